From an optimization exercise on the open Yosys and OpenROAD flow, aimed at a short achievable clock period and few clock cycles; shortcuts taken in it are not production practice.
Function was checked by simulation only, so behaviour that the tests miss may differ from the original.
The runs stand in the order in which they began. Some may have run side by side, so a run need not build on the results above it, and the first need not be the original design.
Some runs may be left out. An edit can pass the tests and still lose a function that they never use.
Power is estimated from default activity; no workload was simulated.

File: design/flow/design.v
module cwrv_regfile (
    input  wire        clk,
    input  wire        rst,
    input  wire [4:0]  ra1,
    output wire [31:0] rd1,
    input  wire [4:0]  ra2,
    output wire [31:0] rd2,
    input  wire        we,
    input  wire [4:0]  wa,
    input  wire [31:0] wd
);
    reg [31:0] regs [0:31];
    integer i;
    always @(posedge clk) begin
        if (rst) begin
            for (i = 0; i < 32; i = i + 1)
                regs[i] <= 32'd0;
        end else if (we) begin
            regs[wa] <= wd;
        end
    end
    assign rd1 = regs[ra1];
    assign rd2 = regs[ra2];
endmodule
module cwrv_core (
    input  wire        clk,
    input  wire        rst,
    input  wire [31:0] boot_pc,
    input  wire [31:0] arena_lo,
    input  wire [31:0] arena_hi,
    output reg         mem_req,
    output reg         mem_we,
    output reg  [31:0] mem_addr,
    output reg  [1:0]  mem_size,
    output reg  [31:0] mem_wdata,
    input  wire        mem_gnt,
    input  wire        mem_rvalid,
    input  wire [31:0] mem_rdata,
    input  wire [3:0]  mem_rfault,
    output wire        ecall_req,
    output wire [31:0] ecall_id,
    output wire [31:0] ecall_arg,
    input  wire        ecall_ack,
    input  wire [31:0] ecall_ret,
    input  wire        ecall_fault,
    output reg         alive,
    output reg         ret_valid,
    output reg  [31:0] ret_pc,
    output reg         ret_we,
    output reg  [4:0]  ret_rd,
    output reg  [31:0] ret_wdata
);
    localparam S_FETCH = 3'd0,
               S_FWAIT = 3'd1,
               S_EXEC  = 3'd2,
               S_MEM   = 3'd3,
               S_MWAIT = 3'd4,
               S_ECALL = 3'd5,
               S_DEAD  = 3'd6;
    reg [2:0]  state;
    reg [31:0] pc;
    reg [31:0] ir;
    reg [3:0]  ifault;
    wire [15:0] h    = ir[15:0];
    wire        is_c = (ir[1:0] != 2'b11);
    wire [1:0]  cq   = h[1:0];
    wire [2:0]  cf3  = h[15:13];
    wire [4:0]  crd  = h[11:7];
    wire [31:0] c_imm6   = {{26{h[12]}}, h[12], h[6:2]};
    wire [31:0] c_imm16  = {{22{h[12]}}, h[12], h[4:3], h[5], h[2], h[6], 4'b0000};
    wire [31:0] c_lwoff  = {24'd0, h[3:2], h[12], h[6:4], 2'b00};
    wire [31:0] c_swoff  = {24'd0, h[8:7], h[12:9], 2'b00};
    wire c_nop   = (h == 16'h0001);
    wire c_addi  = (cq == 2'b01) && (cf3 == 3'b000);
    wire c_li    = (cq == 2'b01) && (cf3 == 3'b010);
    wire c_a16   = (cq == 2'b01) && (cf3 == 3'b011) && (crd == 5'd2) && (c_imm16 != 32'd0);
    wire c_lui   = (cq == 2'b01) && (cf3 == 3'b011) && (crd != 5'd2) && ({h[12], h[6:2]} != 6'd0);
    wire c_slli  = (cq == 2'b10) && (cf3 == 3'b000) && !h[12];
    wire c_lwsp  = (cq == 2'b10) && (cf3 == 3'b010) && (crd != 5'd0);
    wire c_swsp  = (cq == 2'b10) && (cf3 == 3'b110);
    wire c_legal = c_addi | c_li | c_a16 | c_lui | c_slli | c_lwsp | c_swsp;
    wire [6:0] opc = ir[6:0];
    wire [2:0] f3  = ir[14:12];
    wire [6:0] f7  = ir[31:25];
    wire op_lui   = (opc == 7'b0110111);
    wire op_auipc = (opc == 7'b0010111);
    wire op_jal   = (opc == 7'b1101111);
    wire op_jalr  = (opc == 7'b1100111) && (f3 == 3'b000);
    wire op_br    = (opc == 7'b1100011) && (f3 != 3'b010) && (f3 != 3'b011);
    wire op_load  = (opc == 7'b0000011) && (f3 != 3'b011) && (f3 != 3'b110) && (f3 != 3'b111);
    wire op_store = (opc == 7'b0100011) && (f3[2] == 1'b0) && (f3 != 3'b011);
    wire op_imm   = (opc == 7'b0010011) &&
                    ((f3 != 3'b001 && f3 != 3'b101) ||
                     (f3 == 3'b001 && f7 == 7'b0000000) ||
                     (f3 == 3'b101 && (f7 == 7'b0000000 || f7 == 7'b0100000)));
    wire op_reg   = (opc == 7'b0110011) &&
                    ((f7 == 7'b0000000) ||
                     (f7 == 7'b0100000 && (f3 == 3'b000 || f3 == 3'b101)));
    wire op_ecall = (ir == 32'h00000073);
    wire w_legal  = op_lui | op_auipc | op_jal | op_jalr | op_br | op_load |
                    op_store | op_imm | op_reg | op_ecall;
    wire is_load  = is_c ? c_lwsp : op_load;
    wire is_store = is_c ? c_swsp : op_store;
    wire fetch_fault = (ifault[1:0] != 2'b00) || (!c_legal && (ifault[3:2] != 2'b00));
    wire illegal     = is_c ? !c_legal : !w_legal;
    wire [31:0] immI = {{20{ir[31]}}, ir[31:20]};
    wire [31:0] immS = {{20{ir[31]}}, ir[31:25], ir[11:7]};
    wire [31:0] immB = {{19{ir[31]}}, ir[31], ir[7], ir[30:25], ir[11:8], 1'b0};
    wire [31:0] immU = {ir[31:12], 12'd0};
    wire [31:0] immJ = {{11{ir[31]}}, ir[31], ir[19:12], ir[20], ir[30:21], 1'b0};
    reg  [4:0]  ra1, ra2, wa;
    wire [31:0] rs1v, rs2v;
    reg         rf_we;
    reg  [31:0] rf_wd;
    always @(*) begin
        if (state == S_ECALL) begin
            ra1 = 5'd17;
            ra2 = 5'd10;
        end else if (is_c) begin
            ra1 = (c_lwsp || c_swsp || c_a16) ? 5'd2 : crd;
            ra2 = h[6:2];
        end else begin
            ra1 = ir[19:15];
            ra2 = ir[24:20];
        end
    end
    cwrv_regfile u_rf (
        .clk (clk),
        .rst (rst),
        .ra1 (ra1),
        .rd1 (rs1v),
        .ra2 (ra2),
        .rd2 (rs2v),
        .we  (rf_we),
        .wa  (wa),
        .wd  (rf_wd)
    );
    wire [31:0] alu_b  = (opc == 7'b0110011) ? rs2v : immI;
    wire [4:0]  shamt  = alu_b[4:0];
    reg  [31:0] alu_y;
    always @(*) begin
        case (f3)
            3'b000: alu_y = (op_reg && f7[5]) ? rs1v - alu_b : rs1v + alu_b;
            3'b001: alu_y = rs1v << shamt;
            3'b010: alu_y = {31'd0, $signed(rs1v) < $signed(alu_b)};
            3'b011: alu_y = {31'd0, rs1v < alu_b};
            3'b100: alu_y = rs1v ^ alu_b;
            3'b101: alu_y = f7[5] ? $unsigned($signed(rs1v) >>> shamt) : rs1v >> shamt;
            3'b110: alu_y = rs1v | alu_b;
            default: alu_y = rs1v & alu_b;
        endcase
    end
    reg br_taken;
    always @(*) begin
        case (f3)
            3'b000:  br_taken = (rs1v == rs2v);
            3'b001:  br_taken = (rs1v != rs2v);
            3'b100:  br_taken = ($signed(rs1v) < $signed(rs2v));
            3'b101:  br_taken = ($signed(rs1v) >= $signed(rs2v));
            3'b110:  br_taken = (rs1v < rs2v);
            default: br_taken = (rs1v >= rs2v);
        endcase
    end
    wire [31:0] pc_len = pc + (is_c ? 32'd2 : 32'd4);
    reg  [31:0] ex_val;
    reg         ex_we;
    reg  [31:0] ex_npc;
    always @(*) begin
        ex_val = 32'd0;
        ex_we  = 1'b0;
        ex_npc = pc_len;
        if (is_c) begin
            if (c_addi) begin
                ex_val = rs1v + c_imm6;
                ex_we  = !c_nop;
            end else if (c_li) begin
                ex_val = c_imm6;
                ex_we  = 1'b1;
            end else if (c_a16) begin
                ex_val = rs1v + c_imm16;
                ex_we  = 1'b1;
            end else if (c_lui) begin
                ex_val = {c_imm6[19:0], 12'd0};
                ex_we  = 1'b1;
            end else if (c_slli) begin
                ex_val = rs1v << h[6:2];
                ex_we  = 1'b1;
            end
        end else begin
            if (op_lui) begin
                ex_val = immU;
                ex_we  = 1'b1;
            end else if (op_auipc) begin
                ex_val = pc + immU;
                ex_we  = 1'b1;
            end else if (op_jal) begin
                ex_val = pc + 32'd4;
                ex_we  = 1'b1;
                ex_npc = pc + immJ;
            end else if (op_jalr) begin
                ex_val = pc + 32'd4;
                ex_we  = 1'b1;
                ex_npc = (rs1v + immI) & 32'hFFFF_FFFE;
            end else if (op_br) begin
                if (br_taken)
                    ex_npc = pc + immB;
            end else if (op_imm || op_reg) begin
                ex_val = alu_y;
                ex_we  = 1'b1;
            end
        end
    end
    wire [31:0] ls_off  = is_c ? (c_lwsp ? c_lwoff : c_swoff) : (op_load ? immI : immS);
    wire [31:0] ls_addr = rs1v + ls_off;
    wire [1:0]  ls_size = is_c ? 2'b10 : f3[1:0];
    wire [2:0]  ld_kind = is_c ? 3'b010 : f3;
    wire ls_fault = (ls_size == 2'b00) ? mem_rfault[0] :
                    (ls_size == 2'b01) ? (mem_rfault[1:0] != 2'b00) :
                                         (mem_rfault != 4'b0000);
    reg [31:0] ld_val;
    always @(*) begin
        case (ld_kind)
            3'b000:  ld_val = {{24{mem_rdata[7]}}, mem_rdata[7:0]};
            3'b001:  ld_val = {{16{mem_rdata[15]}}, mem_rdata[15:0]};
            3'b100:  ld_val = {24'd0, mem_rdata[7:0]};
            3'b101:  ld_val = {16'd0, mem_rdata[15:0]};
            default: ld_val = mem_rdata;
        endcase
    end
    function in_arena;
        input [31:0] a;
        begin
            in_arena = (a >= arena_lo) && (a <= arena_hi);
        end
    endfunction
    always @(*) begin
        mem_req   = 1'b0;
        mem_we    = 1'b0;
        mem_addr  = pc;
        mem_size  = 2'b10;
        mem_wdata = rs2v;
        if (state == S_FETCH) begin
            mem_req = 1'b1;
        end else if (state == S_MEM) begin
            mem_req  = 1'b1;
            mem_we   = is_store;
            mem_addr = ls_addr;
            mem_size = ls_size;
        end
    end
    assign ecall_req = (state == S_ECALL);
    assign ecall_id  = rs1v;
    assign ecall_arg = rs2v;
    always @(*) begin
        rf_we = 1'b0;
        wa    = is_c ? crd : ir[11:7];
        rf_wd = ex_val;
        case (state)
            S_EXEC: begin
                rf_we = !fetch_fault && !illegal && !is_load && !is_store && !op_ecall && ex_we;
            end
            S_MWAIT: begin
                rf_we = mem_rvalid && is_load && !ls_fault;
                rf_wd = ld_val;
            end
            S_ECALL: begin
                rf_we = ecall_ack && !ecall_fault;
                wa    = 5'd10;
                rf_wd = ecall_ret;
            end
            default: ;
        endcase
    end
    always @(posedge clk) begin
        if (rst) begin
            state     <= S_FETCH;
            pc        <= boot_pc;
            ir        <= 32'd0;
            ifault    <= 4'd0;
            alive     <= 1'b1;
            ret_valid <= 1'b0;
            ret_pc    <= 32'd0;
            ret_we    <= 1'b0;
            ret_rd    <= 5'd0;
            ret_wdata <= 32'd0;
        end else begin
            ret_valid <= 1'b0;
            case (state)
                S_FETCH: begin
                    if (mem_gnt)
                        state <= S_FWAIT;
                end
                S_FWAIT: begin
                    if (mem_rvalid) begin
                        ir     <= mem_rdata;
                        ifault <= mem_rfault;
                        state  <= S_EXEC;
                    end
                end
                S_EXEC: begin
                    if (fetch_fault || illegal) begin
                        alive <= 1'b0;
                        state <= S_DEAD;
                    end else if (is_load || is_store) begin
                        state <= S_MEM;
                    end else if (op_ecall) begin
                        state <= S_ECALL;
                    end else begin
                        ret_valid <= 1'b1;
                        ret_pc    <= pc;
                        ret_we    <= ex_we;
                        ret_rd    <= wa;
                        ret_wdata <= ex_val;
                        pc        <= ex_npc;
                        if (in_arena(ex_npc)) begin
                            state <= S_FETCH;
                        end else begin
                            alive <= 1'b0;
                            state <= S_DEAD;
                        end
                    end
                end
                S_MEM: begin
                    if (mem_gnt)
                        state <= S_MWAIT;
                end
                S_MWAIT: begin
                    if (mem_rvalid) begin
                        if (ls_fault) begin
                            alive <= 1'b0;
                            state <= S_DEAD;
                        end else begin
                            ret_valid <= 1'b1;
                            ret_pc    <= pc;
                            ret_we    <= is_load;
                            ret_rd    <= wa;
                            ret_wdata <= is_load ? ld_val : 32'd0;
                            pc        <= pc_len;
                            if (in_arena(pc_len)) begin
                                state <= S_FETCH;
                            end else begin
                                alive <= 1'b0;
                                state <= S_DEAD;
                            end
                        end
                    end
                end
                S_ECALL: begin
                    if (ecall_ack) begin
                        if (ecall_fault) begin
                            alive <= 1'b0;
                            state <= S_DEAD;
                        end else begin
                            ret_valid <= 1'b1;
                            ret_pc    <= pc;
                            ret_we    <= 1'b1;
                            ret_rd    <= 5'd10;
                            ret_wdata <= ecall_ret;
                            pc        <= pc + 32'd4;
                            if (in_arena(pc + 32'd4)) begin
                                state <= S_FETCH;
                            end else begin
                                alive <= 1'b0;
                                state <= S_DEAD;
                            end
                        end
                    end
                end
                default: begin
                    state <= S_DEAD;
                end
            endcase
        end
    end
endmodule
File: design/flow/run.sh
#!/bin/bash
# synth_recipe.tcl (not shown) runs the flow's synth.tcl, then flattens the netlist and writes it again
# the make line also repeats each setting of config.mk as NAME=value (left out here)
make -C /OpenROAD-flow-scripts/flow DESIGN_CONFIG=/design/flow/config.mk WORK_HOME=/design/flow/orfs CLKGATE_MAP_FILE= SYNTH_SCRIPT=/design/flow/synth_recipe.tcl finish
File: design/flow/config.mk
export PLATFORM = sky130hd
export DESIGN_NAME = cwrv_core
export DESIGN_NICKNAME = cwrv_core
export VERILOG_FILES = /design/flow/design.v
export SDC_FILE = /design/flow/constraint.sdc
export NUM_CORES = 4
export LEC_CHECK = 0
export CAP_MARGIN = 20
export CELL_PAD_IN_SITES_DETAIL_PLACEMENT = 1
export CELL_PAD_IN_SITES_GLOBAL_PLACEMENT = 2
export CORE_MARGIN = 2
export CORE_UTILIZATION = 30
export SLEW_MARGIN = 20
File: design/flow/constraint.sdc
create_clock -name core_clock -period 15.0 [get_ports {clk}]
set_input_delay 3.0000 -clock core_clock [delete_from_list [all_inputs] [get_ports {clk}]]
set_output_delay 3.0000 -clock core_clock [all_outputs]
set_load 0.01 [all_outputs]
==> results of run 1 <==
-- final cells by class --
cell class / instances / area, µm² / area share, %
clock inverters: 76 / 812.0 / 0.7616
repair buffers: 799 / 7231 / 6.782
clock buffers: 198 / 4209 / 3.948
flip-flops and latches: 1167 / 33940 / 31.83
inverters: 274 / 1033 / 0.9693
multi-input cells: 8444 / 54190 / 50.83
diodes: 30 / 75.07 / 0.07041
well taps: 4100 / 5130 / 4.811
-- where the power goes --
part           total, mW  switching, mW  leakage [nW]  internal, mW
logic               10.6           7.49          25.2          3.07
clock network       3.92           1.67          2.46          2.26
registers           4.03          0.274          11.8          3.76
-- logic make-up after synthesis --
logic type | synth area share (%)
AOI/OAI and AO/OA | 21.35
xor gates and xnor gates | 2.204
adders and majority gates | 6.607
buffers and inverters | 5.911
DFF | 36.64
muxes | 5.641
and+or+nand+nor | 21.65
-- sequential cells by signal (all words and copies together), names as in the netlist, 3 cells and up --
register / count
state: 3
ir: 32
ifault: 4
ret_pc: 32
ret_wdata: 32
pc: 32
u_rf.regs: 1024
ret_rd: 5
-- metal layers --
layer | GRT usage, % | share of wire, %
met5 | 0 | 0.021
met4 | 25.25 | 7.3
met3 | 7.742 | 9.1
met2 | 59.37 | 43
met1 | 51.13 | 41
-- cell usage after synthesis (41+ instances only) --
cell type  count  share of area [%]
nor2_1      1357                5.5
mux4_2        69                1.7
nor2b_1      117               0.79
and2_1        48               0.32
nand2b_1      59               0.40
buf_4         68               0.55
a21o_1       148                1.2
o31ai_1       66               0.54
and3_1       489                3.3
clkbuf_1     657                2.7
o22ai_1       46               0.31
nand4_1       94               0.64
ha_1         473                6.4
edfxtp_1    1056                 34
a22oi_1       46               0.37
buf_2        184               0.99
nor3_1       143               0.77
nand3_1      310                1.7
o221ai_1      43               0.41
o21ai_0      554                3.0
buf_1         47               0.19
dfxtp_1      111                2.4
a31oi_1      113               0.76
o211ai_1     100               0.81
inv_1        258                1.0
xor2_1        80               0.76
a211oi_1     411                3.3
a311oi_1     162                1.5
or3_1         41               0.28
mux2_2        55               0.67
mux2i_1      295                3.2
a221oi_1      94               0.89
nand2_1     1564                6.3
o21a_1        97               0.79
xnor2_1      153                1.4
a21oi_1      561                3.0
-- how the worst max path moves through the flow --
stage | end | slack [ns] | depth (start not counted)
global route | mem_addr[31] | 1.73 | 29
floorplan | mem_addr[30] | 5.81 | 30
global placement | state[2] | 2.11 | 40
finish | state[2] | 2.08 | 40
detailed placement | state[2] | 2.41 | 40
CTS | mem_addr[30] | 2.35 | 28
-- worst register-to-register path: cells and delay by family, from the launching register on --
family	cells	cell delay (ns)
buffers and inverters	4	1.73
DFF	1	0.76
AOI/OAI and AO/OA	16	4.89
adders and majority gates	2	0.67
and+or+nand+nor	16	4.10
muxes	2	0.58
-- stage by stage --
step	area [µm²]	instances	hold slack, ns
after detailed placement	101500	14783	0.4492
after CTS	106500	15057	0.4553
final	106600	15088	0.4532
after global placement	101400	14775	0.4455
after global routing	106600	15059	0.4846
after floorplan	92610	10874	0.4359
==> report_table.html, run 1 <==
<table>
<tr><th>Metric</th><th>Value</th></tr>
<tr><th colspan="2">Route</th></tr>
<tr><td>Final routed DRC violation total</td><td>0</td></tr>
<tr><td>DR pass1 iterations</td><td>6</td></tr>
<tr><td>Routed len/inst</td><td>roughly 43 µm</td></tr>
<tr><td>Initial drt markers</td><td>12404</td></tr>
<tr><td>Routed Antenna Nets</td><td>0</td></tr>
<tr><td>Vias post-DR</td><td>98392</td></tr>
<tr><td>Wirelength, routed</td><td>642100 µm</td></tr>
<tr><td>Avg Vias per Cell</td><td>between 6 and 7</td></tr>
<tr><th colspan="2">Setup path</th></tr>
<tr><td>R2R Path Start</td><td>state[1]</td></tr>
<tr><td>WP data required</td><td>~16 ns</td></tr>
<tr><td>Arrival time at the worst endpoint</td><td>13.57 ns</td></tr>
<tr><td>Maximum fanout along the worst path</td><td>58</td></tr>
<tr><td>Length in cells of the worst reg-to-reg path</td><td>40</td></tr>
<tr><td>R2R Setup Slk</td><td>a little over 2 ns</td></tr>
<tr><td>Longest individual stage delay on the worst path</td><td>0.89 ns</td></tr>
<tr><td>Number of buffer and inverter stages on the critical path</td><td>4</td></tr>
<tr><td>Cell occurring most often along the worst timing path</td><td>o21ai_0</td></tr>
<tr><td>Capturing point of the worst reg2reg path</td><td>state[2]</td></tr>
<tr><td>Kind of capture point of the worst setup path</td><td>register</td></tr>
<tr><td>Standard cell with the maximum stage delay on the critical path</td><td>o31ai_4</td></tr>
<tr><td>Sort of element at the start of the critical path</td><td>register</td></tr>
<tr><td>Setup Crit Path Kind</td><td>register to register</td></tr>
<tr><td>CP Launch Point</td><td>state[1]</td></tr>
<tr><td>Top delay family on crit path</td><td>compound AO/OA/AOI/OAI gates</td></tr>
<tr><th colspan="2">Floorplan</th></tr>
<tr><td>Die height</td><td>559.6 µm</td></tr>
<tr><td>CORE AREA</td><td>between 300000 and 400000 µm²</td></tr>
<tr><td>Die Footprint</td><td>approximately 310000 µm²</td></tr>
<tr><td>Initial core utilization</td><td>30.21%</td></tr>
<tr><td>Number of ports placed on the die boundary</td><td>approximately 380</td></tr>
<tr><td>Number of rows in the core area</td><td>203</td></tr>
<tr><td>Die W</td><td>559.6 µm</td></tr>
<tr><th colspan="2">Logic synthesis</th></tr>
<tr><td>Most frequently used flop master after synthesis</td><td>edfxtp_1</td></tr>
<tr><td>Number of synthesized flops with an enable pin</td><td>approximately 1100</td></tr>
<tr><td>Count of synthesis-stage warnings from yosys</td><td>2</td></tr>
<tr><td>Async set or reset register ratio after synthesis</td><td>0%</td></tr>
<tr><td>Cell area after synthesis</td><td>92610 µm²</td></tr>
<tr><td>Number of storage elements in the synthesis netlist</td><td>between 1000 and 1500</td></tr>
<tr><td>Post-synthesis sequential area ratio</td><td>36.64%</td></tr>
<tr><td>Count of distinct cell types in the synthesized netlist</td><td>116</td></tr>
<tr><td>Post-Syn Area per Cell</td><td>8.516 µm²</td></tr>
<tr><td>Synthesized Nets</td><td>11527</td></tr>
<tr><td>Post-Syn Instances</td><td>10874</td></tr>
<tr><th colspan="2">Clock network</th></tr>
<tr><td>Post-cts gate resize count</td><td>0</td></tr>
<tr><td>Total setup buffers inserted after CTS</td><td>0</td></tr>
<tr><td>Later-pin clock latency in the skew report</td><td>between 0.9 and 1 ns</td></tr>
<tr><td>Hold buffer count at CTS</td><td>0</td></tr>
<tr><td># clock sinks</td><td>1167</td></tr>
<tr><td>TritonCTS clock tree</td><td>done</td></tr>
<tr><td>Clock root buffer master</td><td>clkbuf_16</td></tr>
<tr><td>Clock slew seen by the registers of the worst setup and hold paths</td><td>0.06 ns</td></tr>
<tr><td>Maximum buffer depth of the clock tree</td><td>4</td></tr>
<tr><td>Number of H-tree branching levels</td><td>4</td></tr>
<tr><td>TritonCTS buffer count</td><td>157</td></tr>
<tr><th colspan="2">GRT</th></tr>
<tr><td>GR Overflow Total</td><td>0</td></tr>
<tr><td>Initial antenna violation count</td><td>slightly below 50</td></tr>
<tr><td>Global-route wire length before repair</td><td>856500 µm</td></tr>
<tr><td>Via count of the first global-routing pass</td><td>~96000</td></tr>
<tr><td>Pin count of the biggest net entering global routing</td><td>around 180</td></tr>
<tr><td>Global-route total usage across every layer</td><td>39.31%</td></tr>
<tr><th colspan="2">Place</th></tr>
<tr><td>Final GP Congestion</td><td>1.023</td></tr>
<tr><td>Post-DP HPWL</td><td>440400 µm</td></tr>
<tr><td>Pre-CTS setup slack</td><td>2.410 ns</td></tr>
<tr><td>Number of buffers added on ports</td><td>374</td></tr>
<tr><th colspan="2">STA</th></tr>
<tr><td>Final sum of negative setup slack</td><td>0 ns</td></tr>
<tr><td>Minimum period implied by the final worst setup slack</td><td>roughly 13 ns</td></tr>
<tr><td>Worst-case headroom to the max-slew limit</td><td>9.956%</td></tr>
<tr><td>Transition time at the pin with the least slew margin</td><td>1.337 ns</td></tr>
<tr><td>Final cycle utilization of the critical path</td><td>86.14%</td></tr>
<tr><td>Fin. max-slew vios</td><td>0</td></tr>
<tr><td>Hold Vio Cnt, Final</td><td>0</td></tr>
<tr><td>Number of setup violations in the final report</td><td>0</td></tr>
<tr><td>Setup skew after layout</td><td>0.1415 ns</td></tr>
<tr><td>Unrepaired setup endpoints after global routing</td><td>no</td></tr>
<tr><td>Peak Freq</td><td>between 70 and 80 MHz</td></tr>
<tr><td>Post-layout worst setup margin</td><td>2.078 ns</td></tr>
<tr><th colspan="2">Job</th></tr>
<tr><td># Max-Cap Violations</td><td>0</td></tr>
<tr><th colspan="2">Final layout</th></tr>
<tr><td>Fraction of final layout cells sized beyond drive strength 1</td><td>9.828%</td></tr>
<tr><td># fillers</td><td>35493</td></tr>
<tr><td>Most common cell after layout, fill and taps aside</td><td>nand2_1</td></tr>
<tr><td>Total Nets Final</td><td>11496</td></tr>
<tr><td>Final Core Density</td><td>a little over a third</td></tr>
<tr><td>Most frequent cells in the layout</td><td>nand2_1, nor2_1, edfxtp_1, a21oi_1, o21ai_0</td></tr>
<tr><td>Growth of design area from synthesis to finish</td><td>15.13%</td></tr>
<tr><th colspan="2">Power</th></tr>
<tr><td>Total power of the final layout</td><td>18.51 mW</td></tr>
<tr><td>Static leakage power</td><td>39.45 nW</td></tr>
<tr><td>Power density over cell area</td><td>~170 nW/µm²</td></tr>
<tr><td>VDD IR max</td><td>between 100 and 150 µV</td></tr>
<tr><th colspan="2">Hold path</th></tr>
<tr><td>Hold wc startpoint</td><td>ret_pc[0]</td></tr>
<tr><td>Min-delay worst type</td><td>register to register</td></tr>
<tr><td>Hold Path End</td><td>ret_pc[0]</td></tr>
<tr><td>Depth of the worst hold-timing path</td><td>2</td></tr>
<tr><th colspan="2">Run status</th></tr>
<tr><td>Status</td><td>timing/DRC/antenna clean</td></tr>
</table>
Testbench counts, summed over its fixed seeds: cycles 497,696.
==> run 2, diff against run 1 <==
==> design/flow/design.v (replaced) <==
module cwrv_regfile (
    input  wire        clk,
    input  wire        rst,
    input  wire [4:0]  ra1,
    output wire [31:0] rd1,
    input  wire [4:0]  ra2,
    output wire [31:0] rd2,
    input  wire        we,
    input  wire [4:0]  wa,
    input  wire [31:0] wd
);
    reg [31:0] regs [0:31];
    integer i;
    always @(posedge clk) begin
        if (rst) begin
            for (i = 0; i < 32; i = i + 1)
                regs[i] <= 32'd0;
        end else if (we) begin
            regs[wa] <= wd;
        end
    end
    assign rd1 = regs[ra1];
    assign rd2 = regs[ra2];
endmodule
module cwrv_core (
    input  wire        clk,
    input  wire        rst,
    input  wire [31:0] boot_pc,
    input  wire [31:0] arena_lo,
    input  wire [31:0] arena_hi,
    output reg         mem_req,
    output reg         mem_we,
    output reg  [31:0] mem_addr,
    output reg  [1:0]  mem_size,
    output reg  [31:0] mem_wdata,
    input  wire        mem_gnt,
    input  wire        mem_rvalid,
    input  wire [31:0] mem_rdata,
    input  wire [3:0]  mem_rfault,
    output reg         ecall_req,
    output reg  [31:0] ecall_id,
    output reg  [31:0] ecall_arg,
    input  wire        ecall_ack,
    input  wire [31:0] ecall_ret,
    input  wire        ecall_fault,
    output reg         alive,
    output reg         ret_valid,
    output reg  [31:0] ret_pc,
    output reg         ret_we,
    output reg  [4:0]  ret_rd,
    output reg  [31:0] ret_wdata
);
    localparam QN = 12;              
    integer i;
    reg [31:0] fpc;                  
    reg        req_data;             
    reg [3:0]  t_data, t_drop;       
    reg [2:0]  ntag;
    reg [18*QN-1:0] qv;              
    reg [3:0]  qcnt;
    reg [31:0] d_pc;
    reg        d_halt;
    reg        x_valid;
    reg [31:0] x_pc, x_pclen, x_tgt, x_imm, x_a, x_b;
    reg [4:0]  x_ra1, x_ra2, x_rd;
    reg        x_use1, x_use2;
    reg [2:0]  x_fn;
    reg        x_sub, x_bimm;
    reg [1:0]  x_pvsel;              
    reg        x_br, x_jal, x_jalr, x_load, x_store, x_ecall, x_we, x_pred, x_die;
    reg [2:0]  x_ldk;
    reg        m_valid;
    reg [31:0] m_pc, m_npc, m_res, m_addr, m_wdata;
    reg [4:0]  m_rd;
    reg        m_we, m_load, m_store, m_ecall, m_die, m_granted;
    reg [2:0]  m_ldk;
    reg        w_valid;
    reg [31:0] w_pc, w_res;
    reg [4:0]  w_rd;
    reg        w_we, w_load, w_store, w_ecall, w_die, w_abad;
    reg [2:0]  w_ldk;
    wire [15:0] h   = qv[15:0];
    wire [31:0] ir  = {qv[33:18], qv[15:0]};
    wire        f0  = qv[17:16] != 2'b00;
    wire        f1  = qv[35:34] != 2'b00;
    wire        q3  = (h[1:0] == 2'b11);
    wire [1:0]  cq   = h[1:0];
    wire [2:0]  cf3  = h[15:13];
    wire [4:0]  crd  = h[11:7];
    wire [31:0] c_imm6   = {{26{h[12]}}, h[12], h[6:2]};
    wire [31:0] c_imm16  = {{22{h[12]}}, h[12], h[4:3], h[5], h[2], h[6], 4'b0000};
    wire [31:0] c_lwoff  = {24'd0, h[3:2], h[12], h[6:4], 2'b00};
    wire [31:0] c_swoff  = {24'd0, h[8:7], h[12:9], 2'b00};
    wire c_nop   = (h == 16'h0001);
    wire c_addi  = (cq == 2'b01) && (cf3 == 3'b000);
    wire c_li    = (cq == 2'b01) && (cf3 == 3'b010);
    wire c_a16   = (cq == 2'b01) && (cf3 == 3'b011) && (crd == 5'd2) && ({h[12], h[6:2]} != 6'd0);
    wire c_lui   = (cq == 2'b01) && (cf3 == 3'b011) && (crd != 5'd2) && ({h[12], h[6:2]} != 6'd0);
    wire c_slli  = (cq == 2'b10) && (cf3 == 3'b000) && !h[12];
    wire c_lwsp  = (cq == 2'b10) && (cf3 == 3'b010) && (crd != 5'd0);
    wire c_swsp  = (cq == 2'b10) && (cf3 == 3'b110);
    wire c_legal = c_addi | c_li | c_a16 | c_lui | c_slli | c_lwsp | c_swsp;
    wire [6:0] opc = ir[6:0];
    wire [2:0] f3  = ir[14:12];
    wire [6:0] f7  = ir[31:25];
    wire op_lui   = (opc == 7'b0110111);
    wire op_auipc = (opc == 7'b0010111);
    wire op_jal   = (opc == 7'b1101111);
    wire op_jalr  = (opc == 7'b1100111) && (f3 == 3'b000);
    wire op_br    = (opc == 7'b1100011) && (f3 != 3'b010) && (f3 != 3'b011);
    wire op_load  = (opc == 7'b0000011) && (f3 != 3'b011) && (f3 != 3'b110) && (f3 != 3'b111);
    wire op_store = (opc == 7'b0100011) && (f3[2] == 1'b0) && (f3 != 3'b011);
    wire op_imm   = (opc == 7'b0010011) &&
                    ((f3 != 3'b001 && f3 != 3'b101) ||
                     (f3 == 3'b001 && f7 == 7'b0000000) ||
                     (f3 == 3'b101 && (f7 == 7'b0000000 || f7 == 7'b0100000)));
    wire op_reg   = (opc == 7'b0110011) &&
                    ((f7 == 7'b0000000) ||
                     (f7 == 7'b0100000 && (f3 == 3'b000 || f3 == 3'b101)));
    wire op_ecall = (ir == 32'h00000073);
    wire w_legal  = op_lui | op_auipc | op_jal | op_jalr | op_br | op_load |
                    op_store | op_imm | op_reg | op_ecall;
    wire [31:0] immI = {{20{ir[31]}}, ir[31:20]};
    wire [31:0] immS = {{20{ir[31]}}, ir[31:25], ir[11:7]};
    wire [31:0] immB = {{19{ir[31]}}, ir[31], ir[7], ir[30:25], ir[11:8], 1'b0};
    wire [31:0] immU = {ir[31:12], 12'd0};
    wire [31:0] immJ = {{11{ir[31]}}, ir[31], ir[19:12], ir[20], ir[30:21], 1'b0};
    wire d_need2 = q3 && !f0;
    wire d_avail = (qcnt >= 4'd2) || (qcnt == 4'd1 && !d_need2);
    wire d_die   = f0 || (!q3 && !c_legal) || (q3 && (f1 || !w_legal));
    wire d_ok    = !d_die;
    reg [4:0]  d_ra1, d_ra2, d_rd;
    reg        d_use1, d_use2, d_we, d_sub, d_bimm;
    reg [2:0]  d_fn;
    reg [31:0] d_imm;
    reg [1:0]  d_pvsel;
    reg [2:0]  d_ldk;
    always @(*) begin
        d_ra1 = ir[19:15];
        d_ra2 = ir[24:20];
        d_rd  = ir[11:7];
        d_use1 = 1'b0;
        d_use2 = 1'b0;
        d_we   = 1'b0;
        d_sub  = 1'b0;
        d_bimm = 1'b1;
        d_fn   = 3'b000;
        d_imm  = immI;
        d_pvsel = 2'd0;
        d_ldk  = f3;
        if (!q3) begin
            d_ra1 = (c_lwsp || c_swsp || c_a16) ? 5'd2 : crd;
            d_ra2 = h[6:2];
            d_rd  = crd;
            d_ldk = 3'b010;
            if (c_addi) begin
                d_use1 = 1'b1; d_we = !c_nop; d_imm = c_imm6;
            end else if (c_li) begin
                d_we = 1'b1; d_imm = c_imm6;
            end else if (c_a16) begin
                d_use1 = 1'b1; d_we = 1'b1; d_imm = c_imm16;
            end else if (c_lui) begin
                d_we = 1'b1; d_imm = {c_imm6[19:0], 12'd0};
            end else if (c_slli) begin
                d_use1 = 1'b1; d_we = 1'b1; d_fn = 3'b001; d_imm = {27'd0, h[6:2]};
            end else if (c_lwsp) begin
                d_use1 = 1'b1; d_we = 1'b1; d_imm = c_lwoff;
            end else if (c_swsp) begin
                d_use1 = 1'b1; d_use2 = 1'b1; d_imm = c_swoff;
            end
        end else begin
            if (op_lui) begin
                d_we = 1'b1; d_imm = immU;
            end else if (op_auipc) begin
                d_we = 1'b1; d_pvsel = 2'd2;
            end else if (op_jal) begin
                d_we = 1'b1; d_pvsel = 2'd1;
            end else if (op_jalr) begin
                d_use1 = 1'b1; d_we = 1'b1; d_pvsel = 2'd1;
            end else if (op_br) begin
                d_use1 = 1'b1; d_use2 = 1'b1; d_fn = f3; d_bimm = 1'b0;
            end else if (op_load) begin
                d_use1 = 1'b1; d_we = 1'b1;
            end else if (op_store) begin
                d_use1 = 1'b1; d_use2 = 1'b1; d_imm = immS; d_ldk = {1'b0, f3[1:0]};
            end else if (op_imm) begin
                d_use1 = 1'b1; d_we = 1'b1; d_fn = f3; d_sub = (f3 == 3'b101) && f7[5];
            end else if (op_reg) begin
                d_use1 = 1'b1; d_use2 = 1'b1; d_we = 1'b1; d_fn = f3; d_sub = f7[5];
                d_bimm = 1'b0;
            end else if (op_ecall) begin
                d_ra1 = 5'd17; d_ra2 = 5'd10; d_use1 = 1'b1; d_use2 = 1'b1;
                d_we = 1'b1; d_rd = 5'd10;
            end
        end
    end
    wire d_load  = q3 ? op_load  : c_lwsp;
    wire d_store = q3 ? op_store : c_swsp;
    wire d_br    = q3 && op_br;
    wire d_jal   = q3 && op_jal;
    wire d_jalr  = q3 && op_jalr;
    wire d_ecall = q3 && op_ecall;
    wire [31:0] d_timm  = op_jal ? immJ : op_br ? immB : immU;
    wire [31:0] d_tgt   = d_pc + d_timm;
    wire [31:0] d_pclen = d_pc + (q3 ? 32'd4 : 32'd2);
    wire        d_pred  = d_ok && (d_jal || (d_br && ir[31]));
    wire [31:0] rf1, rf2;
    cwrv_regfile u_rf (
        .clk (clk),
        .rst (rst),
        .ra1 (d_ra1),
        .rd1 (rf1),
        .ra2 (d_ra2),
        .rd2 (rf2),
        .we  (ret_valid && ret_we),
        .wa  (ret_rd),
        .wd  (ret_wdata)
    );
    wire r_fw = ret_valid && ret_we;
    wire [31:0] d_rv1 = (r_fw && ret_rd == d_ra1) ? ret_wdata : rf1;
    wire [31:0] d_rv2 = (r_fw && ret_rd == d_ra2) ? ret_wdata : rf2;
    wire m_late = m_load || m_ecall;
    wire w_late = w_load || w_ecall;
    wire m_fw = m_valid && m_we;
    wire w_fw = w_valid && w_we;
    wire haz1 = x_use1 && ((m_fw && m_late && m_rd == x_ra1) || (w_fw && w_late && w_rd == x_ra1));
    wire haz2 = x_use2 && ((m_fw && m_late && m_rd == x_ra2) || (w_fw && w_late && w_rd == x_ra2));
    wire x_haz = haz1 || haz2;
    wire [31:0] fa = (x_use1 && m_fw && m_rd == x_ra1) ? m_res :
                     (x_use1 && w_fw && w_rd == x_ra1) ? w_res :
                     (x_use1 && r_fw && ret_rd == x_ra1) ? ret_wdata : x_a;
    wire [31:0] fb = (x_use2 && m_fw && m_rd == x_ra2) ? m_res :
                     (x_use2 && w_fw && w_rd == x_ra2) ? w_res :
                     (x_use2 && r_fw && ret_rd == x_ra2) ? ret_wdata : x_b;
    wire [31:0] opb   = x_bimm ? x_imm : fb;
    wire [4:0]  shamt = opb[4:0];
    wire [31:0] sum   = x_sub ? fa - opb : fa + opb;
    reg  [31:0] alu_y;
    always @(*) begin
        case (x_fn)
            3'b000:  alu_y = sum;
            3'b001:  alu_y = fa << shamt;
            3'b010:  alu_y = {31'd0, $signed(fa) < $signed(opb)};
            3'b011:  alu_y = {31'd0, fa < opb};
            3'b100:  alu_y = fa ^ opb;
            3'b101:  alu_y = x_sub ? $unsigned($signed(fa) >>> shamt) : fa >> shamt;
            3'b110:  alu_y = fa | opb;
            default: alu_y = fa & opb;
        endcase
    end
    wire [31:0] x_res = (x_pvsel == 2'd1) ? x_pclen : (x_pvsel == 2'd2) ? x_tgt : alu_y;
    wire [31:0] x_agu = fa + x_imm;
    reg br_taken;
    always @(*) begin
        case (x_fn)
            3'b000:  br_taken = (fa == fb);
            3'b001:  br_taken = (fa != fb);
            3'b100:  br_taken = ($signed(fa) < $signed(fb));
            3'b101:  br_taken = ($signed(fa) >= $signed(fb));
            3'b110:  br_taken = (fa < fb);
            default: br_taken = (fa >= fb);
        endcase
    end
    wire        x_taken = x_jal || (x_br && br_taken);
    wire [31:0] x_npc   = x_jalr ? {x_agu[31:1], 1'b0} : x_taken ? x_tgt : x_pclen;
    wire        x_mis   = x_jalr || (x_br && (br_taken != x_pred));
    wire m_mem  = m_load || m_store;
    wire m_abad = (m_npc < arena_lo) || (m_npc > arena_hi);
    wire m_safe = !m_mem && !m_ecall && !m_die && !m_abad;
    wire w_mem   = w_load || w_store;
    wire rsp_data  = mem_rvalid && (ntag != 3'd0) && t_data[0];
    wire rsp_fetch = mem_rvalid && (ntag != 3'd0) && !t_data[0] && !t_drop[0];
    wire [1:0] w_size = w_ldk[1:0];
    wire ls_fault = (w_size == 2'b00) ? mem_rfault[0] :
                    (w_size == 2'b01) ? (mem_rfault[1:0] != 2'b00) :
                                        (mem_rfault != 4'b0000);
    reg [31:0] ld_val;
    always @(*) begin
        case (w_ldk)
            3'b000:  ld_val = {{24{mem_rdata[7]}}, mem_rdata[7:0]};
            3'b001:  ld_val = {{16{mem_rdata[15]}}, mem_rdata[15:0]};
            3'b100:  ld_val = {24'd0, mem_rdata[7:0]};
            3'b101:  ld_val = {16'd0, mem_rdata[15:0]};
            default: ld_val = mem_rdata;
        endcase
    end
    wire w_done  = w_valid && (w_mem ? rsp_data : w_ecall ? (ecall_req && ecall_ack) : 1'b1);
    wire w_fault = w_die || (w_mem && ls_fault) || (w_ecall && ecall_fault);
    wire w_kill  = alive && w_done && (w_fault || w_abad);
    wire w_ret   = alive && w_done && !w_fault;
    wire live    = alive && !w_kill;
    wire granted   = mem_req && mem_gnt;
    wire d_granted = granted && req_data;
    wire f_granted = granted && !req_data;
    wire w_free  = !w_valid || w_done;
    wire m_adv   = m_valid && (!m_mem || m_granted || d_granted) && w_free;
    wire m_free  = !m_valid || m_adv;
    wire x_adv   = x_valid && !x_haz && m_free;
    wire x_free  = !x_valid || x_adv;
    wire e_block = (x_valid && x_ecall) || (m_valid && m_ecall) || (w_valid && w_ecall);
    wire d_adv   = alive && d_avail && !d_halt && !e_block && x_free;
    wire st_flush = d_granted && m_store;
    wire x_go     = x_adv && !st_flush;
    wire x_redir  = x_go && x_mis;
    wire d_go     = d_adv && !st_flush && !x_redir;
    wire d_redir  = d_go && d_pred;
    wire flush    = st_flush || x_redir || d_redir;
    wire [31:0] redir_pc = st_flush ? m_npc : x_redir ? x_npc : d_tgt;
    wire       mn_fromx = m_free;
    wire       mn_valid = mn_fromx ? x_go : m_valid;
    wire       mn_load  = mn_fromx ? x_load  : m_load;
    wire       mn_store = mn_fromx ? x_store : m_store;
    wire       mn_sent  = mn_fromx ? 1'b0 : (m_granted || d_granted);
    wire [31:0] mn_addr = mn_fromx ? x_agu : m_addr;
    wire [31:0] mn_wd   = mn_fromx ? fb : m_wdata;
    wire [1:0]  mn_size = mn_fromx ? x_ldk[1:0] : m_ldk[1:0];
    wire tags_ok = ({1'b0, ntag} + {3'b0, mem_req}) <= 4'd3;
    wire store_ok = w_free && (!m_adv || m_safe);
    wire req_d_n  = live && tags_ok && mn_valid && (mn_load || mn_store) && !mn_sent &&
                    (mn_load || store_ok);
    reg [2:0] nfetch;
    always @(*) begin
        nfetch = 3'd0;
        for (i = 0; i < 4; i = i + 1)
            if (i < ntag && !t_data[i] && !t_drop[i]) nfetch = nfetch + 3'd1;
    end
    wire cur_f   = mem_req && !req_data;
    wire space   = ({1'b0, qcnt} + {1'b0, nfetch, 1'b0} + {3'b0, cur_f, 1'b0} + 5'd2) <= QN;
    wire req_f_n = live && !req_d_n && tags_ok && (flush || space);
    wire [31:0] fpc_n = flush ? redir_pc : f_granted ? fpc + 32'd4 : fpc;
    wire [1:0] d_pop = d_go ? (q3 ? 2'd2 : 2'd1) : 2'd0;
    wire [3:0] q_rem = qcnt - {2'b0, d_pop};
    wire [18*QN-1:0] q_sh = (d_pop == 2'd2) ? {36'd0, qv[18*QN-1:36]} :
                            (d_pop == 2'd1) ? {18'd0, qv[18*QN-1:18]} : qv;
    always @(posedge clk) begin
        if (rst) begin
            fpc       <= boot_pc;
            d_pc      <= boot_pc;
            req_data  <= 1'b0;
            ntag      <= 3'd0;
            t_data    <= 4'd0;
            t_drop    <= 4'd0;
            qcnt      <= 4'd0;
            d_halt    <= 1'b0;
            x_valid   <= 1'b0;
            m_valid   <= 1'b0;
            m_granted <= 1'b0;
            w_valid   <= 1'b0;
            alive     <= 1'b1;
            ret_valid <= 1'b0;
            ret_pc    <= 32'd0;
            ret_we    <= 1'b0;
            ret_rd    <= 5'd0;
            ret_wdata <= 32'd0;
            ecall_req <= 1'b0;
            ecall_id  <= 32'd0;
            ecall_arg <= 32'd0;
            mem_req   <= 1'b0;
            mem_we    <= 1'b0;
            mem_addr  <= 32'd0;
            mem_size  <= 2'b10;
            mem_wdata <= 32'd0;
        end else begin
            mem_req   <= req_d_n || req_f_n;
            mem_we    <= req_d_n && mn_store;
            mem_addr  <= req_d_n ? mn_addr : fpc_n;
            mem_size  <= req_d_n ? mn_size : 2'b10;
            mem_wdata <= mn_wd;
            req_data  <= req_d_n;
            fpc       <= fpc_n;
            begin : tags
                reg [3:0] td, tp;
                reg [2:0] n;
                td = t_data;
                tp = t_drop;
                n  = ntag;
                if (flush) tp = tp | ~td;
                if (mem_rvalid && n != 3'd0) begin
                    td = {1'b0, td[3:1]};
                    tp = {1'b0, tp[3:1]};
                    n  = n - 3'd1;
                end
                if (granted) begin
                    td[n[1:0]] = req_data;
                    tp[n[1:0]] = !req_data && flush;
                    n = n + 3'd1;
                end
                t_data <= td;
                t_drop <= tp;
                ntag   <= n;
            end
            if (flush) begin
                qcnt <= 4'd0;
            end else begin
                for (i = 0; i < QN; i = i + 1) begin
                    if (i < q_rem)
                        qv[18*i +: 18] <= q_sh[18*i +: 18];
                    else if (i == q_rem)
                        qv[18*i +: 18] <= {mem_rfault[1:0], mem_rdata[15:0]};
                    else if (i == q_rem + 1)
                        qv[18*i +: 18] <= {mem_rfault[3:2], mem_rdata[31:16]};
                end
                qcnt <= q_rem + (rsp_fetch ? 4'd2 : 4'd0);
            end
            if (flush)
                d_pc <= redir_pc;
            else if (d_go)
                d_pc <= d_pclen;
            if (st_flush || x_redir)
                d_halt <= 1'b0;
            else if (d_go && d_die)
                d_halt <= 1'b1;
            if (x_free || st_flush) begin
                x_valid <= d_go;
                x_pc    <= d_pc;
                x_pclen <= d_pclen;
                x_tgt   <= d_tgt;
                x_imm   <= d_imm;
                x_a     <= d_use1 ? d_rv1 : 32'd0;
                x_b     <= d_rv2;
                x_ra1   <= d_ra1;
                x_ra2   <= d_ra2;
                x_use1  <= d_use1 && d_ok;
                x_use2  <= d_use2 && d_ok;
                x_rd    <= d_rd;
                x_fn    <= d_fn;
                x_sub   <= d_sub;
                x_bimm  <= d_bimm;
                x_pvsel <= d_pvsel;
                x_br    <= d_ok && d_br;
                x_jal   <= d_ok && d_jal;
                x_jalr  <= d_ok && d_jalr;
                x_load  <= d_ok && d_load;
                x_store <= d_ok && d_store;
                x_ecall <= d_ok && d_ecall;
                x_we    <= d_ok && d_we;
                x_pred  <= d_pred;
                x_die   <= d_die;
                x_ldk   <= d_ldk;
            end else begin
                x_a <= fa;
                x_b <= fb;
            end
            if (m_free) begin
                m_valid   <= x_go;
                m_granted <= 1'b0;
                m_pc      <= x_pc;
                m_npc     <= x_npc;
                m_res     <= x_res;
                m_addr    <= x_agu;
                m_wdata   <= fb;
                m_rd      <= x_rd;
                m_we      <= x_we;
                m_load    <= x_load;
                m_store   <= x_store;
                m_ecall   <= x_ecall;
                m_die     <= x_die;
                m_ldk     <= x_ldk;
                if (x_go && x_ecall) begin
                    ecall_id  <= fa;
                    ecall_arg <= fb;
                end
            end else if (d_granted) begin
                m_granted <= 1'b1;
            end
            if (w_free) begin
                w_valid <= m_adv;
                w_pc    <= m_pc;
                w_res   <= m_res;
                w_rd    <= m_rd;
                w_we    <= m_we;
                w_load  <= m_load;
                w_store <= m_store;
                w_ecall <= m_ecall;
                w_die   <= m_die;
                w_abad  <= m_abad;
                w_ldk   <= m_ldk;
            end
            ecall_req <= live && w_valid && w_ecall && !(ecall_req && ecall_ack);
            ret_valid <= w_ret;
            if (w_ret) begin
                ret_pc    <= w_pc;
                ret_we    <= w_we;
                ret_rd    <= w_rd;
                ret_wdata <= w_load ? ld_val : w_ecall ? ecall_ret : w_res;
            end
            if (w_kill)
                alive <= 1'b0;
        end
    end
endmodule
==> report_table.html, run 2 <==
<table>
<tr><th>Metric</th><th>Value</th></tr>
<tr><th colspan="2">Setup path</th></tr>
<tr><td>Longest individual stage delay on the worst path</td><td>1.00 ns (+0.11 ns)</td></tr>
<tr><td>WP data required</td><td>15.62 ns (-0.03 ns)</td></tr>
<tr><td>R2R Path Start</td><td>ret_rd[1]</td></tr>
<tr><td>Kind of capture point of the worst setup path</td><td>register</td></tr>
<tr><td>Logic depth of the worst setup path including buffers</td><td>30 (-25%)</td></tr>
<tr><td>Sort of element at the start of the critical path</td><td>register</td></tr>
<tr><td>Number of buffer and inverter stages on the critical path</td><td>7 (+3)</td></tr>
<tr><td>Top delay family on crit path</td><td>simple AND/OR/NAND/NOR gates</td></tr>
<tr><td>Arrival time at the worst endpoint</td><td>12.64 ns (-0.93 ns)</td></tr>
<tr><td>Length in cells of the worst reg-to-reg path</td><td>30 (-25%)</td></tr>
<tr><td>Cell occurring most often along the worst timing path</td><td>buf_4</td></tr>
<tr><td>Maximum fanout along the worst path</td><td>43 (-26%)</td></tr>
<tr><td>R2R Setup Slk</td><td>2.98 ns (+0.90 ns)</td></tr>
<tr><td>Standard cell with the maximum stage delay on the critical path</td><td>nor2_1</td></tr>
<tr><td>Capturing point of the worst reg2reg path</td><td>qv[46]</td></tr>
<tr><td>Setup Crit Path Kind</td><td>register to register</td></tr>
<tr><th colspan="2">STA</th></tr>
<tr><td>Transition time at the pin with the least slew margin</td><td>1.342 ns (+0.005203 ns)</td></tr>
<tr><td>Setup skew after layout</td><td>0.07082 ns (-0.07063 ns)</td></tr>
<tr><td>Final sum of negative setup slack</td><td>0 ns (unchanged)</td></tr>
<tr><td>Number of setup violations in the final report</td><td>0 (unchanged)</td></tr>
<tr><td>Minimum period implied by the final worst setup slack</td><td>12.02 ns (-0.8972 ns)</td></tr>
<tr><td>Peak Freq</td><td>83.16 MHz (+7.5%)</td></tr>
<tr><td>Final cycle utilization of the critical path</td><td>80.16% (-6.0 points)</td></tr>
<tr><td>Unrepaired setup endpoints after global routing</td><td>no</td></tr>
<tr><td>Hold Vio Cnt, Final</td><td>0 (unchanged)</td></tr>
<tr><td>Worst-case headroom to the max-slew limit</td><td>10.55% (+0.59 points)</td></tr>
<tr><td>Fin. max-slew vios</td><td>0 (unchanged)</td></tr>
<tr><th colspan="2">Logic synthesis</th></tr>
<tr><td>Post-Syn Area per Cell</td><td>8.795 µm² (+3.3%)</td></tr>
<tr><td>Xor and xnor fraction of the mapped netlist area</td><td>1.393% (-0.81 points)</td></tr>
<tr><td>Number of synthesized flops with an enable pin</td><td>1749 (+66%)</td></tr>
<tr><td>Count of distinct cell types in the synthesized netlist</td><td>98 (-16%)</td></tr>
<tr><td>Fraction of post-synthesis cell area in the top cell type by area</td><td>44.18% (+9.9 points)</td></tr>
<tr><td>Most numerous cell types in the synthesized netlist</td><td>nand2_1, edfxtp_1, nor3_1</td></tr>
<tr><td>Mux cell area share after synthesis</td><td>2.541% (-3.1 points)</td></tr>
<tr><td>Count of synthesis-stage warnings from yosys</td><td>2 (unchanged)</td></tr>
<tr><td>Cell area after synthesis</td><td>118900 µm² (+28%)</td></tr>
<tr><td>Most common cell in the synthesized netlist</td><td>nand2_1</td></tr>
<tr><td>Cell types with the largest area share after synthesis</td><td>edfxtp_1, nand2_1, nor3_1, nand3_1, dfxtp_1</td></tr>
<tr><td>Number of storage elements in the synthesis netlist</td><td>2007 (+72%)</td></tr>
<tr><td>Share of synthesized cell area in full adder, half adder and majority cells</td><td>3.017% (-3.6 points)</td></tr>
<tr><td>Post-synthesis sequential area ratio</td><td>48.53% (+12 points)</td></tr>
<tr><td>Most frequently used flop master after synthesis</td><td>edfxtp_1</td></tr>
<tr><td>Compound-Gate Fraction of Synth Area</td><td>14.63% (-6.7 points)</td></tr>
<tr><td>Simple-gate portion of the synthesized area</td><td>24.79% (+3.1 points)</td></tr>
<tr><td>Dominant cell type by area after synthesis</td><td>edfxtp_1</td></tr>
<tr><td>Synthesized Nets</td><td>13968 (+21%)</td></tr>
<tr><td>Post-Syn Instances</td><td>13515 (+24%)</td></tr>
<tr><td>Dominant combinational cell family by area after synthesis</td><td>simple AND/OR/NAND/NOR gates</td></tr>
<tr><td>Async set or reset register ratio after synthesis</td><td>0% (unchanged)</td></tr>
<tr><th colspan="2">Run status</th></tr>
<tr><td>Status</td><td>timing/DRC/antenna clean</td></tr>
<tr><th colspan="2">Clock network</th></tr>
<tr><td># clock sinks</td><td>2007 (+72%)</td></tr>
<tr><td>TritonCTS buffer count</td><td>263 (+68%)</td></tr>
<tr><td>Hold buffer count at CTS</td><td>0 (unchanged)</td></tr>
<tr><td>Later-pin clock latency in the skew report</td><td>0.96 ns (+0.04 ns)</td></tr>
<tr><td>Maximum buffer depth of the clock tree</td><td>4 (unchanged)</td></tr>
<tr><td>Number of H-tree branching levels</td><td>5 (+1)</td></tr>
<tr><td>Clock slew seen by the registers of the worst setup and hold paths</td><td>0.06 ns (about the same)</td></tr>
<tr><td>Clock root buffer master</td><td>clkbuf_16</td></tr>
<tr><td>Total setup buffers inserted after CTS</td><td>0 (unchanged)</td></tr>
<tr><td>Post-cts gate resize count</td><td>0 (unchanged)</td></tr>
<tr><td>TritonCTS clock tree</td><td>done</td></tr>
<tr><th colspan="2">Power</th></tr>
<tr><td>VDD IR max</td><td>204.9 µV (+100%)</td></tr>
<tr><td>Total power of the final layout</td><td>38.14 mW (+110%)</td></tr>
<tr><td>Proportion of power drawn by flip-flops and latches</td><td>24.7% (+2.9 points)</td></tr>
<tr><td>Power density over cell area</td><td>278.2 nW/µm² (+60%)</td></tr>
<tr><td>Part of the total power dissipated in the clock network</td><td>17.0% (-4.2 points)</td></tr>
<tr><td>Static leakage power</td><td>48.87 nW (+24%)</td></tr>
<tr><td>Internal power of the cells</td><td>17.62 mW (+94%)</td></tr>
<tr><td>Fraction of power spent switching nets</td><td>53.79% (+2.8 points)</td></tr>
<tr><td>Share of power burned in combinational logic</td><td>58.4% (+1.4 points)</td></tr>
<tr><td>Switching power</td><td>20.51 mW (+120%)</td></tr>
<tr><th colspan="2">GRT</th></tr>
<tr><td>Pin count of the biggest net entering global routing</td><td>145 (-19%)</td></tr>
<tr><td>Global-route total usage across every layer</td><td>33.48% (-5.8 points)</td></tr>
<tr><td>Global-route wire length before repair</td><td>949900 µm (+11%)</td></tr>
<tr><td>GR Overflow Total</td><td>0 (unchanged)</td></tr>
<tr><td>Via count of the first global-routing pass</td><td>113141 (+18%)</td></tr>
<tr><td>Initial antenna violation count</td><td>62 (+27%)</td></tr>
<tr><th colspan="2">Place</th></tr>
<tr><td>Final GP Congestion</td><td>1.000 (-2.2%)</td></tr>
<tr><td>Post-DP HPWL</td><td>471800 µm (+7.1%)</td></tr>
<tr><td>Area post-placement</td><td>128500 µm² (+27%)</td></tr>
<tr><td>Number of buffers added on ports</td><td>374 (unchanged)</td></tr>
<tr><th colspan="2">Hold path</th></tr>
<tr><td>Hold Path End</td><td>m_ldk[2]</td></tr>
<tr><td>Hold wc startpoint</td><td>x_ldk[2]</td></tr>
<tr><td>Min-delay worst type</td><td>register to register</td></tr>
<tr><td>Depth of the worst hold-timing path</td><td>0 (-2)</td></tr>
<tr><th colspan="2">Route</th></tr>
<tr><td>Initial drt markers</td><td>13358 (+7.7%)</td></tr>
<tr><td>Final routed DRC violation total</td><td>0 (unchanged)</td></tr>
<tr><td>Routed Antenna Nets</td><td>0 (unchanged)</td></tr>
<tr><td>DR pass1 iterations</td><td>8 (+2)</td></tr>
<tr><td>Wirelength, routed</td><td>694100 µm (+8.1%)</td></tr>
<tr><td>Vias post-DR</td><td>115105 (+17%)</td></tr>
<tr><td>Routed len/inst</td><td>37.01 µm (-13%)</td></tr>
<tr><td>Avg Vias per Cell</td><td>6.137 (-5.9%)</td></tr>
<tr><th colspan="2">Floorplan</th></tr>
<tr><td>Initial core utilization</td><td>30.08% (-0.12 points)</td></tr>
<tr><td>CORE AREA</td><td>395100 µm² (+29%)</td></tr>
<tr><td>Die Footprint</td><td>401300 µm² (+28%)</td></tr>
<tr><td>Die height</td><td>633.5 µm (+13%)</td></tr>
<tr><td>Die W</td><td>633.5 µm (+13%)</td></tr>
<tr><td>Number of rows in the core area</td><td>231 (+14%)</td></tr>
<tr><td>Number of ports placed on the die boundary</td><td>375 (unchanged)</td></tr>
<tr><th colspan="2">Final layout</th></tr>
<tr><td># fillers</td><td>44897 (+26%)</td></tr>
<tr><td>Fraction of final layout cells sized beyond drive strength 1</td><td>7.831% (-2.0 points)</td></tr>
<tr><td>Top reg by flops</td><td>u_rf.regs</td></tr>
<tr><td>Final standard cell area without fillers</td><td>137100 µm² (+29%)</td></tr>
<tr><td>Growth of design area from synthesis to finish</td><td>15.34%</td></tr>
<tr><td>Number of flip-flops in the largest register</td><td>1024 (unchanged)</td></tr>
<tr><td>Most common cell after layout, fill and taps aside</td><td>nand2_1</td></tr>
<tr><td>Most frequent cells in the layout</td><td>nand2_1, edfxtp_1, nor3_1, nand3_1, a21oi_1</td></tr>
<tr><td>Total Nets Final</td><td>13748 (+20%)</td></tr>
<tr><td>Biggest registers after layout</td><td>u_rf.regs: 1024 flops, qv: 216 flops</td></tr>
<tr><th colspan="2">Job</th></tr>
<tr><td># Max-Cap Violations</td><td>0 (unchanged)</td></tr>
</table>
==> run 2: cell types whose count changed in the layout (fill, tap and decap cells not counted), sizes merged, moves of 112 or more <==
cell | before | now
a311oi | 162 | 334
nand3 | 310 | 1042
nand2 | 1569 | 3033
ha | 473 | 277
edfxtp | 1056 | 1749
and3 | 490 | 296
o21ai | 575 | 421
dfxtp | 111 | 258
nor2 | 1391 | 640
clkbuf | 198 | 349
nor3 | 144 | 1220
a211oi | 420 | 218
a31oi | 114 | 226
==> run 2: how the worst max path moves through the flow <==
| stage | from | end | slack [ns] |
|---|---|---|---|
| global route | ret_rd[1] | qv[152] | 2.40 |
| finish | ret_rd[1] | qv[46] | 2.98 |
| floorplan | rst | u_rf.regs[15][0] | 3.17 |
| CTS | ret_rd[1] | qv[152] | 3.18 |
| detailed placement | ret_rd[1] | qv[146] | 3.21 |
| global placement | ret_rd[1] | qv[150] | 3.28 |
==> run 2: area by class of cell <==
| type | instances | area (µm²) | area share [%] |
|---|---|---|---|
| Tap cell | 5242 | 6559 | 4.784 |
| Clock inverter | 119 | 1315 | 0.9591 |
| Antenna cell | 18 | 45.04 | 0.03285 |
| Multi-Input combinational cell | 9957 | 55950 | 40.81 |
| Inverter | 263 | 1031 | 0.7520 |
| Timing Repair Buffer | 803 | 7281 | 5.310 |
| Sequential cell | 2007 | 57690 | 42.07 |
| Clock buffer | 348 | 7233 | 5.276 |
==> run 2: routing by layer <==
metal  up-vias  part of all wire [%]  GRT usage [%]
li1      48659                     -              -
met1     60322                    44          46.90
met2      5096                    44          51.18
met3      1008                   7.2          4.767
met4        20                   5.0          14.59
met5         -                 0.016              0
==> run 2: power by group through the flow <==
stage | clock, mW | combinational, mW | sequential [mW]
final | 6.47 | 22.3 | 9.41
after CTS | 6.56 | 21.9 | 9.31
after global routing | 6.75 | 23.3 | 9.41
after detailed placement | 0 | 21.8 | 9.41
after global placement | 0 | 21.6 | 9.43
after floorplan | 0 | 11.9 | 8.55
==> run 2: worst reg2reg max path, delay by kind of cell, from the launching register on <==
kind,cells,cell delay (ns)
flops,1,0.69
compound gates,9,2.95
xor+xnor,2,0.33
buf+inv,7,2.12
simple gates,10,5.02
fa+ha+maj,2,0.63
==> run 2: logic make-up (layout without fill, tap and decap cells) <==
family / Yosys count / count (layout)
buffers and inverters: 1551 / 1533
muxes: 293 / 293
DFF: 2007 / 2007
and+or+nand+nor: 6608 / 6608
other: 0 / 18
AOI/OAI and AO/OA: 2584 / 2584
adders and majority gates: 283 / 283
xor gates and xnor gates: 189 / 189
==> run 2: through the flow <==
step	utilization (%)	setup slack, ns	std cells	hold slack [ns]
5_1_grt	34.69	2.399	18741	0.4102
3_5_place_dp	32.51	3.208	18269	0.4062
4_1_cts	34.68	3.179	18736	0.4043
2_1_floorplan	-	3.170	13515	0.4003
3_3_place_gp	32.48	3.285	18263	0.4010
6_report	34.70	2.976	18757	0.4005
Testbench counts for the RTL of run 2, summed over its fixed seeds: cycles 282,912.
==> run 3, diff against run 2 <==
--- a/design/flow/design.v
+++ b/design/flow/design.v
@@ -51,23 +51,36 @@
     output reg  [31:0] ret_wdata
 );
     localparam QN = 12;              
+    localparam QW = 20;              
+    localparam NB = 8;               
     integer i;
     reg [31:0] fpc;                  
     reg        req_data;             
-    reg [3:0]  t_data, t_drop;       
+    reg [3:0]  t_data, t_drop, t_hit, t_k;    
     reg [2:0]  ntag;
-    reg [18*QN-1:0] qv;              
+    reg [NB-1:0]    b_v, b_k;
+    reg [32*NB-1:0] b_f, b_t;
+    reg [2:0]       b_rr;
+    reg             bu_inv, bu_ins, bu_k;
+    reg [31:0]      bu_f, bu_t;
+    reg [31:0]      a_lo, a_hi;
+    reg [127:0] tf;
+    reg [2:0]   tcnt;
+    reg [QW*QN-1:0] qv;
     reg [3:0]  qcnt;
     reg [31:0] d_pc;
     reg        d_halt;
+    reg        pf, pk;
+    reg [31:0] pf_pc;
     reg        x_valid;
-    reg [31:0] x_pc, x_pclen, x_tgt, x_imm, x_a, x_b;
+    reg [31:0] x_pc, x_pclen, x_tgt, x_imm, x_a, x_b, x_pt, x_f;
     reg [4:0]  x_ra1, x_ra2, x_rd;
     reg        x_use1, x_use2;
     reg [2:0]  x_fn;
     reg        x_sub, x_bimm;
     reg [1:0]  x_pvsel;              
-    reg        x_br, x_jal, x_jalr, x_load, x_store, x_ecall, x_we, x_pred, x_die;
+    reg        x_br, x_jal, x_jalr, x_load, x_store, x_ecall, x_we, x_die;
+    reg        x_ptk, x_mark, x_k;
     reg [2:0]  x_ldk;
     reg        m_valid;
     reg [31:0] m_pc, m_npc, m_res, m_addr, m_wdata;
@@ -80,9 +93,13 @@
     reg        w_we, w_load, w_store, w_ecall, w_die, w_abad;
     reg [2:0]  w_ldk;
     wire [15:0] h   = qv[15:0];
-    wire [31:0] ir  = {qv[33:18], qv[15:0]};
+    wire [31:0] ir  = {qv[35:20], qv[15:0]};
     wire        f0  = qv[17:16] != 2'b00;
-    wire        f1  = qv[35:34] != 2'b00;
+    wire        f1  = qv[37:36] != 2'b00;
+    wire        p0  = qv[18];
+    wire        p1  = qv[38];
+    wire        mk0 = qv[19];
+    wire        mk1 = qv[39];
     wire        q3  = (h[1:0] == 2'b11);
     wire [1:0]  cq   = h[1:0];
     wire [2:0]  cf3  = h[15:13];
@@ -203,7 +220,12 @@
     wire [31:0] d_timm  = op_jal ? immJ : op_br ? immB : immU;
     wire [31:0] d_tgt   = d_pc + d_timm;
     wire [31:0] d_pclen = d_pc + (q3 ? 32'd4 : 32'd2);
-    wire        d_pred  = d_ok && (d_jal || (d_br && ir[31]));
+    wire        d_mark  = q3 ? mk1 : mk0;
+    wire        d_fix   = q3 && mk0 && !f0;      
+    wire [31:0] d_tf    = tf[31:0];
+    wire        d_pos   = q3 ? p1 : p0;
+    wire [31:0] d_fa    = d_pc + (q3 ? (p1 ? 32'd0 : 32'd2) : (p0 ? 32'hFFFF_FFFE : 32'd0));
+    wire        d_pst   = d_ok && !d_mark && (d_jal || (d_br && ir[31]));
     wire [31:0] rf1, rf2;
     cwrv_regfile u_rf (
         .clk (clk),
@@ -263,9 +285,10 @@
     end
     wire        x_taken = x_jal || (x_br && br_taken);
     wire [31:0] x_npc   = x_jalr ? {x_agu[31:1], 1'b0} : x_taken ? x_tgt : x_pclen;
-    wire        x_mis   = x_jalr || (x_br && (br_taken != x_pred));
+    wire        x_tne   = (x_tgt != x_pt);
+    wire        x_mis   = x_jalr || (x_ptk ? (!x_taken || x_tne) : x_taken);
     wire m_mem  = m_load || m_store;
-    wire m_abad = (m_npc < arena_lo) || (m_npc > arena_hi);
+    wire m_abad = (m_npc < a_lo) || (m_npc > a_hi);
     wire m_safe = !m_mem && !m_ecall && !m_die && !m_abad;
     wire w_mem   = w_load || w_store;
     wire rsp_data  = mem_rvalid && (ntag != 3'd0) && t_data[0];
@@ -295,26 +318,40 @@
     wire w_free  = !w_valid || w_done;
     wire m_adv   = m_valid && (!m_mem || m_granted || d_granted) && w_free;
     wire m_free  = !m_valid || m_adv;
-    wire x_adv   = x_valid && !x_haz && m_free;
-    wire x_free  = !x_valid || x_adv;
+    wire x_adv   = x_valid && !x_haz && m_free && !pk && !(m_valid && m_store);
+    wire x_free  = !x_valid || x_adv || pk;
     wire e_block = (x_valid && x_ecall) || (m_valid && m_ecall) || (w_valid && w_ecall);
-    wire d_adv   = alive && d_avail && !d_halt && !e_block && x_free;
-    wire st_flush = d_granted && m_store;
-    wire x_go     = x_adv && !st_flush;
-    wire x_redir  = x_go && x_mis;
-    wire d_go     = d_adv && !st_flush && !x_redir;
-    wire d_redir  = d_go && d_pred;
-    wire flush    = st_flush || x_redir || d_redir;
-    wire [31:0] redir_pc = st_flush ? m_npc : x_redir ? x_npc : d_tgt;
+    wire d_can   = alive && d_avail && !d_halt && !e_block && !pf;
+    wire d_go    = d_can && !d_fix && x_free;
+    wire r_st  = d_granted && m_store;
+    wire r_x   = x_adv && x_mis;
+    wire r_d   = (d_go && d_pst) || (d_can && d_fix);
+    wire redir = r_st || r_x || r_d;
+    wire [31:0] redir_pc = r_st ? m_npc : r_x ? x_npc : d_fix ? d_pc : d_tgt;
+    reg [NB-1:0] b_hitv;
+    reg [31:0]   b_ht;
+    reg          b_hk;
+    always @(*) begin
+        b_ht = 32'd0;
+        b_hk = 1'b0;
+        for (i = 0; i < NB; i = i + 1) begin
+            b_hitv[i] = b_v[i] && (b_f[32*i +: 32] == fpc);
+            if (b_hitv[i]) begin
+                b_ht = b_ht | b_t[32*i +: 32];
+                b_hk = b_hk | b_k[i];
+            end
+        end
+    end
+    wire b_hit = |b_hitv;
     wire       mn_fromx = m_free;
-    wire       mn_valid = mn_fromx ? x_go : m_valid;
+    wire       mn_valid = mn_fromx ? x_adv : m_valid;
     wire       mn_load  = mn_fromx ? x_load  : m_load;
     wire       mn_store = mn_fromx ? x_store : m_store;
     wire       mn_sent  = mn_fromx ? 1'b0 : (m_granted || d_granted);
     wire [31:0] mn_addr = mn_fromx ? x_agu : m_addr;
     wire [31:0] mn_wd   = mn_fromx ? fb : m_wdata;
     wire [1:0]  mn_size = mn_fromx ? x_ldk[1:0] : m_ldk[1:0];
-    wire tags_ok = ({1'b0, ntag} + {3'b0, mem_req}) <= 4'd3;
+    wire tags_ok  = ({1'b0, ntag} + {3'b0, mem_req}) <= 4'd3;
     wire store_ok = w_free && (!m_adv || m_safe);
     wire req_d_n  = live && tags_ok && mn_valid && (mn_load || mn_store) && !mn_sent &&
                     (mn_load || store_ok);
@@ -326,12 +363,28 @@
     end
     wire cur_f   = mem_req && !req_data;
     wire space   = ({1'b0, qcnt} + {1'b0, nfetch, 1'b0} + {3'b0, cur_f, 1'b0} + 5'd2) <= QN;
-    wire req_f_n = live && !req_d_n && tags_ok && (flush || space);
-    wire [31:0] fpc_n = flush ? redir_pc : f_granted ? fpc + 32'd4 : fpc;
+    wire req_f_n = live && !req_d_n && tags_ok && (tcnt <= 3'd2) && (redir || pf || space);
+    wire f_hit   = f_granted && b_hit && !redir;
+    wire [31:0] fpc_n = redir ? redir_pc : f_granted ? (b_hit ? b_ht : fpc + 32'd4) : fpc;
     wire [1:0] d_pop = d_go ? (q3 ? 2'd2 : 2'd1) : 2'd0;
     wire [3:0] q_rem = qcnt - {2'b0, d_pop};
-    wire [18*QN-1:0] q_sh = (d_pop == 2'd2) ? {36'd0, qv[18*QN-1:36]} :
-                            (d_pop == 2'd1) ? {18'd0, qv[18*QN-1:18]} : qv;
+    wire          push1 = t_hit[0] && !t_k[0];       
+    wire [QW-1:0] e0 = {push1, 1'b0, mem_rfault[1:0], mem_rdata[15:0]};
+    wire [QW-1:0] e1 = {t_hit[0], 1'b1, mem_rfault[3:2], mem_rdata[31:16]};
+    reg [QW*QN-1:0] q_in;
+    always @(*) begin
+        q_in = qv;
+        for (i = 0; i < QN; i = i + 1) begin
+            if (rsp_fetch && i == qcnt)     q_in[QW*i +: QW] = e0;
+            if (rsp_fetch && i == qcnt + 1) q_in[QW*i +: QW] = e1;
+        end
+    end
+    wire [QW*QN-1:0] q_sh = (d_pop == 2'd2) ? {{2*QW{1'b0}}, q_in[QW*QN-1:2*QW]} :
+                            (d_pop == 2'd1) ? {{QW{1'b0}}, q_in[QW*QN-1:QW]} : q_in;
+    always @(posedge clk) begin
+        a_lo <= arena_lo;
+        a_hi <= arena_hi;
+    end
     always @(posedge clk) begin
         if (rst) begin
             fpc       <= boot_pc;
@@ -340,8 +393,17 @@
             ntag      <= 3'd0;
             t_data    <= 4'd0;
             t_drop    <= 4'd0;
+            t_hit     <= 4'd0;
+            t_k       <= 4'd0;
+            b_v       <= {NB{1'b0}};
+            bu_inv    <= 1'b0;
+            bu_ins    <= 1'b0;
+            b_rr      <= 3'd0;
+            tcnt      <= 3'd0;
             qcnt      <= 4'd0;
             d_halt    <= 1'b0;
+            pf        <= 1'b0;
+            pk        <= 1'b0;
             x_valid   <= 1'b0;
             m_valid   <= 1'b0;
             m_granted <= 1'b0;
@@ -369,48 +431,94 @@
             req_data  <= req_d_n;
             fpc       <= fpc_n;
             begin : tags
-                reg [3:0] td, tp;
+                reg [3:0] td, tp, th, tk;
                 reg [2:0] n;
                 td = t_data;
                 tp = t_drop;
+                th = t_hit;
+                tk = t_k;
                 n  = ntag;
-                if (flush) tp = tp | ~td;
+                if (redir) tp = tp | ~td;
                 if (mem_rvalid && n != 3'd0) begin
                     td = {1'b0, td[3:1]};
                     tp = {1'b0, tp[3:1]};
+                    th = {1'b0, th[3:1]};
+                    tk = {1'b0, tk[3:1]};
                     n  = n - 3'd1;
                 end
                 if (granted) begin
                     td[n[1:0]] = req_data;
-                    tp[n[1:0]] = !req_data && flush;
+                    tp[n[1:0]] = !req_data && redir;
+                    th[n[1:0]] = !req_data && b_hit;
+                    tk[n[1:0]] = b_hk;
                     n = n + 3'd1;
                 end
                 t_data <= td;
                 t_drop <= tp;
+                t_hit  <= th;
+                t_k    <= tk;
                 ntag   <= n;
             end
-            if (flush) begin
+            bu_inv <= r_x && x_mark;
+            bu_ins <= (r_x || (x_adv && !x_mark)) && x_taken && !x_jalr;
+            bu_f   <= x_f;
+            bu_t   <= x_tgt;
+            bu_k   <= x_k;
+            if (d_can && d_fix) begin
+                b_v <= {NB{1'b0}};
+            end else if (bu_inv || bu_ins) begin
+                begin : btbw
+                    reg [NB-1:0] v;
+                    v = b_v;
+                    if (bu_inv)
+                        for (i = 0; i < NB; i = i + 1)
+                            if (b_f[32*i +: 32] == bu_f) v[i] = 1'b0;
+                    if (bu_ins) begin
+                        v[b_rr] = 1'b1;
+                        b_f[32*b_rr +: 32] <= bu_f;
+                        b_t[32*b_rr +: 32] <= bu_t;
+                        b_k[b_rr] <= bu_k;
+                        b_rr <= b_rr + 3'd1;
+                    end
+                    b_v <= v;
+                end
+            end
+            begin : tfifo
+                reg [127:0] t;
+                reg [2:0]   n;
+                t = tf;
+                n = tcnt;
+                if (pf) n = 3'd0;
+                else if (d_go && d_mark) begin
+                    t = {32'd0, t[127:32]};
+                    n = n - 3'd1;
+                end
+                if (f_hit) begin
+                    t[32*n[1:0] +: 32] = b_ht;
+                    n = n + 3'd1;
+                end
+                tf   <= t;
+                tcnt <= n;
+            end
+            pf <= redir;
+            pk <= r_st || r_x;
+            if (redir)
+                pf_pc <= redir_pc;
+            if (pf) begin
                 qcnt <= 4'd0;
             end else begin
-                for (i = 0; i < QN; i = i + 1) begin
-                    if (i < q_rem)
-                        qv[18*i +: 18] <= q_sh[18*i +: 18];
-                    else if (i == q_rem)
-                        qv[18*i +: 18] <= {mem_rfault[1:0], mem_rdata[15:0]};
-                    else if (i == q_rem + 1)
-                        qv[18*i +: 18] <= {mem_rfault[3:2], mem_rdata[31:16]};
-                end
-                qcnt <= q_rem + (rsp_fetch ? 4'd2 : 4'd0);
+                qv <= q_sh;
+                qcnt <= q_rem + (rsp_fetch ? (push1 ? 4'd1 : 4'd2) : 4'd0);
             end
-            if (flush)
-                d_pc <= redir_pc;
+            if (pf)
+                d_pc <= pf_pc;
             else if (d_go)
-                d_pc <= d_pclen;
-            if (st_flush || x_redir)
+                d_pc <= d_mark ? d_tf : d_pclen;
+            if (pf)
                 d_halt <= 1'b0;
             else if (d_go && d_die)
                 d_halt <= 1'b1;
-            if (x_free || st_flush) begin
+            if (x_free) begin
                 x_valid <= d_go;
                 x_pc    <= d_pc;
                 x_pclen <= d_pclen;
@@ -434,7 +542,11 @@
                 x_store <= d_ok && d_store;
                 x_ecall <= d_ok && d_ecall;
                 x_we    <= d_ok && d_we;
-                x_pred  <= d_pred;
+                x_ptk   <= d_mark || d_pst;
+                x_pt    <= d_mark ? d_tf : d_tgt;
+                x_mark  <= d_mark;
+                x_f     <= d_fa;
+                x_k     <= d_pos;
                 x_die   <= d_die;
                 x_ldk   <= d_ldk;
             end else begin
@@ -442,7 +554,7 @@
                 x_b <= fb;
             end
             if (m_free) begin
-                m_valid   <= x_go;
+                m_valid   <= x_adv;
                 m_granted <= 1'b0;
                 m_pc      <= x_pc;
                 m_npc     <= x_npc;
@@ -456,7 +568,7 @@
                 m_ecall   <= x_ecall;
                 m_die     <= x_die;
                 m_ldk     <= x_ldk;
-                if (x_go && x_ecall) begin
+                if (x_adv && x_ecall) begin
                     ecall_id  <= fa;
                     ecall_arg <= fb;
                 end
==> design/flow/flow/run.sh (new file) <==
#!/bin/bash
set -euo pipefail
bash standard.sh SETUP_SLACK_MARGIN=9 finish > standard.log 2>&1
==> design/flow/standard.sh (new file) <==
#!/bin/bash
# synth_recipe.tcl (not shown) runs the flow's synth.tcl, then flattens the netlist and writes it again
# the make line also repeats each setting of config.mk as NAME=value (left out here)
make -C /OpenROAD-flow-scripts/flow DESIGN_CONFIG=/design/flow/config.mk WORK_HOME=/design/flow/orfs CLKGATE_MAP_FILE= SYNTH_SCRIPT=/design/flow/synth_recipe.tcl "${@:-finish}"
--- a/design/flow/config.mk
+++ b/design/flow/config.mk
@@ -11,3 +11,4 @@
 export CORE_MARGIN = 2
 export CORE_UTILIZATION = 30
 export SLEW_MARGIN = 20
+export TNS_END_PERCENT = 5
removed: design/flow/run.sh
==> report_table.html, run 3 <==
<table>
<tr><th>Metric</th><th>Value</th></tr>
<tr><th colspan="2">Run status</th></tr>
<tr><td>Status</td><td>timing/DRC/antenna clean</td></tr>
<tr><th colspan="2">Final layout</th></tr>
<tr><td>Growth of design area from synthesis to finish</td><td>18.28%</td></tr>
<tr><td>Fraction of final layout cells sized beyond drive strength 1</td><td>11.33% (+3.5 points)</td></tr>
<tr><td>Number of flip-flops in the largest register</td><td>1024 (unchanged)</td></tr>
<tr><td>Top reg by flops</td><td>u_rf.regs</td></tr>
<tr><td>Most frequent cells in the layout</td><td>nand2_1, edfxtp_1, nand3_1, a21oi_1, nor2_1</td></tr>
<tr><td>Final standard cell area without fillers</td><td>201000 µm² (+47%)</td></tr>
<tr><td>Total Nets Final</td><td>18598 (+35%)</td></tr>
<tr><td>Biggest registers after layout</td><td>u_rf.regs: 1024 flops, b_f: 256 flops, b_t: 256 flops</td></tr>
<tr><td>Most common cell after layout, fill and taps aside</td><td>nand2_1</td></tr>
<tr><th colspan="2">Power</th></tr>
<tr><td>Fraction of power spent switching nets</td><td>49.93% (-3.9 points)</td></tr>
<tr><td>Proportion of power drawn by flip-flops and latches</td><td>26.7% (+2.0 points)</td></tr>
<tr><td>Internal power of the cells</td><td>24.25 mW (+38%)</td></tr>
<tr><td>Switching power</td><td>24.18 mW (+18%)</td></tr>
<tr><td>Part of the total power dissipated in the clock network</td><td>18.9% (+1.9 points)</td></tr>
<tr><td>Static leakage power</td><td>73.26 nW (+50%)</td></tr>
<tr><td>Total power of the final layout</td><td>48.44 mW (+27%)</td></tr>
<tr><td>VDD IR max</td><td>249.4 µV (+22%)</td></tr>
<tr><td>Power density over cell area</td><td>241.0 nW/µm² (-13%)</td></tr>
<tr><td>Share of power burned in combinational logic</td><td>54.4% (-4.0 points)</td></tr>
<tr><th colspan="2">Logic synthesis</th></tr>
<tr><td>Count of synthesis-stage warnings from yosys</td><td>2 (unchanged)</td></tr>
<tr><td>Post-synthesis sequential area ratio</td><td>49.74% (+1.2 points)</td></tr>
<tr><td>Dominant cell type by area after synthesis</td><td>edfxtp_1</td></tr>
<tr><td>Post-Syn Area per Cell</td><td>9.365 µm² (+6.5%)</td></tr>
<tr><td>Number of storage elements in the synthesis netlist</td><td>2930 (+46%)</td></tr>
<tr><td>Most common cell in the synthesized netlist</td><td>nand2_1</td></tr>
<tr><td>Count of distinct cell types in the synthesized netlist</td><td>112 (+14%)</td></tr>
<tr><td>Number of synthesized flops with an enable pin</td><td>2582 (+48%)</td></tr>
<tr><td>Cell types with the largest area share after synthesis</td><td>edfxtp_1, nand2_1, dfxtp_1, nand3_1, clkbuf_1</td></tr>
<tr><td>Synthesized Nets</td><td>18647 (+33%)</td></tr>
<tr><td>Fraction of post-synthesis cell area in the top cell type by area</td><td>45.64% (+1.5 points)</td></tr>
<tr><td>Most frequently used flop master after synthesis</td><td>edfxtp_1</td></tr>
<tr><td>Post-Syn Instances</td><td>18141 (+34%)</td></tr>
<tr><td>Cell area after synthesis</td><td>169900 µm² (+43%)</td></tr>
<tr><td>Async set or reset register ratio after synthesis</td><td>0% (unchanged)</td></tr>
<tr><td>Most numerous cell types in the synthesized netlist</td><td>nand2_1, edfxtp_1, clkbuf_1</td></tr>
<tr><th colspan="2">Setup path</th></tr>
<tr><td>Setup Crit Path Kind</td><td>register to register</td></tr>
<tr><td>Sort of element at the start of the critical path</td><td>register</td></tr>
<tr><td>Maximum fanout along the worst path</td><td>84 (+95%)</td></tr>
<tr><td>R2R Path Start</td><td>qv[15]</td></tr>
<tr><td>Kind of capture point of the worst setup path</td><td>register</td></tr>
<tr><td>WP data required</td><td>15.83 ns (+0.21 ns)</td></tr>
<tr><td>CP Launch Point</td><td>qv[15]</td></tr>
<tr><td>Critical path endpoint</td><td>x_a[0]</td></tr>
<tr><td>Capturing point of the worst reg2reg path</td><td>x_a[0]</td></tr>
<tr><td>R2R Setup Slk</td><td>8.73 ns (+5.75 ns)</td></tr>
<tr><td>Arrival time at the worst endpoint</td><td>7.10 ns (-5.54 ns)</td></tr>
<tr><td>Length in cells of the worst reg-to-reg path</td><td>14 (-53%)</td></tr>
<tr><th colspan="2">Clock network</th></tr>
<tr><td>TritonCTS buffer count</td><td>372 (+41%)</td></tr>
<tr><td>Hold buffer count at CTS</td><td>0 (unchanged)</td></tr>
<tr><td>Number of H-tree branching levels</td><td>5 (unchanged)</td></tr>
<tr><td>Later-pin clock latency in the skew report</td><td>1.06 ns (+0.10 ns)</td></tr>
<tr><td>Clock slew seen by the registers of the worst setup and hold paths</td><td>0.06 ns (about the same)</td></tr>
<tr><td>Maximum buffer depth of the clock tree</td><td>4 (unchanged)</td></tr>
<tr><td>TritonCTS clock tree</td><td>done</td></tr>
<tr><td># clock sinks</td><td>2930 (+46%)</td></tr>
<tr><td>Clock root buffer master</td><td>clkbuf_16</td></tr>
<tr><th colspan="2">STA</th></tr>
<tr><td>Transition time at the pin with the least slew margin</td><td>1.261 ns (-0.08072 ns)</td></tr>
<tr><td>Unrepaired setup endpoints after global routing</td><td>yes</td></tr>
<tr><td>Min Hold Slack</td><td>0.4108 ns (+0.01031 ns)</td></tr>
<tr><td>Post-layout worst setup margin</td><td>8.729 ns (+5.754 ns)</td></tr>
<tr><td>Fin. max-slew vios</td><td>0 (unchanged)</td></tr>
<tr><td>Final cycle utilization of the critical path</td><td>41.80% (-38 points)</td></tr>
<tr><td>Peak Freq</td><td>159.5 MHz (+92%)</td></tr>
<tr><td>Final sum of negative setup slack</td><td>0 ns (unchanged)</td></tr>
<tr><td>Hold Vio Cnt, Final</td><td>0 (unchanged)</td></tr>
<tr><td>Worst-case headroom to the max-slew limit</td><td>15.29% (+4.7 points)</td></tr>
<tr><td>Number of setup violations in the final report</td><td>0 (unchanged)</td></tr>
<tr><td>Setup skew after layout</td><td>0.08478 ns (+0.01396 ns)</td></tr>
<tr><td>Minimum period implied by the final worst setup slack</td><td>6.271 ns (-5.754 ns)</td></tr>
<tr><th colspan="2">GRT</th></tr>
<tr><td>GR Overflow Total</td><td>0 (unchanged)</td></tr>
<tr><td>Via count of the first global-routing pass</td><td>148223 (+31%)</td></tr>
<tr><td>Global-route total usage across every layer</td><td>30.88% (-2.6 points)</td></tr>
<tr><td>Global-route wire length before repair</td><td>1257000 µm (+32%)</td></tr>
<tr><td>Initial antenna violation count</td><td>106 (+71%)</td></tr>
<tr><td>Pin count of the biggest net entering global routing</td><td>176 (+21%)</td></tr>
<tr><th colspan="2">Place</th></tr>
<tr><td>Area post-placement</td><td>182600 µm² (+42%)</td></tr>
<tr><td>Post-DP HPWL</td><td>605900 µm (+28%)</td></tr>
<tr><td>Number of buffers added on ports</td><td>374 (unchanged)</td></tr>
<tr><td>Pre-CTS setup slack</td><td>4.991 ns (+1.783 ns)</td></tr>
<tr><td>Final GP Congestion</td><td>0.9595 (-4.1%)</td></tr>
<tr><th colspan="2">Floorplan</th></tr>
<tr><td>Number of rows in the core area</td><td>276 (+19%)</td></tr>
<tr><td>CORE AREA</td><td>564600 µm² (+43%)</td></tr>
<tr><td>Die height</td><td>756.5 µm (+19%)</td></tr>
<tr><td>Die Footprint</td><td>572400 µm² (+43%)</td></tr>
<tr><td>Die W</td><td>756.5 µm (+19%)</td></tr>
<tr><td>Number of ports placed on the die boundary</td><td>375 (unchanged)</td></tr>
<tr><td>Initial core utilization</td><td>30.09% (about the same)</td></tr>
<tr><th colspan="2">Route</th></tr>
<tr><td>Wirelength, routed</td><td>926400 µm (+33%)</td></tr>
<tr><td>Avg Vias per Cell</td><td>5.969 (-2.7%)</td></tr>
<tr><td>Routed len/inst</td><td>35.71 µm (-3.5%)</td></tr>
<tr><td>DR pass1 iterations</td><td>6 (-2)</td></tr>
<tr><td>Final routed DRC violation total</td><td>0 (unchanged)</td></tr>
<tr><td>Initial drt markers</td><td>19724 (+48%)</td></tr>
<tr><td>Routed Antenna Nets</td><td>0 (unchanged)</td></tr>
<tr><td>Vias post-DR</td><td>154859 (+35%)</td></tr>
<tr><th colspan="2">Hold path</th></tr>
<tr><td>Min-delay worst type</td><td>register to register</td></tr>
<tr><th colspan="2">Job</th></tr>
<tr><td># Max-Cap Violations</td><td>0 (unchanged)</td></tr>
</table>
==> run 3: changes by cell type after synthesis, moves of 191 or more <==
cell,before,now
clkbuf_1,1116,1397
nor3_1,1220,535
nor2_1,638,923
edfxtp_1,1749,2582
a21oi_1,653,985
a32o_1,1,192
o21ai_0,376,760
and2_1,62,728
a22o_1,7,359
nand3_1,1042,1259
nand2_1,3033,3414
xnor2_1,125,413
xor2_1,64,338
==> run 3: layout make-up <==
| type | count | area, µm² |
|---|---|---|
| inverter | 311 | 1331 |
| tap | 7506 | 9392 |
| timing repair inverter | 1 | 8.758 |
| clock buffer | 507 | 10250 |
| sequential | 2930 | 84540 |
| fill | 63336 | 363700 |
| multi-input combinational | 13222 | 81310 |
| antenna | 30 | 75.07 |
| clock inverter | 182 | 1723 |
| timing repair buffer | 1254 | 12320 |
==> run 3: metal layers <==
metal	routed length, µm	track usage, %	up-vias
met1	408000	44.03	80188
met3	76130	4.978	1516
met2	400100	46.80	7269
li1	-	-	65862
met5	157	0	-
met4	42030	11.77	24
==> run 3: how the worst min path moves through the flow <==
stage	depth (start not counted)	endpoint	start	slack, ns
6_report	0	bu_f[2]	x_f[2]	0.41
5_1_grt	0	bu_f[2]	x_f[2]	0.42
4_1_cts	0	bu_f[2]	x_f[2]	0.41
3_5_place_dp	0	bu_f[10]	x_f[10]	0.41
3_3_place_gp	0	bu_f[17]	x_f[17]	0.40
2_1_floorplan	0	bu_f[10]	x_f[10]	0.40
==> run 3: worst max-delay path, cell delays in order (launching register included) <==
cell	delay (ns)
edfxtp_1	0.60
or3b_2	0.60
a311oi_4	0.56
a211oi_4	0.20
a211oi_4	0.60
buf_6	0.37
buf_16	0.38
buf_16	0.31
nand2_1	0.09
and3_1	0.18
a311oi_1	0.37
a311oi_1	0.12
a31oi_1	0.76
o21ai_0	0.42
o32ai_1	0.33
==> run 3: power groups by stage <==
stage | Sequential [mW] | Clock [mW] | Combinational [mW]
6_report | 12.9 | 9.16 | 26.3
5_1_grt | 13.0 | 9.56 | 27.5
3_5_place_dp | 13.0 | 0 | 23.8
2_1_floorplan | 12.1 | 0 | 13.3
3_3_place_gp | 13.0 | 0 | 23.8
4_1_cts | 12.9 | 9.30 | 25.0
==> run 3: cell families after synthesis <==
| group | Yosys count | synth area share (%) |
|---|---|---|
| AO/OA/AOI/OAI | 4032 | 16.04 |
| XOR/XNOR | 751 | 3.872 |
| multiplexers | 467 | 2.785 |
| buffers and inverters | 1997 | 4.537 |
| AND/OR/NAND/NOR | 7628 | 20.52 |
| flip-flops | 2930 | 49.74 |
| adder cells (fa/ha/maj) | 336 | 2.510 |
==> run 3: stage by stage <==
step / instances / util, %
floorplan: 18141 / -
finish: 25943 / 35.59
global route: 25915 / 35.58
detailed placement: 24930 / 32.35
CTS: 25760 / 35.07
global placement: 24929 / 32.35
==> run 3: repair_timing <==
action / CTS / global route
pin swaps: 41 / 86
setup buffers: 110 / 135
hold endpoints to repair: 0 / 0
gates cloned: 31 / 17
endpoints found under the setup margin: 1526 / 709
gates resized for setup: 361 / 293
Testbench counts for the RTL of run 3, summed over its fixed seeds: cycles 247,958.
==> run 4, diff against run 3 <==
--- a/design/flow/design.v
+++ b/design/flow/design.v
@@ -5,6 +5,13 @@
     output wire [31:0] rd1,
     input  wire [4:0]  ra2,
     output wire [31:0] rd2,
+    input  wire [4:0]  ra3,
+    output wire [31:0] rd3,
+    input  wire [4:0]  ra4,
+    output wire [31:0] rd4,
+    output wire [31:0] x2,
+    output wire [31:0] x10,
+    output wire [31:0] x17,
     input  wire        we,
     input  wire [4:0]  wa,
     input  wire [31:0] wd
@@ -21,6 +28,11 @@
     end
     assign rd1 = regs[ra1];
     assign rd2 = regs[ra2];
+    assign rd3 = regs[ra3];
+    assign rd4 = regs[ra4];
+    assign x2  = regs[2];
+    assign x10 = regs[10];
+    assign x17 = regs[17];
 endmodule
 module cwrv_core (
     input  wire        clk,
@@ -70,7 +82,10 @@
     reg [3:0]  qcnt;
     reg [31:0] d_pc;
     reg        d_halt;
-    reg        pf, pk;
+    reg        pf, pk, rx;
+    reg        sk, skx;              
+    reg [31:0] sk_pc;
+    reg [31:0] rx_pc;
     reg [31:0] pf_pc;
     reg        x_valid;
     reg [31:0] x_pc, x_pclen, x_tgt, x_imm, x_a, x_b, x_pt, x_f;
@@ -79,8 +94,10 @@
     reg [2:0]  x_fn;
     reg        x_sub, x_bimm;
     reg [1:0]  x_pvsel;              
+    reg [9:0]  x_rs;
     reg        x_br, x_jal, x_jalr, x_load, x_store, x_ecall, x_we, x_die;
     reg        x_ptk, x_mark, x_k;
+    reg        x_skc;                
     reg [2:0]  x_ldk;
     reg        m_valid;
     reg [31:0] m_pc, m_npc, m_res, m_addr, m_wdata;
@@ -226,18 +243,28 @@
     wire        d_pos   = q3 ? p1 : p0;
     wire [31:0] d_fa    = d_pc + (q3 ? (p1 ? 32'd0 : 32'd2) : (p0 ? 32'hFFFF_FFFE : 32'd0));
     wire        d_pst   = d_ok && !d_mark && (d_jal || (d_br && ir[31]));
-    wire [31:0] rf1, rf2;
+    wire [31:0] rfa, rfb, rfc, rfd, rf_x2, rf_x10, rf_x17;
     cwrv_regfile u_rf (
         .clk (clk),
         .rst (rst),
-        .ra1 (d_ra1),
-        .rd1 (rf1),
-        .ra2 (d_ra2),
-        .rd2 (rf2),
+        .ra1 (ir[19:15]),
+        .rd1 (rfa),
+        .ra2 (crd),
+        .rd2 (rfb),
+        .ra3 (ir[24:20]),
+        .rd3 (rfc),
+        .ra4 (h[6:2]),
+        .rd4 (rfd),
+        .x2  (rf_x2),
+        .x10 (rf_x10),
+        .x17 (rf_x17),
         .we  (ret_valid && ret_we),
         .wa  (ret_rd),
         .wd  (ret_wdata)
     );
+    wire c_sp = c_lwsp || c_swsp || c_a16;
+    wire [31:0] rf1 = q3 ? (op_ecall ? rf_x17 : rfa) : (c_sp ? rf_x2 : rfb);
+    wire [31:0] rf2 = q3 ? (op_ecall ? rf_x10 : rfc) : rfd;
     wire r_fw = ret_valid && ret_we;
     wire [31:0] d_rv1 = (r_fw && ret_rd == d_ra1) ? ret_wdata : rf1;
     wire [31:0] d_rv2 = (r_fw && ret_rd == d_ra2) ? ret_wdata : rf2;
@@ -245,32 +272,25 @@
     wire w_late = w_load || w_ecall;
     wire m_fw = m_valid && m_we;
     wire w_fw = w_valid && w_we;
-    wire haz1 = x_use1 && ((m_fw && m_late && m_rd == x_ra1) || (w_fw && w_late && w_rd == x_ra1));
-    wire haz2 = x_use2 && ((m_fw && m_late && m_rd == x_ra2) || (w_fw && w_late && w_rd == x_ra2));
-    wire x_haz = haz1 || haz2;
-    wire [31:0] fa = (x_use1 && m_fw && m_rd == x_ra1) ? m_res :
-                     (x_use1 && w_fw && w_rd == x_ra1) ? w_res :
-                     (x_use1 && r_fw && ret_rd == x_ra1) ? ret_wdata : x_a;
-    wire [31:0] fb = (x_use2 && m_fw && m_rd == x_ra2) ? m_res :
-                     (x_use2 && w_fw && w_rd == x_ra2) ? w_res :
-                     (x_use2 && r_fw && ret_rd == x_ra2) ? ret_wdata : x_b;
+    reg  [2:0] fs_a, fs_b;
+    reg        hz_a, hz_b;
+    wire x_haz = hz_a || hz_b;
+    wire [31:0] fa = ({32{fs_a[0]}} & m_res) | ({32{fs_a[1]}} & w_res) |
+                     ({32{fs_a[2]}} & ret_wdata) | ({32{fs_a == 3'b000}} & x_a);
+    wire [31:0] fb = ({32{fs_b[0]}} & m_res) | ({32{fs_b[1]}} & w_res) |
+                     ({32{fs_b[2]}} & ret_wdata) | ({32{fs_b == 3'b000}} & x_b);
     wire [31:0] opb   = x_bimm ? x_imm : fb;
     wire [4:0]  shamt = opb[4:0];
     wire [31:0] sum   = x_sub ? fa - opb : fa + opb;
-    reg  [31:0] alu_y;
-    always @(*) begin
-        case (x_fn)
-            3'b000:  alu_y = sum;
-            3'b001:  alu_y = fa << shamt;
-            3'b010:  alu_y = {31'd0, $signed(fa) < $signed(opb)};
-            3'b011:  alu_y = {31'd0, fa < opb};
-            3'b100:  alu_y = fa ^ opb;
-            3'b101:  alu_y = x_sub ? $unsigned($signed(fa) >>> shamt) : fa >> shamt;
-            3'b110:  alu_y = fa | opb;
-            default: alu_y = fa & opb;
-        endcase
-    end
-    wire [31:0] x_res = (x_pvsel == 2'd1) ? x_pclen : (x_pvsel == 2'd2) ? x_tgt : alu_y;
+    wire [31:0] x_sll = fa << shamt;
+    wire [31:0] x_srx = x_sub ? $unsigned($signed(fa) >>> shamt) : fa >> shamt;
+    wire        x_lt  = $signed(fa) < $signed(opb);
+    wire        x_ltu = fa < opb;
+    wire [31:0] x_res = ({32{x_rs[0]}} & sum) | ({32{x_rs[1]}} & x_sll) |
+                        {31'd0, (x_rs[2] & x_lt) | (x_rs[3] & x_ltu)} |
+                        ({32{x_rs[4]}} & (fa ^ opb)) | ({32{x_rs[5]}} & x_srx) |
+                        ({32{x_rs[6]}} & (fa | opb)) | ({32{x_rs[7]}} & (fa & opb)) |
+                        ({32{x_rs[8]}} & x_pclen) | ({32{x_rs[9]}} & x_tgt);
     wire [31:0] x_agu = fa + x_imm;
     reg br_taken;
     always @(*) begin
@@ -318,16 +338,25 @@
     wire w_free  = !w_valid || w_done;
     wire m_adv   = m_valid && (!m_mem || m_granted || d_granted) && w_free;
     wire m_free  = !m_valid || m_adv;
-    wire x_adv   = x_valid && !x_haz && m_free && !pk && !(m_valid && m_store);
-    wire x_free  = !x_valid || x_adv || pk;
+    wire x_adv   = x_valid && !x_haz && m_free && !pk && !rx && !skx && !(m_valid && m_store);
+    wire x_free  = !x_valid || x_adv || pk || skx;
     wire e_block = (x_valid && x_ecall) || (m_valid && m_ecall) || (w_valid && w_ecall);
-    wire d_can   = alive && d_avail && !d_halt && !e_block && !pf;
-    wire d_go    = d_can && !d_fix && x_free;
+    wire d_can   = alive && d_avail && !d_halt && !e_block && !pf && !rx;
+    wire [31:0] sk_dist = sk_pc - d_pc;
+    wire sk_eq   = (d_pc == sk_pc);
+    wire sk_in   = (sk_dist[31:5] == 27'd0) && !sk_eq && !d_mark && !d_fix;
+    wire sk_hold = sk && !sk_eq;
+    wire d_skip  = d_can && sk_hold && sk_in;
+    wire d_skfb  = d_can && sk_hold && !sk_in;
+    wire d_go    = d_can && !d_fix && x_free && !sk_hold;
     wire r_st  = d_granted && m_store;
-    wire r_x   = x_adv && x_mis;
-    wire r_d   = (d_go && d_pst) || (d_can && d_fix);
+    wire x_skb    = x_br && x_skc && !x_ptk;
+    wire x_mis_go = x_adv && x_mis && !x_skb;
+    wire x_skip_go = x_adv && x_skb && br_taken;
+    wire r_x   = rx;
+    wire r_d   = (d_go && d_pst) || (d_can && d_fix && !sk_hold) || d_skfb;
     wire redir = r_st || r_x || r_d;
-    wire [31:0] redir_pc = r_st ? m_npc : r_x ? x_npc : d_fix ? d_pc : d_tgt;
+    wire [31:0] redir_pc = r_st ? m_npc : r_x ? rx_pc : d_skfb ? sk_pc : d_fix ? d_pc : d_tgt;
     reg [NB-1:0] b_hitv;
     reg [31:0]   b_ht;
     reg          b_hk;
@@ -364,9 +393,38 @@
     wire cur_f   = mem_req && !req_data;
     wire space   = ({1'b0, qcnt} + {1'b0, nfetch, 1'b0} + {3'b0, cur_f, 1'b0} + 5'd2) <= QN;
     wire req_f_n = live && !req_d_n && tags_ok && (tcnt <= 3'd2) && (redir || pf || space);
-    wire f_hit   = f_granted && b_hit && !redir;
+    wire f_hit   = f_granted && b_hit;
     wire [31:0] fpc_n = redir ? redir_pc : f_granted ? (b_hit ? b_ht : fpc + 32'd4) : fpc;
-    wire [1:0] d_pop = d_go ? (q3 ? 2'd2 : 2'd1) : 2'd0;
+    wire du1 = d_use1 && d_ok, du2 = d_use2 && d_ok;
+    wire e1dx = x_we && (x_rd == d_ra1), e1dm = m_we && (m_rd == d_ra1), e1dw = w_we && (w_rd == d_ra1);
+    wire e1xx = x_we && (x_rd == x_ra1), e1xm = m_we && (m_rd == x_ra1), e1xw = w_we && (w_rd == x_ra1);
+    wire e2dx = x_we && (x_rd == d_ra2), e2dm = m_we && (m_rd == d_ra2), e2dw = w_we && (w_rd == d_ra2);
+    wire e2xx = x_we && (x_rd == x_ra2), e2xm = m_we && (m_rd == x_ra2), e2xw = w_we && (w_rd == x_ra2);
+    wire xl = x_load || x_ecall;
+    wire mpv = m_free ? x_adv : m_valid;
+    wire wpv = w_free ? m_adv : w_valid;
+    wire rpv = w_ret;
+    wire a_m = x_free ? (du1 && (m_free ? e1dx : e1dm)) : (x_use1 && (m_free ? e1xx : e1xm));
+    wire a_w = x_free ? (du1 && (w_free ? e1dm : e1dw)) : (x_use1 && (w_free ? e1xm : e1xw));
+    wire a_r = x_free ? (du1 && e1dw) : (x_use1 && e1xw);
+    wire b_m = x_free ? (du2 && (m_free ? e2dx : e2dm)) : (x_use2 && (m_free ? e2xx : e2xm));
+    wire b_w = x_free ? (du2 && (w_free ? e2dm : e2dw)) : (x_use2 && (w_free ? e2xm : e2xw));
+    wire b_r = x_free ? (du2 && e2dw) : (x_use2 && e2xw);
+    wire mp_late = m_free ? xl : m_late;
+    wire wp_late = w_free ? m_late : w_late;
+    wire sam = mpv && a_m;
+    wire saw = wpv && a_w && !sam;
+    wire sar = rpv && a_r && !sam && !saw;
+    wire sbm = mpv && b_m;
+    wire sbw = wpv && b_w && !sbm;
+    wire sbr = rpv && b_r && !sbm && !sbw;
+    always @(posedge clk) begin
+        fs_a <= {sar, saw, sam};
+        fs_b <= {sbr, sbw, sbm};
+        hz_a <= (sam && mp_late) || (saw && wp_late);
+        hz_b <= (sbm && mp_late) || (sbw && wp_late);
+    end
+    wire [1:0] d_pop = (d_go || d_skip) ? (q3 ? 2'd2 : 2'd1) : 2'd0;
     wire [3:0] q_rem = qcnt - {2'b0, d_pop};
     wire          push1 = t_hit[0] && !t_k[0];       
     wire [QW-1:0] e0 = {push1, 1'b0, mem_rfault[1:0], mem_rdata[15:0]};
@@ -403,6 +461,9 @@
             qcnt      <= 4'd0;
             d_halt    <= 1'b0;
             pf        <= 1'b0;
+            rx        <= 1'b0;
+            skx       <= 1'b0;
+            sk        <= 1'b0;
             pk        <= 1'b0;
             x_valid   <= 1'b0;
             m_valid   <= 1'b0;
@@ -459,8 +520,17 @@
                 t_k    <= tk;
                 ntag   <= n;
             end
-            bu_inv <= r_x && x_mark;
-            bu_ins <= (r_x || (x_adv && !x_mark)) && x_taken && !x_jalr;
+            bu_inv <= x_mis_go && x_mark;
+            bu_ins <= (x_mis_go || (x_adv && !x_mark)) && x_taken && !x_jalr && !x_skb;
+            rx     <= x_mis_go;
+            skx    <= x_skip_go;
+            if (x_skip_go) begin
+                sk    <= 1'b1;
+                sk_pc <= x_tgt;
+            end else if (redir || (sk && d_can && sk_eq)) begin
+                sk    <= 1'b0;
+            end
+            rx_pc  <= x_npc;
             bu_f   <= x_f;
             bu_t   <= x_tgt;
             bu_k   <= x_k;
@@ -514,7 +584,9 @@
                 d_pc <= pf_pc;
             else if (d_go)
                 d_pc <= d_mark ? d_tf : d_pclen;
-            if (pf)
+            else if (d_skip)
+                d_pc <= d_pclen;
+            if (pf || skx)
                 d_halt <= 1'b0;
             else if (d_go && d_die)
                 d_halt <= 1'b1;
@@ -535,6 +607,8 @@
                 x_sub   <= d_sub;
                 x_bimm  <= d_bimm;
                 x_pvsel <= d_pvsel;
+                x_rs    <= (d_pvsel == 2'd1) ? 10'b01_0000_0000 :
+                           (d_pvsel == 2'd2) ? 10'b10_0000_0000 : (10'd1 << d_fn);
                 x_br    <= d_ok && d_br;
                 x_jal   <= d_ok && d_jal;
                 x_jalr  <= d_ok && d_jalr;
@@ -549,6 +623,7 @@
                 x_k     <= d_pos;
                 x_die   <= d_die;
                 x_ldk   <= d_ldk;
+                x_skc   <= d_br && !ir[31] && (immB[12:5] == 8'd0) && (immB[4:0] >= 5'd6);
             end else begin
                 x_a <= fa;
                 x_b <= fb;
==> design/flow/flow/run.sh (replaced) <==
#!/bin/bash
set -euo pipefail
bash standard.sh SETUP_SLACK_MARGIN=10 finish > standard.log 2>&1
==> report_table.html, run 4 <==
<table>
<tr><th>Metric</th><th>Value</th></tr>
<tr><th colspan="2">Run status</th></tr>
<tr><td>Status</td><td>timing/DRC/antenna clean</td></tr>
<tr><th colspan="2">Place</th></tr>
<tr><td>Post-DP HPWL</td><td>638300 µm (+5.4%)</td></tr>
<tr><td>Pre-CTS setup slack</td><td>6.645 ns (+1.654 ns)</td></tr>
<tr><td>Final GP Congestion</td><td>0.9482 (-1.2%)</td></tr>
<tr><td>Placed Cells incl. Taps</td><td>23907 (-4.1%)</td></tr>
<tr><td>Number of buffers added on ports</td><td>374 (unchanged)</td></tr>
<tr><th colspan="2">Logic synthesis</th></tr>
<tr><td>Cell types with the largest area share after synthesis</td><td>edfxtp_1, mux4_2, dfxtp_1, mux2i_1, nand2_1</td></tr>
<tr><td>Fraction of post-synthesis cell area in the top cell type by area</td><td>42.83% (-2.8 points)</td></tr>
<tr><td>Dominant cell type by area after synthesis</td><td>edfxtp_1</td></tr>
<tr><td>Count of distinct cell types in the synthesized netlist</td><td>108 (-3.6%)</td></tr>
<tr><td>Post-Syn Area per Cell</td><td>11.50 µm² (+23%)</td></tr>
<tr><td>Number of synthesized flops with an enable pin</td><td>2655 (+2.8%)</td></tr>
<tr><td>Most common cell in the synthesized netlist</td><td>edfxtp_1</td></tr>
<tr><td>Cell area after synthesis</td><td>186100 µm² (+9.6%)</td></tr>
<tr><td>Synthesized Nets</td><td>16730 (-10%)</td></tr>
<tr><td>Post-synthesis sequential area ratio</td><td>46.86% (-2.9 points)</td></tr>
<tr><td>Post-Syn Instances</td><td>16190 (-11%)</td></tr>
<tr><td>Most numerous cell types in the synthesized netlist</td><td>edfxtp_1, nand2_1, mux4_2</td></tr>
<tr><td>Count of synthesis-stage warnings from yosys</td><td>2 (unchanged)</td></tr>
<tr><td>Most frequently used flop master after synthesis</td><td>edfxtp_1</td></tr>
<tr><td>Number of storage elements in the synthesis netlist</td><td>3029 (+3.4%)</td></tr>
<tr><td>Async set or reset register ratio after synthesis</td><td>0% (unchanged)</td></tr>
<tr><th colspan="2">Setup path</th></tr>
<tr><td>Maximum fanout along the worst path</td><td>34 (-60%)</td></tr>
<tr><td>Number of buffer and inverter stages on the critical path</td><td>3 (unchanged)</td></tr>
<tr><td>Sort of element at the start of the critical path</td><td>register</td></tr>
<tr><td>Standard cell with the maximum stage delay on the critical path</td><td>a2111oi_2</td></tr>
<tr><td>Cell occurring most often along the worst timing path</td><td>buf_4</td></tr>
<tr><td>Crit-path cells</td><td>buf_4 &gt; nor4_1 &gt; nand3_1 &gt; or4_4 &gt; nand2_4 &gt; buf_4 &gt; buf_4 &gt; a211oi_1 &gt; a2111oi_2 &gt; a21oi_1 &gt; o22ai_1</td></tr>
<tr><td>WP data required</td><td>15.93 ns (+0.10 ns)</td></tr>
<tr><td>Top delay family on crit path</td><td>simple AND/OR/NAND/NOR gates</td></tr>
<tr><td>Arrival time at the worst endpoint</td><td>6.57 ns (-0.53 ns)</td></tr>
<tr><td>Longest individual stage delay on the worst path</td><td>1.04 ns (+0.28 ns)</td></tr>
<tr><td>Setup Crit Path Kind</td><td>register to register</td></tr>
<tr><td>Kind of capture point of the worst setup path</td><td>register</td></tr>
<tr><th colspan="2">Clock network</th></tr>
<tr><td>Number of H-tree branching levels</td><td>5 (unchanged)</td></tr>
<tr><td>TritonCTS buffer count</td><td>373 (+0.27%)</td></tr>
<tr><td>Hold buffer count at CTS</td><td>0 (unchanged)</td></tr>
<tr><td># clock sinks</td><td>3029 (+3.4%)</td></tr>
<tr><td>Clock slew seen by the registers of the worst setup and hold paths</td><td>0.06 ns (about the same)</td></tr>
<tr><td>TritonCTS clock tree</td><td>done</td></tr>
<tr><td>Later-pin clock latency in the skew report</td><td>1.09 ns (+0.03 ns)</td></tr>
<tr><td>Clock root buffer master</td><td>clkbuf_16</td></tr>
<tr><td>Maximum buffer depth of the clock tree</td><td>4 (unchanged)</td></tr>
<tr><th colspan="2">Final layout</th></tr>
<tr><td>Most common cell after layout, fill and taps aside</td><td>edfxtp_1</td></tr>
<tr><td>Number of flip-flops in the largest register</td><td>1024 (unchanged)</td></tr>
<tr><td>Total Nets Final</td><td>16897 (-9.1%)</td></tr>
<tr><td>Most frequent cells in the layout</td><td>edfxtp_1, nand2_1, mux4_2, nor3_1, o21ai_0</td></tr>
<tr><td>Final standard cell count with taps included and fillers excluded</td><td>24997 (-3.6%)</td></tr>
<tr><td>Biggest registers after layout</td><td>u_rf.regs: 1024 flops, b_f: 256 flops, b_t: 256 flops</td></tr>
<tr><td>Fraction of final layout cells sized beyond drive strength 1</td><td>20.91% (+9.6 points)</td></tr>
<tr><td>Top reg by flops</td><td>u_rf.regs</td></tr>
<tr><td>Final Core Density</td><td>35.65% (+0.061 points)</td></tr>
<tr><td>Growth of design area from synthesis to finish</td><td>18.51%</td></tr>
<tr><th colspan="2">STA</th></tr>
<tr><td>Post-layout worst setup margin</td><td>9.357 ns (+0.6271 ns)</td></tr>
<tr><td>Unrepaired setup endpoints after global routing</td><td>yes</td></tr>
<tr><td>Fin. max-slew vios</td><td>0 (unchanged)</td></tr>
<tr><td>Final sum of negative setup slack</td><td>0 ns (unchanged)</td></tr>
<tr><td>Minimum period implied by the final worst setup slack</td><td>5.643 ns (-0.6271 ns)</td></tr>
<tr><td>Transition time at the pin with the least slew margin</td><td>1.419 ns (+0.1577 ns)</td></tr>
<tr><td>Number of setup violations in the final report</td><td>0 (unchanged)</td></tr>
<tr><td>Peak Freq</td><td>177.2 MHz (+11%)</td></tr>
<tr><td>Setup skew after layout</td><td>0.1065 ns (+0.02172 ns)</td></tr>
<tr><td>Final cycle utilization of the critical path</td><td>37.62% (-4.2 points)</td></tr>
<tr><td>Hold Vio Cnt, Final</td><td>0 (unchanged)</td></tr>
<tr><td>Worst-case headroom to the max-slew limit</td><td>5.422% (-9.9 points)</td></tr>
<tr><th colspan="2">Route</th></tr>
<tr><td>Routed Antenna Nets</td><td>0 (unchanged)</td></tr>
<tr><td>Final routed DRC violation total</td><td>0 (unchanged)</td></tr>
<tr><td>Vias post-DR</td><td>153073 (-1.2%)</td></tr>
<tr><td>Wirelength, routed</td><td>964900 µm (+4.2%)</td></tr>
<tr><td>DR pass1 iterations</td><td>7 (+1)</td></tr>
<tr><td>Avg Vias per Cell</td><td>6.124 (+2.6%)</td></tr>
<tr><td>Routed len/inst</td><td>38.60 µm (+8.1%)</td></tr>
<tr><td>Initial drt markers</td><td>18993 (-3.7%)</td></tr>
<tr><th colspan="2">GRT</th></tr>
<tr><td>Global-route wire length before repair</td><td>1306000 µm (+3.9%)</td></tr>
<tr><td>GR Layer Usage met3</td><td>5.643% (+0.66 points)</td></tr>
<tr><td>Most heavily used metal layer in global routing</td><td>met2</td></tr>
<tr><td>Pin count of the biggest net entering global routing</td><td>163 (-7.4%)</td></tr>
<tr><td>Initial antenna violation count</td><td>86 (-19%)</td></tr>
<tr><td>Global-route total usage across every layer</td><td>29.60% (-1.3 points)</td></tr>
<tr><td>Via count of the first global-routing pass</td><td>149887 (+1.1%)</td></tr>
<tr><td>Met2 track demand over resource</td><td>46.43% (-0.37 points)</td></tr>
<tr><td>GR Overflow Total</td><td>0 (unchanged)</td></tr>
<tr><td>Global routing usage on met1</td><td>38.39% (-5.6 points)</td></tr>
<tr><th colspan="2">Power</th></tr>
<tr><td>Power density over cell area</td><td>225.3 nW/µm² (-6.5%)</td></tr>
<tr><td>VDD IR max</td><td>152.4 µV (-39%)</td></tr>
<tr><td>Static leakage power</td><td>77.03 nW (+5.2%)</td></tr>
<tr><th colspan="2">Floorplan</th></tr>
<tr><td>Die Footprint</td><td>626700 µm² (+9.5%)</td></tr>
<tr><td>Die W</td><td>791.7 µm (+4.6%)</td></tr>
<tr><td>Number of ports placed on the die boundary</td><td>375 (unchanged)</td></tr>
<tr><td>Number of rows in the core area</td><td>289 (+4.7%)</td></tr>
<tr><td>Die height</td><td>791.7 µm (+4.6%)</td></tr>
<tr><td>CORE AREA</td><td>618700 µm² (+9.6%)</td></tr>
<tr><td>Initial core utilization</td><td>30.08% (about the same)</td></tr>
<tr><th colspan="2">Job</th></tr>
<tr><td># Max-Cap Violations</td><td>0 (unchanged)</td></tr>
<tr><th colspan="2">Hold path</th></tr>
<tr><td>Min-delay worst type</td><td>register to register</td></tr>
</table>
run 4: changes by cell type in the layout (fill, tap and decap cells not counted), moves of 86 or more:
cell | previous run | this run
mux4_2 | 0 | 1280
a21oi_1 | 934 | 725
and3_1 | 249 | 72
nor3_1 | 518 | 1100
o22ai_1 | 25 | 166
and2_1 | 722 | 155
a32o_1 | 192 | 6
o21ai_0 | 687 | 962
nand2_1 | 3396 | 1514
o21ai_1 | 113 | 27
a311oi_1 | 306 | 6
a31oi_1 | 183 | 38
mux2i_1 | 414 | 685
nand3_1 | 1247 | 139
run 4: layout make-up:
type / count / area (µm²)
fillers: 66173 / 398100
multi-input cells: 11293 / 96000
flip-flops and latches: 3029 / 87310
repair buffers: 1298 / 13010
well taps: 8293 / 10380
clock buffers: 501 / 10250
clock inverters: 186 / 1993
inverters: 360 / 1526
diodes: 35 / 87.58
repair inverters: 2 / 17.52
run 4: metal layers:
metal  share of wire (%)  vias to the layer above
li1                    -                    62866
met1                  40                    80461
met2                  45                     7690
met3                 8.1                     2028
met4                 7.1                       28
met5               0.019                        -
run 4: timing repair:
action,CTS,global route
resized for setup,428,515
setup buffers,106,202
pin swaps,51,134
setup endpoints to repair,2358,2007
cloned,31,24
run 4: stage by stage:
stage | area [µm²] | power [mW] | hold WS (ns)
floorplan | 186300 | 27.03 | 0.4003
CTS | 215700 | 48.03 | 0.4122
detailed placement | 200300 | 37.37 | 0.4052
global route | 220500 | 51.25 | 0.4156
finish | 220600 | 49.70 | 0.3858
global placement | 200100 | 37.25 | 0.4019
run 4: worst paths after layout:
kind,startpoint,end,slack [ns],cells past startpoint
max,qv[11],x_a[2],9.36,11
min,x_pc[1],m_pc[1],0.39,0
max reg2reg,qv[11],x_a[2],9.36,11
min reg2reg,x_pc[1],m_pc[1],0.39,0
run 4: logic make-up (layout without fill, tap and decap cells):
group                      Yosys count  in the layout  share of synthesized area (%)
buffers and inverters             1884           2347                          3.854
xor gates and xnor gates           796            796                          3.746
other                                0             35                              0
muxes                             2025           2025                          19.53
DFF                               3029           3029                          46.86
adders and majority gates          370            370                          2.519
and+or+nand+nor                   4583           4596                          11.40
AOI/OAI and AO/OA                 3503           3506                          12.10
run 4: power by group:
group	switching, mW	leakage (nW)	internal, mW
Combinational	16.4	42.2	10.3
Sequential	1.97	28.9	11.6
Clock	4.03	5.96	5.40
Testbench counts for the RTL of run 4, summed over its fixed seeds: cycles 240,892.
==> run 5, diff against run 4 <==
--- a/design/flow/design.v
+++ b/design/flow/design.v
@@ -68,6 +68,7 @@
     integer i;
     reg [31:0] fpc;                  
     reg        req_data;             
+    reg        req_f;                
     reg [3:0]  t_data, t_drop, t_hit, t_k;    
     reg [2:0]  ntag;
     reg [NB-1:0]    b_v, b_k;
@@ -85,7 +86,6 @@
     reg        pf, pk, rx;
     reg        sk, skx;              
     reg [31:0] sk_pc;
-    reg [31:0] rx_pc;
     reg [31:0] pf_pc;
     reg        x_valid;
     reg [31:0] x_pc, x_pclen, x_tgt, x_imm, x_a, x_b, x_pt, x_f;
@@ -100,7 +100,17 @@
     reg        x_skc;                
     reg [2:0]  x_ldk;
     reg        m_valid;
-    reg [31:0] m_pc, m_npc, m_res, m_addr, m_wdata;
+    reg [31:0] m_pc, m_pcl, m_tgt, m_res, m_addr, m_wdata;
+    reg        m_tk, m_jr, m_abt, m_abp;
+    reg        m_pend, m_pa, m_ptk, m_tne, m_skb;    
+    reg [31:0] m_opv;
+    reg [2:0]  m_f3;
+    reg        rx_lt, lr_tk;
+    reg [31:0] lr_tgt, lr_pcl;
+    reg        r_v;
+    reg        dead_q, e_nreq;
+    reg [4:0]  r_rd;
+    reg [31:0] r_wd;
     reg [4:0]  m_rd;
     reg        m_we, m_load, m_store, m_ecall, m_die, m_granted;
     reg [2:0]  m_ldk;
@@ -234,9 +244,13 @@
     wire d_jal   = q3 && op_jal;
     wire d_jalr  = q3 && op_jalr;
     wire d_ecall = q3 && op_ecall;
-    wire [31:0] d_timm  = op_jal ? immJ : op_br ? immB : immU;
-    wire [31:0] d_tgt   = d_pc + d_timm;
-    wire [31:0] d_pclen = d_pc + (q3 ? 32'd4 : 32'd2);
+    wire [31:0] d_tgj   = d_pc + immJ;
+    wire [31:0] d_tgb   = d_pc + immB;
+    wire [31:0] d_tgu   = d_pc + immU;
+    wire [31:0] d_tgt   = op_jal ? d_tgj : op_br ? d_tgb : d_tgu;
+    wire [31:0] d_pc2   = d_pc + 32'd2;
+    wire [31:0] d_pc4   = d_pc + 32'd4;
+    wire [31:0] d_pclen = q3 ? d_pc4 : d_pc2;
     wire        d_mark  = q3 ? mk1 : mk0;
     wire        d_fix   = q3 && mk0 && !f0;      
     wire [31:0] d_tf    = tf[31:0];
@@ -258,27 +272,27 @@
         .x2  (rf_x2),
         .x10 (rf_x10),
         .x17 (rf_x17),
-        .we  (ret_valid && ret_we),
-        .wa  (ret_rd),
-        .wd  (ret_wdata)
+        .we  (w_ret && w_we),
+        .wa  (w_rd),
+        .wd  (w_wd)
     );
     wire c_sp = c_lwsp || c_swsp || c_a16;
     wire [31:0] rf1 = q3 ? (op_ecall ? rf_x17 : rfa) : (c_sp ? rf_x2 : rfb);
     wire [31:0] rf2 = q3 ? (op_ecall ? rf_x10 : rfc) : rfd;
-    wire r_fw = ret_valid && ret_we;
-    wire [31:0] d_rv1 = (r_fw && ret_rd == d_ra1) ? ret_wdata : rf1;
-    wire [31:0] d_rv2 = (r_fw && ret_rd == d_ra2) ? ret_wdata : rf2;
+    wire [31:0] d_rv1 = rf1;
+    wire [31:0] d_rv2 = rf2;
     wire m_late = m_load || m_ecall;
     wire w_late = w_load || w_ecall;
     wire m_fw = m_valid && m_we;
     wire w_fw = w_valid && w_we;
     reg  [2:0] fs_a, fs_b;
     reg        hz_a, hz_b;
+    reg        hzm_a, hzm_b;         
     wire x_haz = hz_a || hz_b;
     wire [31:0] fa = ({32{fs_a[0]}} & m_res) | ({32{fs_a[1]}} & w_res) |
-                     ({32{fs_a[2]}} & ret_wdata) | ({32{fs_a == 3'b000}} & x_a);
+                     ({32{fs_a[2]}} & r_wd) | ({32{fs_a == 3'b000}} & x_a);
     wire [31:0] fb = ({32{fs_b[0]}} & m_res) | ({32{fs_b[1]}} & w_res) |
-                     ({32{fs_b[2]}} & ret_wdata) | ({32{fs_b == 3'b000}} & x_b);
+                     ({32{fs_b[2]}} & r_wd) | ({32{fs_b == 3'b000}} & x_b);
     wire [31:0] opb   = x_bimm ? x_imm : fb;
     wire [4:0]  shamt = opb[4:0];
     wire [31:0] sum   = x_sub ? fa - opb : fa + opb;
@@ -306,9 +320,31 @@
     wire        x_taken = x_jal || (x_br && br_taken);
     wire [31:0] x_npc   = x_jalr ? {x_agu[31:1], 1'b0} : x_taken ? x_tgt : x_pclen;
     wire        x_tne   = (x_tgt != x_pt);
-    wire        x_mis   = x_jalr || (x_ptk ? (!x_taken || x_tne) : x_taken);
+    wire [31:0] x_jt    = {x_agu[31:1], 1'b0};
+    wire        x_mis   = x_jalr ? (!x_ptk || (x_jt != x_pt)) :
+                                   (x_ptk ? (!x_taken || x_tne) : x_taken);
     wire m_mem  = m_load || m_store;
-    wire m_abad = (m_npc < a_lo) || (m_npc > a_hi);
+    wire lt_eq  = (mem_rdata == m_opv);
+    wire lt_slo = $signed(mem_rdata) < $signed(m_opv);
+    wire lt_sol = $signed(m_opv) < $signed(mem_rdata);
+    wire lt_ulo = mem_rdata < m_opv;
+    wire lt_uol = m_opv < mem_rdata;
+    wire lt_s   = m_pa ? lt_slo : lt_sol;       
+    wire lt_u   = m_pa ? lt_ulo : lt_uol;
+    reg lt_tk;
+    always @(*) begin
+        case (m_f3)
+            3'b000:  lt_tk = lt_eq;
+            3'b001:  lt_tk = !lt_eq;
+            3'b100:  lt_tk = lt_s;
+            3'b101:  lt_tk = !lt_s;
+            3'b110:  lt_tk = lt_u;
+            default: lt_tk = !lt_u;
+        endcase
+    end
+    wire [31:0] m_jt = {m_addr[31:1], 1'b0};
+    wire m_abad = m_jr ? ((m_jt < a_lo) || (m_jt > a_hi)) : m_tk ? m_abt : m_abp;
+    wire [31:0] m_npc = m_jr ? m_jt : m_tk ? m_tgt : m_pcl;
     wire m_safe = !m_mem && !m_ecall && !m_die && !m_abad;
     wire w_mem   = w_load || w_store;
     wire rsp_data  = mem_rvalid && (ntag != 3'd0) && t_data[0];
@@ -327,21 +363,32 @@
             default: ld_val = mem_rdata;
         endcase
     end
-    wire w_done  = w_valid && (w_mem ? rsp_data : w_ecall ? (ecall_req && ecall_ack) : 1'b1);
+    wire alv     = !dead_q;
+    wire ereq    = !e_nreq;
+    wire [31:0] w_wd = w_load ? ld_val : w_ecall ? ecall_ret : w_res;
+    wire w_done  = w_valid && (w_mem ? rsp_data : w_ecall ? (ereq && ecall_ack) : 1'b1);
     wire w_fault = w_die || (w_mem && ls_fault) || (w_ecall && ecall_fault);
-    wire w_kill  = alive && w_done && (w_fault || w_abad);
-    wire w_ret   = alive && w_done && !w_fault;
-    wire live    = alive && !w_kill;
-    wire granted   = mem_req && mem_gnt;
+    wire w_kill  = alv && w_done && (w_fault || w_abad);
+    wire w_ret   = alv && w_done && !w_fault;
+    wire live    = alv && !w_kill;
+    wire req_any   = req_data || req_f;
+    wire granted   = req_any && mem_gnt;
     wire d_granted = granted && req_data;
     wire f_granted = granted && !req_data;
     wire w_free  = !w_valid || w_done;
     wire m_adv   = m_valid && (!m_mem || m_granted || d_granted) && w_free;
+    wire lt_go   = m_adv && m_pend;
+    wire lt_mis  = m_ptk ? (!lt_tk || m_tne) : lt_tk;
+    wire lt_mis_go  = lt_go && lt_mis && !m_skb;
+    wire lt_skip_go = lt_go && m_skb && lt_tk;
     wire m_free  = !m_valid || m_adv;
-    wire x_adv   = x_valid && !x_haz && m_free && !pk && !rx && !skx && !(m_valid && m_store);
+    wire x_lb    = x_br && m_valid && m_load && (m_ldk == 3'b010) &&
+                   ((hzm_a && !hz_b) || (hzm_b && !hz_a));
+    wire x_adv   = x_valid && (!x_haz || x_lb) && m_free && !pk && !rx && !skx &&
+                   !(m_valid && (m_store || m_pend));
     wire x_free  = !x_valid || x_adv || pk || skx;
     wire e_block = (x_valid && x_ecall) || (m_valid && m_ecall) || (w_valid && w_ecall);
-    wire d_can   = alive && d_avail && !d_halt && !e_block && !pf && !rx;
+    wire d_can   = alv && d_avail && !d_halt && !e_block && !pf && !rx;
     wire [31:0] sk_dist = sk_pc - d_pc;
     wire sk_eq   = (d_pc == sk_pc);
     wire sk_in   = (sk_dist[31:5] == 27'd0) && !sk_eq && !d_mark && !d_fix;
@@ -351,12 +398,14 @@
     wire d_go    = d_can && !d_fix && x_free && !sk_hold;
     wire r_st  = d_granted && m_store;
     wire x_skb    = x_br && x_skc && !x_ptk;
-    wire x_mis_go = x_adv && x_mis && !x_skb;
-    wire x_skip_go = x_adv && x_skb && br_taken;
+    wire x_mis_go = x_adv && !x_lb && x_mis && !x_skb;
+    wire x_skip_go = x_adv && !x_lb && x_skb && br_taken;
     wire r_x   = rx;
     wire r_d   = (d_go && d_pst) || (d_can && d_fix && !sk_hold) || d_skfb;
     wire redir = r_st || r_x || r_d;
-    wire [31:0] redir_pc = r_st ? m_npc : r_x ? rx_pc : d_skfb ? sk_pc : d_fix ? d_pc : d_tgt;
+    wire [31:0] lr_pc = lr_tk ? lr_tgt : lr_pcl;
+    wire [31:0] redir_pc = r_st ? m_pcl : r_x ? (rx_lt ? lr_pc : m_npc) :
+                           d_skfb ? sk_pc : d_fix ? d_pc : d_tgt;
     reg [NB-1:0] b_hitv;
     reg [31:0]   b_ht;
     reg          b_hk;
@@ -380,7 +429,7 @@
     wire [31:0] mn_addr = mn_fromx ? x_agu : m_addr;
     wire [31:0] mn_wd   = mn_fromx ? fb : m_wdata;
     wire [1:0]  mn_size = mn_fromx ? x_ldk[1:0] : m_ldk[1:0];
-    wire tags_ok  = ({1'b0, ntag} + {3'b0, mem_req}) <= 4'd3;
+    wire tags_ok  = ({1'b0, ntag} + {3'b0, req_any}) <= 4'd3;
     wire store_ok = w_free && (!m_adv || m_safe);
     wire req_d_n  = live && tags_ok && mn_valid && (mn_load || mn_store) && !mn_sent &&
                     (mn_load || store_ok);
@@ -390,7 +439,7 @@
         for (i = 0; i < 4; i = i + 1)
             if (i < ntag && !t_data[i] && !t_drop[i]) nfetch = nfetch + 3'd1;
     end
-    wire cur_f   = mem_req && !req_data;
+    wire cur_f   = req_f;
     wire space   = ({1'b0, qcnt} + {1'b0, nfetch, 1'b0} + {3'b0, cur_f, 1'b0} + 5'd2) <= QN;
     wire req_f_n = live && !req_d_n && tags_ok && (tcnt <= 3'd2) && (redir || pf || space);
     wire f_hit   = f_granted && b_hit;
@@ -423,6 +472,8 @@
         fs_b <= {sbr, sbw, sbm};
         hz_a <= (sam && mp_late) || (saw && wp_late);
         hz_b <= (sbm && mp_late) || (sbw && wp_late);
+        hzm_a <= sam && mp_late;
+        hzm_b <= sbm && mp_late;
     end
     wire [1:0] d_pop = (d_go || d_skip) ? (q3 ? 2'd2 : 2'd1) : 2'd0;
     wire [3:0] q_rem = qcnt - {2'b0, d_pop};
@@ -448,6 +499,7 @@
             fpc       <= boot_pc;
             d_pc      <= boot_pc;
             req_data  <= 1'b0;
+            req_f     <= 1'b0;
             ntag      <= 3'd0;
             t_data    <= 4'd0;
             t_drop    <= 4'd0;
@@ -467,29 +519,23 @@
             pk        <= 1'b0;
             x_valid   <= 1'b0;
             m_valid   <= 1'b0;
+            m_pend    <= 1'b0;
+            rx_lt     <= 1'b0;
             m_granted <= 1'b0;
             w_valid   <= 1'b0;
             alive     <= 1'b1;
+            dead_q    <= 1'b0;
+            e_nreq    <= 1'b1;
             ret_valid <= 1'b0;
-            ret_pc    <= 32'd0;
-            ret_we    <= 1'b0;
-            ret_rd    <= 5'd0;
-            ret_wdata <= 32'd0;
+            r_v       <= 1'b0;
             ecall_req <= 1'b0;
-            ecall_id  <= 32'd0;
-            ecall_arg <= 32'd0;
             mem_req   <= 1'b0;
             mem_we    <= 1'b0;
-            mem_addr  <= 32'd0;
-            mem_size  <= 2'b10;
-            mem_wdata <= 32'd0;
         end else begin
             mem_req   <= req_d_n || req_f_n;
             mem_we    <= req_d_n && mn_store;
-            mem_addr  <= req_d_n ? mn_addr : fpc_n;
-            mem_size  <= req_d_n ? mn_size : 2'b10;
-            mem_wdata <= mn_wd;
             req_data  <= req_d_n;
+            req_f     <= req_f_n;
             fpc       <= fpc_n;
             begin : tags
                 reg [3:0] td, tp, th, tk;
@@ -521,19 +567,15 @@
                 ntag   <= n;
             end
             bu_inv <= x_mis_go && x_mark;
-            bu_ins <= (x_mis_go || (x_adv && !x_mark)) && x_taken && !x_jalr && !x_skb;
-            rx     <= x_mis_go;
-            skx    <= x_skip_go;
-            if (x_skip_go) begin
+            bu_ins <= (x_mis_go || (x_adv && !x_lb && !x_mark)) && (x_taken || x_jalr) && !x_skb;
+            rx     <= x_mis_go || lt_mis_go;
+            rx_lt  <= lt_mis_go;
+            skx    <= x_skip_go || lt_skip_go;
+            if (x_skip_go || lt_skip_go) begin
                 sk    <= 1'b1;
-                sk_pc <= x_tgt;
             end else if (redir || (sk && d_can && sk_eq)) begin
                 sk    <= 1'b0;
             end
-            rx_pc  <= x_npc;
-            bu_f   <= x_f;
-            bu_t   <= x_tgt;
-            bu_k   <= x_k;
             if (d_can && d_fix) begin
                 b_v <= {NB{1'b0}};
             end else if (bu_inv || bu_ins) begin
@@ -545,9 +587,6 @@
                             if (b_f[32*i +: 32] == bu_f) v[i] = 1'b0;
                     if (bu_ins) begin
                         v[b_rr] = 1'b1;
-                        b_f[32*b_rr +: 32] <= bu_f;
-                        b_t[32*b_rr +: 32] <= bu_t;
-                        b_k[b_rr] <= bu_k;
                         b_rr <= b_rr + 3'd1;
                     end
                     b_v <= v;
@@ -567,17 +606,13 @@
                     t[32*n[1:0] +: 32] = b_ht;
                     n = n + 3'd1;
                 end
-                tf   <= t;
                 tcnt <= n;
             end
             pf <= redir;
             pk <= r_st || r_x;
-            if (redir)
-                pf_pc <= redir_pc;
             if (pf) begin
                 qcnt <= 4'd0;
             end else begin
-                qv <= q_sh;
                 qcnt <= q_rem + (rsp_fetch ? (push1 ? 4'd1 : 4'd2) : 4'd0);
             end
             if (pf)
@@ -590,89 +625,147 @@
                 d_halt <= 1'b0;
             else if (d_go && d_die)
                 d_halt <= 1'b1;
-            if (x_free) begin
+            if (x_free)
                 x_valid <= d_go;
-                x_pc    <= d_pc;
-                x_pclen <= d_pclen;
-                x_tgt   <= d_tgt;
-                x_imm   <= d_imm;
-                x_a     <= d_use1 ? d_rv1 : 32'd0;
-                x_b     <= d_rv2;
-                x_ra1   <= d_ra1;
-                x_ra2   <= d_ra2;
-                x_use1  <= d_use1 && d_ok;
-                x_use2  <= d_use2 && d_ok;
-                x_rd    <= d_rd;
-                x_fn    <= d_fn;
-                x_sub   <= d_sub;
-                x_bimm  <= d_bimm;
-                x_pvsel <= d_pvsel;
-                x_rs    <= (d_pvsel == 2'd1) ? 10'b01_0000_0000 :
-                           (d_pvsel == 2'd2) ? 10'b10_0000_0000 : (10'd1 << d_fn);
-                x_br    <= d_ok && d_br;
-                x_jal   <= d_ok && d_jal;
-                x_jalr  <= d_ok && d_jalr;
-                x_load  <= d_ok && d_load;
-                x_store <= d_ok && d_store;
-                x_ecall <= d_ok && d_ecall;
-                x_we    <= d_ok && d_we;
-                x_ptk   <= d_mark || d_pst;
-                x_pt    <= d_mark ? d_tf : d_tgt;
-                x_mark  <= d_mark;
-                x_f     <= d_fa;
-                x_k     <= d_pos;
-                x_die   <= d_die;
-                x_ldk   <= d_ldk;
-                x_skc   <= d_br && !ir[31] && (immB[12:5] == 8'd0) && (immB[4:0] >= 5'd6);
-            end else begin
-                x_a <= fa;
-                x_b <= fb;
-            end
             if (m_free) begin
                 m_valid   <= x_adv;
                 m_granted <= 1'b0;
-                m_pc      <= x_pc;
-                m_npc     <= x_npc;
-                m_res     <= x_res;
-                m_addr    <= x_agu;
-                m_wdata   <= fb;
-                m_rd      <= x_rd;
-                m_we      <= x_we;
-                m_load    <= x_load;
-                m_store   <= x_store;
-                m_ecall   <= x_ecall;
-                m_die     <= x_die;
-                m_ldk     <= x_ldk;
-                if (x_adv && x_ecall) begin
-                    ecall_id  <= fa;
-                    ecall_arg <= fb;
-                end
+                m_pend    <= x_adv && x_lb;
             end else if (d_granted) begin
                 m_granted <= 1'b1;
             end
-            if (w_free) begin
+            if (w_free)
                 w_valid <= m_adv;
-                w_pc    <= m_pc;
-                w_res   <= m_res;
-                w_rd    <= m_rd;
-                w_we    <= m_we;
-                w_load  <= m_load;
-                w_store <= m_store;
-                w_ecall <= m_ecall;
-                w_die   <= m_die;
-                w_abad  <= m_abad;
-                w_ldk   <= m_ldk;
-            end
-            ecall_req <= live && w_valid && w_ecall && !(ecall_req && ecall_ack);
+            ecall_req <= live && w_valid && w_ecall && !(ereq && ecall_ack);
+            e_nreq    <= !(live && w_valid && w_ecall && !(ereq && ecall_ack));
             ret_valid <= w_ret;
-            if (w_ret) begin
-                ret_pc    <= w_pc;
-                ret_we    <= w_we;
-                ret_rd    <= w_rd;
-                ret_wdata <= w_load ? ld_val : w_ecall ? ecall_ret : w_res;
+            r_v       <= w_ret && w_we;
+            if (w_kill) begin
+                alive  <= 1'b0;
+                dead_q <= 1'b1;
             end
-            if (w_kill)
-                alive <= 1'b0;
+        end
+    end
+    always @(posedge clk) begin
+        mem_addr  <= req_d_n ? mn_addr : fpc_n;
+        mem_size  <= req_d_n ? mn_size : 2'b10;
+        mem_wdata <= mn_wd;
+        if (!(d_can && d_fix) && bu_ins) begin
+            b_f[32*b_rr +: 32] <= bu_f;
+            b_t[32*b_rr +: 32] <= bu_t;
+            b_k[b_rr] <= bu_k;
+        end
+        bu_f   <= x_f;
+        bu_t   <= x_jalr ? x_jt : x_tgt;
+        bu_k   <= x_k;
+        lr_tk  <= lt_tk;
+        lr_tgt <= m_tgt;
+        lr_pcl <= m_pcl;
+        if (!sk)
+            sk_pc <= (m_valid && m_pend) ? m_tgt : x_tgt;
+        begin : tfifo_d
+            reg [127:0] t;
+            reg [2:0]   n;
+            t = tf;
+            n = tcnt;
+            if (pf) n = 3'd0;
+            else if (d_go && d_mark) begin
+                t = {32'd0, t[127:32]};
+                n = n - 3'd1;
+            end
+            if (f_hit)
+                t[32*n[1:0] +: 32] = b_ht;
+            tf <= t;
+        end
+        if (redir)
+            pf_pc <= redir_pc;
+        if (!pf)
+            qv <= q_sh;
+        if (x_free) begin
+            x_pc    <= d_pc;
+            x_pclen <= d_pclen;
+            x_tgt   <= d_tgt;
+            x_imm   <= d_imm;
+            x_a     <= d_use1 ? d_rv1 : 32'd0;
+            x_b     <= d_rv2;
+            x_ra1   <= d_ra1;
+            x_ra2   <= d_ra2;
+            x_use1  <= d_use1 && d_ok;
+            x_use2  <= d_use2 && d_ok;
+            x_rd    <= d_rd;
+            x_fn    <= d_fn;
+            x_sub   <= d_sub;
+            x_bimm  <= d_bimm;
+            x_pvsel <= d_pvsel;
+            x_rs    <= (d_pvsel == 2'd1) ? 10'b01_0000_0000 :
+                       (d_pvsel == 2'd2) ? 10'b10_0000_0000 : (10'd1 << d_fn);
+            x_br    <= d_ok && d_br;
+            x_jal   <= d_ok && d_jal;
+            x_jalr  <= d_ok && d_jalr;
+            x_load  <= d_ok && d_load;
+            x_store <= d_ok && d_store;
+            x_ecall <= d_ok && d_ecall;
+            x_we    <= d_ok && d_we;
+            x_ptk   <= d_mark || d_pst;
+            x_pt    <= d_mark ? d_tf : d_tgt;
+            x_mark  <= d_mark;
+            x_f     <= d_fa;
+            x_k     <= d_pos;
+            x_die   <= d_die;
+            x_ldk   <= d_ldk;
+            x_skc   <= d_br && !ir[31] && (immB[12:5] == 8'd0) && (immB[4:0] >= 5'd6);
+        end else begin
+            x_a <= fa;
+            x_b <= fb;
+        end
+        if (m_free) begin
+            m_pc      <= x_pc;
+            m_pcl     <= x_pclen;
+            m_tgt     <= x_tgt;
+            m_tk      <= x_taken;
+            m_pa      <= hz_a;
+            m_opv     <= hz_a ? fb : fa;
+            m_f3      <= x_fn;
+            m_ptk     <= x_ptk;
+            m_tne     <= x_tne;
+            m_skb     <= x_skb;
+            m_jr      <= x_jalr;
+            m_abt     <= (x_tgt < a_lo) || (x_tgt > a_hi);
+            m_abp     <= (x_pclen < a_lo) || (x_pclen > a_hi);
+            m_res     <= x_res;
+            m_addr    <= x_agu;
+            m_wdata   <= fb;
+            m_rd      <= x_rd;
+            m_we      <= x_we;
+            m_load    <= x_load;
+            m_store   <= x_store;
+            m_ecall   <= x_ecall;
+            m_die     <= x_die;
+            m_ldk     <= x_ldk;
+            if (x_adv && x_ecall) begin
+                ecall_id  <= fa;
+                ecall_arg <= fb;
+            end
+        end
+        if (w_free) begin
+            w_pc    <= m_pc;
+            w_res   <= m_res;
+            w_rd    <= m_rd;
+            w_we    <= m_we;
+            w_load  <= m_load;
+            w_store <= m_store;
+            w_ecall <= m_ecall;
+            w_die   <= m_die;
+            w_abad  <= m_pend ? (lt_tk ? m_abt : m_abp) : m_abad;
+            w_ldk   <= m_ldk;
+        end
+        r_rd      <= w_rd;
+        r_wd      <= w_load ? ld_val : w_ecall ? ecall_ret : w_res;
+        if (w_ret) begin
+            ret_pc    <= w_pc;
+            ret_we    <= w_we;
+            ret_rd    <= w_rd;
+            ret_wdata <= w_load ? ld_val : w_ecall ? ecall_ret : w_res;
         end
     end
 endmodule
==> design/flow/flow/run.sh (replaced) <==
#!/bin/bash
# The standard layout (standard.sh, the design's constraint.sdc
# unchanged), with two settings changed on the make command line:
#  - every port still gets a buffer, but a buf_4 rather than the delay cell
#    that buffer_ports picks by default (BUFFER_PORTS_ARGS).
# make's full output goes to standard.log; each ORFS step logs under orfs/logs.
set -euo pipefail
bash standard.sh SETUP_SLACK_MARGIN=10 "BUFFER_PORTS_ARGS=-buffer_cell sky130_fd_sc_hd__buf_4" finish > standard.log 2>&1
==> report_table.html, run 5 <==
<table>
<tr><th>Metric</th><th>Value</th></tr>
<tr><th colspan="2">Final layout</th></tr>
<tr><td>Growth of design area from synthesis to finish</td><td>19.80%</td></tr>
<tr><td>Number of flip-flops in the largest register</td><td>1024 (unchanged)</td></tr>
<tr><td>Top reg by flops</td><td>u_rf.regs</td></tr>
<tr><td>Fraction of final layout cells sized beyond drive strength 1</td><td>22.78% (+1.9 points)</td></tr>
<tr><td>Most frequent cells in the layout</td><td>edfxtp_1, nor2_1, nand2_1, mux4_2, buf_4</td></tr>
<tr><td>Final standard cell area without fillers</td><td>228700 µm² (+3.7%)</td></tr>
<tr><td>Biggest registers after layout</td><td>u_rf.regs: 1024 flops, b_f: 256 flops, b_t: 256 flops</td></tr>
<tr><td>Total Nets Final</td><td>18571 (+9.9%)</td></tr>
<tr><td>Most common cell after layout, fill and taps aside</td><td>edfxtp_1</td></tr>
<tr><th colspan="2">Route</th></tr>
<tr><td>Final routed DRC violation total</td><td>0 (unchanged)</td></tr>
<tr><td>Initial drt markers</td><td>21521 (+13%)</td></tr>
<tr><td>Avg Vias per Cell</td><td>6.117 (-0.10%)</td></tr>
<tr><td>Wirelength, routed</td><td>1063000 µm (+10%)</td></tr>
<tr><td>Vias post-DR</td><td>162689 (+6.3%)</td></tr>
<tr><td>Routed len/inst</td><td>39.99 µm (+3.6%)</td></tr>
<tr><td>DR pass1 iterations</td><td>8 (+1)</td></tr>
<tr><td>Routed Antenna Nets</td><td>0 (unchanged)</td></tr>
<tr><th colspan="2">Power</th></tr>
<tr><td>Total power of the final layout</td><td>52.74 mW (+6.1%)</td></tr>
<tr><td>VDD IR max</td><td>155.1 µV (+1.8%)</td></tr>
<tr><td>Static leakage power</td><td>85.27 nW (+11%)</td></tr>
<tr><td>Power density over cell area</td><td>230.6 nW/µm² (+2.4%)</td></tr>
<tr><th colspan="2">Logic synthesis</th></tr>
<tr><td>Post-Syn Instances</td><td>17371 (+7.3%)</td></tr>
<tr><td>Cell area after synthesis</td><td>190900 µm² (+2.6%)</td></tr>
<tr><td>Most numerous cell types in the synthesized netlist</td><td>edfxtp_1, nand2_1, nor2_1</td></tr>
<tr><td>Post-Syn Area per Cell</td><td>10.99 µm² (-4.4%)</td></tr>
<tr><td>Async set or reset register ratio after synthesis</td><td>0% (unchanged)</td></tr>
<tr><td>Post-synthesis sequential area ratio</td><td>46.27% (-0.58 points)</td></tr>
<tr><td>Number of storage elements in the synthesis netlist</td><td>3142 (+3.7%)</td></tr>
<tr><td>Synthesized Nets</td><td>18123 (+8.3%)</td></tr>
<tr><td>Cell types with the largest area share after synthesis</td><td>edfxtp_1, mux4_2, dfxtp_1, nand2_1, nor2_1</td></tr>
<tr><td>Number of synthesized flops with an enable pin</td><td>2540 (-4.3%)</td></tr>
<tr><td>Dominant cell type by area after synthesis</td><td>edfxtp_1</td></tr>
<tr><td>Most frequently used flop master after synthesis</td><td>edfxtp_1</td></tr>
<tr><td>Most common cell in the synthesized netlist</td><td>edfxtp_1</td></tr>
<tr><td>Count of synthesis-stage warnings from yosys</td><td>2 (unchanged)</td></tr>
<tr><td>Fraction of post-synthesis cell area in the top cell type by area</td><td>39.96% (-2.9 points)</td></tr>
<tr><td>Count of distinct cell types in the synthesized netlist</td><td>107 (-0.93%)</td></tr>
<tr><th colspan="2">STA</th></tr>
<tr><td>Hold Vio Cnt, Final</td><td>0 (unchanged)</td></tr>
<tr><td>Peak Freq</td><td>188.6 MHz (+6.4%)</td></tr>
<tr><td>Transition time at the pin with the least slew margin</td><td>1.273 ns (-0.1458 ns)</td></tr>
<tr><td>Post-layout worst setup margin</td><td>9.697 ns (+0.3405 ns)</td></tr>
<tr><td>Number of setup violations in the final report</td><td>0 (unchanged)</td></tr>
<tr><td>Fin. max-slew vios</td><td>0 (unchanged)</td></tr>
<tr><td>Final cycle utilization of the critical path</td><td>35.35% (-2.3 points)</td></tr>
<tr><td>Final sum of negative setup slack</td><td>0 ns (unchanged)</td></tr>
<tr><td>Minimum period implied by the final worst setup slack</td><td>5.303 ns (-0.3405 ns)</td></tr>
<tr><td>Setup skew after layout</td><td>0.1043 ns (-0.002180 ns)</td></tr>
<tr><td>Unrepaired setup endpoints after global routing</td><td>yes</td></tr>
<tr><td>Worst-case headroom to the max-slew limit</td><td>12.95% (+7.5 points)</td></tr>
<tr><th colspan="2">Floorplan</th></tr>
<tr><td>Initial core utilization</td><td>30.15% (+0.063 points)</td></tr>
<tr><td>Die W</td><td>801.7 µm (+1.3%)</td></tr>
<tr><td>CORE AREA</td><td>633200 µm² (+2.3%)</td></tr>
<tr><td>Number of ports placed on the die boundary</td><td>375 (unchanged)</td></tr>
<tr><td>Number of rows in the core area</td><td>292 (+1.0%)</td></tr>
<tr><td>Die Footprint</td><td>642700 µm² (+2.5%)</td></tr>
<tr><td>Die height</td><td>801.7 µm (+1.3%)</td></tr>
<tr><th colspan="2">GRT</th></tr>
<tr><td>Global-route total usage across every layer</td><td>31.49% (+1.9 points)</td></tr>
<tr><td>Initial antenna violation count</td><td>94 (+9.3%)</td></tr>
<tr><td>Pin count of the biggest net entering global routing</td><td>144 (-12%)</td></tr>
<tr><td>Global-route wire length before repair</td><td>1410000 µm (+8.0%)</td></tr>
<tr><td>GR Overflow Total</td><td>0 (unchanged)</td></tr>
<tr><td>Via count of the first global-routing pass</td><td>158371 (+5.7%)</td></tr>
<tr><th colspan="2">Setup path</th></tr>
<tr><td>Setup Crit Path Kind</td><td>primary input to register</td></tr>
<tr><td>Standard cell with the maximum stage delay on the critical path</td><td>a2111o_1</td></tr>
<tr><td>Arrival time at the worst endpoint</td><td>6.09 ns (-0.48 ns)</td></tr>
<tr><td>Longest individual stage delay on the worst path</td><td>0.48 ns (-0.56 ns)</td></tr>
<tr><td>Sort of element at the start of the critical path</td><td>primary input</td></tr>
<tr><td>Crit-path cells</td><td>buf_6 &gt; clkinvlp_4 &gt; ha_1 &gt; and2_1 &gt; a221o_1 &gt; a21o_1 &gt; a2111o_1 &gt; o221ai_2 &gt; a41oi_2 &gt; xnor2_1 &gt; o21ai_1 &gt; buf_6 &gt; mux2i_4 &gt; a21oi_2</td></tr>
<tr><td>Kind of capture point of the worst setup path</td><td>register</td></tr>
<tr><td>Cell occurring most often along the worst timing path</td><td>buf_6</td></tr>
<tr><td>WP data required</td><td>15.78 ns (-0.15 ns)</td></tr>
<tr><td>Maximum fanout along the worst path</td><td>9 (-74%)</td></tr>
<tr><th colspan="2">Place</th></tr>
<tr><td>Area post-placement</td><td>204600 µm² (+2.2%)</td></tr>
<tr><td>Post-DP HPWL</td><td>686100 µm (+7.5%)</td></tr>
<tr><td>Pre-CTS setup slack</td><td>5.670 ns (-0.9748 ns)</td></tr>
<tr><td>Final GP Congestion</td><td>0.9416 (-0.70%)</td></tr>
<tr><td>Number of buffers added on ports</td><td>374 (unchanged)</td></tr>
<tr><th colspan="2">Clock network</th></tr>
<tr><td>Hold buffer count at CTS</td><td>0 (unchanged)</td></tr>
<tr><td># clock sinks</td><td>3142 (+3.7%)</td></tr>
<tr><td>Clock root buffer master</td><td>clkbuf_16</td></tr>
<tr><td>Number of H-tree branching levels</td><td>5 (unchanged)</td></tr>
<tr><td>Later-pin clock latency in the skew report</td><td>1.11 ns (+0.02 ns)</td></tr>
<tr><td>Clock slew seen by the registers of the worst setup and hold paths</td><td>0.06 ns (about the same)</td></tr>
<tr><td>Maximum buffer depth of the clock tree</td><td>4 (unchanged)</td></tr>
<tr><td>TritonCTS clock tree</td><td>done</td></tr>
<tr><td>TritonCTS buffer count</td><td>391 (+4.8%)</td></tr>
<tr><th colspan="2">Hold path</th></tr>
<tr><td>Min-delay worst type</td><td>register to register</td></tr>
<tr><th colspan="2">Job</th></tr>
<tr><td># Max-Cap Violations</td><td>0 (unchanged)</td></tr>
<tr><th colspan="2">Run status</th></tr>
<tr><td>Status</td><td>timing/DRC/antenna clean</td></tr>
</table>
run 5: changes by cell type after synthesis, moves of 228 or more:
| cell | delta |
|---|---|
| nor2_1 | +1120 |
| nor3_1 | -925 |
| nand2_1 | +530 |
| mux2i_1 | -377 |
| a21oi_1 | +303 |
| dfxtp_1 | +228 |
run 5: stage by stage:
step / util [%] / instances / hold WS (ns)
2_1_floorplan: - / 17371 / 0.3233
3_3_place_gp: 32.29 / 25301 / 0.3240
3_5_place_dp: 32.32 / 25309 / 0.3279
4_1_cts: 35.55 / 26379 / 0.3369
5_1_grt: 36.10 / 26555 / 0.3420
6_report: 36.12 / 26595 / 0.3341
run 5: kinds of logic after synthesis:
group	synth area share, %
compound gates	12.53
xor+xnor	3.795
flops	46.27
mux	17.74
simple gates	12.01
fa+ha+maj	3.850
buf+inv	3.793
run 5: layout make-up:
class	instances	area, µm²
antenna	59	147.6
clock buffer	522	10770
clock inverter	209	2160
fill	68300	404500
inverter	490	2128
multi-input combinational	12349	99550
sequential	3142	88420
tap	8379	10480
timing repair buffer	1437	14920
timing repair inverter	8	80.08
run 5: routing by layer:
layer / track usage, % / part of all wire, % / vias up
li1: - / - / 66289
met1: 38.46 / 37 / 85007
met2: 50.67 / 46 / 8961
met3: 6.495 / 8.7 / 2402
met4: 20.33 / 8.1 / 30
met5: 0.1990 / 0.032 / -
run 5: worst max-delay path, delay by kind of cell:
kind	cells	cell delay, ns
AO/OA/AOI/OAI	7	1.51
buffers and inverters	3	0.57
adder cells (fa/ha/maj)	1	0.34
multiplexers	1	0.25
AND/OR/NAND/NOR	1	0.18
XOR/XNOR	1	0.18
run 5: path summary, 6_finish.rpt:
kind | start | end | slack [ns] | depth (start not counted)
max | mem_rdata[6] | w_abad | 9.70 | 14
min | x_f[11] | bu_f[11] | 0.33 | 0
max reg2reg | qv[6] | fpc[28] | 9.74 | 12
min reg2reg | x_f[11] | bu_f[11] | 0.33 | 0
run 5: timing repair:
| item | in CTS | in global routing |
|---|---|---|
| endpoints found under the setup margin | 3128 | 2827 |
| gates resized for setup | 739 | 281 |
| pin swaps | 117 | 85 |
| setup buffers | 274 | 120 |
| gates cloned | 65 | 34 |
run 5: power breakdown:
part	switching (mW)	internal [mW]	leakage [nW]
registers	2.27	11.8	30.8
clock network	4.31	5.59	6.32
logic	18.3	10.5	48.2
Testbench counts for the RTL of run 5, summed over its fixed seeds: cycles 230,318.

-- separate check: timing with driven ports --
In the flow no input, the clock included, has a driving cell. The finished layouts below were timed again as built, in two steps. Step 1 assumes that a clkbuf_16 drives the clock port and a buf_2 every other input. Step 2 adds t to the input delays and takes it off the output delays; t is the mean of the earliest and latest rising clock arrival at the registers after step 1. Input paths then give back, and output paths get back, about the clock's delay inside the block. a / b / c = no drivers / after step 1 / after step 2; a / b = the first two.
| run | t (ns) | setup slack, ns | worst slew at a driven data input, ns |
|---|---|---|---|
| run 1 | 0.954 | 2.078 / 2.035 / 2.078 | 0.14 |
| run 2 | 1.039 | 2.976 / 2.976 / 2.976 | 0.11 |
| run 3 | 1.153 | 8.729 / 8.729 / 7.691 | 0.17 |
| run 4 | 1.194 | 9.357 / 9.306 / 8.264 | 0.15 |
| run 5 | 1.203 | 9.697 / 9.597 / 8.394 | 0.27 |
After both steps every run listed still meets setup and hold. The setup slack of run 5, which loses most, moves by -0.100 ns with the drivers and by -1.303 ns with both steps.
